What follows belongs to an exercise in optimizing a design on an open flow for small area; a production flow would make more cautious choices.
At most, simulation tests tie the RTL to the original design; equivalence was not proved.
Order is by start time. A run may have started before the one above it ended, and the first run may already hold edits.
Not every run is shown, and edits may drop behaviour that the tests do not exercise.
Function not checked in runs 3 to 7: the RTL went through the layout flow alone.
No activity file was given, so power comes from the tool's default toggle rates.

File: design/flow/config.mk
export PLATFORM = sky130hd
export DESIGN_NAME = dshot_core
export DESIGN_NICKNAME = dshot_core
export VERILOG_FILES = /design/flow/design.v
export SDC_FILE = /design/flow/constraint.sdc
export NUM_CORES = 4
export LEC_CHECK = 0
export CAP_MARGIN = 20
export CORE_MARGIN = 2
export CORE_UTILIZATION = 40
export SLEW_MARGIN = 20
File: design/flow/constraint.sdc
create_clock -name core_clock -period 12.0 [get_ports {clk}]
set_input_delay 2.4000 -clock core_clock [delete_from_list [all_inputs] [get_ports {clk}]]
set_output_delay 2.4000 -clock core_clock [all_outputs]
set_load 0.01 [all_outputs]
File: design/flow/design.v
module dshot_frame_enc (
    input  wire [10:0] value,
    input  wire        telem,
    output wire [15:0] frame
);
    wire [11:0] p = {value, telem};
    wire [3:0]  c = p[11:8] ^ p[7:4] ^ p[3:0];
    assign frame = {p, c};
endmodule
module dshot_duty_enc #(
    parameter SEQ_LEN = 17,
    parameter CODE_W  = 16
) (
    input  wire [15:0]               frame,
    input  wire [CODE_W-1:0]         high_code,
    input  wire [CODE_W-1:0]         low_code,
    output wire [SEQ_LEN*CODE_W-1:0] slots       
);
    genvar k;
    generate
        for (k = 0; k < SEQ_LEN; k = k + 1) begin : g_slot
            if (k < 16) begin : g_bit
                assign slots[k*CODE_W +: CODE_W] = frame[15-k] ? high_code : low_code;
            end else begin : g_zero
                assign slots[k*CODE_W +: CODE_W] = {CODE_W{1'b0}};
            end
        end
    endgenerate
endmodule
module dshot_mixer (
    input  wire [15:0] stk_t,
    input  wire [15:0] stk_p,
    input  wire [15:0] stk_r,
    input  wire [15:0] stk_y,
    input  wire        armed,
    output wire [15:0] thr_fl,
    output wire [15:0] thr_fr,
    output wire [15:0] thr_bl,
    output wire [15:0] thr_br
);
    localparam [15:0] NEUTRAL = 16'd1028;
    localparam [16:0] MIN_IDLE = 17'd250;
    localparam [16:0] MAX_THR  = 17'd2047;
    function [16:0] dev_mag;
        input [15:0] s;
        begin
            if (s > NEUTRAL) dev_mag = {1'b0, (s - NEUTRAL)} >> 2;
            else             dev_mag = {1'b0, (NEUTRAL - s)} >> 2;
        end
    endfunction
    function [16:0] subf;
        input [16:0] x;
        input [16:0] d;
        begin
            subf = (x >= d) ? (x - d) : 17'd0;
        end
    endfunction
    function [16:0] apply_axis;
        input [16:0] x;
        input        pos;
        input        neg;
        input [16:0] d;
        input        grp_pos;
        begin
            if (pos)      apply_axis = grp_pos ? (x + d) : subf(x, d);
            else if (neg) apply_axis = grp_pos ? subf(x, d) : (x + d);
            else          apply_axis = x;
        end
    endfunction
    function [15:0] clamp_thr;
        input [16:0] x;
        begin
            if (x < MIN_IDLE)     clamp_thr = MIN_IDLE[15:0];
            else if (x > MAX_THR) clamp_thr = MAX_THR[15:0];
            else                  clamp_thr = x[15:0];
        end
    endfunction
    wire        p_pos = stk_p > NEUTRAL;
    wire        p_neg = stk_p < NEUTRAL;
    wire        r_pos = stk_r > NEUTRAL;
    wire        r_neg = stk_r < NEUTRAL;
    wire        y_pos = stk_y > NEUTRAL;
    wire        y_neg = stk_y < NEUTRAL;
    wire [16:0] d_p = dev_mag(stk_p);
    wire [16:0] d_r = dev_mag(stk_r);
    wire [16:0] d_y = dev_mag(stk_y);
    wire [16:0] seed = {1'b0, stk_t};
    wire [16:0] fl_p = apply_axis(seed, p_pos, p_neg, d_p, 1'b0);
    wire [16:0] fr_p = apply_axis(seed, p_pos, p_neg, d_p, 1'b0);
    wire [16:0] bl_p = apply_axis(seed, p_pos, p_neg, d_p, 1'b1);
    wire [16:0] br_p = apply_axis(seed, p_pos, p_neg, d_p, 1'b1);
    wire [16:0] fl_r = apply_axis(fl_p, r_pos, r_neg, d_r, 1'b0);
    wire [16:0] fr_r = apply_axis(fr_p, r_pos, r_neg, d_r, 1'b1);
    wire [16:0] bl_r = apply_axis(bl_p, r_pos, r_neg, d_r, 1'b0);
    wire [16:0] br_r = apply_axis(br_p, r_pos, r_neg, d_r, 1'b1);
    wire [16:0] fl_y = apply_axis(fl_r, y_pos, y_neg, d_y, 1'b0);
    wire [16:0] fr_y = apply_axis(fr_r, y_pos, y_neg, d_y, 1'b1);
    wire [16:0] bl_y = apply_axis(bl_r, y_pos, y_neg, d_y, 1'b1);
    wire [16:0] br_y = apply_axis(br_r, y_pos, y_neg, d_y, 1'b0);
    assign thr_fl = armed ? clamp_thr(fl_y) : 16'd0;
    assign thr_fr = armed ? clamp_thr(fr_y) : 16'd0;
    assign thr_bl = armed ? clamp_thr(bl_y) : 16'd0;
    assign thr_br = armed ? clamp_thr(br_y) : 16'd0;
endmodule
module dshot_channel #(
    parameter SEQ_LEN = 17,
    parameter CODE_W  = 16
) (
    input  wire                      clk,
    input  wire                      rst,
    input  wire                      init,        
    input  wire [CODE_W-1:0]         init_period,
    input  wire                      start,       
    input  wire [SEQ_LEN*CODE_W-1:0] start_seq,
    output reg                       busy,
    output wire                      pin
);
    reg [CODE_W-1:0] period;
    reg [CODE_W-1:0] ccr;
    reg [CODE_W-1:0] buf_mem [0:SEQ_LEN-1];
    reg [5:0]        idx;
    reg              en;
    reg [CODE_W-1:0] cnt;
    wire period_end = (cnt == period - 1'b1);
    integer k;
    always @(posedge clk) begin
        if (start) begin
            for (k = 0; k < SEQ_LEN; k = k + 1)
                buf_mem[k] <= start_seq[k*CODE_W +: CODE_W];
        end
    end
    always @(posedge clk) begin
        if (init)
            period <= init_period;
    end
    always @(posedge clk) begin
        if (rst || init) begin
            ccr  <= {CODE_W{1'b0}};
            idx  <= 6'd0;
            en   <= 1'b0;
            busy <= 1'b0;
            cnt  <= {CODE_W{1'b0}};
        end else if (start) begin
            ccr  <= start_seq[0 +: CODE_W];
            idx  <= 6'd1;
            en   <= 1'b1;
            busy <= 1'b1;
            cnt  <= {CODE_W{1'b0}};
        end else if (busy) begin
            if (period_end) begin
                cnt <= {CODE_W{1'b0}};
                if (en) begin
                    ccr <= buf_mem[idx[4:0]];
                    idx <= idx + 6'd1;
                    if (idx == SEQ_LEN - 1)
                        en <= 1'b0;
                end else begin
                    busy <= 1'b0;
                end
            end else begin
                cnt <= cnt + 1'b1;
            end
        end
    end
    assign pin = busy && (cnt < ccr);
endmodule
module dshot_core (
    input  wire        clk,
    input  wire        rst,           
    input  wire        cmd_valid,
    input  wire [31:0] cmd_word,
    output wire        cmd_ready,
    output reg         rsp_valid,
    output reg  [2:0]  rsp_code,
    input  wire [15:0] stk_t,
    input  wire [15:0] stk_p,
    input  wire [15:0] stk_r,
    input  wire [15:0] stk_y,
    input  wire        armed,
    output wire [3:0]  pwm,
    output wire [3:0]  busy,
    output reg  [3:0]  rej,
    output reg         inited
);
    localparam SEQ_LEN = 17;
    localparam CODE_W  = 16;
    localparam [2:0] R_OK      = 3'd0;
    localparam [2:0] R_BUSY    = 3'd1;
    localparam [2:0] R_NOINIT  = 3'd2;
    localparam [2:0] R_BADCMD  = 3'd3;
    localparam [2:0] R_BADOP   = 3'd4;
    localparam [2:0] R_REINIT  = 3'd5;
    localparam [3:0] OP_INIT   = 4'h1;
    localparam [3:0] OP_ENCT   = 4'h2;
    localparam [3:0] OP_ENCC   = 4'h3;
    localparam [3:0] OP_DUTY   = 4'h4;
    localparam [3:0] OP_TX     = 4'h5;
    localparam [3:0] OP_WAIT   = 4'h6;
    localparam [3:0] OP_MIX    = 4'h7;
    localparam [3:0] OP_SETTHR = 4'h8;
    localparam [3:0] OP_UPD1   = 4'h9;
    localparam [3:0] OP_CMD1   = 4'hA;
    localparam [3:0] OP_DELAY  = 4'hB;
    reg [1:0]        var_q;
    reg [CODE_W-1:0] high_q;
    reg [CODE_W-1:0] low_q;
    reg [15:0]       thr [0:3];
    reg [15:0]       fr;
    reg [CODE_W-1:0] db [0:SEQ_LEN-1];
    reg              wait_pending;
    reg [1:0]        wait_ch;
    wire        take = cmd_valid && cmd_ready;
    wire [31:0] w    = cmd_word;
    wire [3:0]  op   = w[31:28];
    wire [1:0]  idx  = w[1:0];
    reg legal;
    always @(*) begin
        case (op)
            OP_INIT, OP_TX, OP_WAIT, OP_UPD1: legal = (w[27:2] == 26'd0);
            OP_ENCT, OP_ENCC:                 legal = (w[27:12] == 16'd0);
            OP_DUTY, OP_MIX:                  legal = (w[27:0] == 28'd0);
            OP_SETTHR:                        legal = (w[27:18] == 10'd0);
            OP_CMD1:                          legal = (w[27:14] == 14'd0) && (w[7:2] == 6'd0);
            OP_DELAY:                         legal = (w[27:16] == 12'd0);
            default:                          legal = 1'b0;
        endcase
    end
    function cmd_allowed;
        input [5:0] c;
        begin
            cmd_allowed = (c <= 6'd5) || (c == 6'd12) || (c >= 6'd20 && c <= 6'd33);
        end
    endfunction
    wire [10:0] p_value = w[11:1];
    wire        p_telem = w[0];
    wire [5:0]  k_cmd   = w[13:8];
    wire [1:0]  t_m     = w[17:16];
    wire is_tx_op  = (op == OP_TX) || (op == OP_UPD1) || (op == OP_CMD1);
    wire badcmd    = ((op == OP_ENCC) && (p_value > 11'd47)) ||
                     ((op == OP_CMD1) && !cmd_allowed(k_cmd));
    wire ch_busy   = busy[idx];
    reg [2:0] result;
    always @(*) begin
        if (!legal)                          result = R_BADOP;
        else if (op != OP_INIT && !inited)   result = R_NOINIT;
        else if (op == OP_INIT && inited)    result = R_REINIT;
        else if (badcmd)                     result = R_BADCMD;
        else if (is_tx_op && ch_busy)        result = R_BUSY;
        else                                 result = R_OK;
    end
    wire exec = take && (result == R_OK);
    reg [CODE_W-1:0] lut_period, lut_low, lut_high;
    always @(*) begin
        case (idx)
            2'd0:    begin lut_period = 16'd640; lut_low = 16'd240; lut_high = 16'd480; end
            2'd1:    begin lut_period = 16'd320; lut_low = 16'd120; lut_high = 16'd240; end
            2'd2:    begin lut_period = 16'd160; lut_low = 16'd60;  lut_high = 16'd120; end
            default: begin lut_period = 16'd80;  lut_low = 16'd30;  lut_high = 16'd60;  end
        endcase
    end
    wire do_init = exec && (op == OP_INIT);
    wire [15:0] enc_p_frame;
    dshot_frame_enc u_enc_p (.value(p_value), .telem(p_telem), .frame(enc_p_frame));
    wire [15:0] thr_sel = thr[idx];
    wire [10:0] thr_clamped = (thr_sel > 16'd2047) ? 11'd2047 : thr_sel[10:0];
    wire [15:0] enc_t_frame;
    dshot_frame_enc u_enc_t (.value(thr_clamped), .telem(1'b0), .frame(enc_t_frame));
    wire [15:0] enc_c_frame;
    dshot_frame_enc u_enc_c (.value({5'd0, k_cmd}), .telem(1'b1), .frame(enc_c_frame));
    wire [SEQ_LEN*CODE_W-1:0] fr_slots;
    dshot_duty_enc #(.SEQ_LEN(SEQ_LEN), .CODE_W(CODE_W)) u_duty_fr (
        .frame(fr), .high_code(high_q), .low_code(low_q), .slots(fr_slots));
    wire [SEQ_LEN*CODE_W-1:0] thr_slots;
    dshot_duty_enc #(.SEQ_LEN(SEQ_LEN), .CODE_W(CODE_W)) u_duty_thr (
        .frame(enc_t_frame), .high_code(high_q), .low_code(low_q), .slots(thr_slots));
    wire [SEQ_LEN*CODE_W-1:0] cmd_slots;
    dshot_duty_enc #(.SEQ_LEN(SEQ_LEN), .CODE_W(CODE_W)) u_duty_cmd (
        .frame(enc_c_frame), .high_code(high_q), .low_code(low_q), .slots(cmd_slots));
    wire [SEQ_LEN*CODE_W-1:0] db_flat;
    genvar gk;
    generate
        for (gk = 0; gk < SEQ_LEN; gk = gk + 1) begin : g_db
            assign db_flat[gk*CODE_W +: CODE_W] = db[gk];
        end
    endgenerate
    reg [SEQ_LEN*CODE_W-1:0] tx_seq;
    reg [1:0]                tx_ch;
    always @(*) begin
        case (op)
            OP_TX:   begin tx_seq = db_flat;   tx_ch = idx; end
            OP_UPD1: begin tx_seq = thr_slots; tx_ch = idx; end
            default: begin tx_seq = cmd_slots; tx_ch = idx; end
        endcase
    end
    wire do_tx = exec && is_tx_op;
    wire [15:0] mix_fl, mix_fr, mix_bl, mix_br;
    dshot_mixer u_mixer (
        .stk_t(stk_t), .stk_p(stk_p), .stk_r(stk_r), .stk_y(stk_y), .armed(armed),
        .thr_fl(mix_fl), .thr_fr(mix_fr), .thr_bl(mix_bl), .thr_br(mix_br));
    integer i;
    always @(posedge clk) begin
        if (rst) begin
            inited <= 1'b0;
            fr     <= 16'd0;
            for (i = 0; i < 4; i = i + 1)
                thr[i] <= 16'd0;
            for (i = 0; i < SEQ_LEN; i = i + 1)
                db[i] <= {CODE_W{1'b0}};
        end else if (exec) begin
            case (op)
                OP_INIT: begin
                    inited <= 1'b1;
                    fr     <= 16'd0;
                    for (i = 0; i < 4; i = i + 1)
                        thr[i] <= 16'd0;
                    for (i = 0; i < SEQ_LEN; i = i + 1)
                        db[i] <= {CODE_W{1'b0}};
                end
                OP_ENCT, OP_ENCC: fr <= enc_p_frame;
                OP_DUTY: begin
                    for (i = 0; i < SEQ_LEN; i = i + 1)
                        db[i] <= fr_slots[i*CODE_W +: CODE_W];
                end
                OP_MIX: begin
                    thr[0] <= mix_fl;
                    thr[1] <= mix_fr;
                    thr[2] <= mix_bl;
                    thr[3] <= mix_br;
                end
                OP_SETTHR: thr[t_m] <= w[15:0];
                default: ;
            endcase
        end
    end
    always @(posedge clk) begin
        if (do_init) begin
            var_q  <= idx;
            high_q <= lut_high;
            low_q  <= lut_low;
        end
    end
    always @(posedge clk) begin
        if (rst || do_init)
            rej <= 4'd0;
        else if (take && result == R_BUSY)
            rej[idx] <= 1'b1;
    end
    wire wait_hold = take && (op == OP_WAIT) && (result == R_OK) && ch_busy;
    assign cmd_ready = !wait_pending;
    always @(posedge clk) begin
        if (rst) begin
            wait_pending <= 1'b0;
            wait_ch      <= 2'd0;
            rsp_valid    <= 1'b0;
            rsp_code     <= R_OK;
        end else begin
            rsp_valid <= 1'b0;
            if (take) begin
                rsp_code <= result;
                if (wait_hold) begin
                    wait_pending <= 1'b1;
                    wait_ch      <= idx;
                end else begin
                    rsp_valid <= 1'b1;
                end
            end else if (wait_pending && !busy[wait_ch]) begin
                wait_pending <= 1'b0;
                rsp_valid    <= 1'b1;
            end
        end
    end
    genvar gc;
    generate
        for (gc = 0; gc < 4; gc = gc + 1) begin : g_ch
            dshot_channel #(.SEQ_LEN(SEQ_LEN), .CODE_W(CODE_W)) u_ch (
                .clk         (clk),
                .rst         (rst),
                .init        (do_init),
                .init_period (lut_period),
                .start       (do_tx && (tx_ch == gc)),
                .start_seq   (tx_seq),
                .busy        (busy[gc]),
                .pin         (pwm[gc])
            );
        end
    endgenerate
endmodule
File: design/flow/run.sh
#!/bin/bash
# synth_recipe.tcl (not shown) runs the flow's synth.tcl, then flattens the netlist and writes it again
# the make line also repeats each setting of config.mk as NAME=value (left out here)
make -C /OpenROAD-flow-scripts/flow DESIGN_CONFIG=/design/flow/config.mk WORK_HOME=/design/flow/orfs CLKGATE_MAP_FILE= SYNTH_SCRIPT=/design/flow/synth_recipe.tcl finish
==> qor.txt, run 1 <==
outcome: finished clean
Fin Clk Skew: 40.2 ps
Reg clk slew, reported paths: 70 ps
dominant cells by area after synthesis: edfxtp_1, dfxtp_1, ha_1
# nets final: 6,835
worst-margin pin slew: 1250 ps
CP Max Fanout: 9
Yosys reg bits: 870
hold_ws: 451 ps
Synthesized Nets: 6,172
CP Buf/Inv Count: 11
overall die width: 370 um
Post-Place Cells: 8,133
Pwr Total: 12.5 mW
Worst Hold Class: flop to flop
Pwr Density: 191 nW/um^2
f_max: 85.9 MHz
layout cell share with drive strength beyond 1: 18.0%
CP max-delay cell: or4_4
Critical Path RT: 12,380 ps
Async SR Flop Fraction: 0%
# fillers: 12,600
Syn-to-layout area delta: 21.8%
relative slew slack: 16.0%
CP Capture Type: flop
IO buf count: 117
Synth Cell Area: 53,500 um^2
max_cap viols: 0
placed cell area: 61,800 um^2
hold_sp: db[8][8]
final slew viol count: 0
Worst VDD drop: 0.173 mV
placer congestion estimate: 0.989
vias in the first global route: 47,400
H-tree depth: 3
largest net degree at the start of global routing: 113
gr usage total: 31.4%
clock root buffer: clkbuf_16
final worst path period share: 97.1%
post-synthesis cell type count: 108
worst setup margin: 353 ps
ys flop type: edfxtp_1
DPL Wire Length: 165,000 um
TritonCTS Buffers: 90
vias: 50,600
WS Path Type: input pin to flop
register area share after synthesis: 43.6%
DRT Wirelength: 222,000 um
row cnt: 134
P_leak: 24.5 nW
die area: 137,000 um^2
Worst setup startpoint: stk_p[6]
Ports: 118
clk buf depth: 3
post-synth top area cell: edfxtp_1
Top Family by Delay on Critical Path: compound AO/OA/AOI/OAI gates
CP peak stage delay: 570 ps
share of the synthesized area in the top cell type: 32.9%
Remaining DRCs: 0
area of the multi-input gates: 28,400 um^2
sequential cell area: 23,300 um^2
worst reg2reg path startpoint: g_ch[1].u_ch.busy
GRT overflow: 0
clock latency (worst-skew pair): 690 ps
Ys Warns: 5
die height: 370 um
first-pass GRT wire length: 319,000 um
Post-Synthesis Cells: 5,802
# clock sinks: 870
top cell types by occurrence after synthesis: nor2_1, edfxtp_1, a21oi_1, nand2_1, clkbuf_1
Post-synth EDFFs: 586
initial DRC count: 6,819
Post-Layout Inst Area: 65,100 um^2
pre-CTS WS: -611 ps
CP arrival: 12,030 ps
Final Hold Violating Endpoints: 0
CTS tree: built
CP Launch Type: input pin
antenna-violating nets left: 0
post-DR wirelength/cell: 26.7 um
Period minus WS final: 11,650 ps
antenna violations before repair: 13
most frequent CP cell: buf_4
via density per instance: 6.09
count leader, synth: nor2_1
syn avg cell area: 9.21 um^2
initial core utilization: 40.2%
Finished Layout Cells: 8,315
core area: 133,000 um^2
Final setup viols: 0
first drt pass iteration count: 8
## worst min-delay path: stages (launching register included)
cell and delay (ps):
dfxtp_1 310, nand2_1 50, a21oi_1 50
## cell usage in the layout (no fill, tap or decap), types with 27 or more instances in the layout
master           Yosys  layout
o211ai_1            41      41
buf_4                9     837
nand2_1            456     454
nor2_1             673     650
a21o_1              48      48
nand3_1            154     154
o21a_1              27      27
ha_1               256     252
mux2i_1             90      89
dfxtp_1            284     284
nor4_1              40      34
edfxtp_1           586     586
a221oi_1            61      51
nor3_1             181     176
xor2_1              95      93
nand2b_1            63      61
a31oi_1             49      43
nand4_1             75      75
and3_1              54      54
clkbuf_1           329      27
and2_1              49      47
a222oi_1            49      49
inv_1              246     243
or3_1               35      34
nor2b_1             51      48
o21ai_0            283     264
a21oi_1            497     481
a211oi_1            59      55
o21bai_1            32      31
clkbuf_16            0      90
a22oi_1            189     188
o22ai_1             30      28
clkdlybuf4s50_1      0     116
a22o_1              67      66
o21ai_1             17      30
xnor2_1            182     177
## area by class of cell
class                   instances  area share (%)
diodes                          6          0.0231
clock buffers                 123            3.74
clock inverters                45           0.578
inverters                     247            1.45
multi-input cells            4299            43.5
flip-flops and latches        870            35.7
well taps                    1768            3.40
repair buffers                957            11.5
## cell families (layout without fill, tap and decap cells)
family	count (synthesis)	count (layout)	share of synthesized area, %
xor+xnor	277	277	4.54
flops	870	870	43.6
compound gates	1712	1712	21.5
mux	112	112	2.42
simple gates	1928	1928	16.8
fa+ha+maj	270	270	6.52
other cells	0	6	0
buf+inv	633	1372	4.59
## state kept, by name (all words and copies together), names as in the netlist
register           cells
db                   128
inited                 1
rsp_valid              1
g_ch.u_ch.cnt         64
g_ch.u_ch.idx         24
wait_pending           1
g_ch.u_ch.en           4
wait_ch                2
rsp_code               3
g_ch.u_ch.buf_mem    512
rej                    4
g_ch.u_ch.ccr         32
high_q                 5
thr                   64
fr                    16
g_ch.u_ch.period       5
g_ch.u_ch.busy         4
## metrics by stage
stage / utilization (%) / setup TNS (ps)
6_report: 48.9 / 0
5_1_grt: 48.9 / -592
4_1_cts: 48.5 / 0
3_5_place_dp: 46.4 / -21460
3_3_place_gp: 46.4 / -15400
2_1_floorplan: - / 0
## repair_timing
action | in CTS | in global routing
pin swaps | 0 | 18
gates resized for setup | 1 | 105
setup buffers | 0 | 7
hold buffers | 0 | 0
endpoints found under the setup margin | 1 | 44
## routing by layer
layer / GRT usage (%) / vias up / wire [um]
met5: 0 / - / 26
met4: 15.4 / 4 / 12100
met3: 5.53 / 474 / 21500
met2: 48.5 / 2756 / 98000
met1: 42.5 / 24500 / 90100
li1: - / 22800 / -
## final timing paths
path / depth (start not counted) / endpoint / slack [ps]
setup / recovery: 48 / thr[3][2] / 350
hold / removal: 2 / db[8][8] / 450
setup reg to reg: 12 / g_ch[2].u_ch.buf_mem[13][3] / 6340
hold reg to reg: 2 / db[8][8] / 450
## power breakdown
group | leakage, nW | switching, mW | internal [mW]
registers | 7.62 | 0.00350 | 3.20
logic | 15.5 | 3.48 | 3.06
clock network | 1.38 | 1.21 | 1.50
total | 24.5 | 4.70 | 7.76
==> run 2, diff against run 1 <==
==> design/flow/design.v (replaced) <==
module dshot_frame_enc (
    input  wire [11:0] p,
    output wire [15:0] frame
);
    assign frame = {p, p[11:8] ^ p[7:4] ^ p[3:0]};
endmodule
module dshot_mixer (
    input  wire        clk,
    input  wire [4:0]  st,
    input  wire [15:0] stk_t,
    input  wire [15:0] stk_p,
    input  wire [15:0] stk_r,
    input  wire [15:0] stk_y,
    input  wire        armed,
    output wire [10:0] thr_out      
);
    reg  [16:0] x;
    wire [1:0]  m    = st[4:3];
    wire [2:0]  ms   = st[2:0];
    wire [1:0]  ax   = ms[2:1];
    wire        half = ms[0];
    wire        load = &ms;
    wire [15:0] s = (ax == 2'd0) ? stk_p : (ax == 2'd1) ? stk_r : stk_y;
    wire [13:0] u = s[15:2];
    wire        c = (|s[1:0]) & (u < 14'd257);
    wire gpos = (ax == 2'd0) ? m[1] : (ax == 2'd1) ? m[0] : (m[0] ^ m[1]);
    wire use_k = gpos ? half : ~half;
    wire sub   = half;
    wire [16:0] b  = use_k ? 17'd257 : {3'd0, u};
    wire        ci = use_k ? sub : (c ^ sub);
    wire [17:0] sum = {1'b0, x} + {1'b0, b ^ {17{sub}}} + {17'd0, ci};
    wire        neg = sub & ~sum[17];
    always @(posedge clk) begin
        if (load)
            x <= {1'b0, stk_t};
        else if (neg)
            x <= 17'd0;
        else
            x <= sum[16:0];
    end
    wire hi = |x[16:11];
    wire lo = ~hi & (x[10:0] < 11'd250);
    assign thr_out = ~armed ? 11'd0 : hi ? 11'd2047 : lo ? 11'd250 : x[10:0];
endmodule
module dshot_channel (
    input  wire        clk,
    input  wire        rst,
    input  wire        clr,       
    input  wire        tick,
    input  wire        load,      
    input  wire [15:0] frame,
    input  wire        blank,
    output reg         busy,
    output wire        pin
);
    reg [16:0] s;
    reg [3:0]  e;
    reg        bl;
    wire last = ~|s[15:0];
    wire pend = tick & (&e);      
    always @(posedge clk) begin
        if (rst | clr)
            busy <= 1'b0;
        else if (load)
            busy <= 1'b1;
        else if (pend & last)
            busy <= 1'b0;
    end
    always @(posedge clk) begin
        if (load) begin
            s  <= {frame, 1'b1};
            e  <= 4'd0;
            bl <= blank;
        end else if (tick) begin
            e <= e + 4'd1;
            if (&e)
                s <= {s[15:0], 1'b0};
        end
    end
    assign pin = busy & ~bl & ~last &
                 ((~e[3] & ~(e[2] & e[1])) | (s[16] & ~(e[3] & e[2])));
endmodule
module dshot_core (
    input  wire        clk,
    input  wire        rst,           
    input  wire        cmd_valid,
    input  wire [31:0] cmd_word,
    output wire        cmd_ready,
    output reg         rsp_valid,
    output reg  [2:0]  rsp_code,
    input  wire [15:0] stk_t,
    input  wire [15:0] stk_p,
    input  wire [15:0] stk_r,
    input  wire [15:0] stk_y,
    input  wire        armed,
    output wire [3:0]  pwm,
    output wire [3:0]  busy,
    output reg  [3:0]  rej,
    output reg         inited
);
    localparam [2:0] R_OK      = 3'd0;
    localparam [2:0] R_BUSY    = 3'd1;
    localparam [2:0] R_NOINIT  = 3'd2;
    localparam [2:0] R_BADCMD  = 3'd3;
    localparam [2:0] R_BADOP   = 3'd4;
    localparam [2:0] R_REINIT  = 3'd5;
    localparam [3:0] OP_INIT   = 4'h1;
    localparam [3:0] OP_ENCT   = 4'h2;
    localparam [3:0] OP_ENCC   = 4'h3;
    localparam [3:0] OP_DUTY   = 4'h4;
    localparam [3:0] OP_TX     = 4'h5;
    localparam [3:0] OP_WAIT   = 4'h6;
    localparam [3:0] OP_MIX    = 4'h7;
    localparam [3:0] OP_SETTHR = 4'h8;
    localparam [3:0] OP_UPD1   = 4'h9;
    localparam [3:0] OP_CMD1   = 4'hA;
    localparam [3:0] OP_DELAY  = 4'hB;
    reg [1:0]  var_q;
    reg [5:0]  pre;            
    reg [10:0] thr [0:3];      
    reg [11:0] fr;             
    reg [11:0] db;             
    reg        dbv;            
    reg        pend;           
    reg        pmix;           
    reg [1:0]  wch;
    reg [4:0]  st;             
    wire tick = (pre == 6'd0);
    assign cmd_ready = tick & ~pend;
    wire        take = cmd_valid & cmd_ready;
    wire [31:0] w    = cmd_word;
    wire [3:0]  op   = w[31:28];
    wire [1:0]  idx  = w[1:0];
    reg legal;
    always @(*) begin
        case (op)
            OP_INIT, OP_TX, OP_WAIT, OP_UPD1: legal = (w[27:2] == 26'd0);
            OP_ENCT, OP_ENCC:                 legal = (w[27:12] == 16'd0);
            OP_DUTY, OP_MIX:                  legal = (w[27:0] == 28'd0);
            OP_SETTHR:                        legal = (w[27:18] == 10'd0);
            OP_CMD1:                          legal = (w[27:14] == 14'd0) && (w[7:2] == 6'd0);
            OP_DELAY:                         legal = (w[27:16] == 12'd0);
            default:                          legal = 1'b0;
        endcase
    end
    wire [5:0] k_cmd = w[13:8];
    wire cmd_ok = (k_cmd <= 6'd5) || (k_cmd == 6'd12) || (k_cmd >= 6'd20 && k_cmd <= 6'd33);
    wire is_tx_op = (op == OP_TX) || (op == OP_UPD1) || (op == OP_CMD1);
    wire badcmd   = ((op == OP_ENCC) && (w[11:1] > 11'd47)) ||
                    ((op == OP_CMD1) && !cmd_ok);
    wire ch_busy  = busy[idx];
    reg [2:0] result;
    always @(*) begin
        if (!legal)                          result = R_BADOP;
        else if (op != OP_INIT && !inited)   result = R_NOINIT;
        else if (op == OP_INIT && inited)    result = R_REINIT;
        else if (badcmd)                     result = R_BADCMD;
        else if (is_tx_op && ch_busy)        result = R_BUSY;
        else                                 result = R_OK;
    end
    wire exec    = take && (result == R_OK);
    wire do_init = exec && (op == OP_INIT);
    wire do_tx   = exec && is_tx_op;
    wire do_mix  = exec && (op == OP_MIX);
    wire do_wait = exec && (op == OP_WAIT) && ch_busy;
    reg [5:0] pre_top;
    always @(*) begin
        case (var_q)
            2'd0:    pre_top = 6'd39;
            2'd1:    pre_top = 6'd19;
            2'd2:    pre_top = 6'd9;
            default: pre_top = 6'd4;
        endcase
    end
    always @(posedge clk) begin
        if (!inited)
            pre <= 6'd0;
        else if (tick)
            pre <= pre_top;
        else
            pre <= pre - 6'd1;
    end
    always @(posedge clk) begin
        if (do_init)
            var_q <= idx;
    end
    wire [10:0] mix_thr;
    dshot_mixer u_mixer (
        .clk(clk), .st(st),
        .stk_t(stk_t), .stk_p(stk_p), .stk_r(stk_r), .stk_y(stk_y), .armed(armed),
        .thr_out(mix_thr));
    wire mix_on  = pend & pmix;
    wire mix_wr  = mix_on & (st[2:0] == 3'd6);
    wire mix_end = mix_wr & (st[4:3] == 2'd3);
    always @(posedge clk) begin
        if (do_mix)
            st <= 5'd31;
        else
            st <= st + 5'd1;
    end
    always @(posedge clk) begin
        if (do_init)
            fr <= 12'd0;
        else if (exec && (op == OP_ENCT || op == OP_ENCC))
            fr <= w[11:0];
    end
    always @(posedge clk) begin
        if (exec && op == OP_DUTY)
            db <= fr;
    end
    always @(posedge clk) begin
        if (do_init)
            dbv <= 1'b0;
        else if (exec && op == OP_DUTY)
            dbv <= 1'b1;
    end
    wire [10:0] set_val = (|w[15:11]) ? 11'd2047 : w[10:0];
    wire [1:0]  thr_wi  = mix_on ? st[4:3] : w[17:16];
    wire [10:0] thr_wd  = mix_on ? mix_thr : set_val;
    wire        thr_we  = mix_wr | (exec && op == OP_SETTHR);
    integer i;
    always @(posedge clk) begin
        for (i = 0; i < 4; i = i + 1) begin
            if (do_init)
                thr[i] <= 11'd0;
            else if (thr_we && thr_wi == i)
                thr[i] <= thr_wd;
        end
    end
    reg [11:0] tx_p;
    always @(*) begin
        case (op)
            OP_TX:   tx_p = db;
            OP_UPD1: tx_p = {thr[idx], 1'b0};
            default: tx_p = {5'd0, k_cmd, 1'b1};
        endcase
    end
    wire [15:0] tx_frame;
    dshot_frame_enc u_enc (.p(tx_p), .frame(tx_frame));
    wire tx_blank = (op == OP_TX) & ~dbv;
    always @(posedge clk) begin
        if (rst) begin
            inited <= 1'b0;
            rej    <= 4'd0;
        end else begin
            if (do_init) begin
                inited <= 1'b1;
                rej    <= 4'd0;
            end else if (take && result == R_BUSY)
                rej[idx] <= 1'b1;
        end
    end
    always @(posedge clk) begin
        if (take)
            rsp_code <= result;
    end
    always @(posedge clk) begin
        if (rst) begin
            pend      <= 1'b0;
            rsp_valid <= 1'b0;
        end else begin
            rsp_valid <= 1'b0;
            if (take) begin
                if (do_wait || do_mix)
                    pend <= 1'b1;
                else
                    rsp_valid <= 1'b1;
            end else if (pend && (pmix ? mix_end : !busy[wch])) begin
                pend      <= 1'b0;
                rsp_valid <= 1'b1;
            end
        end
    end
    always @(posedge clk) begin
        if (take) begin
            pmix <= (op == OP_MIX);
            wch  <= idx;
        end
    end
    genvar gc;
    generate
        for (gc = 0; gc < 4; gc = gc + 1) begin : g_ch
            dshot_channel u_ch (
                .clk   (clk),
                .rst   (rst),
                .clr   (do_init),
                .tick  (tick),
                .load  (do_tx && (idx == gc)),
                .frame (tx_frame),
                .blank (tx_blank),
                .busy  (busy[gc]),
                .pin   (pwm[gc])
            );
        end
    endgenerate
endmodule
==> qor.txt, run 2 <==
clk buf depth: 3 (unchanged)
IO buf count: 117 (unchanged)
Pwr Density: 163 nW/um^2 (was 191 nW/um^2)
Worst Hold Class: flop to flop (unchanged)
antenna-violating nets left: 0 (unchanged)
row cnt: 60 (was 134)
Reg clk slew, reported paths: 60 ps (was 70 ps)
commonest cells after routing, fill and taps aside: clkdlybuf4s50_1, nand2_1, dfxtp_1, nor2_1, edfxtp_1 (was buf_4, nor2_1, edfxtp_1, a21oi_1, nand2_1)
CP peak stage delay: 850 ps (was 570 ps)
Finished Layout Cells: 1,564 (was 8,315)
layout cell share with drive strength beyond 1: 9.00% (was 18.0%)
largest net degree at the start of global routing: 47 (was 113)
CP Max Fanout: 23 (was 9)
clock root buffer: clkbuf_16 (unchanged)
biggest regs: g_ch.u_ch.s (68), thr (44), u_mixer.x (17) (was g_ch.u_ch.buf_mem (512), db (128))
post-synth top area cell: edfxtp_1 (unchanged)
Post-Synthesis Cells: 1,112 (was 5,802)
final slew viol count: 0 (unchanged)
Period minus WS final: 6070 ps (was 11,650 ps)
final worst path period share: 50.6% (was 97.1%)
adder-cell share of the synthesized area: 3.79% (was 6.52%)
ys flop type: dfxtp_1 (was edfxtp_1)
first drt pass iteration count: 5 (was 8)
f_max: 165 MHz (was 85.9 MHz)
# fillers: 2,554 (was 12,600)
commonest non-fill, non-tap cell in the layout: clkdlybuf4s50_1 (was buf_4)
Setup crit end: g_ch[2].u_ch.s[9] (was thr[3][2])
vias in the first global route: 8,321 (was 47,400)
CP Buf/Inv Count: 1 (was 11)
die height: 170 um (was 370 um)
die area: 28,800 um^2 (was 137,000 um^2)
Setup TNS: 0 ps (unchanged)
Synthesized Nets: 1,244 (was 6,172)
core area: 27,000 um^2 (was 133,000 um^2)
Synth Cell Area: 11,000 um^2 (was 53,500 um^2)
Remaining DRCs: 0 (unchanged)
WS Path Type: input pin to flop (unchanged)
Ys Warns: 4 (was 5)
Worst setup startpoint: cmd_word[30] (was stk_p[6])
simple-gate portion of the synthesized area: 17.9% (was 16.8%)
antenna violations before repair: 2 (was 13)
max reg flops: 68 (was 512)
# nets final: 1,336 (was 6,835)
Syn-to-layout area delta: 19.5% (was 21.8%)
top cell types by occurrence after synthesis: dfxtp_1, nand2_1, nor2_1, edfxtp_1, mux2i_1 (was nor2_1, edfxtp_1, a21oi_1, nand2_1, clkbuf_1)
relative slew slack: 26.4% (was 16.0%)
CP max-delay cell: nor2b_1 (was or4_4)
post-DR wirelength/cell: 19.4 um (was 26.7 um)
Final Hold Violating Endpoints: 0 (unchanged)
clock latency (worst-skew pair): 530 ps (was 690 ps)
Top Family by Delay on Critical Path: simple AND/OR/NAND/NOR gates (was compound AO/OA/AOI/OAI gates)
P_leak: 4.75 nW (was 24.5 nW)
compound-cell area share of the yosys netlist: 15.0% (was 21.5%)
worst flop-to-flop path endpoint: u_mixer.x[2] (was g_ch[2].u_ch.buf_mem[13][3])
# Post-CTS Setup Buffers: 0 (unchanged)
CP Capture Type: flop (unchanged)
initial core utilization: 40.7% (was 40.2%)
placer congestion estimate: 0.906 (was 0.989)
Async SR Flop Fraction: 0% (unchanged)
Post-synth EDFFs: 88 (was 586)
CP Launch Type: input pin (unchanged)
register area share after synthesis: 45.3% (was 43.6%)
crit-path cells: clkdlybuf4s50_1 > nor2b_1 > o311ai_2 > o31ai_1 > nor2b_1 > nand4_2 > nand2b_4 > nand2_1
hold_ws: 424 ps (was 451 ps)
max_cap viols: 0 (unchanged)
Ports: 118 (unchanged)
overall die width: 170 um (was 370 um)
vias: 8,796 (was 50,600)
post-synthesis xor/xnor area fraction: 3.03% (was 4.54%)
initial DRC count: 854 (was 6,819)
dominant cells by area after synthesis: edfxtp_1, dfxtp_1, mux2i_1 (was edfxtp_1, dfxtp_1, ha_1)
worst-margin pin slew: 1100 ps (was 1250 ps)
Critical Path RT: 12,110 ps (was 12,380 ps)
RSZ-0062 raised after global routing: no
syn avg cell area: 9.86 um^2 (was 9.21 um^2)
post-cts sizing count: 0 (was 1)
TritonCTS Buffers: 24 (was 90)
worst reg2reg setup slack: 7150 ps (was 6340 ps)
gr usage total: 21.1% (was 31.4%)
Worst VDD drop: 0.115 mV (was 0.173 mV)
worst reg2reg path startpoint: st[1] (was g_ch[1].u_ch.busy)
DRT Wirelength: 30,300 um (was 222,000 um)
first-pass GRT wire length: 47,300 um (was 319,000 um)
via density per instance: 5.62 (was 6.09)
GRT overflow: 0 (unchanged)
post-synthesis cell type count: 85 (was 108)
Post-Place Cells: 1,519 (was 8,133)
worst setup margin: 5930 ps (was 353 ps)
CP arrival: 6180 ps (was 12,030 ps)
pre-CTS WS: 5220 ps (was -611 ps)
Yosys reg bits: 204 (was 870)
fraction of synthesized area in multiplexers: 10.7% (was 2.42%)
# clock sinks: 204 (was 870)
Final setup viols: 0 (unchanged)
CTS tree: built (unchanged)
CP Depth: 8 (was 48)
FF-to-FF path depth: 15 (was 12)
most frequent CP cell: nor2b_1 (was buf_4)
Fin Clk Skew: 22.7 ps (was 40.2 ps)
largest family of logic cells by synthesized area: simple AND/OR/NAND/NOR gates (was compound AO/OA/AOI/OAI gates)
DPL Wire Length: 21,900 um (was 165,000 um)
Most flops, register: g_ch.u_ch.s (was g_ch.u_ch.buf_mem)
# hold bufs at CTS: 0 (unchanged)
H-tree depth: 1 (was 3)
post-layout util: 48.6% (was 48.9%)
outcome: finished clean (unchanged)
share of the synthesized area in the top cell type: 24.1% (was 32.9%)
-- run 2: report_power, final --
part	switching, mW	internal [mW]	leakage [nW]
Sequential	0.0738	0.845	1.75
Clock	0.289	0.413	0.370
Combinational	0.278	0.233	2.63
-- run 2: kinds of logic (layout without fill, tap and decap cells) --
logic type,count (synthesis),in the layout
compound gates,247,247
xor+xnor,38,38
fa+ha+maj,32,32
buf+inv,94,204
flops,204,204
mux,100,100
other cells,0,1
simple gates,397,397
-- run 2: area by class of cell --
type / instances / area [um^2] / area share [%]
clock inverter: 13 / 130 / 0.993
antenna: 1 / 2.50 / 0.0191
tap: 341 / 427 / 3.26
sequential: 204 / 4970 / 37.9
timing repair buffer: 135 / 1310 / 9.97
clock buffer: 31 / 627 / 4.78
multi-input combinational: 814 / 5550 / 42.4
inverter: 25 / 93.8 / 0.716
-- run 2: metal layers --
metal	track usage, %	part of all wire (%)
met5	0	0.026
met4	4.94	2.1
met3	3.01	4.9
met2	34.9	46
met1	29.3	46
-- run 2: worst min-delay path by stage --
stage               start  depth (start not counted)  slack, ps    end
finish              fr[7]                          0        420  db[7]
global route        fr[0]                          0        440  db[0]
CTS                 fr[7]                          0        420  db[7]
detailed placement  fr[8]                          0        410  db[8]
global placement    fr[0]                          0        410  db[0]
floorplan           fr[0]                          0        410  db[0]
-- run 2: stage by stage --
stage               area [um^2]  total power [mW]
CTS                       13100              2.14
global placement          12300              1.43
finish                    13100              2.13
detailed placement        12300              1.44
global route              13100              2.26
floorplan                 11000              1.29
-- run 2: worst register-to-register path: stages (launching register included) --
cell	delay [ps]
dfxtp_1	990
mux2i_1	300
nor2_1	60
a21oi_1	270
and4b_1	290
nand4_1	130
mux2i_1	150
fa_1	450
nor2b_1	180
o2111ai_1	110
nand3_1	130
nand2_1	110
o41ai_2	410
a31oi_1	250
o31ai_4	700
a32o_1	260
==> run 3, diff against run 2 <==
==> design/flow/design.v (replaced) <==
module dshot_mixer (
    input  wire        clk,
    input  wire [1:0]  m,
    input  wire [2:0]  ms,
    input  wire [15:0] stk_t,
    input  wire [15:0] stk_p,
    input  wire [15:0] stk_r,
    input  wire [15:0] stk_y,
    input  wire        en,          
    output wire [10:0] thr_out      
);
    reg  [16:0] x;
    wire load = (ms == 3'd0);
    wire half = ~ms[0];             
    wire ax_r = (ms == 3'd3) | (ms == 3'd4);
    wire ax_y = ms[2] & (ms[1] ^ ms[0]);    
    wire [15:0] s = ax_y ? stk_y : ax_r ? stk_r : stk_p;
    wire [13:0] u = s[15:2];
    wire        ult = ~|u[13:9] & (~u[8] | ~|u[7:0]);
    wire        c = (s[1] | s[0]) & ult;
    wire gpos  = ax_y ? (m[0] ^ m[1]) : ax_r ? m[0] : m[1];
    wire use_k = gpos ^ ~half;      
    wire sub   = half;
    wire [16:0] b  = (use_k ? 17'd257 : {3'd0, u}) ^ {17{sub}};
    wire        ci = use_k ? sub : (c ^ sub);
    wire [17:0] cy;
    wire [16:0] sm;
    assign cy[0] = ci;
    genvar i;
    generate
        for (i = 0; i < 17; i = i + 1) begin : g_add
            assign sm[i]   = x[i] ^ b[i] ^ cy[i];
            assign cy[i+1] = (x[i] & b[i]) | (cy[i] & (x[i] ^ b[i]));
        end
    endgenerate
    wire neg = sub & ~cy[17];
    always @(posedge clk) begin
        if (load)
            x <= {1'b0, stk_t};
        else if (neg)
            x <= 17'd0;
        else
            x <= sm;
    end
    wire hi = |x[16:11];
    wire lo = ~hi & ~|x[10:8] & ~(&x[7:3] & (x[2] | x[1]));
    assign thr_out = {11{en}} & ({11{hi}} | (lo ? 11'd250 : x[10:0]));
endmodule
module dshot_channel (
    input  wire        clk,
    input  wire        rst,
    input  wire        clr,       
    input  wire        tick,
    input  wire        hold,      
    input  wire        load,      
    input  wire [11:0] p_in,
    input  wire        blank,
    output reg         busy,
    output wire        pin
);
    reg [11:0] p;
    reg [7:0]  pos;
    reg        bl;
    wire [4:0] bn  = pos[7:3];
    wire [2:0] e   = pos[2:0];
    wire       adv = tick & ~hold;
    always @(posedge clk) begin
        if (rst | clr)
            busy <= 1'b0;
        else if (load)
            busy <= 1'b1;
        else if (adv & bn[4] & (&e))
            busy <= 1'b0;
    end
    always @(posedge clk) begin
        if (load) begin
            p  <= p_in;
            bl <= blank;
        end
    end
    always @(posedge clk) begin
        if (load)
            pos <= 8'd0;
        else if (adv)
            pos <= pos + 8'd1;
    end
    wire n2 = p[4'd11 - bn[1:0]];
    wire n1 = p[4'd7  - bn[1:0]];
    wire n0 = p[4'd3  - bn[1:0]];
    wire fbit = (bn[3:2] == 2'd3) ? (n2 ^ n1 ^ n0) :
                (bn[3:2] == 2'd0) ? n2 : (bn[3:2] == 2'd1) ? n1 : n0;
    assign pin = busy & ~hold & ~bl & ~bn[4] &
                 ((~e[2] & ~(e[1] & e[0])) | (fbit & ~(e[2] & e[1])));
endmodule
module dshot_core (
    input  wire        clk,
    input  wire        rst,           
    input  wire        cmd_valid,
    input  wire [31:0] cmd_word,
    output wire        cmd_ready,
    output reg         rsp_valid,
    output reg  [2:0]  rsp_code,
    input  wire [15:0] stk_t,
    input  wire [15:0] stk_p,
    input  wire [15:0] stk_r,
    input  wire [15:0] stk_y,
    input  wire        armed,
    output wire [3:0]  pwm,
    output wire [3:0]  busy,
    output reg  [3:0]  rej,
    output reg         inited
);
    localparam [2:0] R_OK      = 3'd0;
    localparam [2:0] R_BUSY    = 3'd1;
    localparam [2:0] R_NOINIT  = 3'd2;
    localparam [2:0] R_BADCMD  = 3'd3;
    localparam [2:0] R_BADOP   = 3'd4;
    localparam [2:0] R_REINIT  = 3'd5;
    localparam [3:0] OP_INIT   = 4'h1;
    localparam [3:0] OP_ENCT   = 4'h2;
    localparam [3:0] OP_ENCC   = 4'h3;
    localparam [3:0] OP_DUTY   = 4'h4;
    localparam [3:0] OP_TX     = 4'h5;
    localparam [3:0] OP_WAIT   = 4'h6;
    localparam [3:0] OP_MIX    = 4'h7;
    localparam [3:0] OP_SETTHR = 4'h8;
    localparam [3:0] OP_UPD1   = 4'h9;
    localparam [3:0] OP_CMD1   = 4'hA;
    localparam [3:0] OP_DELAY  = 4'hB;
    reg [1:0]  var_q;
    reg [6:0]  pre;            
    reg [1:0]  ph;             
    reg [10:0] r0, r1, r2, r3; 
    reg [11:0] fr;             
    reg [11:0] db;             
    reg        dbv;            
    reg        pend;           
    reg        pmix;           
    reg        pzero;          
    reg        pwait;          
    reg        ptx;            
    reg [1:0]  wch;
    reg [4:0]  st;             
    wire tick = (pre == 7'd0);
    wire near = (pre <= 7'd16);      
    wire [31:0] w    = cmd_word;
    wire [3:0]  op   = w[31:28];
    wire [1:0]  idx  = w[1:0];
    wire ring_ok = (op == OP_UPD1)   ? (ph == idx) :
                   (op == OP_SETTHR) ? (ph == w[17:16]) : 1'b1;
    assign cmd_ready = ~pend & ~ptx & ~tick & ring_ok;
    wire take = cmd_valid & cmd_ready;
    reg legal;
    always @(*) begin
        case (op)
            OP_INIT, OP_TX, OP_WAIT, OP_UPD1: legal = (w[27:2] == 26'd0);
            OP_ENCT, OP_ENCC:                 legal = (w[27:12] == 16'd0);
            OP_DUTY, OP_MIX:                  legal = (w[27:0] == 28'd0);
            OP_SETTHR:                        legal = (w[27:18] == 10'd0);
            OP_CMD1:                          legal = (w[27:14] == 14'd0) && (w[7:2] == 6'd0);
            OP_DELAY:                         legal = (w[27:16] == 12'd0);
            default:                          legal = 1'b0;
        endcase
    end
    wire [5:0] k_cmd = w[13:8];
    wire cmd_ok = (k_cmd <= 6'd5) || (k_cmd == 6'd12) || (k_cmd >= 6'd20 && k_cmd <= 6'd33);
    wire is_tx_op = (op == OP_TX) || (op == OP_UPD1) || (op == OP_CMD1);
    wire badcmd   = ((op == OP_ENCC) && (w[11:1] > 11'd47)) ||
                    ((op == OP_CMD1) && !cmd_ok);
    wire ch_busy  = busy[idx];
    reg [2:0] result;
    always @(*) begin
        if (!legal)                          result = R_BADOP;
        else if (op != OP_INIT && !inited)   result = R_NOINIT;
        else if (op == OP_INIT && inited)    result = R_REINIT;
        else if (badcmd)                     result = R_BADCMD;
        else if (is_tx_op && ch_busy)        result = R_BUSY;
        else                                 result = R_OK;
    end
    wire exec    = take && (result == R_OK);
    wire do_init = exec && (op == OP_INIT);
    wire do_tx   = exec && is_tx_op;
    wire do_mix  = exec && (op == OP_MIX);
    wire do_set  = exec && (op == OP_SETTHR);
    wire do_enc  = exec && (op == OP_ENCT || op == OP_ENCC);
    wire do_duty = exec && (op == OP_DUTY);
    reg [6:0] pre_top;
    always @(*) begin
        case (var_q)
            2'd0:    pre_top = 7'd79;
            2'd1:    pre_top = 7'd39;
            2'd2:    pre_top = 7'd19;
            default: pre_top = 7'd9;
        endcase
    end
    always @(posedge clk) begin
        if (rst)
            pre <= 7'd0;
        else if (tick)
            pre <= pre_top;
        else
            pre <= pre - 7'd1;
    end
    always @(posedge clk) begin
        if (rst)
            var_q <= 2'd0;
        else if (do_init)
            var_q <= idx;
    end
    always @(posedge clk) begin
        if (rst)
            ph <= 2'd0;
        else
            ph <= ph + 2'd1;
    end
    wire        mix_on = pend & pmix;
    wire [10:0] mix_thr;
    dshot_mixer u_mixer (
        .clk(clk), .m(st[4:3]), .ms(st[2:0]),
        .stk_t(stk_t), .stk_p(stk_p), .stk_r(stk_r), .stk_y(stk_y),
        .en(armed & ~pzero),
        .thr_out(mix_thr));
    wire mix_stall = (st[2:0] == 3'd0) & (ph != st[4:3] + 2'd1);
    wire mix_wr    = mix_on & (st[2:0] == 3'd7);
    wire mix_end   = mix_wr & (st[4:3] == 2'd3);
    always @(posedge clk) begin
        if (take)
            st <= 5'd0;
        else if (!mix_stall)
            st <= st + 5'd1;
    end
    wire [10:0] set_val = (|w[15:11]) ? 11'd2047 : w[10:0];
    always @(posedge clk) begin
        r0 <= mix_wr ? mix_thr : do_set ? set_val : r3;
        r1 <= r0;
        r2 <= r1;
        r3 <= r2;
    end
    always @(posedge clk) begin
        if (do_init | do_enc)
            fr <= {w[11:2], w[1:0] & {2{op[1]}}};     
    end
    always @(posedge clk) begin
        if (do_duty)
            db <= fr;
    end
    always @(posedge clk) begin
        if (do_init | do_duty)
            dbv <= ~op[0];                            
    end
    reg [11:0] tx_p;
    always @(*) begin
        case (op)
            OP_TX:   tx_p = db;
            OP_UPD1: tx_p = {r3, 1'b0};
            default: tx_p = {5'd0, k_cmd, 1'b1};
        endcase
    end
    wire tx_blank = (op == OP_TX) & ~dbv;
    always @(posedge clk) begin
        if (rst) begin
            inited <= 1'b0;
            rej    <= 4'd0;
        end else begin
            if (do_init) begin
                inited <= 1'b1;
                rej    <= 4'd0;
            end else if (take && result == R_BUSY)
                rej[idx] <= 1'b1;
        end
    end
    always @(posedge clk) begin
        if (take)
            rsp_code <= result;
    end
    always @(posedge clk) begin
        if (take) begin
            pmix  <= do_mix | do_init;
            pzero <= ~op[1];                          
            pwait <= (op == OP_WAIT);
            wch   <= idx;
        end
    end
    wire rsp_now = pmix ? mix_end : (near & ~(pwait & busy[wch]));
    always @(posedge clk) begin
        if (rst) begin
            pend      <= 1'b0;
            ptx       <= 1'b0;
            rsp_valid <= 1'b0;
        end else begin
            rsp_valid <= pend & rsp_now;
            if (take)
                pend <= 1'b1;
            else if (rsp_now)
                pend <= 1'b0;
            if (do_tx)
                ptx <= 1'b1;
            else if (tick)
                ptx <= 1'b0;
        end
    end
    genvar gc;
    generate
        for (gc = 0; gc < 4; gc = gc + 1) begin : g_ch
            dshot_channel u_ch (
                .clk   (clk),
                .rst   (rst),
                .clr   (do_init),
                .tick  (tick),
                .hold  (ptx && (wch == gc)),
                .load  (do_tx && (idx == gc)),
                .p_in  (tx_p),
                .blank (tx_blank),
                .busy  (busy[gc]),
                .pin   (pwm[gc])
            );
        end
    endgenerate
endmodule
==> qor.txt, run 3 <==
outcome: finished clean (unchanged)
via density per instance: 5.26 (was 5.62)
Final setup viols: 0 (unchanged)
Pwr Total: 2.59 mW (was 2.13 mW)
register area share after synthesis: 50.3% (was 45.3%)
die height: 161 um (was 170 um)
row cnt: 57 (was 60)
WS Path Type: input pin to flop (unchanged)
CP Launch Type: input pin (unchanged)
# fillers: 2,241 (was 2,554)
# clock sinks: 206 (was 204)
CTS tree: built (unchanged)
initial core utilization: 40.7% (about the same)
max reg flops: 48 (was 68)
Period minus WS final: 10,730 ps (was 6070 ps)
final worst path period share: 89.4% (was 50.6%)
Synth Cell Area: 9900 um^2 (was 11,000 um^2)
placer congestion estimate: 0.838 (was 0.906)
area of the multi-input gates: 4540 um^2 (was 5550 um^2)
gr usage total: 18.2% (was 21.1%)
first-pass GRT wire length: 37,600 um (was 47,300 um)
CP arrival: 11,110 ps (was 6180 ps)
Most flops, register: g_ch.u_ch.p (was g_ch.u_ch.s)
clock root buffer: clkbuf_16 (unchanged)
die area: 26,000 um^2 (was 28,800 um^2)
initial DRC count: 475 (was 854)
GRT overflow: 0 (unchanged)
biggest regs: g_ch.u_ch.p (48), g_ch.u_ch.pos (32), u_mixer.x (17) (was g_ch.u_ch.s (68), thr (44), u_mixer.x (17))
Setup TNS: 0 ps (unchanged)
Yosys reg bits: 206 (was 204)
largest net degree at the start of global routing: 31 (was 47)
antenna violations before repair: 2 (unchanged)
count leader, synth: dfxtp_1
Post-Synthesis Cells: 916 (was 1,112)
# Post-CTS Setup Buffers: 0 (unchanged)
share of the synthesized area in the top cell type: 25.8% (was 24.1%)
layout cell share with drive strength beyond 1: 8.75% (was 9.00%)
Pwr Density: 216 nW/um^2 (was 163 nW/um^2)
max_cap viols: 0 (unchanged)
Reg clk slew, reported paths: 60 ps (about the same)
commonest cells after routing, fill and taps aside: dfxtp_1, clkdlybuf4s50_1, nor2_1, edfxtp_1, nand2_1 (was clkdlybuf4s50_1, nand2_1, dfxtp_1, nor2_1, edfxtp_1)
CP Capture Type: flop (unchanged)
vias in the first global route: 7,042 (was 8,321)
# nets final: 1,152 (was 1,336)
post-cts sizing count: 0 (unchanged)
most frequent CP cell: fa_1 (was nor2b_1)
H-tree depth: 1 (unchanged)
DRT Wirelength: 23,500 um (was 30,300 um)
IO buf count: 117 (unchanged)
final slew viol count: 0 (unchanged)
P_leak: 4.46 nW (was 4.75 nW)
overall die width: 161 um (was 170 um)
CP Max Fanout: 15 (was 23)
core area: 24,300 um^2 (was 27,000 um^2)
commonest non-fill, non-tap cell in the layout: dfxtp_1 (was clkdlybuf4s50_1)
dominant cells by area after synthesis: edfxtp_1, dfxtp_1, nor2_1 (was edfxtp_1, dfxtp_1, mux2i_1)
antenna-violating nets left: 0 (unchanged)
Final Hold Violating Endpoints: 0 (unchanged)
Synthesized Nets: 1,055 (was 1,244)
Ports: 118 (unchanged)
clock latency (worst-skew pair): 500 ps (was 530 ps)
DPL Wire Length: 17,400 um (was 21,900 um)
CP max-delay cell: clkdlybuf4s50_1 (was nor2b_1)
post-synthesis cell type count: 77 (was 85)
Critical Path RT: 12,380 ps (was 12,110 ps)
CP peak stage delay: 430 ps (was 850 ps)
Worst VDD drop: 0.134 mV (was 0.115 mV)
sequential cell area: 4970 um^2 (about the same)
TritonCTS Buffers: 23 (was 24)
Worst Hold Class: flop to flop (unchanged)
syn avg cell area: 10.8 um^2 (was 9.86 um^2)
Async SR Flop Fraction: 0% (unchanged)
top cell types by occurrence after synthesis: dfxtp_1, nor2_1, edfxtp_1, nand2_1, a21oi_1 (was dfxtp_1, nand2_1, nor2_1, edfxtp_1, mux2i_1)
Remaining DRCs: 0 (unchanged)
RSZ-0062 raised after global routing: no (unchanged)
Ys Warns: 3 (was 4)
worst-margin pin slew: 1070 ps (was 1100 ps)
# hold bufs at CTS: 0 (unchanged)
post-DR wirelength/cell: 17.3 um (was 19.4 um)
f_max: 93.2 MHz (was 165 MHz)
Post-synth EDFFs: 85 (was 88)
ys flop type: dfxtp_1 (unchanged)
post-synth top area cell: edfxtp_1 (unchanged)
clk buf depth: 3 (unchanged)
vias: 7,133 (was 8,796)
first drt pass iteration count: 4 (was 5)
Fin Clk Skew: 11.7 ps (was 22.7 ps)
Syn-to-layout area delta: 21.3% (was 19.5%)
relative slew slack: 28.2% (was 26.4%)
## run 3: changes by cell type in the layout (fill, tap and decap cells not counted), sizes merged, moves of 13 or more
cell | before | now
nand3 | 73 | 29
o21ai | 106 | 41
nand2 | 116 | 57
nand4 | 21 | 4
mux2i | 75 | 27
fa | 2 | 17
nor2 | 93 | 111
a211oi | 5 | 18
## run 3: layout make-up
cell class | count | area share [%]
Antenna cell | 2 | 0.0417
Clock buffer | 31 | 5.21
Clock inverter | 10 | 0.865
Inverter | 36 | 1.13
Multi-Input combinational cell | 623 | 37.8
Sequential cell | 206 | 41.4
Tap cell | 324 | 3.38
Timing Repair Buffer | 123 | 10.1
## run 3: kinds of logic (layout without fill, tap and decap cells)
group	count (synthesis)	after routing	share of synthesized area (%)
xor+xnor	39	39	3.45
fa+ha+maj	39	39	6.22
compound gates	188	188	13.0
simple gates	305	305	15.9
flops	206	206	50.3
buf+inv	87	200	3.93
other cells	0	2	0
mux	52	52	7.21
## run 3: path summary, 6_finish.rpt
kind            start      endpoint  slack (ps)  cells past startpoint
min             r1[5]         r2[5]         320                      0
max          stk_p[7]  u_mixer.x[9]        1270                     31
min reg2reg     r1[5]         r2[5]         320                      0
max reg2reg     st[0]  u_mixer.x[9]        1340                     32
## run 3: metrics by stage
step / setup WS, ps / utilization (%) / hold WS (ps) / area (um^2) / std cells
6_report: 1270 / 49.4 / 321 / 12000 / 1355
4_1_cts: 1280 / 49.3 / 320 / 12000 / 1353
5_1_grt: 667 / 49.3 / 324 / 12000 / 1353
3_5_place_dp: 771 / 46.3 / 312 / 11300 / 1312
2_1_floorplan: 1750 / - / 310 / 9900 / 916
3_3_place_gp: 954 / 46.3 / 310 / 11300 / 1312
## run 3: worst max-delay path: cells and delay by family
kind | cells | cell delay [ps]
adders and majority gates | 17 | 6100
muxes | 1 | 160
AOI/OAI and AO/OA | 4 | 890
and+or+nand+nor | 4 | 870
buffers and inverters | 5 | 680
## run 3: where the power goes
part           internal, mW  switching (mW)  total (mW)
Sequential            0.846           0.147       0.993
Clock                 0.409           0.271       0.680
Combinational         0.439           0.482       0.921
## run 3: metal layers
metal	routed length, um	track usage (%)	vias up
met5	16	0	-
met4	618	5.28	2
met3	1160	3.29	43
met2	11400	31.0	182
met1	10300	23.8	3375
li1	-	-	3531
==> run 4, diff against run 3 <==
--- a/design/flow/config.mk
+++ b/design/flow/config.mk
@@ -7,5 +7,8 @@
 export LEC_CHECK = 0
 export CAP_MARGIN = 20
 export CORE_MARGIN = 2
-export CORE_UTILIZATION = 40
+export CORE_UTILIZATION = 70
+export CTS_BUF_LIST = sky130_fd_sc_hd__clkbuf_4
+export CTS_CLUSTER_DIAMETER = 40
+export CTS_CLUSTER_SIZE = 10
 export SLEW_MARGIN = 20
==> qor.txt, run 4 <==
Finished Layout Cells: 1,218 (was 1,355)
# Post-CTS Setup Buffers: 0 (unchanged)
max reg flops: 48 (unchanged)
commonest non-fill, non-tap cell in the layout: dfxtp_1 (unchanged)
pre-CTS WS: 700 ps (was 771 ps)
Worst Hold Class: flop to flop (unchanged)
overall die width: 123 um (was 161 um)
Period minus WS final: 10,760 ps (was 10,730 ps)
placed cell area: 11,100 um^2 (was 11,300 um^2)
Setup TNS: 0 ps (unchanged)
WS Path Type: flop to flop (was input pin to flop)
first drt pass iteration count: 8 (was 4)
Post-Layout Inst Area: 11,500 um^2 (was 12,000 um^2)
CP peak stage delay: 680 ps (was 430 ps)
CP Max Fanout: 18 (was 15)
# nets final: 1,155 (was 1,152)
Final Hold Violating Endpoints: 0 (unchanged)
IO buf count: 117 (unchanged)
worst-margin pin slew: 1060 ps (was 1070 ps)
final worst path period share: 89.7% (was 89.4%)
Fin Clk Skew: 64.4 ps (was 11.7 ps)
top cell types by occurrence after synthesis: dfxtp_1, nor2_1, edfxtp_1, nand2_1, a21oi_1 (unchanged)
GRT overflow: 0 (unchanged)
initial DRC count: 779 (was 475)
post-cts sizing count: 0 (unchanged)
post-synth top area cell: edfxtp_1 (unchanged)
register area share after synthesis: 50.3% (unchanged)
syn avg cell area: 10.8 um^2 (unchanged)
CTS tree: built (unchanged)
Pwr Density: 207 nW/um^2 (was 216 nW/um^2)
Yosys reg bits: 206 (unchanged)
vias in the first global route: 7,481 (was 7,042)
largest net degree at the start of global routing: 31 (unchanged)
Post-Synthesis Cells: 916 (unchanged)
Final setup viols: 0 (unchanged)
antenna-violating nets left: 0 (unchanged)
die height: 123 um (was 161 um)
Post-Place Cells: 1,166 (was 1,312)
commonest cells after routing, fill and taps aside: dfxtp_1, clkdlybuf4s50_1, nor2_1, edfxtp_1, nand2_1 (unchanged)
CP arrival: 11,250 ps (was 11,110 ps)
Reg clk slew, reported paths: 100 ps (was 60 ps)
# hold bufs at CTS: 0 (unchanged)
antenna violations before repair: 1 (was 2)
Most flops, register: g_ch.u_ch.p (unchanged)
count leader, synth: dfxtp_1 (unchanged)
Ys Warns: 3 (unchanged)
clk buf depth: 3 (unchanged)
CP max-delay cell: mux2i_2 (was clkdlybuf4s50_1)
sequential fraction of design power: 42.2% (was 38.3%)
post-DR wirelength/cell: 19.7 um (was 17.3 um)
H-tree depth: 1 (unchanged)
Clk pwr share: 17.7% (was 26.2%)
via density per instance: 6.28 (was 5.26)
Synth Cell Area: 9900 um^2 (unchanged)
P_leak: 4.32 nW (was 4.46 nW)
CP Capture Type: flop (unchanged)
Synthesized Nets: 1,055 (unchanged)
placer congestion estimate: 0.912 (was 0.838)
most frequent CP cell: fa_1 (unchanged)
post-synthesis cell type count: 77 (unchanged)
Post-synth EDFFs: 85 (unchanged)
max_cap viols: 0 (unchanged)
TritonCTS Buffers: 28 (was 23)
DPL Wire Length: 18,000 um (was 17,400 um)
# clock sinks: 206 (unchanged)
Critical Path RT: 12,490 ps (was 12,380 ps)
hold path cells: 0 (unchanged)
P_sw: 0.903 mW (was 0.900 mW)
biggest regs: g_ch.u_ch.p (48), g_ch.u_ch.pos (32), u_mixer.x (17) (unchanged)
share of the synthesized area in the top cell type: 25.8% (unchanged)
final slew viol count: 0 (unchanged)
hold_ws: 312 ps (was 321 ps)
clock root buffer: clkbuf_4 (was clkbuf_16)
RSZ-0062 raised after global routing: no (unchanged)
worst setup margin: 1240 ps (was 1270 ps)
clock latency (worst-skew pair): 660 ps (was 500 ps)
combinational fraction of design power: 40.1% (was 35.5%)
relative slew slack: 29.3% (was 28.2%)
DRT Wirelength: 24,000 um (was 23,500 um)
Syn-to-layout area delta: 15.8% (was 21.3%)
Worst VDD drop: 0.135 mV (was 0.134 mV)
gr usage total: 31.6% (was 18.2%)
dominant cells by area after synthesis: edfxtp_1, dfxtp_1, nor2_1 (unchanged)
first-pass GRT wire length: 36,900 um (was 37,600 um)
Async SR Flop Fraction: 0% (unchanged)
layout cell share with drive strength beyond 1: 9.84% (was 8.75%)
f_max: 92.9 MHz (was 93.2 MHz)
Remaining DRCs: 0 (unchanged)
CP Launch Type: flop (was input pin)
die area: 15,100 um^2 (was 26,000 um^2)
core area: 13,800 um^2 (was 24,300 um^2)
outcome: finished clean (unchanged)
Int Pwr: 1.47 mW (was 1.69 mW)
switching share of power: 38.0% (was 34.7%)
initial core utilization: 71.6% (was 40.7%)
row cnt: 43 (was 57)
Ports: 118 (unchanged)
ys flop type: dfxtp_1 (unchanged)
FF-to-FF path depth: 32 (unchanged)
vias: 7,652 (was 7,133)
-- run 4: kinds of logic after synthesis --
kind of cell	share of synthesized area, %
buf+inv	3.93
compound gates	13.0
flops	50.3
fa+ha+maj	6.22
mux	7.21
simple gates	15.9
xor+xnor	3.45
-- run 4: critical path: cells and delay by family (launching register included) --
| kind | cells | cell delay [ps] |
|---|---|---|
| fa+ha+maj | 18 | 6780 |
| mux | 3 | 1140 |
| simple gates | 3 | 760 |
| buf+inv | 5 | 710 |
| flops | 1 | 640 |
| compound gates | 3 | 580 |
-- run 4: metal layers --
layer	GRT usage, %	wire length (um)	vias to the layer above	share of wire [%]
met5	0	0	-	0
met3	5.26	2000	62	8.3
met1	39.9	9030	3621	38
met2	56.0	12300	427	51
li1	-	-	3542	-
met4	9.41	671	0	2.8
-- run 4: cell type report --
type	count	area, um^2
Fill cell	799	2360
Tap cell	180	225
Inverter	36	135
Timing Repair Buffer	121	1200
Multi-Input combinational cell	623	4540
Clock inverter	11	85.1
Antenna cell	1	2.50
Clock buffer	40	300
Sequential cell	206	4970
-- run 4: path summary, 6_finish.rpt --
kind	from	end	slack, ps
hold / removal	r2[7]	r3[7]	310
setup / recovery	st[0]	u_mixer.x[14]	1240
hold reg to reg	r2[7]	r3[7]	310
setup reg to reg	st[0]	u_mixer.x[14]	1240
-- run 4: per-stage QoR --
stage | utilization [%] | power, mW
finish | 82.9 | 2.37
global route | 82.9 | 2.52
CTS | 82.9 | 2.37
detailed placement | 80.1 | 1.94
global placement | 80.1 | 1.87
floorplan | - | 1.67
-- run 4: power by group through the flow --
stage	Sequential (mW)	Clock, mW	Combinational (mW)
floorplan	0.948	0	0.719
global placement	1.00	0	0.872
detailed placement	1.01	0	0.926
CTS	0.997	0.426	0.944
global route	1.02	0.455	1.05
finish	1.00	0.419	0.952
==> run 5, diff against run 4 <==
--- a/design/flow/config.mk
+++ b/design/flow/config.mk
@@ -8,7 +8,4 @@
 export CAP_MARGIN = 20
 export CORE_MARGIN = 2
 export CORE_UTILIZATION = 70
-export CTS_BUF_LIST = sky130_fd_sc_hd__clkbuf_4
-export CTS_CLUSTER_DIAMETER = 40
-export CTS_CLUSTER_SIZE = 10
 export SLEW_MARGIN = 20
==> qor.txt, run 5 <==
IO buf count: 117 (unchanged)
post-layout util: 84.9% (was 82.9%)
die height: 123 um (unchanged)
Worst Hold End: r2[3] (was r3[7])
P_leak: 4.41 nW (was 4.32 nW)
worst flop-to-flop path endpoint: u_mixer.x[5] (was u_mixer.x[14])
dominant cells by area after synthesis: edfxtp_1, dfxtp_1, nor2_1 (unchanged)
# fillers: 724 (was 799)
overall die width: 123 um (unchanged)
CP Max Fanout: 15 (was 18)
Ys Warns: 3 (unchanged)
hold_sp: r1[3] (was r2[7])
Worst Hold Class: flop to flop (unchanged)
layout cell share with drive strength beyond 1: 8.20% (was 9.84%)
Final setup viols: 0 (unchanged)
pre-CTS WS: 700 ps (unchanged)
Fin Clk Skew: 13.9 ps (was 64.4 ps)
outcome: finished clean (unchanged)
ys flop type: dfxtp_1 (unchanged)
Pwr Density: 224 nW/um^2 (was 207 nW/um^2)
Pwr Total: 2.63 mW (was 2.37 mW)
first drt pass iteration count: 6 (was 8)
syn avg cell area: 10.8 um^2 (unchanged)
post-synthesis cell type count: 77 (unchanged)
final slew viol count: 0 (unchanged)
Reg clk slew, reported paths: 70 ps (was 100 ps)
Yosys reg bits: 206 (unchanged)
# Post-CTS Setup Buffers: 0 (unchanged)
clock root buffer: clkbuf_16 (was clkbuf_4)
Most flops, register: g_ch.u_ch.p (unchanged)
placer congestion estimate: 0.912 (unchanged)
diode count: 0 (was 1)
core area: 13,800 um^2 (unchanged)
post-cts sizing count: 0 (unchanged)
WS Path Type: input pin to flop (was flop to flop)
row cnt: 43 (unchanged)
antenna violations before repair: 0 (was 1)
final worst path period share: 92.7% (was 89.7%)
max_cap viols: 0 (unchanged)
Remaining DRCs: 0 (unchanged)
Final Hold Violating Endpoints: 0 (unchanged)
post-DR wirelength/cell: 21.6 um (was 19.7 um)
Async SR Flop Fraction: 0% (unchanged)
most frequent CP cell: fa_1 (unchanged)
first-pass GRT wire length: 39,900 um (was 36,900 um)
FF-to-FF path depth: 32 (unchanged)
Synthesized Nets: 1,055 (unchanged)
DPL Wire Length: 18,000 um (unchanged)
largest net degree at the start of global routing: 31 (unchanged)
Post-synth EDFFs: 85 (unchanged)
Setup TNS: 0 ps (unchanged)
relative slew slack: 32.8% (was 29.3%)
clock latency (worst-skew pair): 500 ps (was 660 ps)
initial core utilization: 71.6% (unchanged)
CTS tree: built (unchanged)
max reg flops: 48 (unchanged)
share of the synthesized area in the top cell type: 25.8% (unchanged)
CP arrival: 11,510 ps (was 11,250 ps)
vias in the first global route: 7,793 (was 7,481)
hold path cells: 0 (unchanged)
CP peak stage delay: 440 ps (was 680 ps)
via density per instance: 6.52 (was 6.28)
Worst VDD drop: 0.181 mV (was 0.135 mV)
initial DRC count: 804 (was 779)
antenna-violating nets left: 0 (unchanged)
biggest regs: g_ch.u_ch.p (48), g_ch.u_ch.pos (32), u_mixer.x (17) (unchanged)
Ports: 118 (unchanged)
# hold bufs at CTS: 0 (unchanged)
CP Capture Type: flop (unchanged)
worst setup margin: 875 ps (was 1240 ps)
Critical Path RT: 12,390 ps (was 12,490 ps)
H-tree depth: 1 (unchanged)
Synth Cell Area: 9900 um^2 (unchanged)
count leader, synth: dfxtp_1 (unchanged)
# clock sinks: 206 (unchanged)
RSZ-0062 raised after global routing: no (unchanged)
CP max-delay cell: fa_1 (was mux2i_2)
Post-Synthesis Cells: 916 (unchanged)
worst-margin pin slew: 1000 ps (was 1060 ps)
worst reg2reg path startpoint: st[0] (unchanged)
vias: 7,855 (was 7,652)
CP Launch Type: input pin (was flop)
f_max: 89.9 MHz (was 92.9 MHz)
commonest cells after routing, fill and taps aside: dfxtp_1, clkdlybuf4s50_1, nor2_1, edfxtp_1, nand2_1 (unchanged)
register area share after synthesis: 50.3% (unchanged)
DRT Wirelength: 26,000 um (was 24,000 um)
Syn-to-layout area delta: 18.6% (was 15.8%)
gr usage total: 34.6% (was 31.6%)
TritonCTS Buffers: 21 (was 28)
# nets final: 1,148 (was 1,155)
die area: 15,100 um^2 (unchanged)
top cell types by occurrence after synthesis: dfxtp_1, nor2_1, edfxtp_1, nand2_1, a21oi_1 (unchanged)
GRT overflow: 0 (unchanged)
Period minus WS final: 11,120 ps (was 10,760 ps)
post-synth top area cell: edfxtp_1 (unchanged)
clk buf depth: 3 (unchanged)
hold_ws: 319 ps (was 312 ps)
commonest non-fill, non-tap cell in the layout: dfxtp_1 (unchanged)
worst reg2reg setup slack: 960 ps (was 1240 ps)
[run 5: cell counts after synthesis]
Identical to the previous run, type by type.
[run 5: how the worst max path moves through the flow]
stage / start / endpoint / cells after the start
after floorplan: stk_r[3] / u_mixer.x[5] / 31
after global placement: stk_r[3] / u_mixer.x[0] / 31
after detailed placement: stk_r[5] / u_mixer.x[14] / 31
after CTS: stk_p[7] / u_mixer.x[6] / 31
after global routing: st[0] / u_mixer.x[3] / 31
final: stk_r[5] / u_mixer.x[5] / 31
[run 5: routing by layer]
layer / share of wire, % / GRT usage [%]
met5: 0 / 0
met4: 3.5 / 13.4
met3: 7.9 / 5.30
met2: 52 / 61.9
met1: 37 / 41.9
[run 5: layout make-up]
class	instances	area (um^2)	share of cell area, %
clock buffer	34	626	5.33
clock inverter	4	35.0	0.299
inverter	36	135	1.15
multi-input combinational	623	4540	38.7
sequential	206	4970	42.4
tap	180	225	1.92
timing repair buffer	121	1200	10.2
[run 5: cells by family after synthesis]
group | after synthesis | share of synthesized area, %
AOI/OAI and AO/OA | 188 | 13.0
xor gates and xnor gates | 39 | 3.45
adders and majority gates | 39 | 6.22
buffers and inverters | 87 | 3.93
DFF | 206 | 50.3
muxes | 52 | 7.21
and+or+nand+nor | 305 | 15.9
[run 5: critical path: cells and delay by family]
kind	cells	cell delay [ps]
buffers and inverters	5	740
AOI/OAI and AO/OA	4	790
and+or+nand+nor	3	800
adders and majority gates	17	6330
muxes	2	450
[run 5: per-stage QoR]
| stage | cells | area [um^2] |
|---|---|---|
| detailed placement | 1166 | 11100 |
| floorplan | 916 | 9900 |
| global route | 1204 | 11700 |
| CTS | 1204 | 11700 |
| finish | 1204 | 11700 |
| global placement | 1166 | 11100 |
[run 5: power breakdown]
group	total (mW)	leakage [nW]	switching, mW	internal (mW)
clock	0.627	0.322	0.266	0.361
sequential	1.01	1.77	0.162	0.845
combinational	0.998	2.32	0.543	0.455
==> run 6, diff against run 5 <==
==> design/flow/flow/run.sh (new file) <==
#!/bin/bash
# The standard layout, with plain buf_1 cells as the port buffers.
cp standard.sh standard.sh.txt
export BUFFER_PORTS_ARGS="-buffer_cell sky130_fd_sc_hd__buf_1"
bash standard.sh > standard.log 2>&1
==> design/flow/standard.sh (new file) <==
#!/bin/bash
# synth_recipe.tcl (not shown) runs the flow's synth.tcl, then flattens the netlist and writes it again
# the make line also repeats each setting of config.mk as NAME=value (left out here)
make -C /OpenROAD-flow-scripts/flow DESIGN_CONFIG=/design/flow/config.mk WORK_HOME=/design/flow/orfs CLKGATE_MAP_FILE= SYNTH_SCRIPT=/design/flow/synth_recipe.tcl "${@:-finish}"
--- a/design/flow/config.mk
+++ b/design/flow/config.mk
@@ -8,4 +8,7 @@
 export CAP_MARGIN = 20
 export CORE_MARGIN = 2
 export CORE_UTILIZATION = 70
+export CTS_BUF_LIST = sky130_fd_sc_hd__clkbuf_4
+export CTS_CLUSTER_DIAMETER = 40
+export CTS_CLUSTER_SIZE = 10
 export SLEW_MARGIN = 20
removed: design/flow/run.sh
==> qor.txt, run 6 <==
gr usage total: 31.2% (was 34.6%)
GRT overflow: 0 (unchanged)
Remaining DRCs: 0 (unchanged)
post-cts sizing count: 0 (unchanged)
biggest regs: g_ch.u_ch.p (48), g_ch.u_ch.pos (32), u_mixer.x (17) (unchanged)
outcome: finished clean (unchanged)
clock root buffer: clkbuf_4 (was clkbuf_16)
# Post-CTS Setup Buffers: 0 (unchanged)
hold path cells: 0 (unchanged)
f_max: 92.5 MHz (was 89.9 MHz)
overall die width: 123 um (unchanged)
# fillers: 904 (was 724)
antenna-violating nets left: 0 (unchanged)
# hold bufs at CTS: 0 (unchanged)
first-pass GRT wire length: 36,800 um (was 39,900 um)
FF-to-FF path depth: 32 (unchanged)
vias in the first global route: 7,481 (was 7,793)
row cnt: 43 (unchanged)
Syn-to-layout area delta: 9.22% (was 18.6%)
post-DR wirelength/cell: 19.1 um (was 21.6 um)
clk buf depth: 3 (unchanged)
P_sw: 0.901 mW (was 0.971 mW)
hold_sp: r2[6] (was r1[3])
Post-Place Cells: 1,167 (was 1,166)
Pwr Total: 2.39 mW (was 2.63 mW)
CP Capture Type: flop (unchanged)
CP arrival: 11,340 ps (was 11,510 ps)
vias: 7,620 (was 7,855)
worst flop-to-flop path endpoint: u_mixer.x[9] (was u_mixer.x[5])
via density per instance: 6.25 (was 6.52)
syn avg cell area: 10.8 um^2 (unchanged)
Most flops, register: g_ch.u_ch.p (unchanged)
switching share of power: 37.7% (was 36.9%)
combinational fraction of design power: 38.3% (was 37.9%)
count leader, synth: dfxtp_1 (unchanged)
final slew viol count: 0 (unchanged)
Final Hold Violating Endpoints: 0 (unchanged)
Yosys reg bits: 206 (unchanged)
commonest non-fill, non-tap cell in the layout: dfxtp_1 (unchanged)
max_cap viols: 0 (unchanged)
post-synth top area cell: edfxtp_1 (unchanged)
commonest cells after routing, fill and taps aside: dfxtp_1, buf_1, nor2_1, edfxtp_1, nand2_1 (was dfxtp_1, clkdlybuf4s50_1, nor2_1, edfxtp_1, nand2_1)
Int Pwr: 1.49 mW (was 1.66 mW)
register area share after synthesis: 50.3% (unchanged)
WS Path Type: flop to flop (was input pin to flop)
CP Buf/Inv Count: 5 (unchanged)
post-layout util: 78.2% (was 84.9%)
placer congestion estimate: 0.911 (was 0.912)
initial core utilization: 71.6% (unchanged)
post-synthesis cell type count: 77 (unchanged)
Ports: 118 (unchanged)
sequential fraction of design power: 41.8% (was 38.3%)
initial DRC count: 667 (was 804)
CTS tree: built (unchanged)
Post-synth EDFFs: 85 (unchanged)
CP Launch Type: flop (was input pin)
top cell types by occurrence after synthesis: dfxtp_1, nor2_1, edfxtp_1, nand2_1, a21oi_1 (unchanged)
Pwr Density: 221 nW/um^2 (was 224 nW/um^2)
worst reg2reg setup slack: 1180 ps (was 960 ps)
P_leak: 4.04 nW (was 4.41 nW)
H-tree depth: 1 (unchanged)
antenna violations before repair: 0 (unchanged)
Worst Hold Class: flop to flop (unchanged)
Ys Warns: 3 (unchanged)
share of the synthesized area in the top cell type: 25.8% (unchanged)
max reg flops: 48 (unchanged)
Clk pwr share: 19.9% (was 23.8%)
first drt pass iteration count: 7 (was 6)
ys flop type: dfxtp_1 (unchanged)
worst reg2reg path startpoint: st[0] (unchanged)
most frequent CP cell: fa_1 (unchanged)
Synthesized Nets: 1,055 (unchanged)
placed cell area: 10,300 um^2 (was 11,100 um^2)
Final setup viols: 0 (unchanged)
Finished Layout Cells: 1,220 (was 1,204)
area of the multi-input gates: 4540 um^2 (unchanged)
IO buf count: 117 (unchanged)
Async SR Flop Fraction: 0% (unchanged)
Worst VDD drop: 0.202 mV (was 0.181 mV)
DPL Wire Length: 16,800 um (was 18,000 um)
Fin Clk Skew: 24.4 ps (was 13.9 ps)
TritonCTS Buffers: 29 (was 21)
CP Max Fanout: 18 (was 15)
Worst Hold End: r3[6] (was r2[3])
worst-margin pin slew: 998 ps (was 1000 ps)
die area: 15,100 um^2 (unchanged)
Synth Cell Area: 9900 um^2 (unchanged)
Setup TNS: 0 ps (unchanged)
RSZ-0062 raised after global routing: no (unchanged)
# nets final: 1,157 (was 1,148)
clock latency (worst-skew pair): 650 ps (was 500 ps)
relative slew slack: 33.2% (was 32.8%)
sequential cell area: 4970 um^2 (unchanged)
dominant cells by area after synthesis: edfxtp_1, dfxtp_1, nor2_1 (unchanged)
# clock sinks: 206 (unchanged)
Top Family by Delay on Critical Path: adder cells (unchanged)
CP peak stage delay: 680 ps (was 440 ps)
layout cell share with drive strength beyond 1: 10.3% (was 8.20%)
die height: 123 um (unchanged)
core area: 13,800 um^2 (unchanged)
CP max-delay cell: mux2i_2 (was fa_1)
Post-Synthesis Cells: 916 (unchanged)
Reg clk slew, reported paths: 110 ps (was 70 ps)
largest net degree at the start of global routing: 31 (unchanged)
final worst path period share: 90.1% (was 92.7%)
DRT Wirelength: 23,400 um (was 26,000 um)
diode count: 0 (unchanged)
Critical Path RT: 12,520 ps (was 12,390 ps)
Post-Layout Inst Area: 10,800 um^2 (was 11,700 um^2)
Period minus WS final: 10,820 ps (was 11,120 ps)
run 6: cell count changes in the layout (fill, tap and decap cells not counted), sizes merged:
cell and change:
buf +118, bufinv +3, clkbuf +7, clkdlybuf4s50 -117
clkinv +6, clkinvlp +1, inv -2
run 6: worst reg2reg max path: cells and delay by family, from the launching register on:
family,cells,cell delay (ps)
AOI/OAI and AO/OA,3,580
adders and majority gates,18,6780
buffers and inverters,5,780
DFF,1,670
muxes,3,1140
and+or+nand+nor,3,760
run 6: logic make-up (layout without fill, tap and decap cells):
group	count (synthesis)	after routing	synth area share (%)
xor+xnor	39	39	3.45
mux	52	52	7.21
compound gates	188	188	13.0
simple gates	305	305	15.9
fa+ha+maj	39	39	6.22
flops	206	206	50.3
buf+inv	87	211	3.93
run 6: routing by layer:
metal,track usage (%),wire length (um)
met3,5.17,1740
met4,8.62,580
met1,39.9,9020
met5,0,0
met2,55.2,12000
run 6: layout make-up:
type / instances / area share [%]
flip-flops and latches: 206 / 46.0
multi-input cells: 623 / 42.0
repair buffers: 122 / 4.41
clock buffers: 41 / 2.85
well taps: 180 / 2.08
clock inverters: 12 / 1.39
inverters: 36 / 1.25
run 6: power by group through the flow:
stage          Combinational (mW)  Clock (mW)  Sequential (mW)
5_1_grt                      1.02       0.512             1.02
2_1_floorplan               0.719           0            0.948
6_report                    0.915       0.477            0.999
3_5_place_dp                0.890           0             1.01
4_1_cts                     0.908       0.483            0.996
3_3_place_gp                0.841           0             1.00
run 6: metrics by stage:
step	hold slack [ps]	setup slack [ps]
4_1_cts	314	1300
6_report	314	1180
2_1_floorplan	310	1750
3_5_place_dp	312	1090
3_3_place_gp	310	1400
5_1_grt	312	598
run 6: worst max path at each step:
stage / start / end / depth (start not counted)
finish: st[0] / u_mixer.x[9] / 32
global route: st[0] / u_mixer.x[0] / 32
CTS: st[0] / u_mixer.x[8] / 32
detailed placement: stk_p[7] / u_mixer.x[8] / 31
global placement: stk_r[3] / u_mixer.x[14] / 31
floorplan: stk_r[3] / u_mixer.x[5] / 31
==> run 7, diff against run 6 <==
==> design/flow/flow/run.sh (replaced) <==
#!/bin/bash
# The standard layout, with plain buf_1 cells as the port buffers and a
# clock tree without dummy loads.
cp standard.sh standard.sh.txt
export BUFFER_PORTS_ARGS="-buffer_cell sky130_fd_sc_hd__buf_1"
export CTS_ARGS="-sink_clustering_enable -repair_clock_nets -sink_clustering_size 10 -sink_clustering_max_diameter 40 -buf_list sky130_fd_sc_hd__clkbuf_4 -dont_use_dummy_load"
bash standard.sh > standard.log 2>&1
==> qor.txt, run 7 <==
outcome: finished clean (unchanged)
Remaining DRCs: 0 (unchanged)
post-cts sizing count: 0 (unchanged)
Post-synth EDFFs: 85 (unchanged)
post-synthesis cell type count: 77 (unchanged)
gr usage total: 30.7% (was 31.2%)
post-DR wirelength/cell: 19.2 um (was 19.1 um)
CP max-delay cell: mux2i_2 (unchanged)
Final setup viols: 0 (unchanged)
diode count: 0 (unchanged)
final slew viol count: 0 (unchanged)
Pwr Density: 211 nW/um^2 (was 221 nW/um^2)
initial DRC count: 621 (was 667)
relative slew slack: 32.2% (was 33.2%)
CP Max Fanout: 18 (unchanged)
P_sw: 0.861 mW (was 0.901 mW)
WS Path Type: flop to flop (unchanged)
max_cap viols: 0 (unchanged)
# hold bufs at CTS: 0 (unchanged)
H-tree depth: 1 (unchanged)
Synth Cell Area: 9900 um^2 (unchanged)
die area: 15,100 um^2 (unchanged)
Ports: 118 (unchanged)
area of the multi-input gates: 4540 um^2 (unchanged)
Post-Synthesis Cells: 916 (unchanged)
CP Buf/Inv Count: 5 (unchanged)
Top Family by Delay on Critical Path: adder cells (unchanged)
dominant cells by area after synthesis: edfxtp_1, dfxtp_1, nor2_1 (unchanged)
grt peak-use layer: met2 (unchanged)
core area: 13,800 um^2 (unchanged)
IO buf count: 117 (unchanged)
clock latency (worst-skew pair): 640 ps (was 650 ps)
most frequent CP cell: fa_1 (unchanged)
GRT overflow: 0 (unchanged)
TritonCTS Buffers: 29 (unchanged)
commonest cells after routing, fill and taps aside: dfxtp_1, buf_1, nor2_1, edfxtp_1, nand2_1 (unchanged)
Clk pwr share: 14.4% (was 19.9%)
Pwr Total: 2.23 mW (was 2.39 mW)
CP Launch Type: flop (unchanged)
antenna violations before repair: 0 (unchanged)
row cnt: 43 (unchanged)
sequential cell area: 4970 um^2 (unchanged)
count leader, synth: dfxtp_1 (unchanged)
biggest regs: g_ch.u_ch.p (48), g_ch.u_ch.pos (32), u_mixer.x (17) (unchanged)
Async SR Flop Fraction: 0% (unchanged)
f_max: 92.9 MHz (was 92.5 MHz)
vias: 7,545 (was 7,620)
Worst Hold Class: flop to flop (unchanged)
ys flop type: dfxtp_1 (unchanged)
first drt pass iteration count: 5 (was 7)
DPL Wire Length: 16,800 um (unchanged)
DRT Wirelength: 22,900 um (was 23,400 um)
clock root buffer: clkbuf_4 (unchanged)
overall die width: 123 um (unchanged)
initial core utilization: 71.6% (unchanged)
Worst VDD drop: 0.162 mV (was 0.202 mV)
Fin Clk Skew: 49.8 ps (was 24.4 ps)
post-synth top area cell: edfxtp_1 (unchanged)
Ys Warns: 3 (unchanged)
Most flops, register: g_ch.u_ch.p (unchanged)
Reg clk slew, reported paths: 100 ps (was 110 ps)
layout cell share with drive strength beyond 1: 8.37% (was 10.3%)
register area share after synthesis: 50.3% (unchanged)
worst-margin pin slew: 1010 ps (was 998 ps)
largest net degree at the start of global routing: 31 (unchanged)
max reg flops: 48 (unchanged)
placer congestion estimate: 0.911 (unchanged)
met1 usage: 39.5% (was 39.9%)
Synthesized Nets: 1,055 (unchanged)
via density per instance: 6.31 (was 6.25)
grt met3 use: 5.21% (was 5.17%)
clk buf depth: 3 (unchanged)
RSZ-0062 raised after global routing: no (unchanged)
Setup TNS: 0 ps (unchanged)
Syn-to-layout area delta: 6.79% (was 9.22%)
Yosys reg bits: 206 (unchanged)
pre-CTS WS: 1090 ps (unchanged)
CTS tree: built (unchanged)
switching share of power: 38.6% (was 37.7%)
antenna-violating nets left: 0 (unchanged)
routing usage on met2: 53.8% (was 55.2%)
commonest non-fill, non-tap cell in the layout: dfxtp_1 (unchanged)
Final Hold Violating Endpoints: 0 (unchanged)
CP Capture Type: flop (unchanged)
CP arrival: 11,260 ps (was 11,340 ps)
# fillers: 944 (was 904)
combinational fraction of design power: 40.8% (was 38.3%)
# clock sinks: 206 (unchanged)
die height: 123 um (unchanged)
# Post-CTS Setup Buffers: 0 (unchanged)
syn avg cell area: 10.8 um^2 (unchanged)
top cell types by occurrence after synthesis: dfxtp_1, nor2_1, edfxtp_1, nand2_1, a21oi_1 (unchanged)
Int Pwr: 1.37 mW (was 1.49 mW)
CP peak stage delay: 690 ps (was 680 ps)
vias in the first global route: 7,379 (was 7,481)
sequential fraction of design power: 44.8% (was 41.8%)
share of the synthesized area in the top cell type: 25.8% (unchanged)
worst setup margin: 1230 ps (was 1180 ps)
P_leak: 3.92 nW (was 4.04 nW)
first-pass GRT wire length: 36,200 um (was 36,800 um)
# nets final: 1,157 (unchanged)
Critical Path RT: 12,490 ps (was 12,520 ps)
final worst path period share: 89.7% (was 90.1%)
Period minus WS final: 10,770 ps (was 10,820 ps)
run 7: worst paths after layout:
check,depth (start not counted),endpoint,slack (ps),startpoint
setup reg to reg,32,u_mixer.x[0],1230,st[0]
hold / removal,0,r1[2],300,r0[2]
setup / recovery,32,u_mixer.x[0],1230,st[0]
hold reg to reg,0,r1[2],300,r0[2]
run 7: through the flow:
step	instance area (um^2)	util (%)	cells	hold WS, ps
3_5_place_dp	10300	74.9	1167	312
6_report	10600	76.4	1196	298
3_3_place_gp	10300	74.9	1167	310
2_1_floorplan	9900	-	916	310
5_1_grt	10600	76.4	1196	298
4_1_cts	10600	76.4	1196	298
run 7: per-layer routing:
layer,share of wire [%],vias up
li1,-,3526
met1,40,3594
met2,51,362
met3,6.8,63
met4,2.6,0
met5,0,-
run 7: kinds of logic after synthesis:
| group | after synthesis | synth area share [%] |
|---|---|---|
| AO/OA/AOI/OAI | 188 | 13.0 |
| XOR/XNOR | 39 | 3.45 |
| flip-flops | 206 | 50.3 |
| AND/OR/NAND/NOR | 305 | 15.9 |
| buffers and inverters | 87 | 3.93 |
| multiplexers | 52 | 7.21 |
| adder cells (fa/ha/maj) | 39 | 6.22 |
run 7: cell type report:
type | instances | share of cell area [%]
multi-input combinational | 623 | 42.9
sequential | 206 | 47.1
clock buffer | 29 | 2.06
tap | 180 | 2.13
timing repair buffer | 122 | 4.51
inverter | 36 | 1.28
run 7: power by group through the flow:
| stage | sequential [mW] | combinational, mW | clock [mW] |
|---|---|---|---|
| 2_1_floorplan | 0.948 | 0.719 | 0 |
| 3_3_place_gp | 1.00 | 0.841 | 0 |
| 3_5_place_dp | 1.01 | 0.890 | 0 |
| 4_1_cts | 0.997 | 0.904 | 0.327 |
| 5_1_grt | 1.02 | 1.02 | 0.353 |
| 6_report | 1.00 | 0.911 | 0.321 |
run 7: worst register-to-register path: cells and delay by family, from the launching register on:
kind                     cells  cell delay (ps)
AND/OR/NAND/NOR              3              680
multiplexers                 3             1140
adder cells (fa/ha/maj)     18             6790
AO/OA/AOI/OAI                3              550
flip-flops                   1              670
buffers and inverters        5              780
==> run 8, diff against run 7 <==
--- a/design/flow/design.v
+++ b/design/flow/design.v
@@ -51,7 +51,6 @@
     input  wire        rst,
     input  wire        clr,       
     input  wire        tick,
-    input  wire        hold,      
     input  wire        load,      
     input  wire [11:0] p_in,
     input  wire        blank,
@@ -63,13 +62,12 @@
     reg        bl;
     wire [4:0] bn  = pos[7:3];
     wire [2:0] e   = pos[2:0];
-    wire       adv = tick & ~hold;
     always @(posedge clk) begin
         if (rst | clr)
             busy <= 1'b0;
         else if (load)
             busy <= 1'b1;
-        else if (adv & bn[4] & (&e))
+        else if (tick & bn[4] & ~bn[0] & (&e))
             busy <= 1'b0;
     end
     always @(posedge clk) begin
@@ -80,8 +78,8 @@
     end
     always @(posedge clk) begin
         if (load)
-            pos <= 8'd0;
-        else if (adv)
+            pos <= 8'hff;
+        else if (tick)
             pos <= pos + 8'd1;
     end
     wire n2 = p[4'd11 - bn[1:0]];
@@ -89,7 +87,7 @@
     wire n0 = p[4'd3  - bn[1:0]];
     wire fbit = (bn[3:2] == 2'd3) ? (n2 ^ n1 ^ n0) :
                 (bn[3:2] == 2'd0) ? n2 : (bn[3:2] == 2'd1) ? n1 : n0;
-    assign pin = busy & ~hold & ~bl & ~bn[4] &
+    assign pin = busy & ~bl & ~bn[4] &
                  ((~e[2] & ~(e[1] & e[0])) | (fbit & ~(e[2] & e[1])));
 endmodule
 module dshot_core (
@@ -136,9 +134,7 @@
     reg        dbv;            
     reg        pend;           
     reg        pmix;           
-    reg        pzero;          
     reg        pwait;          
-    reg        ptx;            
     reg [1:0]  wch;
     reg [4:0]  st;             
     wire tick = (pre == 7'd0);
@@ -148,7 +144,7 @@
     wire [1:0]  idx  = w[1:0];
     wire ring_ok = (op == OP_UPD1)   ? (ph == idx) :
                    (op == OP_SETTHR) ? (ph == w[17:16]) : 1'b1;
-    assign cmd_ready = ~pend & ~ptx & ~tick & ring_ok;
+    assign cmd_ready = ~pend & ~tick & ring_ok;
     wire take = cmd_valid & cmd_ready;
     reg legal;
     always @(*) begin
@@ -218,7 +214,7 @@
     dshot_mixer u_mixer (
         .clk(clk), .m(st[4:3]), .ms(st[2:0]),
         .stk_t(stk_t), .stk_p(stk_p), .stk_r(stk_r), .stk_y(stk_y),
-        .en(armed & ~pzero),
+        .en(armed & ~pwait),
         .thr_out(mix_thr));
     wire mix_stall = (st[2:0] == 3'd0) & (ph != st[4:3] + 2'd1);
     wire mix_wr    = mix_on & (st[2:0] == 3'd7);
@@ -248,15 +244,8 @@
         if (do_init | do_duty)
             dbv <= ~op[0];                            
     end
-    reg [11:0] tx_p;
-    always @(*) begin
-        case (op)
-            OP_TX:   tx_p = db;
-            OP_UPD1: tx_p = {r3, 1'b0};
-            default: tx_p = {5'd0, k_cmd, 1'b1};
-        endcase
-    end
-    wire tx_blank = (op == OP_TX) & ~dbv;
+    wire [11:0] tx_p = ~op[3] ? db : ~op[1] ? {r3, 1'b0} : {5'd0, k_cmd, 1'b1};
+    wire tx_blank = ~op[3] & ~dbv;
     always @(posedge clk) begin
         if (rst) begin
             inited <= 1'b0;
@@ -276,8 +265,7 @@
     always @(posedge clk) begin
         if (take) begin
             pmix  <= do_mix | do_init;
-            pzero <= ~op[1];                          
-            pwait <= (op == OP_WAIT);
+            pwait <= exec && (op == OP_WAIT || op == OP_INIT);
             wch   <= idx;
         end
     end
@@ -285,7 +273,6 @@
     always @(posedge clk) begin
         if (rst) begin
             pend      <= 1'b0;
-            ptx       <= 1'b0;
             rsp_valid <= 1'b0;
         end else begin
             rsp_valid <= pend & rsp_now;
@@ -293,10 +280,6 @@
                 pend <= 1'b1;
             else if (rsp_now)
                 pend <= 1'b0;
-            if (do_tx)
-                ptx <= 1'b1;
-            else if (tick)
-                ptx <= 1'b0;
         end
     end
     genvar gc;
@@ -307,7 +290,6 @@
                 .rst   (rst),
                 .clr   (do_init),
                 .tick  (tick),
-                .hold  (ptx && (wch == gc)),
                 .load  (do_tx && (idx == gc)),
                 .p_in  (tx_p),
                 .blank (tx_blank),
==> qor.txt, run 8 <==
post-synth top area cell: edfxtp_1 (unchanged)
Fin Clk Skew: 51.7 ps (was 49.8 ps)
via density per instance: 6.20 (was 6.31)
hold_sp: r1[6] (was r0[2])
Worst Hold End: r2[6] (was r1[2])
commonest non-fill, non-tap cell in the layout: dfxtp_1 (unchanged)
WS Path Type: flop to flop (unchanged)
initial DRC count: 651 (was 621)
clk buf depth: 3 (unchanged)
clock latency (worst-skew pair): 660 ps (was 640 ps)
CP Launch Type: flop (unchanged)
IO buf count: 117 (unchanged)
max_cap viols: 0 (unchanged)
post-DR wirelength/cell: 19.0 um (was 19.2 um)
initial core utilization: 72.0% (was 71.6%)
DPL Wire Length: 16,400 um (was 16,800 um)
top cell types by occurrence after synthesis: dfxtp_1, edfxtp_1, nand2_1, nor2_1, o21ai_0 (was dfxtp_1, nor2_1, edfxtp_1, nand2_1, a21oi_1)
post-cts sizing count: 0 (unchanged)
DRT Wirelength: 22,200 um (was 22,900 um)
CP Max Fanout: 24 (was 18)
CP peak stage delay: 640 ps (was 690 ps)
sequential fraction of design power: 45.3% (was 44.8%)
Post-Synthesis Cells: 890 (was 916)
largest net degree at the start of global routing: 36 (was 31)
count leader, synth: dfxtp_1 (unchanged)
H-tree depth: 1 (unchanged)
die area: 14,700 um^2 (was 15,100 um^2)
antenna violations before repair: 0 (unchanged)
P_leak: 3.80 nW (was 3.92 nW)
CP arrival: 10,890 ps (was 11,260 ps)
syn avg cell area: 10.8 um^2 (about the same)
vias in the first global route: 7,077 (was 7,379)
# clock sinks: 204 (was 206)
Reg clk slew, reported paths: 100 ps (about the same)
commonest cells after routing, fill and taps aside: dfxtp_1, buf_1, edfxtp_1, nand2_1, nor2_1 (was dfxtp_1, buf_1, nor2_1, edfxtp_1, nand2_1)
Post-Layout Inst Area: 10,300 um^2 (was 10,600 um^2)
P_sw: 0.827 mW (was 0.861 mW)
vias: 7,218 (was 7,545)
CP Buf/Inv Count: 5 (unchanged)
# Post-CTS Setup Buffers: 0 (unchanged)
Critical Path RT: 12,500 ps (was 12,490 ps)
first drt pass iteration count: 6 (was 5)
Ports: 118 (unchanged)
Syn-to-layout area delta: 6.94% (was 6.79%)
antenna-violating nets left: 0 (unchanged)
post-synthesis cell type count: 68 (was 77)
diode count: 0 (unchanged)
post-layout util: 77.0% (was 76.4%)
overall die width: 121 um (was 123 um)
final slew viol count: 0 (unchanged)
layout cell share with drive strength beyond 1: 7.58% (was 8.37%)
worst flop-to-flop path endpoint: u_mixer.x[0] (unchanged)
# hold bufs at CTS: 0 (unchanged)
Yosys reg bits: 204 (was 206)
GRT overflow: 0 (unchanged)
row cnt: 42 (was 43)
Top Family by Delay on Critical Path: adder cells (unchanged)
biggest regs: g_ch.u_ch.p (48), g_ch.u_ch.pos (32), u_mixer.x (17) (unchanged)
worst-margin pin slew: 974 ps (was 1010 ps)
Worst Hold Class: flop to flop (unchanged)
CTS tree: built (unchanged)
relative slew slack: 34.7% (was 32.2%)
hold_ws: 323 ps (was 298 ps)
ys flop type: dfxtp_1 (unchanged)
share of the synthesized area in the top cell type: 26.2% (was 25.8%)
Post-synth EDFFs: 84 (was 85)
switching share of power: 38.2% (was 38.6%)
Int Pwr: 1.34 mW (was 1.37 mW)
Clk pwr share: 14.8% (was 14.4%)
Period minus WS final: 10,400 ps (was 10,770 ps)
f_max: 96.2 MHz (was 92.9 MHz)
Final setup viols: 0 (unchanged)
Synth Cell Area: 9610 um^2 (was 9900 um^2)
gr usage total: 30.5% (was 30.7%)
outcome: finished clean (unchanged)
combinational fraction of design power: 39.9% (was 40.8%)
Remaining DRCs: 0 (unchanged)
placed cell area: 10,100 um^2 (was 10,300 um^2)
Final Hold Violating Endpoints: 0 (unchanged)
CP max-delay cell: dfxtp_1 (was mux2i_2)
core area: 13,300 um^2 (was 13,800 um^2)
Ys Warns: 3 (unchanged)
register area share after synthesis: 51.2% (was 50.3%)
Synthesized Nets: 1,029 (was 1,055)
final worst path period share: 86.6% (was 89.7%)
hold path cells: 0 (unchanged)
clock root buffer: clkbuf_4 (unchanged)
pre-CTS WS: 1180 ps (was 1090 ps)
dominant cells by area after synthesis: edfxtp_1, dfxtp_1, fa_1 (was edfxtp_1, dfxtp_1, nor2_1)
Setup TNS: 0 ps (unchanged)
placer congestion estimate: 0.905 (was 0.911)
Most flops, register: g_ch.u_ch.p (unchanged)
max reg flops: 48 (unchanged)
FF-to-FF path depth: 32 (unchanged)
# nets final: 1,130 (was 1,157)
worst reg2reg setup slack: 1600 ps (was 1230 ps)
Worst VDD drop: 0.173 mV (was 0.162 mV)
TritonCTS Buffers: 28 (was 29)
worst setup margin: 1600 ps (was 1230 ps)
die height: 121 um (was 123 um)
worst reg2reg path startpoint: st[0] (unchanged)
Pwr Density: 210 nW/um^2 (was 211 nW/um^2)
most frequent CP cell: fa_1 (unchanged)
RSZ-0062 raised after global routing: no (unchanged)
CP Capture Type: flop (unchanged)
first-pass GRT wire length: 35,200 um (was 36,200 um)
Async SR Flop Fraction: 0% (unchanged)
-- run 8: cell count changes after synthesis, moves of 7 or more --
cell | before | now
nand2_1 | 57 | 82
inv_1 | 33 | 43
o221ai_1 | 11 | 0
clkbuf_1 | 24 | 31
nor4_1 | 11 | 19
nor2_1 | 109 | 70
or3_1 | 8 | 1
o21ai_0 | 40 | 49
o22ai_1 | 11 | 4
nand3_1 | 27 | 16
buf_2 | 14 | 5
-- run 8: how the worst max path moves through the flow --
stage / from / depth (start not counted) / end
3_3_place_gp: stk_r[3] / 31 / u_mixer.x[0]
2_1_floorplan: stk_r[3] / 31 / u_mixer.x[5]
4_1_cts: st[0] / 32 / u_mixer.x[0]
6_report: st[0] / 32 / u_mixer.x[0]
5_1_grt: st[0] / 32 / u_mixer.x[0]
3_5_place_dp: stk_p[3] / 31 / u_mixer.x[0]
-- run 8: cell families (layout without fill, tap and decap cells) --
family	Yosys count	in the layout	synth area share, %
compound gates	177	177	12.1
fa+ha+maj	39	39	6.40
simple gates	282	282	14.9
buf+inv	97	196	4.49
xor+xnor	38	38	3.46
mux	53	53	7.44
flops	204	204	51.2
-- run 8: final cells by class --
type,count,area (um^2)
Multi-Input combinational cell,589,4270
Clock buffer,28,210
Timing Repair Buffer,124,492
Tap cell,176,220
Sequential cell,204,4920
Inverter,44,165
Fill cell,934,3070
-- run 8: power by group through the flow --
stage	clock network [mW]	registers, mW	logic (mW)
floorplan	0	0.934	0.687
global placement	0	0.986	0.803
detailed placement	0	0.993	0.848
CTS	0.323	0.979	0.857
global route	0.354	0.995	0.974
finish	0.319	0.981	0.863
-- run 8: per-stage QoR --
stage | total power [mW] | instances
2_1_floorplan | 1.62 | 890
3_3_place_gp | 1.79 | 1137
3_5_place_dp | 1.84 | 1137
4_1_cts | 2.16 | 1165
5_1_grt | 2.32 | 1165
6_report | 2.16 | 1165
-- run 8: layer usage --
layer  track usage (%)  vias up  part of all wire [%]  wire (um)
met5                 0        -                     0          0
met1              39.3     3453                    40       8830
li1                  -     3387                     -          -
met4              11.4        0                   3.6        791
met3              4.37       64                   6.4       1410
met2              52.6      314                    50      11100
==> run 9, diff against run 8 <==
--- a/design/flow/design.v
+++ b/design/flow/design.v
@@ -46,49 +46,73 @@
     wire lo = ~hi & ~|x[10:8] & ~(&x[7:3] & (x[2] | x[1]));
     assign thr_out = {11{en}} & ({11{hi}} | (lo ? 11'd250 : x[10:0]));
 endmodule
-module dshot_channel (
+module dshot_channels (
     input  wire        clk,
     input  wire        rst,
-    input  wire        clr,       
+    input  wire [1:0]  ph,
     input  wire        tick,
+    input  wire        win,
     input  wire        load,      
     input  wire [11:0] p_in,
     input  wire        blank,
-    output reg         busy,
-    output wire        pin
+    output reg  [3:0]  busy,
+    output reg  [3:0]  pin
 );
-    reg [11:0] p;
-    reg [7:0]  pos;
-    reg        bl;
-    wire [4:0] bn  = pos[7:3];
-    wire [2:0] e   = pos[2:0];
-    always @(posedge clk) begin
-        if (rst | clr)
-            busy <= 1'b0;
-        else if (load)
-            busy <= 1'b1;
-        else if (tick & bn[4] & ~bn[0] & (&e))
-            busy <= 1'b0;
-    end
-    always @(posedge clk) begin
-        if (load) begin
-            p  <= p_in;
-            bl <= blank;
+    reg [11:0] p0, p1, p2, p3;
+    reg [7:0]  q0, q1, q2, q3;
+    reg        b0, b1, b2, b3;
+    reg        r0, r1, r2, r3;
+    reg [3:0]  pin_nx, busy_nx;
+    wire [7:0] qn  = load ? {8{~win}} : win ? q3 + 8'd1 : q3;
+    wire [11:0] pn = load ? p_in : p3;
+    wire       bn_ = load ? blank : b3;
+    wire       rn  = load | (r3 & ~(win & (q3 == 8'd135)));
+    wire [4:0] bi = qn[7:3];
+    wire [2:0] e  = qn[2:0];
+    wire n2 = pn[4'd11 - bi[1:0]];
+    wire n1 = pn[4'd7  - bi[1:0]];
+    wire n0 = pn[4'd3  - bi[1:0]];
+    wire fbit = (bi[3:2] == 2'd3) ? (n2 ^ n1 ^ n0) :
+                (bi[3:2] == 2'd0) ? n2 : (bi[3:2] == 2'd1) ? n1 : n0;
+    wire pinn = rn & ~bn_ & ~bi[4] &
+                ((~e[2] & ~(e[1] & e[0])) | (fbit & ~(e[2] & e[1])));
+    always @(posedge clk) begin
+        p0 <= pn;  p1 <= p0; p2 <= p1; p3 <= p2;
+        q0 <= qn;  q1 <= q0; q2 <= q1; q3 <= q2;
+        b0 <= bn_; b1 <= b0; b2 <= b1; b3 <= b2;
+    end
+    always @(posedge clk) begin
+        if (rst) begin
+            r0 <= 1'b0; r1 <= 1'b0; r2 <= 1'b0; r3 <= 1'b0;
+        end else begin
+            r0 <= rn;  r1 <= r0; r2 <= r1; r3 <= r2;
         end
     end
+    integer j;
     always @(posedge clk) begin
-        if (load)
-            pos <= 8'hff;
-        else if (tick)
-            pos <= pos + 8'd1;
+        for (j = 0; j < 4; j = j + 1) begin
+            if (rst) begin
+                pin_nx[j]  <= 1'b0;
+                busy_nx[j] <= 1'b0;
+            end else if (win && ph == j) begin
+                pin_nx[j]  <= pinn;
+                busy_nx[j] <= rn;
+            end
+        end
+    end
+    always @(posedge clk) begin
+        for (j = 0; j < 4; j = j + 1) begin
+            if (rst) begin
+                pin[j]  <= 1'b0;
+                busy[j] <= 1'b0;
+            end else if (load && ph == j) begin
+                busy[j] <= 1'b1;
+            end else if (tick) begin
+                pin[j]  <= pin_nx[j];
+                busy[j] <= busy_nx[j];
+            end
+        end
     end
-    wire n2 = p[4'd11 - bn[1:0]];
-    wire n1 = p[4'd7  - bn[1:0]];
-    wire n0 = p[4'd3  - bn[1:0]];
-    wire fbit = (bn[3:2] == 2'd3) ? (n2 ^ n1 ^ n0) :
-                (bn[3:2] == 2'd0) ? n2 : (bn[3:2] == 2'd1) ? n1 : n0;
-    assign pin = busy & ~bl & ~bn[4] &
-                 ((~e[2] & ~(e[1] & e[0])) | (fbit & ~(e[2] & e[1])));
 endmodule
 module dshot_core (
     input  wire        clk,
@@ -138,12 +162,14 @@
     reg [1:0]  wch;
     reg [4:0]  st;             
     wire tick = (pre == 7'd0);
+    wire win  = (pre != 7'd0) & (pre <= 7'd4);    
     wire near = (pre <= 7'd16);      
     wire [31:0] w    = cmd_word;
     wire [3:0]  op   = w[31:28];
     wire [1:0]  idx  = w[1:0];
-    wire ring_ok = (op == OP_UPD1)   ? (ph == idx) :
-                   (op == OP_SETTHR) ? (ph == w[17:16]) : 1'b1;
+    wire is_tx_op = (op == OP_TX) || (op == OP_UPD1) || (op == OP_CMD1);
+    wire ring_ok  = is_tx_op         ? (ph == idx) :
+                    (op == OP_SETTHR) ? (ph == w[17:16]) : 1'b1;
     assign cmd_ready = ~pend & ~tick & ring_ok;
     wire take = cmd_valid & cmd_ready;
     reg legal;
@@ -160,7 +186,6 @@
     end
     wire [5:0] k_cmd = w[13:8];
     wire cmd_ok = (k_cmd <= 6'd5) || (k_cmd == 6'd12) || (k_cmd >= 6'd20 && k_cmd <= 6'd33);
-    wire is_tx_op = (op == OP_TX) || (op == OP_UPD1) || (op == OP_CMD1);
     wire badcmd   = ((op == OP_ENCC) && (w[11:1] > 11'd47)) ||
                     ((op == OP_CMD1) && !cmd_ok);
     wire ch_busy  = busy[idx];
@@ -282,20 +307,16 @@
                 pend <= 1'b0;
         end
     end
-    genvar gc;
-    generate
-        for (gc = 0; gc < 4; gc = gc + 1) begin : g_ch
-            dshot_channel u_ch (
-                .clk   (clk),
-                .rst   (rst),
-                .clr   (do_init),
-                .tick  (tick),
-                .load  (do_tx && (idx == gc)),
-                .p_in  (tx_p),
-                .blank (tx_blank),
-                .busy  (busy[gc]),
-                .pin   (pwm[gc])
-            );
-        end
-    endgenerate
+    dshot_channels u_ch (
+        .clk   (clk),
+        .rst   (rst),
+        .ph    (ph),
+        .tick  (tick),
+        .win   (win),
+        .load  (do_tx),
+        .p_in  (tx_p),
+        .blank (tx_blank),
+        .busy  (busy),
+        .pin   (pwm)
+    );
 endmodule
==> qor.txt, run 9 <==
hold_ws: 321 ps (was 323 ps)
P_leak: 3.58 nW (was 3.80 nW)
post-synthesis cell type count: 71 (was 68)
CP arrival: 10,980 ps (was 10,890 ps)
Final setup viols: 0 (unchanged)
ys flop type: dfxtp_1 (unchanged)
TritonCTS Buffers: 28 (unchanged)
most frequent CP cell: fa_1 (unchanged)
Worst Hold Class: flop to flop (unchanged)
antenna violations before repair: 0 (unchanged)
via density per instance: 5.91 (was 6.20)
max_cap viols: 0 (unchanged)
clk buf depth: 3 (unchanged)
Ports: 118 (unchanged)
overall die width: 116 um (was 121 um)
DPL Wire Length: 14,500 um (was 16,400 um)
Synthesized Nets: 991 (was 1,029)
# nets final: 1,105 (was 1,130)
gr usage total: 29.7% (was 30.5%)
worst setup margin: 1480 ps (was 1600 ps)
worst-margin pin slew: 1020 ps (was 974 ps)
GRT overflow: 0 (unchanged)
commonest non-fill, non-tap cell in the layout: dfxtp_1 (unchanged)
initial DRC count: 445 (was 651)
vias: 6,730 (was 7,218)
CP Max Fanout: 15 (was 24)
Synth Cell Area: 8780 um^2 (was 9610 um^2)
register area share after synthesis: 53.8% (was 51.2%)
Critical Path RT: 12,460 ps (was 12,500 ps)
Fin Clk Skew: 61.8 ps (was 51.7 ps)
Final Hold Violating Endpoints: 0 (unchanged)
Setup TNS: 0 ps (unchanged)
diode count: 0 (unchanged)
Reg clk slew, reported paths: 100 ps (about the same)
pre-CTS WS: 1110 ps (was 1180 ps)
post-synth top area cell: dfxtp_1 (was edfxtp_1)
post-DR wirelength/cell: 17.2 um (was 19.0 um)
clock root buffer: clkbuf_4 (unchanged)
initial core utilization: 72.5% (was 72.0%)
antenna-violating nets left: 0 (unchanged)
H-tree depth: 1 (unchanged)
Post-Synthesis Cells: 859 (was 890)
largest net degree at the start of global routing: 38 (was 36)
CP Capture Type: flop (unchanged)
# hold bufs at CTS: 0 (unchanged)
Post-Layout Inst Area: 9580 um^2 (was 10,300 um^2)
row cnt: 40 (was 42)
Remaining DRCs: 0 (unchanged)
layout cell share with drive strength beyond 1: 6.90% (was 7.58%)
Yosys reg bits: 220 (was 204)
outcome: finished clean (unchanged)
share of the synthesized area in the top cell type: 42.9% (was 26.2%)
DRT Wirelength: 19,600 um (was 22,200 um)
f_max: 95.1 MHz (was 96.2 MHz)
Async SR Flop Fraction: 0% (unchanged)
RSZ-0062 raised after global routing: no (unchanged)
CP Launch Type: flop (unchanged)
max reg flops: 17 (was 48)
top cell types by occurrence after synthesis: dfxtp_1, nand2_1, nor2_1, o21ai_0, a21oi_1 (was dfxtp_1, edfxtp_1, nand2_1, nor2_1, o21ai_0)
Pwr Density: 198 nW/um^2 (was 210 nW/um^2)
commonest cells after routing, fill and taps aside: dfxtp_1, buf_1, nand2_1, nor2_1, o21ai_0 (was dfxtp_1, buf_1, edfxtp_1, nand2_1, nor2_1)
# clock sinks: 220 (was 204)
WS Path Type: flop to flop (unchanged)
count leader, synth: dfxtp_1 (unchanged)
Post-synth EDFFs: 32 (was 84)
clock latency (worst-skew pair): 640 ps (was 660 ps)
Syn-to-layout area delta: 9.11% (was 6.94%)
final slew viol count: 0 (unchanged)
# Post-CTS Setup Buffers: 0 (unchanged)
IO buf count: 117 (unchanged)
first drt pass iteration count: 5 (was 6)
syn avg cell area: 10.2 um^2 (was 10.8 um^2)
Worst VDD drop: 0.144 mV (was 0.173 mV)
Pwr Total: 1.89 mW (was 2.16 mW)
Finished Layout Cells: 1,139 (was 1,165)
final worst path period share: 87.6% (was 86.6%)
Ys Warns: 3 (unchanged)
placed cell area: 9370 um^2 (was 10,100 um^2)
CTS tree: built (unchanged)
CP peak stage delay: 630 ps (was 640 ps)
die height: 116 um (was 121 um)
vias in the first global route: 6,836 (was 7,077)
die area: 13,500 um^2 (was 14,700 um^2)
Most flops, register: u_mixer.x (was g_ch.u_ch.p)
post-cts sizing count: 0 (unchanged)
post-layout util: 79.1% (was 77.0%)
first-pass GRT wire length: 31,600 um (was 35,200 um)
dominant cells by area after synthesis: dfxtp_1, edfxtp_1, mux2i_1 (was edfxtp_1, dfxtp_1, fa_1)
relative slew slack: 31.2% (was 34.7%)
core area: 12,100 um^2 (was 13,300 um^2)
CP max-delay cell: mux2i_2 (was dfxtp_1)
placer congestion estimate: 0.845 (was 0.905)
Post-Place Cells: 1,111 (was 1,137)
Period minus WS final: 10,520 ps (was 10,400 ps)
## run 9: cell types whose count changed after synthesis, moves of 8 or more
cell and delta:
clkbuf_1 +8, buf_4 -8, mux4_2 -12, edfxtp_1 -52, dfxtp_1 +68, nor2_1 +13, inv_1 -22, a211oi_1 -12
o21ai_0 +21
## run 9: worst max-delay path, delay by kind of cell (launching register included)
family / cells / cell delay [ps]
fa+ha+maj: 18 / 6550
simple gates: 4 / 1080
mux: 3 / 1030
buf+inv: 5 / 600
flops: 1 / 580
compound gates: 3 / 500
## run 9: layout make-up
| class | instances | area, um^2 |
|---|---|---|
| Clock buffer | 28 | 210 |
| Fill cell | 834 | 2530 |
| Inverter | 21 | 78.8 |
| Multi-Input combinational cell | 574 | 3830 |
| Sequential cell | 220 | 4720 |
| Tap cell | 168 | 210 |
| Timing Repair Buffer | 128 | 522 |
## run 9: where the power goes
part           internal [mW]  leakage (nW)  switching, mW  total [mW]
logic                  0.268          1.63          0.375       0.642
registers              0.845          1.82         0.0852       0.930
clock network          0.107         0.129          0.215       0.322
total                   1.22          3.58          0.675        1.89
## run 9: final timing paths
path / end / from / cells past startpoint / slack [ps]
setup / recovery: u_mixer.x[5] / st[0] / 33 / 1480
setup reg to reg: u_mixer.x[5] / st[0] / 33 / 1480
hold / removal: u_ch.q3[2] / u_ch.q2[2] / 0 / 320
hold reg to reg: u_ch.q3[2] / u_ch.q2[2] / 0 / 320
## run 9: cell families after synthesis
family,after synthesis,share of synthesized area (%)
compound gates,185,13.2
xor+xnor,29,2.89
fa+ha+maj,32,6.01
buf+inv,65,2.84
flops,220,53.8
mux,41,4.99
simple gates,287,16.2
## run 9: per-layer routing
metal  GRT usage, %  part of all wire (%)  up-vias
li1               -                     -     3243
met1           36.0                    41     3168
met2           52.2                    49      257
met3           5.70                   6.2       62
met4           12.5                   3.6        0
met5              0                     0        -
==> run 10, diff against run 9 <==
--- a/design/flow/config.mk
+++ b/design/flow/config.mk
@@ -8,7 +8,5 @@
 export CAP_MARGIN = 20
 export CORE_MARGIN = 2
 export CORE_UTILIZATION = 70
-export CTS_BUF_LIST = sky130_fd_sc_hd__clkbuf_4
-export CTS_CLUSTER_DIAMETER = 40
-export CTS_CLUSTER_SIZE = 10
+export GPL_TIMING_DRIVEN = 1
 export SLEW_MARGIN = 20
==> qor.txt, run 10 <==
outcome: finished clean (unchanged)
Async SR Flop Fraction: 0% (unchanged)
TritonCTS Buffers: 28 (unchanged)
Remaining DRCs: 0 (unchanged)
grt peak-use layer: met2 (unchanged)
Setup TNS: 0 ps (unchanged)
first-pass GRT wire length: 31,600 um (unchanged)
# clock sinks: 220 (unchanged)
vias in the first global route: 6,836 (unchanged)
routing usage on met2: 52.2% (unchanged)
Fin Clk Skew: 61.8 ps (unchanged)
diode count: 0 (unchanged)
row cnt: 40 (unchanged)
post-synthesis cell type count: 71 (unchanged)
share of the synthesized area in the top cell type: 42.9% (unchanged)
clock latency (worst-skew pair): 640 ps (about the same)
Critical Path RT: 12,460 ps (about the same)
f_max: 95.1 MHz (unchanged)
Pwr Density: 198 nW/um^2 (unchanged)
Pwr Total: 1.89 mW (unchanged)
sequential cell area: 4720 um^2 (unchanged)
P_leak: 3.58 nW (unchanged)
core area: 12,100 um^2 (unchanged)
post-cts sizing count: 0 (unchanged)
post-DR wirelength/cell: 17.2 um (unchanged)
top cell types by occurrence after synthesis: dfxtp_1, nand2_1, nor2_1, o21ai_0, a21oi_1 (unchanged)
worst flop-to-flop path endpoint: u_mixer.x[5] (unchanged)
commonest cells after routing, fill and taps aside: dfxtp_1, buf_1, nand2_1, nor2_1, o21ai_0 (unchanged)
worst-margin pin slew: 1020 ps (unchanged)
worst reg2reg setup slack: 1480 ps (about the same)
most frequent CP cell: fa_1 (unchanged)
FF-to-FF path depth: 33 (unchanged)
Worst Hold End: u_ch.q3[2] (unchanged)
Syn-to-layout area delta: 9.11% (unchanged)
worst reg2reg path startpoint: st[0] (unchanged)
register area share after synthesis: 53.8% (unchanged)
DPL Wire Length: 14,500 um (unchanged)
first drt pass iteration count: 5 (unchanged)
final slew viol count: 0 (unchanged)
largest net degree at the start of global routing: 38 (unchanged)
gr usage total: 29.7% (unchanged)
CP Max Fanout: 15 (unchanged)
count leader, synth: dfxtp_1 (unchanged)
CP peak stage delay: 630 ps (about the same)
Worst Hold Class: flop to flop (unchanged)
CP max-delay cell: mux2i_2 (unchanged)
# nets final: 1,105 (unchanged)
max reg flops: 17 (unchanged)
Post-Place Cells: 1,111 (unchanged)
initial DRC count: 445 (unchanged)
antenna-violating nets left: 0 (unchanged)
Finished Layout Cells: 1,139 (unchanged)
met1 usage: 36.0% (unchanged)
# Post-CTS Setup Buffers: 0 (unchanged)
grt met3 use: 5.70% (unchanged)
Worst VDD drop: 0.144 mV (unchanged)
hold path cells: 0 (unchanged)
WS Path Type: flop to flop (unchanged)
layout cell share with drive strength beyond 1: 6.90% (unchanged)
CTS tree: built (unchanged)
clock root buffer: clkbuf_4 (unchanged)
CP Launch Type: flop (unchanged)
CP Capture Type: flop (unchanged)
Period minus WS final: 10,520 ps (unchanged)
# fillers: 834 (unchanged)
final worst path period share: 87.6% (unchanged)
Yosys reg bits: 220 (unchanged)
Synthesized Nets: 991 (unchanged)
syn avg cell area: 10.2 um^2 (unchanged)
dominant cells by area after synthesis: dfxtp_1, edfxtp_1, mux2i_1 (unchanged)
IO buf count: 117 (unchanged)
hold_sp: u_ch.q2[2] (unchanged)
Post-synth EDFFs: 32 (unchanged)
Post-Synthesis Cells: 859 (unchanged)
Ports: 118 (unchanged)
via density per instance: 5.91 (unchanged)
GRT overflow: 0 (unchanged)
Final setup viols: 0 (unchanged)
Synth Cell Area: 8780 um^2 (unchanged)
CP arrival: 10,980 ps (about the same)
vias: 6,730 (unchanged)
Reg clk slew, reported paths: 100 ps (about the same)
DRT Wirelength: 19,600 um (unchanged)
RSZ-0062 raised after global routing: no (unchanged)
die height: 116 um (unchanged)
Ys Warns: 3 (unchanged)
clk buf depth: 3 (unchanged)
Top Family by Delay on Critical Path: adder cells (unchanged)
overall die width: 116 um (unchanged)
area of the multi-input gates: 3830 um^2 (unchanged)
die area: 13,500 um^2 (unchanged)
Final Hold Violating Endpoints: 0 (unchanged)
relative slew slack: 31.2% (unchanged)
Most flops, register: u_mixer.x (unchanged)
# hold bufs at CTS: 0 (unchanged)
H-tree depth: 1 (unchanged)
CP Buf/Inv Count: 5 (unchanged)
max_cap viols: 0 (unchanged)
placer congestion estimate: 0.845 (unchanged)
initial core utilization: 72.5% (unchanged)
ys flop type: dfxtp_1 (unchanged)
commonest non-fill, non-tap cell in the layout: dfxtp_1 (unchanged)
post-synth top area cell: dfxtp_1 (unchanged)
antenna violations before repair: 0 (unchanged)
[run 10: cell counts in the layout (fill, tap and decap cells not counted)]
Identical to the previous run, type by type.
[run 10: area by class of cell]
| class | count | share of cell area (%) |
|---|---|---|
| sequential | 220 | 49.3 |
| timing repair buffer | 128 | 5.45 |
| multi-input combinational | 574 | 40.0 |
| tap | 168 | 2.19 |
| inverter | 21 | 0.823 |
| clock buffer | 28 | 2.19 |
[run 10: kinds of logic after synthesis]
group	Yosys count	synth area share, %
xor gates and xnor gates	29	2.89
adders and majority gates	32	6.01
muxes	41	4.99
and+or+nand+nor	287	16.2
DFF	220	53.8
buffers and inverters	65	2.84
AOI/OAI and AO/OA	185	13.2
[run 10: report_power, final]
group	switching, mW	leakage (nW)	internal, mW
combinational	0.375	1.63	0.268
clock	0.215	0.129	0.107
sequential	0.0852	1.82	0.845
[run 10: worst reg2reg max path: cells and delay by family (launching register included)]
| kind | cells | cell delay [ps] |
|---|---|---|
| fa+ha+maj | 18 | 6560 |
| simple gates | 4 | 1080 |
| mux | 3 | 1040 |
| flops | 1 | 580 |
| compound gates | 3 | 500 |
| buf+inv | 5 | 600 |
[run 10: how the worst max path moves through the flow]
stage	slack, ps	to	from	depth (start not counted)
3_3_place_gp	1360	u_mixer.x[8]	stk_p[9]	31
5_1_grt	760	u_mixer.x[9]	st[0]	33
4_1_cts	1540	u_mixer.x[9]	st[0]	33
6_report	1480	u_mixer.x[5]	st[0]	33
3_5_place_dp	1110	u_mixer.x[9]	stk_r[3]	31
2_1_floorplan	1750	u_mixer.x[5]	stk_p[9]	31
[run 10: metrics by stage]
step / cell area (um^2) / worst slack (ps) / util (%) / hold slack, ps
floorplan: 8780 / 1750 / - / 310
global placement: 9370 / 1360 / 77.3 / 309
detailed placement: 9370 / 1110 / 77.4 / 312
CTS: 9580 / 1540 / 79.1 / 324
global route: 9580 / 757 / 79.1 / 319
finish: 9580 / 1480 / 79.1 / 321
[run 10: layer usage]
metal	vias to the layer above	wire length (um)
li1	3243	-
met1	3168	8000
met2	257	9720
met3	62	1210
met4	0	707
met5	-	0
==> run 11, diff against run 10 <==
--- a/design/flow/design.v
+++ b/design/flow/design.v
@@ -61,12 +61,11 @@
     reg [11:0] p0, p1, p2, p3;
     reg [7:0]  q0, q1, q2, q3;
     reg        b0, b1, b2, b3;
-    reg        r0, r1, r2, r3;
     reg [3:0]  pin_nx, busy_nx;
     wire [7:0] qn  = load ? {8{~win}} : win ? q3 + 8'd1 : q3;
     wire [11:0] pn = load ? p_in : p3;
     wire       bn_ = load ? blank : b3;
-    wire       rn  = load | (r3 & ~(win & (q3 == 8'd135)));
+    wire       rn  = load | (busy[ph] & ~(win & q3[7] & ~q3[6] & (&q3[2:0])));
     wire [4:0] bi = qn[7:3];
     wire [2:0] e  = qn[2:0];
     wire n2 = pn[4'd11 - bi[1:0]];
@@ -81,13 +80,6 @@
         q0 <= qn;  q1 <= q0; q2 <= q1; q3 <= q2;
         b0 <= bn_; b1 <= b0; b2 <= b1; b3 <= b2;
     end
-    always @(posedge clk) begin
-        if (rst) begin
-            r0 <= 1'b0; r1 <= 1'b0; r2 <= 1'b0; r3 <= 1'b0;
-        end else begin
-            r0 <= rn;  r1 <= r0; r2 <= r1; r3 <= r2;
-        end
-    end
     integer j;
     always @(posedge clk) begin
         for (j = 0; j < 4; j = j + 1) begin
--- a/design/flow/config.mk
+++ b/design/flow/config.mk
@@ -8,5 +8,7 @@
 export CAP_MARGIN = 20
 export CORE_MARGIN = 2
 export CORE_UTILIZATION = 70
-export GPL_TIMING_DRIVEN = 1
+export CTS_BUF_LIST = sky130_fd_sc_hd__clkbuf_4
+export CTS_CLUSTER_DIAMETER = 40
+export CTS_CLUSTER_SIZE = 10
 export SLEW_MARGIN = 20
==> qor.txt, run 11 <==
overall die width: 115 um (was 116 um)
RSZ-0062 raised after global routing: no (unchanged)
hold_sp: u_ch.b0 (was u_ch.q2[2])
max_cap viols: 0 (unchanged)
worst reg2reg setup slack: 1530 ps (was 1480 ps)
largest family of logic cells by synthesized area: simple AND/OR/NAND/NOR gates (unchanged)
relative slew slack: 34.6% (was 31.2%)
# nets final: 1,089 (was 1,105)
combinational fraction of design power: 36.0% (was 33.9%)
first drt pass iteration count: 5 (unchanged)
first-pass GRT wire length: 30,500 um (was 31,600 um)
switching share of power: 35.9% (was 35.6%)
# Post-CTS Setup Buffers: 0 (unchanged)
worst-margin pin slew: 977 ps (was 1020 ps)
die area: 13,300 um^2 (was 13,500 um^2)
CP peak stage delay: 590 ps (was 630 ps)
CTS tree: built (unchanged)
post-cts sizing count: 0 (unchanged)
ys flop type: dfxtp_1 (unchanged)
f_max: 95.5 MHz (was 95.1 MHz)
fraction of synthesized area in multiplexers: 5.79% (was 4.99%)
post-synthesis xor/xnor area fraction: 1.92% (was 2.89%)
via density per instance: 5.94 (was 5.91)
initial DRC count: 583 (was 445)
TritonCTS Buffers: 28 (unchanged)
largest net degree at the start of global routing: 35 (was 38)
Final Hold Violating Endpoints: 0 (unchanged)
Ys Warns: 3 (unchanged)
final worst path period share: 87.2% (was 87.6%)
core area: 12,100 um^2 (about the same)
Remaining DRCs: 0 (unchanged)
initial core utilization: 72.0% (was 72.5%)
Yosys reg bits: 216 (was 220)
die height: 115 um (was 116 um)
Async SR Flop Fraction: 0% (unchanged)
CP arrival: 10,980 ps (about the same)
post-synthesis cell type count: 73 (was 71)
Final setup viols: 0 (unchanged)
Setup TNS: 0 ps (unchanged)
most frequent CP cell: fa_1 (unchanged)
diode count: 0 (unchanged)
P_sw: 0.683 mW (was 0.675 mW)
clock root buffer: clkbuf_4 (unchanged)
vias in the first global route: 6,329 (was 6,836)
gr usage total: 29.1% (was 29.7%)
placer congestion estimate: 0.889 (was 0.845)
GRT overflow: 0 (unchanged)
worst flop-to-flop path endpoint: u_mixer.x[1] (was u_mixer.x[5])
register area share after synthesis: 53.5% (was 53.8%)
Ports: 118 (unchanged)
# clock sinks: 216 (was 220)
max reg flops: 17 (unchanged)
Synthesized Nets: 971 (was 991)
final slew viol count: 0 (unchanged)
outcome: finished clean (unchanged)
Worst Hold Class: flop to flop (unchanged)
hold path cells: 0 (unchanged)
simple-gate portion of the synthesized area: 16.3% (was 16.2%)
# fillers: 807 (was 834)
Fin Clk Skew: 53.3 ps (was 61.8 ps)
CP Launch Type: flop (unchanged)
antenna violations before repair: 0 (unchanged)
Int Pwr: 1.22 mW (about the same)
Pwr Density: 201 nW/um^2 (was 198 nW/um^2)
row cnt: 40 (unchanged)
Syn-to-layout area delta: 9.05% (was 9.11%)
share of the synthesized area in the top cell type: 42.4% (was 42.9%)
Period minus WS final: 10,470 ps (was 10,520 ps)
CP Max Fanout: 32 (was 15)
Reg clk slew, reported paths: 100 ps (about the same)
dominant cells by area after synthesis: dfxtp_1, edfxtp_1, nor2_1 (was dfxtp_1, edfxtp_1, mux2i_1)
Post-synth EDFFs: 32 (unchanged)
Finished Layout Cells: 1,122 (was 1,139)
Worst Hold End: u_ch.b1 (was u_ch.q3[2])
Critical Path RT: 12,510 ps (was 12,460 ps)
CP Capture Type: flop (unchanged)
FF-to-FF path depth: 33 (unchanged)
adder-cell share of the synthesized area: 6.22% (was 6.01%)
DRT Wirelength: 19,600 um (about the same)
clk buf depth: 3 (unchanged)
syn avg cell area: 10.4 um^2 (was 10.2 um^2)
antenna-violating nets left: 0 (unchanged)
Post-Place Cells: 1,093 (was 1,111)
worst reg2reg path startpoint: st[0] (unchanged)
# hold bufs at CTS: 0 (unchanged)
compound-cell area share of the yosys netlist: 13.4% (was 13.2%)
clock latency (worst-skew pair): 640 ps (about the same)
Post-Synthesis Cells: 838 (was 859)
WS Path Type: flop to flop (unchanged)
commonest cells after routing, fill and taps aside: dfxtp_1, buf_1, nor2_1, nand2_1, o21ai_0 (was dfxtp_1, buf_1, nand2_1, nor2_1, o21ai_0)
layout cell share with drive strength beyond 1: 7.13% (was 6.90%)
P_leak: 3.70 nW (was 3.58 nW)
Clk pwr share: 16.8% (was 17.0%)
top cell types by occurrence after synthesis: dfxtp_1, nor2_1, nand2_1, o21ai_0, a21oi_1 (was dfxtp_1, nand2_1, nor2_1, o21ai_0, a21oi_1)
IO buf count: 117 (unchanged)
H-tree depth: 1 (unchanged)
DPL Wire Length: 14,500 um (about the same)
CP max-delay cell: dfxtp_1 (was mux2i_2)
post-DR wirelength/cell: 17.5 um (was 17.2 um)
Most flops, register: u_mixer.x (unchanged)
post-synth top area cell: dfxtp_1 (unchanged)
count leader, synth: dfxtp_1 (unchanged)
vias: 6,661 (was 6,730)
Worst VDD drop: 0.150 mV (was 0.144 mV)
commonest non-fill, non-tap cell in the layout: dfxtp_1 (unchanged)
sequential fraction of design power: 47.2% (was 49.1%)
Synth Cell Area: 8690 um^2 (was 8780 um^2)
## run 11: cell count changes in the layout (fill, tap and decap cells not counted), moves of 7 or more
cell / before / now
xnor2_1: 19 / 11
nor4_1: 20 / 11
nand2_1: 84 / 77
nor2_1: 83 / 90
o21ai_0: 70 / 52
## run 11: cell type report
type / count / area, um^2 / share of cell area, %
Multi-Input combinational cell: 558 / 3810 / 40.2
Sequential cell: 216 / 4640 / 49.0
Inverter: 28 / 105 / 1.11
Timing Repair Buffer: 124 / 493 / 5.20
Tap cell: 168 / 210 / 2.22
Clock buffer: 28 / 210 / 2.22
## run 11: layer usage
metal	share of wire, %	up-vias	global-route usage, %
met2	49	270	50.5
met3	7.1	57	5.43
met1	41	3150	37.0
li1	-	3184	-
met4	3.0	0	9.32
met5	0	-	0
## run 11: logic make-up after synthesis
group	count (synthesis)
compound gates	180
flops	216
buf+inv	64
fa+ha+maj	33
simple gates	281
mux	45
xor+xnor	19
## run 11: through the flow
stage	setup WS, ps	util, %	power (mW)	instance area (um^2)	hold slack [ps]
after floorplan	1720	-	1.41	8690	310
after global placement	1330	76.6	1.55	9240	310
after detailed placement	1100	76.6	1.58	9240	312
after CTS	1220	78.4	1.90	9450	288
after global routing	844	78.5	2.04	9470	288
final	1530	78.5	1.90	9470	289
## run 11: how the worst max path moves through the flow
stage          depth (start not counted)             to  slack [ps]     start
6_report                              33   u_mixer.x[1]        1530     st[0]
5_1_grt                               32   u_mixer.x[1]         840     st[0]
4_1_cts                               33   u_mixer.x[1]        1220     st[0]
3_5_place_dp                          31   u_mixer.x[1]        1100  stk_p[9]
3_3_place_gp                          31  u_mixer.x[10]        1330  stk_p[7]
2_1_floorplan                         31   u_mixer.x[5]        1720  stk_p[9]
## run 11: power groups by stage
| stage | Combinational (mW) | Sequential [mW] | Clock, mW |
|---|---|---|---|
| 4_1_cts | 0.679 | 0.897 | 0.326 |
| 6_report | 0.685 | 0.899 | 0.320 |
| 2_1_floorplan | 0.522 | 0.886 | 0 |
| 3_3_place_gp | 0.640 | 0.908 | 0 |
| 3_5_place_dp | 0.668 | 0.912 | 0 |
| 5_1_grt | 0.779 | 0.910 | 0.355 |
## run 11: critical path: cells and delay by family, from the launching register on
kind / cells / cell delay [ps]
mux: 1 / 150
fa+ha+maj: 18 / 6630
flops: 1 / 590
compound gates: 3 / 470
simple gates: 6 / 1890
buf+inv: 5 / 590
==> run 12, diff against run 11 <==
==> design/flow/flow/run.sh (replaced) <==
#!/bin/bash
# The standard layout, with plain buf_1 cells as the port buffers and a
# clock tree without dummy loads.
cp standard.sh standard.sh.txt
export BUFFER_PORTS_ARGS="-buffer_cell sky130_fd_sc_hd__buf_1"
export CTS_ARGS="-sink_clustering_enable -repair_clock_nets -sink_clustering_size 20 -sink_clustering_max_diameter 60 -buf_list sky130_fd_sc_hd__clkbuf_8 -dont_use_dummy_load"
bash standard.sh > standard.log 2>&1
==> qor.txt, run 12 <==
Ys Warns: 3 (unchanged)
Async SR Flop Fraction: 0% (unchanged)
diode count: 0 (unchanged)
Setup crit end: u_mixer.x[1] (unchanged)
post-synth top area cell: dfxtp_1 (unchanged)
post-DR wirelength/cell: 17.6 um (was 17.5 um)
die area: 13,300 um^2 (unchanged)
Reg clk slew, reported paths: 120 ps (was 100 ps)
post-cts sizing count: 0 (unchanged)
first drt pass iteration count: 5 (unchanged)
# clock sinks: 216 (unchanged)
CTS tree: built (unchanged)
# fillers: 791 (was 807)
worst-margin pin slew: 1060 ps (was 977 ps)
commonest non-fill, non-tap cell in the layout: dfxtp_1 (unchanged)
Most flops, register: u_mixer.x (unchanged)
CP peak stage delay: 440 ps (was 590 ps)
initial core utilization: 72.0% (unchanged)
Post-Synthesis Cells: 838 (unchanged)
antenna violations before repair: 0 (unchanged)
commonest cells after routing, fill and taps aside: dfxtp_1, buf_1, nor2_1, nand2_1, o21ai_0 (unchanged)
P_sw: 0.674 mW (was 0.683 mW)
# nets final: 1,075 (was 1,089)
Ports: 118 (unchanged)
Synthesized Nets: 971 (unchanged)
Top Family by Delay on Critical Path: adder cells (unchanged)
layout cell share with drive strength beyond 1: 5.74% (was 7.13%)
overall die width: 115 um (unchanged)
register area share after synthesis: 53.5% (unchanged)
CP max-delay cell: fa_1 (was dfxtp_1)
clock root buffer: clkbuf_8 (was clkbuf_4)
combinational fraction of design power: 36.1% (was 36.0%)
WS Path Type: input pin to flop (was flop to flop)
Critical Path RT: 12,350 ps (was 12,510 ps)
IO buf count: 117 (unchanged)
f_max: 95.3 MHz (was 95.5 MHz)
Syn-to-layout area delta: 8.92% (was 9.05%)
ys flop type: dfxtp_1 (unchanged)
CP Max Fanout: 15 (was 32)
Int Pwr: 1.23 mW (was 1.22 mW)
Setup TNS: 0 ps (unchanged)
Final Hold Violating Endpoints: 0 (unchanged)
largest net degree at the start of global routing: 35 (unchanged)
Worst VDD drop: 0.150 mV (about the same)
dominant cells by area after synthesis: dfxtp_1, edfxtp_1, nor2_1 (unchanged)
gr usage total: 28.9% (was 29.1%)
Post-synth EDFFs: 32 (unchanged)
sequential fraction of design power: 47.3% (was 47.2%)
DRT Wirelength: 19,500 um (was 19,600 um)
syn avg cell area: 10.4 um^2 (unchanged)
P_leak: 3.67 nW (was 3.70 nW)
CP Launch Type: input pin (was flop)
Pwr Density: 201 nW/um^2 (about the same)
final worst path period share: 87.5% (was 87.2%)
antenna-violating nets left: 0 (unchanged)
vias: 6,551 (was 6,661)
Period minus WS final: 10,500 ps (was 10,470 ps)
clock latency (worst-skew pair): 490 ps (was 640 ps)
RSZ-0062 raised after global routing: no (unchanged)
# Post-CTS Setup Buffers: 0 (unchanged)
final slew viol count: 0 (unchanged)
max_cap viols: 0 (unchanged)
worst reg2reg path startpoint: st[0] (unchanged)
first-pass GRT wire length: 30,300 um (was 30,500 um)
FF-to-FF path depth: 33 (unchanged)
initial DRC count: 523 (was 583)
H-tree depth: 1 (unchanged)
placer congestion estimate: 0.889 (unchanged)
Fin Clk Skew: 36.7 ps (was 53.3 ps)
worst flop-to-flop path endpoint: u_mixer.x[1] (unchanged)
CP Depth: 31 (was 33)
outcome: finished clean (unchanged)
CP Capture Type: flop (unchanged)
switching share of power: 35.4% (was 35.9%)
vias in the first global route: 6,193 (was 6,329)
pre-CTS WS: 1100 ps (unchanged)
row cnt: 40 (unchanged)
TritonCTS Buffers: 15 (was 28)
Yosys reg bits: 216 (unchanged)
Worst setup startpoint: stk_p[9] (was st[0])
relative slew slack: 29.2% (was 34.6%)
CP arrival: 10,850 ps (was 10,980 ps)
CP Buf/Inv Count: 5 (unchanged)
most frequent CP cell: fa_1 (unchanged)
clk buf depth: 3 (unchanged)
Worst Hold Class: flop to flop (unchanged)
max reg flops: 17 (unchanged)
Clk pwr share: 16.6% (was 16.8%)
# hold bufs at CTS: 0 (unchanged)
count leader, synth: dfxtp_1 (unchanged)
post-synthesis cell type count: 73 (unchanged)
top cell types by occurrence after synthesis: dfxtp_1, nor2_1, nand2_1, o21ai_0, a21oi_1 (unchanged)
Final setup viols: 0 (unchanged)
worst reg2reg setup slack: 1550 ps (was 1530 ps)
via density per instance: 5.91 (was 5.94)
die height: 115 um (unchanged)
core area: 12,100 um^2 (unchanged)
worst setup margin: 1500 ps (was 1530 ps)
DPL Wire Length: 14,500 um (unchanged)
share of the synthesized area in the top cell type: 42.4% (unchanged)
Remaining DRCs: 0 (unchanged)
Synth Cell Area: 8690 um^2 (unchanged)
hold_sp: r0[1] (was u_ch.b0)
GRT overflow: 0 (unchanged)
-- run 12: changes by cell type in the layout (fill, tap and decap cells not counted) --
cell	before	now
clkbuf_4	28	0
clkbuf_8	0	15
buf_4	7	6
-- run 12: stage by stage --
step	std cells	hold slack (ps)	cell area [um^2]	utilization [%]	total power, mW
6_report	1108	316	9460	78.4	1.90
5_1_grt	1108	316	9460	78.4	2.04
4_1_cts	1108	312	9450	78.3	1.90
3_5_place_dp	1093	312	9240	76.6	1.58
3_3_place_gp	1093	310	9240	76.6	1.55
2_1_floorplan	838	310	8690	-	1.41
-- run 12: power groups by stage --
stage | Clock [mW] | Combinational (mW) | Sequential (mW)
floorplan | 0 | 0.522 | 0.886
global placement | 0 | 0.640 | 0.908
detailed placement | 0 | 0.668 | 0.912
CTS | 0.322 | 0.679 | 0.897
global route | 0.349 | 0.778 | 0.910
finish | 0.317 | 0.686 | 0.899
-- run 12: layer usage --
| metal | up-vias | track usage (%) | wire, um |
|---|---|---|---|
| li1 | 3146 | - | - |
| met1 | 3093 | 37.5 | 8020 |
| met2 | 270 | 50.9 | 9620 |
| met3 | 42 | 3.90 | 1270 |
| met4 | 0 | 7.79 | 546 |
| met5 | - | 0 | 0 |
-- run 12: worst min path at each step --
| stage | slack [ps] | endpoint | depth (start not counted) |
|---|---|---|---|
| after floorplan | 310 | r1[0] | 0 |
| after global placement | 310 | r2[5] | 0 |
| after detailed placement | 310 | u_ch.p2[1] | 0 |
| after CTS | 310 | r1[1] | 0 |
| after global routing | 320 | r1[1] | 0 |
| final | 320 | r1[1] | 0 |
-- run 12: area by class of cell --
class | count | area, um^2 | share of cell area (%)
inverters | 28 | 105 | 1.11
well taps | 168 | 210 | 2.22
flip-flops and latches | 216 | 4640 | 49.1
clock buffers | 15 | 206 | 2.18
multi-input cells | 558 | 3810 | 40.3
repair buffers | 123 | 485 | 5.13
-- run 12: logic make-up (layout without fill, tap and decap cells) --
kind of cell | Yosys count | count (layout) | synth area share (%)
AND/OR/NAND/NOR | 281 | 281 | 16.3
flip-flops | 216 | 216 | 53.5
AO/OA/AOI/OAI | 180 | 180 | 13.4
buffers and inverters | 64 | 166 | 2.92
multiplexers | 45 | 45 | 5.79
adder cells (fa/ha/maj) | 33 | 33 | 6.22
XOR/XNOR | 19 | 19 | 1.92
==> run 13, diff against run 12 <==
==> design/flow/flow/run.sh (replaced) <==
#!/bin/bash
# The standard layout (standard.sh) with three changes:
#  - synthesis maps the logic with an area-oriented ABC script
#    (flow/abc_area.script, used in place of ORFS's abc_speed.script; the
#    flip-flops are mapped before ABC runs, as in the standard synthesis);
#  - the port buffers are buf_1 cells;
#  - the clock tree is built from clkbuf_4 cells, without dummy loads.
# Each tool's output stays in the ORFS logs under orfs/logs; make's own
# output goes to standard.log.
set -euo pipefail
rm -rf scripts_mod
cp -r "$FLOW_HOME/scripts" scripts_mod
cp flow/abc_area.script scripts_mod/abc_speed.script
export SCRIPTS_DIR="$PWD/scripts_mod"
export BUFFER_PORTS_ARGS="-buffer_cell sky130_fd_sc_hd__buf_1"
export CTS_ARGS="-sink_clustering_enable -repair_clock_nets -sink_clustering_size 10 -sink_clustering_max_diameter 40 -buf_list sky130_fd_sc_hd__clkbuf_4 -dont_use_dummy_load"
bash standard.sh > standard.log 2>&1
==> design/flow/flow/abc_area.script (new file) <==
strash
dc2
dch
amap
strash
dch
amap
topo
==> qor.txt, run 13 <==
worst reg2reg setup slack: 1440 ps (was 1550 ps)
antenna violations before repair: 0 (unchanged)
Worst Hold Class: flop to flop (unchanged)
worst flop-to-flop path endpoint: u_mixer.x[7] (was u_mixer.x[1])
final slew viol count: 0 (unchanged)
# nets final: 1,033 (was 1,075)
Yosys reg bits: 216 (unchanged)
# Post-CTS Setup Buffers: 0 (unchanged)
post-cts sizing count: 0 (unchanged)
max reg flops: 17 (unchanged)
WS Path Type: input pin to flop (unchanged)
gr usage total: 30.3% (was 28.9%)
CP Max Fanout: 14 (was 15)
count leader, synth: dfxtp_1 (unchanged)
post-synthesis cell type count: 38 (was 73)
register area share after synthesis: 59.4% (was 53.5%)
worst-margin pin slew: 1060 ps (about the same)
final worst path period share: 88.8% (was 87.5%)
Post-Synthesis Cells: 747 (was 838)
Most flops, register: u_mixer.x (unchanged)
outcome: finished clean (unchanged)
Worst VDD drop: 0.162 mV (was 0.150 mV)
Pwr Density: 229 nW/um^2 (was 201 nW/um^2)
most frequent CP cell: fa_1 (unchanged)
vias in the first global route: 5,876 (was 6,193)
sequential fraction of design power: 45.9% (was 47.3%)
Synthesized Nets: 880 (was 971)
commonest cells after routing, fill and taps aside: dfxtp_1, nor2_1, buf_1, clkinv_1, o22ai_1 (was dfxtp_1, buf_1, nor2_1, nand2_1, o21ai_0)
layout cell share with drive strength beyond 1: 3.90% (was 5.74%)
Critical Path RT: 12,510 ps (was 12,350 ps)
DPL Wire Length: 13,700 um (was 14,500 um)
H-tree depth: 1 (unchanged)
core area: 10,900 um^2 (was 12,100 um^2)
Top Family by Delay on Critical Path: adder cells (unchanged)
clock latency (worst-skew pair): 650 ps (was 490 ps)
row cnt: 38 (was 40)
Period minus WS final: 10,650 ps (was 10,500 ps)
die height: 110 um (was 115 um)
max_cap viols: 0 (unchanged)
syn avg cell area: 10.5 um^2 (was 10.4 um^2)
Ys Warns: 3 (unchanged)
# hold bufs at CTS: 0 (unchanged)
ys flop type: dfxtp_1 (unchanged)
Fin Clk Skew: 45.3 ps (was 36.7 ps)
post-DR wirelength/cell: 17.5 um (was 17.6 um)
worst reg2reg path startpoint: st[0] (unchanged)
CTS tree: built (unchanged)
Int Pwr: 1.26 mW (was 1.23 mW)
RSZ-0062 raised after global routing: no (unchanged)
initial core utilization: 71.8% (was 72.0%)
P_leak: 3.15 nW (was 3.67 nW)
antenna-violating nets left: 0 (unchanged)
placer congestion estimate: 0.936 (was 0.889)
TritonCTS Buffers: 26 (was 15)
CP Launch Type: input pin (unchanged)
P_sw: 0.732 mW (was 0.674 mW)
Ports: 118 (unchanged)
DRT Wirelength: 18,200 um (was 19,500 um)
first drt pass iteration count: 7 (was 5)
IO buf count: 117 (unchanged)
Post-synth EDFFs: 32 (unchanged)
CP max-delay cell: fa_1 (unchanged)
Syn-to-layout area delta: 11.2% (was 8.92%)
dominant cells by area after synthesis: dfxtp_1, edfxtp_1, nor2_1 (unchanged)
vias: 6,326 (was 6,551)
Reg clk slew, reported paths: 100 ps (was 120 ps)
largest net degree at the start of global routing: 34 (was 35)
Async SR Flop Fraction: 0% (unchanged)
share of the synthesized area in the top cell type: 47.1% (was 42.4%)
initial DRC count: 647 (was 523)
post-synth top area cell: dfxtp_1 (unchanged)
Worst Hold End: r3[9] (was r1[1])
relative slew slack: 29.2% (about the same)
CP arrival: 11,160 ps (was 10,850 ps)
Pwr Total: 1.99 mW (was 1.90 mW)
combinational fraction of design power: 38.5% (was 36.1%)
Clk pwr share: 15.6% (was 16.6%)
diode count: 0 (unchanged)
via density per instance: 6.09 (was 5.91)
CP peak stage delay: 410 ps (was 440 ps)
Final Hold Violating Endpoints: 0 (unchanged)
CP Capture Type: flop (unchanged)
Setup TNS: 0 ps (unchanged)
switching share of power: 36.8% (was 35.4%)
FF-to-FF path depth: 37 (was 33)
# clock sinks: 216 (unchanged)
f_max: 93.9 MHz (was 95.3 MHz)
top cell types by occurrence after synthesis: dfxtp_1, nor2_1, clkinv_1, o22ai_1, nand2_1 (was dfxtp_1, nor2_1, nand2_1, o21ai_0, a21oi_1)
Synth Cell Area: 7810 um^2 (was 8690 um^2)
Remaining DRCs: 0 (unchanged)
commonest non-fill, non-tap cell in the layout: dfxtp_1 (unchanged)
hold path cells: 0 (unchanged)
first-pass GRT wire length: 28,200 um (was 30,300 um)
die area: 12,000 um^2 (was 13,300 um^2)
CP Buf/Inv Count: 6 (was 5)
GRT overflow: 0 (unchanged)
clk buf depth: 3 (unchanged)
overall die width: 110 um (was 115 um)
Final setup viols: 0 (unchanged)
hold_sp: r2[9] (was r0[1])
clock root buffer: clkbuf_4 (was clkbuf_8)
==> run 13: cell types whose count changed after synthesis, moves of 31 or more <==
cell      before  now
o22ai_1        5   56
o21ai_0       52   21
clkinv_1       0   65
nand2_1       77   40
mux2i_1       33    0
==> run 13: per-layer routing <==
metal / track usage, % / routed length (um) / vias up
met1: 39.2 / 7350 / 2910
met5: 0 / 0 / -
li1: - / - / 3014
met2: 52.0 / 8680 / 356
met3: 5.87 / 1730 / 46
met4: 8.86 / 442 / 0
==> run 13: worst max path at each step <==
stage          startpoint           end  slack, ps  cells after the start
2_1_floorplan    stk_r[3]  u_mixer.x[0]       1430                     32
3_3_place_gp     stk_r[3]  u_mixer.x[6]        990                     33
3_5_place_dp     stk_p[4]  u_mixer.x[7]        750                     32
4_1_cts          stk_p[4]  u_mixer.x[7]       1370                     32
5_1_grt             st[0]  u_mixer.x[7]        620                     38
6_report         stk_p[4]  u_mixer.x[7]       1350                     32
==> run 13: power groups by stage <==
stage	Sequential [mW]	Combinational, mW	Clock [mW]
final	0.914	0.766	0.311
after global routing	0.928	0.875	0.341
after CTS	0.915	0.761	0.314
after detailed placement	0.930	0.756	0
after global placement	0.926	0.720	0
after floorplan	0.919	0.560	0
==> run 13: kinds of logic after synthesis <==
logic type	after synthesis	share of synthesized area [%]
DFF	216	59.4
and+or+nand+nor	229	12.8
buffers and inverters	65	3.12
AOI/OAI and AO/OA	204	17.7
adders and majority gates	33	6.92
==> run 13: cell type report <==
class                      count  area, um^2
clock buffer                  26         195
timing repair buffer         125         499
inverter                      65         244
tap                          140         175
multi-input combinational    466        2930
sequential                   216        4640
fill                         693        2200
==> run 13: stage by stage <==
stage               hold slack (ps)  setup WS (ps)  std cells  cell area, um^2  utilization, %
floorplan                       310           1430        747             7810               -
global placement                310            990       1012             8490            78.0
detailed placement              312            750       1012             8490            78.0
CTS                             287           1370       1038             8690            79.8
global route                    310            617       1038             8690            79.8
finish                          299           1350       1038             8690            79.8
==> run 14, diff against run 13 <==
--- a/design/flow/flow/run.sh
+++ b/design/flow/flow/run.sh
@@ -13,5 +13,5 @@
 cp flow/abc_area.script scripts_mod/abc_speed.script
 export SCRIPTS_DIR="$PWD/scripts_mod"
 export BUFFER_PORTS_ARGS="-buffer_cell sky130_fd_sc_hd__buf_1"
-export CTS_ARGS="-sink_clustering_enable -repair_clock_nets -sink_clustering_size 10 -sink_clustering_max_diameter 40 -buf_list sky130_fd_sc_hd__clkbuf_4 -dont_use_dummy_load"
+export CTS_ARGS="-sink_clustering_enable -repair_clock_nets -sink_clustering_size 8 -sink_clustering_max_diameter 40 -buf_list sky130_fd_sc_hd__clkbuf_4 -dont_use_dummy_load"
 bash standard.sh > standard.log 2>&1
==> design/flow/flow/abc_area.script (replaced) <==
strash
dc2
dch
amap
strash
dc2
dch
amap
strash
dch
amap
topo
==> qor.txt, run 14 <==
top cell types by occurrence after synthesis: dfxtp_1, nor2_1, clkinv_1, o22ai_1, nand2_1 (unchanged)
syn avg cell area: 10.5 um^2 (about the same)
Most flops, register: u_mixer.x (unchanged)
Setup TNS: 0 ps (unchanged)
relative slew slack: 28.4% (was 29.2%)
f_max: 91.3 MHz (was 93.9 MHz)
placer congestion estimate: 0.862 (was 0.936)
post-DR wirelength/cell: 17.0 um (was 17.5 um)
antenna-violating nets left: 0 (unchanged)
# nets final: 1,030 (was 1,033)
clock root buffer: clkbuf_4 (unchanged)
overall die width: 109 um (was 110 um)
IO buf count: 117 (unchanged)
Int Pwr: 1.26 mW (about the same)
Synth Cell Area: 7750 um^2 (was 7810 um^2)
DRT Wirelength: 17,600 um (was 18,200 um)
CP max-delay cell: clkinv_1 (was fa_1)
max_cap viols: 0 (unchanged)
CP Buf/Inv Count: 9 (was 6)
Worst VDD drop: 0.185 mV (was 0.162 mV)
largest net degree at the start of global routing: 30 (was 34)
final slew viol count: 0 (unchanged)
initial DRC count: 460 (was 647)
Worst setup startpoint: st[0] (was stk_p[4])
Pwr Density: 231 nW/um^2 (was 229 nW/um^2)
core area: 10,800 um^2 (was 10,900 um^2)
register area share after synthesis: 59.9% (was 59.4%)
CP Capture Type: flop (unchanged)
Top Family by Delay on Critical Path: adder cells (unchanged)
P_sw: 0.730 mW (was 0.732 mW)
share of the synthesized area in the top cell type: 47.5% (was 47.1%)
initial core utilization: 71.5% (was 71.8%)
pre-CTS WS: 583 ps (was 750 ps)
die area: 11,900 um^2 (was 12,000 um^2)
most frequent CP cell: fa_1 (unchanged)
# hold bufs at CTS: 0 (unchanged)
Finished Layout Cells: 1,035 (was 1,038)
commonest cells after routing, fill and taps aside: dfxtp_1, buf_1, nor2_1, clkinv_1, o22ai_1 (was dfxtp_1, nor2_1, buf_1, clkinv_1, o22ai_1)
Final setup viols: 0 (unchanged)
count leader, synth: dfxtp_1 (unchanged)
RSZ-0062 raised after global routing: no (unchanged)
Syn-to-layout area delta: 11.5% (was 11.2%)
clock latency (worst-skew pair): 630 ps (was 650 ps)
GRT overflow: 0 (unchanged)
DPL Wire Length: 13,200 um (was 13,700 um)
Synthesized Nets: 874 (was 880)
CP Launch Type: flop (was input pin)
Fin Clk Skew: 68.8 ps (was 45.3 ps)
CTS tree: built (unchanged)
Ports: 118 (unchanged)
diode count: 0 (unchanged)
Period minus WS final: 10,960 ps (was 10,650 ps)
# clock sinks: 216 (unchanged)
ys flop type: dfxtp_1 (unchanged)
die height: 109 um (was 110 um)
worst setup margin: 1040 ps (was 1350 ps)
Post-Synthesis Cells: 741 (was 747)
first-pass GRT wire length: 27,500 um (was 28,200 um)
Pwr Total: 1.99 mW (about the same)
TritonCTS Buffers: 31 (was 26)
sequential fraction of design power: 46.1% (was 45.9%)
Yosys reg bits: 216 (unchanged)
Clk pwr share: 16.4% (was 15.6%)
dominant cells by area after synthesis: dfxtp_1, edfxtp_1, o22ai_1 (was dfxtp_1, edfxtp_1, nor2_1)
antenna violations before repair: 0 (unchanged)
CP Max Fanout: 29 (was 14)
clk buf depth: 3 (unchanged)
first drt pass iteration count: 7 (unchanged)
Final Hold Violating Endpoints: 0 (unchanged)
vias in the first global route: 5,885 (was 5,876)
worst-margin pin slew: 1070 ps (was 1060 ps)
max reg flops: 17 (unchanged)
P_leak: 3.12 nW (was 3.15 nW)
worst reg2reg path startpoint: st[0] (unchanged)
Post-Layout Inst Area: 8640 um^2 (was 8690 um^2)
final worst path period share: 91.3% (was 88.8%)
commonest non-fill, non-tap cell in the layout: dfxtp_1 (unchanged)
switching share of power: 36.6% (was 36.8%)
Critical Path RT: 12,460 ps (was 12,510 ps)
outcome: finished clean (unchanged)
gr usage total: 29.4% (was 30.3%)
WS Path Type: flop to flop (was input pin to flop)
post-synthesis cell type count: 36 (was 38)
via density per instance: 6.01 (was 6.09)
row cnt: 38 (unchanged)
# Post-CTS Setup Buffers: 0 (unchanged)
CP peak stage delay: 520 ps (was 410 ps)
vias: 6,224 (was 6,326)
Post-synth EDFFs: 32 (unchanged)
CP arrival: 11,410 ps (was 11,160 ps)
hold_sp: r2[6] (was r2[9])
Async SR Flop Fraction: 0% (unchanged)
post-synth top area cell: dfxtp_1 (unchanged)
Post-Place Cells: 1,004 (was 1,012)
post-cts sizing count: 0 (unchanged)
Remaining DRCs: 0 (unchanged)
combinational fraction of design power: 37.5% (was 38.5%)
placed cell area: 8410 um^2 (was 8490 um^2)
layout cell share with drive strength beyond 1: 4.13% (was 3.90%)
Reg clk slew, reported paths: 80 ps (was 100 ps)
H-tree depth: 1 (unchanged)
Ys Warns: 3 (unchanged)
Worst Hold Class: flop to flop (unchanged)
# fillers: 727 (was 693)
## run 14: changes by cell type in the layout (fill, tap and decap cells not counted), sizes merged, moves of 3 or more
| cell | previous run | this run |
|---|---|---|
| o21ai | 21 | 47 |
| a22o | 27 | 15 |
| o211ai | 0 | 4 |
| nand2 | 40 | 56 |
| a31oi | 14 | 4 |
| nor4 | 4 | 7 |
| nor2 | 118 | 93 |
| nor3 | 31 | 19 |
| o22ai | 56 | 65 |
| a211oi | 9 | 6 |
| or2 | 7 | 4 |
| clkbuf | 26 | 31 |
## run 14: kinds of logic (layout without fill, tap and decap cells)
kind of cell,Yosys count,count (layout),synth area share (%)
flip-flops,216,216,59.9
AO/OA/AOI/OAI,215,215,18.0
AND/OR/NAND/NOR,211,211,11.9
buffers and inverters,66,220,3.20
adder cells (fa/ha/maj),33,33,6.98
## run 14: through the flow
stage / utilization, % / hold slack [ps]
finish: 79.7 / 270
global route: 79.7 / 284
CTS: 79.7 / 260
detailed placement: 77.6 / 312
global placement: 77.6 / 310
floorplan: - / 310
## run 14: metal layers
metal / track usage (%) / wire [um]
met5: 0 / 0
met4: 11.1 / 401
met3: 4.60 / 1290
met2: 50.1 / 8620
met1: 38.0 / 7250
## run 14: cell type report
class                           instances  area (um^2)  area share (%)
Multi-Input combinational cell        459         2860            33.1
Sequential cell                       216         4640            53.8
Clock buffer                           31          233            2.69
Tap cell                              140          175            2.03
Inverter                               66          248            2.87
Timing Repair Buffer                  123          484            5.60
## run 14: path summary, 6_finish.rpt
| kind | depth (start not counted) | to | slack [ps] |
|---|---|---|---|
| worst min-delay path | 0 | r3[6] | 270 |
| worst min register to register | 0 | r3[6] | 270 |
| worst max-delay path | 35 | u_mixer.x[6] | 1040 |
| worst max register to register | 35 | u_mixer.x[6] | 1040 |
## run 14: power by group through the flow
stage                     sequential (mW)  combinational, mW  clock, mW
after floorplan                     0.923              0.547          0
after global placement              0.929              0.703          0
after detailed placement            0.934              0.739          0
after CTS                           0.918              0.741      0.333
after global routing                0.932              0.862      0.361
final                               0.919              0.748      0.326
## run 14: worst register-to-register path: cells and delay by family, from the launching register on
kind	cells	cell delay, ps
simple gates	3	700
flops	1	320
fa+ha+maj	18	6590
compound gates	5	1360
buf+inv	9	1870
==> run 15, diff against run 14 <==
==> design/flow/config.mk (replaced) <==
export PLATFORM = sky130hd
export DESIGN_NAME = dshot_core
export DESIGN_NICKNAME = dshot_core
export VERILOG_FILES = /design/flow/design.v
export SDC_FILE = /design/flow/constraint.sdc
export NUM_CORES = 4
export LEC_CHECK = 0
export CAP_MARGIN = 5
export CORE_MARGIN = 2
export CORE_UTILIZATION = 70
export SLEW_MARGIN = 5
==> qor.txt, run 15 <==
outcome: finished clean (unchanged)
antenna-violating nets left: 0 (unchanged)
Fin Clk Skew: 68.8 ps (unchanged)
fraction of synthesized area in multiplexers: 0% (unchanged)
vias in the first global route: 5,885 (unchanged)
first drt pass iteration count: 7 (unchanged)
gr usage total: 29.4% (unchanged)
placer congestion estimate: 0.862 (unchanged)
post-synthesis xor/xnor area fraction: 0% (unchanged)
Clk pwr share: 16.4% (about the same)
Worst VDD drop: 0.185 mV (unchanged)
row cnt: 38 (unchanged)
share of the synthesized area in the top cell type: 47.5% (unchanged)
FF-to-FF path depth: 35 (unchanged)
Worst setup startpoint: st[0] (unchanged)
Post-Layout Inst Area: 8640 um^2 (unchanged)
worst-margin pin slew: 1070 ps (unchanged)
Pwr Density: 231 nW/um^2 (unchanged)
simple-gate portion of the synthesized area: 11.9% (unchanged)
switching share of power: 36.6% (unchanged)
WS Path Type: flop to flop (unchanged)
Setup TNS: 0 ps (unchanged)
placed cell area: 8410 um^2 (unchanged)
sequential fraction of design power: 46.1% (about the same)
# Post-CTS Setup Buffers: 0 (unchanged)
clock root buffer: clkbuf_4 (unchanged)
die height: 109 um (unchanged)
post-DR wirelength/cell: 17.0 um (unchanged)
Synth Cell Area: 7750 um^2 (unchanged)
worst reg2reg setup slack: 1040 ps (about the same)
P_leak: 3.12 nW (unchanged)
CP arrival: 11,410 ps (about the same)
adder-cell share of the synthesized area: 6.98% (unchanged)
layout cell share with drive strength beyond 1: 4.13% (unchanged)
# nets final: 1,030 (unchanged)
Most flops, register: u_mixer.x (unchanged)
worst reg2reg path startpoint: st[0] (unchanged)
# hold bufs at CTS: 0 (unchanged)
CP Max Fanout: 29 (unchanged)
post-synthesis cell type count: 36 (unchanged)
Post-Synthesis Cells: 741 (unchanged)
IO buf count: 117 (unchanged)
Finished Layout Cells: 1,035 (unchanged)
initial DRC count: 460 (unchanged)
# clock sinks: 216 (unchanged)
Post-synth EDFFs: 32 (unchanged)
f_max: 91.3 MHz (unchanged)
core area: 10,800 um^2 (unchanged)
relative slew slack: 28.4% (unchanged)
DRT Wirelength: 17,600 um (unchanged)
Ports: 118 (unchanged)
overall die width: 109 um (unchanged)
Worst Hold Class: flop to flop (unchanged)
clock latency (worst-skew pair): 630 ps (about the same)
TritonCTS Buffers: 31 (unchanged)
# fillers: 727 (unchanged)
ys flop type: dfxtp_1 (unchanged)
largest net degree at the start of global routing: 30 (unchanged)
combinational fraction of design power: 37.5% (about the same)
RSZ-0062 raised after global routing: no (unchanged)
commonest non-fill, non-tap cell in the layout: dfxtp_1 (unchanged)
P_sw: 0.730 mW (unchanged)
area of the multi-input gates: 2860 um^2 (unchanged)
Pwr Total: 1.99 mW (unchanged)
Ys Warns: 3 (unchanged)
H-tree depth: 1 (unchanged)
register area share after synthesis: 59.9% (unchanged)
worst flop-to-flop path endpoint: u_mixer.x[6] (unchanged)
Synthesized Nets: 874 (unchanged)
Final setup viols: 0 (unchanged)
sequential cell area: 4640 um^2 (unchanged)
final slew viol count: 0 (unchanged)
compound-cell area share of the yosys netlist: 18.0% (unchanged)
top cell types by occurrence after synthesis: dfxtp_1, nor2_1, clkinv_1, o22ai_1, nand2_1 (unchanged)
CP Launch Type: flop (unchanged)
Period minus WS final: 10,960 ps (unchanged)
hold path cells: 0 (unchanged)
via density per instance: 6.01 (unchanged)
die area: 11,900 um^2 (unchanged)
final worst path period share: 91.3% (unchanged)
CTS tree: built (unchanged)
post-cts sizing count: 0 (unchanged)
Syn-to-layout area delta: 11.5% (unchanged)
vias: 6,224 (unchanged)
Setup crit end: u_mixer.x[6] (unchanged)
CP Capture Type: flop (unchanged)
diode count: 0 (unchanged)
Yosys reg bits: 216 (unchanged)
Final Hold Violating Endpoints: 0 (unchanged)
Async SR Flop Fraction: 0% (unchanged)
initial core utilization: 71.5% (unchanged)
Reg clk slew, reported paths: 80 ps (about the same)
post-layout util: 79.7% (unchanged)
syn avg cell area: 10.5 um^2 (unchanged)
first-pass GRT wire length: 27,500 um (unchanged)
largest family of logic cells by synthesized area: compound AO/OA/AOI/OAI gates (unchanged)
commonest cells after routing, fill and taps aside: dfxtp_1, buf_1, nor2_1, clkinv_1, o22ai_1 (unchanged)
count leader, synth: dfxtp_1 (unchanged)
GRT overflow: 0 (unchanged)
Post-Place Cells: 1,004 (unchanged)
CP peak stage delay: 520 ps (about the same)
Remaining DRCs: 0 (unchanged)
antenna violations before repair: 0 (unchanged)
dominant cells by area after synthesis: dfxtp_1, edfxtp_1, o22ai_1 (unchanged)
max reg flops: 17 (unchanged)
DPL Wire Length: 13,200 um (unchanged)
Int Pwr: 1.26 mW (unchanged)
Critical Path RT: 12,460 ps (about the same)
CP max-delay cell: clkinv_1 (unchanged)
post-synth top area cell: dfxtp_1 (unchanged)
most frequent CP cell: fa_1 (unchanged)
max_cap viols: 0 (unchanged)
clk buf depth: 3 (unchanged)
run 15: worst min-delay path by stage:
stage                          start  slack, ps          to
after global routing         u_ch.b1        280     u_ch.b2
after global placement    u_ch.q1[0]        310  u_ch.q2[0]
final                          r2[6]        270       r3[6]
after detailed placement       r1[5]        310       r2[5]
after floorplan                r0[0]        310       r1[0]
after CTS                      r2[6]        260       r3[6]
run 15: cell type report:
class / count / share of cell area, %
clock buffers: 31 / 2.69
inverters: 66 / 2.87
multi-input cells: 459 / 33.1
flip-flops and latches: 216 / 53.8
well taps: 140 / 2.03
repair buffers: 123 / 5.60
run 15: power by group through the flow:
stage | clock network, mW | logic [mW] | registers [mW]
6_report | 0.326 | 0.748 | 0.919
4_1_cts | 0.333 | 0.741 | 0.918
2_1_floorplan | 0 | 0.547 | 0.923
3_3_place_gp | 0 | 0.703 | 0.929
3_5_place_dp | 0 | 0.739 | 0.934
5_1_grt | 0.361 | 0.862 | 0.932
run 15: kinds of logic (layout without fill, tap and decap cells):
| logic type | count (synthesis) | in the layout |
|---|---|---|
| fa+ha+maj | 33 | 33 |
| flops | 216 | 216 |
| simple gates | 211 | 211 |
| buf+inv | 66 | 220 |
| compound gates | 215 | 215 |
run 15: worst max-delay path: cells and delay by family, from the launching register on:
family | cells | cell delay (ps)
flip-flops | 1 | 320
buffers and inverters | 9 | 1870
AND/OR/NAND/NOR | 3 | 700
AO/OA/AOI/OAI | 5 | 1350
adder cells (fa/ha/maj) | 18 | 6580
run 15: metrics by stage:
step	hold slack (ps)	worst slack [ps]
floorplan	310	1190
global placement	310	840
detailed placement	312	583
CTS	260	1110
global route	284	301
finish	270	1040
run 15: layer usage:
| metal | wire length (um) | global-route usage, % |
|---|---|---|
| met1 | 7250 | 38.0 |
| met3 | 1290 | 4.60 |
| met4 | 401 | 11.1 |
| met2 | 8620 | 50.1 |
| met5 | 0 | 0 |
==> run 16, diff against run 15 <==
--- a/design/flow/flow/run.sh
+++ b/design/flow/flow/run.sh
@@ -13,5 +13,5 @@
 cp flow/abc_area.script scripts_mod/abc_speed.script
 export SCRIPTS_DIR="$PWD/scripts_mod"
 export BUFFER_PORTS_ARGS="-buffer_cell sky130_fd_sc_hd__buf_1"
-export CTS_ARGS="-sink_clustering_enable -repair_clock_nets -sink_clustering_size 8 -sink_clustering_max_diameter 40 -buf_list sky130_fd_sc_hd__clkbuf_4 -dont_use_dummy_load"
+export CTS_ARGS="-sink_clustering_enable -repair_clock_nets -sink_clustering_size 6 -sink_clustering_max_diameter 30 -buf_list sky130_fd_sc_hd__clkbuf_2 -dont_use_dummy_load"
 bash standard.sh > standard.log 2>&1
--- a/design/flow/config.mk
+++ b/design/flow/config.mk
@@ -5,7 +5,10 @@
 export SDC_FILE = /design/flow/constraint.sdc
 export NUM_CORES = 4
 export LEC_CHECK = 0
-export CAP_MARGIN = 5
+export CAP_MARGIN = 20
 export CORE_MARGIN = 2
 export CORE_UTILIZATION = 70
-export SLEW_MARGIN = 5
+export CTS_BUF_LIST = sky130_fd_sc_hd__clkbuf_4
+export CTS_CLUSTER_DIAMETER = 40
+export CTS_CLUSTER_SIZE = 10
+export SLEW_MARGIN = 20
==> qor.txt, run 16 <==
Async SR Flop Fraction: 0% (unchanged)
die area: 11,900 um^2 (unchanged)
clock root buffer: clkbuf_2 (was clkbuf_4)
f_max: 90.6 MHz (was 91.3 MHz)
post-synthesis cell type count: 36 (unchanged)
relative slew slack: 29.4% (was 28.4%)
share of the synthesized area in the top cell type: 47.5% (unchanged)
via density per instance: 5.97 (was 6.01)
# nets final: 1,041 (was 1,030)
placed cell area: 8410 um^2 (unchanged)
CTS tree: built (unchanged)
outcome: finished clean (unchanged)
final slew viol count: 0 (unchanged)
antenna-violating nets left: 0 (unchanged)
post-synth top area cell: dfxtp_1 (unchanged)
Synth Cell Area: 7750 um^2 (unchanged)
gr usage total: 29.6% (was 29.4%)
Worst Hold Class: flop to flop (unchanged)
top cell types by occurrence after synthesis: dfxtp_1, nor2_1, clkinv_1, o22ai_1, nand2_1 (unchanged)
dominant cells by area after synthesis: dfxtp_1, edfxtp_1, o22ai_1 (unchanged)
CP Launch Type: flop (unchanged)
layout cell share with drive strength beyond 1: 5.30% (was 4.13%)
# hold bufs at CTS: 0 (unchanged)
diode count: 0 (unchanged)
CP arrival: 11,490 ps (was 11,410 ps)
max_cap viols: 0 (unchanged)
CP Capture Type: flop (unchanged)
Final setup viols: 0 (unchanged)
CP Max Fanout: 17 (was 29)
Remaining DRCs: 0 (unchanged)
initial DRC count: 542 (was 460)
post-cts sizing count: 0 (unchanged)
Most flops, register: u_mixer.x (unchanged)
largest net degree at the start of global routing: 30 (unchanged)
vias in the first global route: 5,962 (was 5,885)
# Post-CTS Setup Buffers: 0 (unchanged)
worst reg2reg setup slack: 970 ps (was 1040 ps)
# clock sinks: 216 (unchanged)
Period minus WS final: 11,030 ps (was 10,960 ps)
antenna violations before repair: 0 (unchanged)
RSZ-0062 raised after global routing: no (unchanged)
post-DR wirelength/cell: 16.8 um (was 17.0 um)
Pwr Density: 229 nW/um^2 (was 231 nW/um^2)
DPL Wire Length: 13,200 um (unchanged)
Post-Layout Inst Area: 8620 um^2 (was 8640 um^2)
Ports: 118 (unchanged)
Fin Clk Skew: 131 ps (was 68.8 ps)
WS Path Type: flop to flop (unchanged)
GRT overflow: 0 (unchanged)
Reg clk slew, reported paths: 100 ps (was 80 ps)
clock latency (worst-skew pair): 680 ps (was 630 ps)
Critical Path RT: 12,450 ps (was 12,460 ps)
hold_ws: 205 ps (was 270 ps)
Syn-to-layout area delta: 11.2% (was 11.5%)
die height: 109 um (unchanged)
commonest cells after routing, fill and taps aside: dfxtp_1, buf_1, nor2_1, clkinv_1, o22ai_1 (unchanged)
vias: 6,245 (was 6,224)
CP peak stage delay: 440 ps (was 520 ps)
max reg flops: 17 (unchanged)
Synthesized Nets: 874 (unchanged)
first drt pass iteration count: 8 (was 7)
overall die width: 109 um (unchanged)
P_leak: 3.15 nW (was 3.12 nW)
Setup TNS: 0 ps (unchanged)
core area: 10,800 um^2 (unchanged)
count leader, synth: dfxtp_1 (unchanged)
IO buf count: 117 (unchanged)
clk buf depth: 3 (unchanged)
Post-synth EDFFs: 32 (unchanged)
Yosys reg bits: 216 (unchanged)
H-tree depth: 2 (was 1)
register area share after synthesis: 59.9% (unchanged)
Worst VDD drop: 0.166 mV (was 0.185 mV)
TritonCTS Buffers: 42 (was 31)
syn avg cell area: 10.5 um^2 (unchanged)
CP max-delay cell: clkinv_1 (unchanged)
initial core utilization: 71.5% (unchanged)
final worst path period share: 91.9% (was 91.3%)
Post-Synthesis Cells: 741 (unchanged)
commonest non-fill, non-tap cell in the layout: dfxtp_1 (unchanged)
placer congestion estimate: 0.862 (unchanged)
ys flop type: dfxtp_1 (unchanged)
Ys Warns: 3 (unchanged)
most frequent CP cell: fa_1 (unchanged)
first-pass GRT wire length: 27,500 um (about the same)
row cnt: 38 (unchanged)
DRT Wirelength: 17,500 um (was 17,600 um)
Final Hold Violating Endpoints: 0 (unchanged)
worst-margin pin slew: 1050 ps (was 1070 ps)
==> run 16: report_power, final <==
group | internal (mW) | leakage [nW] | switching (mW) | total, mW
logic | 0.296 | 1.18 | 0.450 | 0.746
registers | 0.849 | 1.79 | 0.0693 | 0.918
clock network | 0.0912 | 0.174 | 0.221 | 0.312
==> run 16: logic make-up (layout without fill, tap and decap cells) <==
kind of cell,after synthesis,after routing,share of synthesized area [%]
AOI/OAI and AO/OA,215,215,18.0
adders and majority gates,33,33,6.98
buffers and inverters,66,231,3.20
DFF,216,216,59.9
and+or+nand+nor,211,211,11.9
==> run 16: layout make-up <==
type                    instances  area (um^2)
multi-input cells             459         2860
well taps                     140          175
inverters                      66          248
repair buffers                123          484
fillers                       731         2220
flip-flops and latches        216         4640
clock buffers                  42          210
==> run 16: critical path, delay by kind of cell, from the launching register on <==
kind,cells,cell delay [ps]
and+or+nand+nor,2,540
buffers and inverters,9,1770
adders and majority gates,18,6510
DFF,1,320
AOI/OAI and AO/OA,7,1700
==> run 16: worst paths after layout <==
kind         startpoint  cells past startpoint            to
max               st[0]                     36  u_mixer.x[6]
min              r2[10]                      0        r3[10]
max reg2reg       st[0]                     36  u_mixer.x[6]
min reg2reg      r2[10]                      0        r3[10]
==> run 16: stage by stage <==
step / setup WS (ps) / utilization, % / instances / power [mW]
after global routing: 247 / 79.5 / 1046 / 2.14
final: 968 / 79.5 / 1046 / 1.98
after floorplan: 1190 / - / 741 / 1.47
after detailed placement: 583 / 77.6 / 1004 / 1.67
after CTS: 1030 / 79.5 / 1046 / 1.97
after global placement: 840 / 77.6 / 1004 / 1.63
==> run 16: per-layer routing <==
metal | vias to the layer above | track usage (%) | routed length [um]
li1 | 3041 | - | -
met1 | 2869 | 37.2 | 7380
met2 | 291 | 50.6 | 8580
met3 | 44 | 5.50 | 1170
met4 | 0 | 11.9 | 403
met5 | - | 0 | 0
==> run 17, diff against run 16 <==
--- a/design/flow/flow/run.sh
+++ b/design/flow/flow/run.sh
@@ -13,5 +13,5 @@
 cp flow/abc_area.script scripts_mod/abc_speed.script
 export SCRIPTS_DIR="$PWD/scripts_mod"
 export BUFFER_PORTS_ARGS="-buffer_cell sky130_fd_sc_hd__buf_1"
-export CTS_ARGS="-sink_clustering_enable -repair_clock_nets -sink_clustering_size 6 -sink_clustering_max_diameter 30 -buf_list sky130_fd_sc_hd__clkbuf_2 -dont_use_dummy_load"
+export CTS_ARGS="-sink_clustering_enable -repair_clock_nets -sink_clustering_size 8 -sink_clustering_max_diameter 40 -buf_list sky130_fd_sc_hd__clkbuf_4 -dont_use_dummy_load"
 bash standard.sh > standard.log 2>&1
==> design/flow/config.mk (replaced) <==
export PLATFORM = sky130hd
export DESIGN_NAME = dshot_core
export DESIGN_NICKNAME = dshot_core
export VERILOG_FILES = /design/flow/design.v
export SDC_FILE = /design/flow/constraint.sdc
export NUM_CORES = 4
export LEC_CHECK = 0
export CAP_MARGIN = 20
export CORE_MARGIN = 2
export CORE_UTILIZATION = 78
export SLEW_MARGIN = 20
==> qor.txt, run 17 <==
outcome: finished clean (unchanged)
Post-synth EDFFs: 32 (unchanged)
hold_ws: 273 ps (was 205 ps)
IO buf count: 117 (unchanged)
TritonCTS Buffers: 31 (was 42)
sequential fraction of design power: 44.8% (was 46.5%)
first-pass GRT wire length: 34,800 um (was 27,500 um)
CP arrival: 11,470 ps (was 11,490 ps)
max_cap viols: 0 (unchanged)
worst-margin pin slew: 1070 ps (was 1050 ps)
count leader, synth: dfxtp_1 (unchanged)
die height: 104 um (was 109 um)
met1 usage: 48.1% (was 37.2%)
vias: 6,821 (was 6,245)
post-synth top area cell: dfxtp_1 (unchanged)
combinational fraction of design power: 38.4% (was 37.7%)
H-tree depth: 1 (was 2)
CP peak stage delay: 520 ps (was 440 ps)
grt peak-use layer: met2 (unchanged)
Int Pwr: 1.27 mW (was 1.24 mW)
Post-Place Cells: 997 (was 1,004)
via density per instance: 6.63 (was 5.97)
Finished Layout Cells: 1,029 (was 1,046)
dominant cells by area after synthesis: dfxtp_1, edfxtp_1, o22ai_1 (unchanged)
grt met3 use: 11.6% (was 5.50%)
Post-Layout Inst Area: 8630 um^2 (was 8620 um^2)
routing usage on met2: 68.4% (was 50.6%)
syn avg cell area: 10.5 um^2 (unchanged)
most frequent CP cell: fa_1 (unchanged)
final worst path period share: 91.7% (was 91.9%)
pre-CTS WS: 644 ps (was 583 ps)
Remaining DRCs: 0 (unchanged)
placed cell area: 8400 um^2 (was 8410 um^2)
Worst Hold Class: flop to flop (unchanged)
clock root buffer: clkbuf_4 (was clkbuf_2)
P_sw: 0.800 mW (was 0.741 mW)
DPL Wire Length: 14,700 um (was 13,200 um)
Final Hold Violating Endpoints: 0 (unchanged)
# nets final: 1,030 (was 1,041)
Critical Path RT: 12,460 ps (was 12,450 ps)
CP max-delay cell: clkinv_1 (unchanged)
placer congestion estimate: 0.937 (was 0.862)
RSZ-0062 raised after global routing: no (unchanged)
row cnt: 36 (was 38)
CP Max Fanout: 17 (unchanged)
# clock sinks: 216 (unchanged)
f_max: 90.8 MHz (was 90.6 MHz)
vias in the first global route: 6,824 (was 5,962)
Yosys reg bits: 216 (unchanged)
P_leak: 3.12 nW (was 3.15 nW)
Ports: 118 (unchanged)
Worst VDD drop: 0.224 mV (was 0.166 mV)
relative slew slack: 28.3% (was 29.4%)
GRT overflow: 0 (unchanged)
post-synthesis cell type count: 36 (unchanged)
Post-Synthesis Cells: 741 (unchanged)
# Post-CTS Setup Buffers: 0 (unchanged)
clock latency (worst-skew pair): 660 ps (was 680 ps)
switching share of power: 38.7% (was 37.5%)
post-layout util: 88.7% (was 79.5%)
die area: 10,700 um^2 (was 11,900 um^2)
Pwr Total: 2.07 mW (was 1.98 mW)
register area share after synthesis: 59.9% (unchanged)
Final setup viols: 0 (unchanged)
layout cell share with drive strength beyond 1: 4.13% (was 5.30%)
Setup TNS: 0 ps (unchanged)
top cell types by occurrence after synthesis: dfxtp_1, nor2_1, clkinv_1, o22ai_1, nand2_1 (unchanged)
CP Capture Type: flop (unchanged)
commonest cells after routing, fill and taps aside: dfxtp_1, buf_1, nor2_1, clkinv_1, o22ai_1 (unchanged)
Clk pwr share: 16.8% (was 15.8%)
initial core utilization: 79.6% (was 71.5%)
largest net degree at the start of global routing: 30 (unchanged)
CP Launch Type: flop (unchanged)
Async SR Flop Fraction: 0% (unchanged)
core area: 9730 um^2 (was 10,800 um^2)
ys flop type: dfxtp_1 (unchanged)
gr usage total: 40.9% (was 29.6%)
antenna-violating nets left: 0 (unchanged)
# hold bufs at CTS: 0 (unchanged)
first drt pass iteration count: 7 (was 8)
Period minus WS final: 11,010 ps (was 11,030 ps)
post-DR wirelength/cell: 21.5 um (was 16.8 um)
antenna violations before repair: 2 (was 0)
final slew viol count: 0 (unchanged)
Reg clk slew, reported paths: 90 ps (was 100 ps)
Syn-to-layout area delta: 11.4% (was 11.2%)
clk buf depth: 3 (unchanged)
share of the synthesized area in the top cell type: 47.5% (unchanged)
DRT Wirelength: 22,100 um (was 17,500 um)
Synthesized Nets: 874 (unchanged)
Pwr Density: 239 nW/um^2 (was 229 nW/um^2)
Most flops, register: u_mixer.x (unchanged)
Synth Cell Area: 7750 um^2 (unchanged)
commonest non-fill, non-tap cell in the layout: dfxtp_1 (unchanged)
CTS tree: built (unchanged)
Ys Warns: 3 (unchanged)
WS Path Type: flop to flop (unchanged)
worst setup margin: 991 ps (was 968 ps)
initial DRC count: 1,010 (was 542)
post-cts sizing count: 0 (unchanged)
max reg flops: 17 (unchanged)
overall die width: 104 um (was 109 um)
Fin Clk Skew: 79.4 ps (was 131 ps)
==> run 17: cell count changes in the layout (fill, tap and decap cells not counted) <==
cell	delta
clkbuf_2	-42
clkbuf_4	+31
diode_2	+1
==> run 17: cell families after synthesis <==
group                      after synthesis  share of synthesized area, %
buffers and inverters                   66                          3.20
and+or+nand+nor                        211                          11.9
adders and majority gates               33                          6.98
AOI/OAI and AO/OA                      215                          18.0
DFF                                    216                          59.9
==> run 17: final cells by class <==
class | instances | area (um^2)
tap | 133 | 166
clock buffer | 31 | 233
timing repair buffer | 123 | 484
multi-input combinational | 459 | 2860
sequential | 216 | 4640
antenna | 1 | 2.50
fill | 462 | 1090
inverter | 66 | 248
==> run 17: routing by layer <==
layer,vias up,share of wire [%]
met5,-,0.063
met4,2,6.3
met3,172,11
met2,649,48
met1,2999,35
li1,2999,-
==> run 17: worst paths after layout <==
kind | start | to | slack (ps) | cells past startpoint
setup / recovery | st[0] | u_mixer.x[10] | 990 | 35
hold / removal | r1[9] | r2[9] | 270 | 0
setup reg to reg | st[0] | u_mixer.x[10] | 990 | 35
hold reg to reg | r1[9] | r2[9] | 270 | 0
==> run 17: power groups by stage <==
stage / clock (mW) / combinational, mW / sequential, mW
2_1_floorplan: 0 / 0.547 / 0.923
4_1_cts: 0.338 / 0.775 / 0.922
3_5_place_dp: 0 / 0.751 / 0.935
3_3_place_gp: 0 / 0.698 / 0.928
6_report: 0.347 / 0.794 / 0.926
5_1_grt: 0.368 / 0.888 / 0.936
==> run 17: worst max-delay path, delay by kind of cell (launching register included) <==
kind / cells / cell delay, ps
fa+ha+maj: 18 / 6490
compound gates: 7 / 1920
buf+inv: 8 / 1610
simple gates: 2 / 520
flops: 1 / 340
==> run 18, diff against run 17 <==
--- a/design/flow/config.mk
+++ b/design/flow/config.mk
@@ -7,5 +7,5 @@
 export LEC_CHECK = 0
 export CAP_MARGIN = 20
 export CORE_MARGIN = 2
-export CORE_UTILIZATION = 78
+export CORE_UTILIZATION = 75
 export SLEW_MARGIN = 20
==> qor.txt, run 18 <==
vias in the first global route: 6,440 (was 6,824)
CP Buf/Inv Count: 7 (was 8)
most frequent CP cell: fa_1 (unchanged)
Ys Warns: 3 (unchanged)
Critical Path RT: 12,460 ps (about the same)
post-cts sizing count: 0 (unchanged)
Final Hold Violating Endpoints: 0 (unchanged)
WS Path Type: input pin to flop (was flop to flop)
core area: 10,200 um^2 (was 9730 um^2)
post-synthesis cell type count: 36 (unchanged)
Worst VDD drop: 0.182 mV (was 0.224 mV)
# nets final: 1,030 (unchanged)
first-pass GRT wire length: 31,000 um (was 34,800 um)
vias: 6,426 (was 6,821)
commonest non-fill, non-tap cell in the layout: dfxtp_1 (unchanged)
Ports: 118 (unchanged)
overall die width: 106 um (was 104 um)
Post-Synthesis Cells: 741 (unchanged)
first drt pass iteration count: 5 (was 7)
Yosys reg bits: 216 (unchanged)
antenna violations before repair: 0 (was 2)
commonest cells after routing, fill and taps aside: dfxtp_1, buf_1, nor2_1, clkinv_1, o22ai_1 (unchanged)
ys flop type: dfxtp_1 (unchanged)
dominant cells by area after synthesis: dfxtp_1, edfxtp_1, o22ai_1 (unchanged)
IO buf count: 117 (unchanged)
Remaining DRCs: 0 (unchanged)
diode count: 0 (was 1)
Reg clk slew, reported paths: 90 ps (about the same)
share of the synthesized area in the top cell type: 47.5% (unchanged)
Synthesized Nets: 874 (unchanged)
Most flops, register: u_mixer.x (unchanged)
Post-synth EDFFs: 32 (unchanged)
syn avg cell area: 10.5 um^2 (unchanged)
f_max: 92.5 MHz (was 90.8 MHz)
clk buf depth: 3 (unchanged)
CP arrival: 11,280 ps (was 11,470 ps)
TritonCTS Buffers: 31 (unchanged)
grt peak-use layer: met2 (unchanged)
clock latency (worst-skew pair): 650 ps (was 660 ps)
DPL Wire Length: 13,800 um (was 14,700 um)
Async SR Flop Fraction: 0% (unchanged)
CP peak stage delay: 410 ps (was 520 ps)
max_cap viols: 0 (unchanged)
pre-CTS WS: 640 ps (was 644 ps)
initial core utilization: 76.1% (was 79.6%)
clock root buffer: clkbuf_4 (unchanged)
P_leak: 3.12 nW (about the same)
H-tree depth: 1 (unchanged)
antenna-violating nets left: 0 (unchanged)
Finished Layout Cells: 1,031 (was 1,029)
layout cell share with drive strength beyond 1: 4.13% (unchanged)
RSZ-0062 raised after global routing: no (unchanged)
Post-Place Cells: 1,000 (was 997)
row cnt: 37 (was 36)
Fin Clk Skew: 94.0 ps (was 79.4 ps)
CTS tree: built (unchanged)
post-DR wirelength/cell: 18.4 um (was 21.5 um)
via density per instance: 6.23 (was 6.63)
final slew viol count: 0 (unchanged)
GRT overflow: 0 (unchanged)
grt met3 use: 6.12% (was 11.6%)
Worst Hold Class: flop to flop (unchanged)
placer congestion estimate: 0.920 (was 0.937)
Period minus WS final: 10,820 ps (was 11,010 ps)
top cell types by occurrence after synthesis: dfxtp_1, nor2_1, clkinv_1, o22ai_1, nand2_1 (unchanged)
worst setup margin: 1180 ps (was 991 ps)
final worst path period share: 90.1% (was 91.7%)
register area share after synthesis: 59.9% (unchanged)
Setup TNS: 0 ps (unchanged)
largest net degree at the start of global routing: 30 (unchanged)
relative slew slack: 31.1% (was 28.3%)
Syn-to-layout area delta: 11.4% (about the same)
Top Family by Delay on Critical Path: adder cells (unchanged)
count leader, synth: dfxtp_1 (unchanged)
post-synth top area cell: dfxtp_1 (unchanged)
Pwr Density: 233 nW/um^2 (was 239 nW/um^2)
CP max-delay cell: clkinv_1 (unchanged)
# clock sinks: 216 (unchanged)
worst-margin pin slew: 1030 ps (was 1070 ps)
initial DRC count: 627 (was 1,010)
CP Capture Type: flop (unchanged)
outcome: finished clean (unchanged)
met1 usage: 43.4% (was 48.1%)
die area: 11,200 um^2 (was 10,700 um^2)
hold_ws: 258 ps (was 273 ps)
CP Launch Type: input pin (was flop)
# Post-CTS Setup Buffers: 0 (unchanged)
CP Max Fanout: 14 (was 17)
Synth Cell Area: 7750 um^2 (unchanged)
Final setup viols: 0 (unchanged)
DRT Wirelength: 19,000 um (was 22,100 um)
# hold bufs at CTS: 0 (unchanged)
gr usage total: 34.9% (was 40.9%)
die height: 106 um (was 104 um)
max reg flops: 17 (unchanged)
routing usage on met2: 61.0% (was 68.4%)
==> run 18: layer usage <==
| layer | vias to the layer above | part of all wire [%] |
|---|---|---|
| met5 | - | 0 |
| met4 | 0 | 3.5 |
| met3 | 75 | 8.2 |
| met2 | 415 | 50 |
| met1 | 2924 | 38 |
| li1 | 3012 | - |
==> run 18: path summary, 6_finish.rpt <==
check / endpoint / startpoint / cells after the start / slack, ps
worst max-delay path: u_mixer.x[5] / stk_r[3] / 32 / 1180
worst min-delay path: r3[5] / r2[5] / 0 / 260
worst max register to register: u_mixer.x[5] / st[0] / 36 / 1260
worst min register to register: r3[5] / r2[5] / 0 / 260
==> run 18: worst reg2reg max path: cells and delay by family, from the launching register on <==
| kind | cells | cell delay (ps) |
|---|---|---|
| compound gates | 7 | 1590 |
| fa+ha+maj | 18 | 6470 |
| buf+inv | 9 | 1710 |
| flops | 1 | 360 |
| simple gates | 2 | 500 |
==> run 18: cell families after synthesis <==
| group | count (synthesis) | share of synthesized area (%) |
|---|---|---|
| flip-flops | 216 | 59.9 |
| AND/OR/NAND/NOR | 211 | 11.9 |
| AO/OA/AOI/OAI | 215 | 18.0 |
| buffers and inverters | 66 | 3.20 |
| adder cells (fa/ha/maj) | 33 | 6.98 |
==> run 18: layout make-up <==
cell class | count | area, um^2
Timing Repair Buffer | 123 | 484
Inverter | 66 | 248
Multi-Input combinational cell | 459 | 2860
Fill cell | 561 | 1550
Tap cell | 136 | 170
Clock buffer | 31 | 233
Sequential cell | 216 | 4640
==> run 18: per-stage QoR <==
| step | utilization (%) | area, um^2 | total power, mW |
|---|---|---|---|
| after floorplan | - | 7750 | 1.47 |
| after global placement | 82.5 | 8400 | 1.63 |
| after detailed placement | 82.5 | 8400 | 1.68 |
| after CTS | 84.8 | 8640 | 2.01 |
| after global routing | 84.8 | 8640 | 2.17 |
| final | 84.8 | 8640 | 2.01 |
==> run 18: power breakdown <==
part | internal [mW] | switching [mW] | total (mW)
Combinational | 0.296 | 0.459 | 0.755
Clock | 0.118 | 0.217 | 0.335
Sequential | 0.849 | 0.0744 | 0.924

## what the ideal ports hide
How much do the figures lean on ideal ports? The routed layouts below were timed once more, with nothing changed but the port constraints.
Step 1 sets driving cells, clkbuf_16 on the clock port and buf_2 on the other inputs (assumed; they add their load-dependent delay and slew).
Step 2 adds t to the input delays and takes it off the output delays; t is the mean of the earliest and latest rising clock arrival at the registers after step 1. Input paths then give back, and output paths get back, about the clock's delay inside the block.
Slacks: ideal ports / drivers / drivers and shift; pairs: ideal ports / drivers.
run | shift t [ns] | slack for setup (ns) | worst slew at a driven data input, ns
run 1 | 0.744 | 0.353 / 0.406 / -0.338 | 0.24
run 2 | 0.569 | 5.931 / 5.916 / 5.348 | 0.08
run 3 | 0.546 | 1.272 / 1.294 / 0.748 | 0.07
run 4 | 0.659 | 1.241 / 1.241 / 0.591 | 0.06
run 5 | 0.532 | 0.875 / 0.881 / 0.349 | 0.07
run 6 | 0.663 | 1.184 / 1.184 / 0.947 | 0.05
run 7 | 0.647 | 1.231 / 1.231 / 1.029 | 0.05
run 8 | 0.665 | 1.604 / 1.604 / 1.023 | 0.06
run 9 | 0.637 | 1.482 / 1.482 / 0.980 | 0.05
run 10 | 0.637 | 1.482 / 1.482 / 0.980 | 0.05
run 11 | 0.646 | 1.531 / 1.531 / 1.014 | 0.06
run 12 | 0.510 | 1.503 / 1.514 / 1.005 | 0.06
run 13 | 0.658 | 1.348 / 1.362 / 0.704 | 0.06
run 14 | 0.635 | 1.044 / 1.044 / 0.442 | 0.05
run 15 | 0.635 | 1.044 / 1.044 / 0.442 | 0.05
run 16 | 0.653 | 0.968 / 0.968 / 0.416 | 0.05
run 17 | 0.655 | 0.991 / 0.991 / 0.465 | 0.09
run 18 | 0.640 | 1.183 / 1.199 / 0.559 | 0.06
With both steps, setup timing fails in run 1, where it was met with ideal ports. The setup slack of run 1, which loses most, moves by +0.053 ns with the drivers and by -0.691 ns with both steps.
